Background: an optimization exercise with open tools, aiming at small area. Do not read the settings as production practice.
RTL that was checked went through simulation tests only; none was proved equivalent to the original.
The runs stand in the order in which they began. Some may have run side by side, so a run need not build on the results above it, and the first need not be the original design.
Some runs may be left out. An edit can pass the tests and still lose a function that they never use.
Function not checked in runs 13 and 14: the RTL went through the layout flow alone.
Power is estimated from default activity; no workload was simulated. The flow treats the clock pin as an ideal source, which a real chip does not have.

$ cat design/flow/config.mk
export PLATFORM = sky130hd
export DESIGN_NAME = locomm_fcd
export DESIGN_NICKNAME = locomm_fcd
export VERILOG_FILES = /design/flow/design.v
export SDC_FILE = /design/flow/constraint.sdc
export NUM_CORES = 4
export LEC_CHECK = 0
export CAP_MARGIN = 20
export CORE_MARGIN = 2
export CORE_UTILIZATION = 40
export PLACE_DENSITY = 0.6
export SLEW_MARGIN = 20
$ cat design/flow/constraint.sdc
create_clock -name core_clock -period 10.0 [get_ports {clk}]
set_input_delay 2.0000 -clock core_clock [delete_from_list [all_inputs] [get_ports {clk}]]
set_output_delay 2.0000 -clock core_clock [all_outputs]
set_load 0.01 [all_outputs]
$ cat design/flow/design.v
module locomm_crc16_byte (
    input  wire [15:0] crc_in,
    input  wire [7:0]  data,
    output reg  [15:0] crc_out
);
    integer i;
    always @* begin
        crc_out = crc_in ^ {8'h00, data};
        for (i = 0; i < 8; i = i + 1) begin
            if (crc_out[0])
                crc_out = (crc_out >> 1) ^ 16'h8408;
            else
                crc_out = crc_out >> 1;
        end
    end
endmodule
module locomm_fcd (
    input  wire        clk,
    input  wire        rst,
    input  wire        rx_valid,
    input  wire [7:0]  rx_data,
    output wire        rx_ready,
    output reg         fr_valid,
    output reg  [3:0]  fr_route,
    output reg  [2:0]  fr_status,
    output reg  [15:0] fr_size,
    output reg  [31:0] fr_type,
    output reg  [31:0] fr_tag,
    input  wire [3:0]  mb_sel,
    input  wire        mb_take,
    output wire [8:0]  mb_ready,
    output wire [31:0] mb_tag,
    output wire [15:0] mb_size,
    output wire [2:0]  mb_status,
    input  wire        iq_pop,
    output wire [2:0]  iq_level,
    output wire [31:0] iq_tag,
    output wire [15:0] iq_size,
    output wire [2:0]  iq_status
);
    localparam [3:0] R_QUEUE = 4'd9;
    localparam [3:0] R_DROP  = 4'd10;
    localparam [3:0] R_RUNT  = 4'd11;
    localparam [2:0] S_OK    = 3'd0;
    localparam [2:0] S_START = 3'd1;
    localparam [2:0] S_SIZE  = 3'd2;
    localparam [2:0] S_CRC   = 3'd3;
    localparam [2:0] S_END   = 3'd4;
    localparam IQ_DEPTH = 4;
    reg  [15:0] idx;         
    reg  [15:0] size;        
    reg  [15:0] start_m;     
    reg  [31:0] type_r;      
    reg  [31:0] tag_r;       
    reg  [15:0] crc;         
    reg  [15:0] crc_st;      
    reg  [15:0] end_m;       
    assign rx_ready = 1'b1;
    wire take_byte = rx_valid & rx_ready;
    wire [15:0] size_n  = (idx == 16'd3) ? {size[15:8], rx_data} : size;
    wire [15:0] total_n = (size_n < 16'd4) ? 16'd4 : size_n;
    wire last_byte = take_byte && (idx >= 16'd3) && (idx == total_n - 16'd1);
    wire [15:0] crc_upd;
    locomm_crc16_byte u_crc (.crc_in(crc), .data(rx_data), .crc_out(crc_upd));
    reg [15:0] start_n;
    reg [31:0] type_n;
    reg [31:0] tag_n;
    reg [15:0] crc_n;
    reg [15:0] crc_st_n;
    reg [15:0] end_n;
    always @* begin
        start_n  = start_m;
        type_n   = type_r;
        tag_n    = tag_r;
        crc_n    = crc;
        crc_st_n = crc_st;
        end_n    = end_m;
        if (take_byte) begin
            case (idx)
                16'd0: start_n[15:8]  = rx_data;
                16'd1: start_n[7:0]   = rx_data;
                16'd4: type_n[31:24]  = rx_data;
                16'd5: type_n[23:16]  = rx_data;
                16'd6: type_n[15:8]   = rx_data;
                16'd7: type_n[7:0]    = rx_data;
                16'd8: tag_n[31:24]   = rx_data;
                16'd9: tag_n[23:16]   = rx_data;
                16'd10: tag_n[15:8]   = rx_data;
                16'd11: tag_n[7:0]    = rx_data;
                default: ;
            endcase
            if (idx == 16'd0)
                crc_n = 16'h0000;
            else if (idx == 16'd2 || idx == 16'd3 ||
                     (idx >= 16'd4 && idx < total_n - 16'd4))
                crc_n = crc_upd;
            if (idx >= 16'd4) begin
                if (idx == total_n - 16'd4) crc_st_n[15:8] = rx_data;
                if (idx == total_n - 16'd3) crc_st_n[7:0]  = rx_data;
                if (idx == total_n - 16'd2) end_n[15:8]    = rx_data;
                if (idx == total_n - 16'd1) end_n[7:0]     = rx_data;
            end
        end
    end
    always @(posedge clk) begin
        if (rst) begin
            idx    <= 16'd0;
            size   <= 16'd0;
            start_m <= 16'd0;
            type_r <= 32'd0;
            tag_r  <= 32'd0;
            crc    <= 16'd0;
            crc_st <= 16'd0;
            end_m  <= 16'd0;
        end else begin
            start_m <= start_n;
            type_r  <= type_n;
            tag_r   <= tag_n;
            crc     <= crc_n;
            crc_st  <= crc_st_n;
            end_m   <= end_n;
            if (take_byte) begin
                if (idx == 16'd2) size[15:8] <= rx_data;
                if (idx == 16'd3) size[7:0]  <= rx_data;
                if (last_byte)
                    idx <= 16'd0;
                else
                    idx <= idx + 16'd1;
            end
        end
    end
    reg [2:0] status_n;
    always @* begin
        if (start_n != 16'h1234)
            status_n = S_START;
        else if (size_n < 16'd16)
            status_n = S_SIZE;
        else if (crc_n != crc_st_n)
            status_n = S_CRC;
        else if (end_n != 16'h5678)
            status_n = S_END;
        else
            status_n = S_OK;
    end
    reg [3:0] route_n;
    always @* begin
        if (size_n < 16'd8)
            route_n = R_RUNT;
        else begin
            case (type_n)
                32'h5057414B: route_n = 4'd0;    
                32'h5350414B: route_n = 4'd1;    
                32'h5250414B: route_n = 4'd2;    
                32'h5341434B: route_n = 4'd3;    
                32'h4443414B: route_n = 4'd4;    
                32'h534E414B: route_n = 4'd5;    
                32'h5343414B: route_n = 4'd6;    
                32'h4550414B: route_n = 4'd7;    
                32'h4750414B: route_n = 4'd8;    
                32'h53454E44: route_n = R_QUEUE;  
                default:      route_n = R_DROP;
            endcase
        end
    end
    always @(posedge clk) begin
        if (rst) begin
            fr_valid  <= 1'b0;
            fr_route  <= 4'd0;
            fr_status <= 3'd0;
            fr_size   <= 16'd0;
            fr_type   <= 32'd0;
            fr_tag    <= 32'd0;
        end else begin
            fr_valid <= last_byte;
            if (last_byte) begin
                fr_route  <= route_n;
                fr_status <= status_n;
                fr_size   <= size_n;
                fr_type   <= type_n;
                fr_tag    <= tag_n;
            end
        end
    end
    reg        mb_rdy [0:8];
    reg [31:0] mb_tg  [0:8];
    reg [15:0] mb_sz  [0:8];
    reg [2:0]  mb_st  [0:8];
    integer k;
    always @(posedge clk) begin
        if (rst) begin
            for (k = 0; k < 9; k = k + 1) begin
                mb_rdy[k] <= 1'b0;
                mb_tg[k]  <= 32'd0;
                mb_sz[k]  <= 16'd0;
                mb_st[k]  <= 3'd0;
            end
        end else begin
            for (k = 0; k < 9; k = k + 1) begin
                if (mb_take && mb_sel == k)
                    mb_rdy[k] <= 1'b0;
                if (fr_valid && fr_route == k) begin
                    mb_rdy[k] <= 1'b1;
                    mb_tg[k]  <= fr_tag;
                    mb_sz[k]  <= fr_size;
                    mb_st[k]  <= fr_status;
                end
            end
        end
    end
    genvar g;
    generate
        for (g = 0; g < 9; g = g + 1) begin : g_rdy
            assign mb_ready[g] = mb_rdy[g];
        end
    endgenerate
    wire sel_ok = (mb_sel < 4'd9);
    assign mb_tag    = sel_ok ? mb_tg[mb_sel] : 32'd0;
    assign mb_size   = sel_ok ? mb_sz[mb_sel] : 16'd0;
    assign mb_status = sel_ok ? mb_st[mb_sel] : 3'd0;
    reg [31:0] iq_tg [0:IQ_DEPTH-1];
    reg [15:0] iq_sz [0:IQ_DEPTH-1];
    reg [2:0]  iq_st [0:IQ_DEPTH-1];
    reg [1:0]  iq_rd;
    reg [1:0]  iq_wr;
    reg [2:0]  iq_cnt;
    wire do_pop  = iq_pop && (iq_cnt != 3'd0);
    wire [2:0] cnt_after_pop = do_pop ? iq_cnt - 3'd1 : iq_cnt;
    wire do_push = fr_valid && (fr_route == R_QUEUE) && (cnt_after_pop < IQ_DEPTH);
    always @(posedge clk) begin
        if (rst) begin
            iq_rd  <= 2'd0;
            iq_wr  <= 2'd0;
            iq_cnt <= 3'd0;
            for (k = 0; k < IQ_DEPTH; k = k + 1) begin
                iq_tg[k] <= 32'd0;
                iq_sz[k] <= 16'd0;
                iq_st[k] <= 3'd0;
            end
        end else begin
            if (do_pop)
                iq_rd <= iq_rd + 2'd1;
            if (do_push) begin
                iq_tg[iq_wr] <= fr_tag;
                iq_sz[iq_wr] <= fr_size;
                iq_st[iq_wr] <= fr_status;
                iq_wr <= iq_wr + 2'd1;
            end
            iq_cnt <= iq_cnt - {2'd0, do_pop} + {2'd0, do_push};
        end
    end
    assign iq_level  = iq_cnt;
    assign iq_tag    = iq_tg[iq_rd];
    assign iq_size   = iq_sz[iq_rd];
    assign iq_status = iq_st[iq_rd];
endmodule
$ cat design/flow/run.sh
#!/bin/bash
# synth_recipe.tcl (not shown) runs the flow's synth.tcl, then flattens the netlist and writes it again
# the make line also repeats each setting of config.mk as NAME=value (left out here)
make -C /OpenROAD-flow-scripts/flow DESIGN_CONFIG=/design/flow/config.mk WORK_HOME=/design/flow/orfs CLKGATE_MAP_FILE= SYNTH_SCRIPT=/design/flow/synth_recipe.tcl finish
==> out/qor.csv, run 1 <==
metric,value,unit
status,timing/DRC/antenna clean,
Post-Syn Nets,4808,
initial core utilization,40.3,%
wire length after detailed routing,145,mm
Synth Flop Type,dfxtp_1,
DRC viols,0,
Post-Place Setup Slack,1.67,ns
Setup CP Type,input pin to flip-flop,
post-synthesis sequential area ratio,50.3,%
share of post-route cells with drive strength above 1,7.70,%
final worst setup slack,2.20,ns
Final nets,4788,
TritonCTS clock tree,done,
GPL Wtd Cong,0.972,
gr usage total,26.7,%
setup TNS,0,ns
vias per inst,5.69,
Setup crit start,rx_data[6],
"Remaining Overflow, GRT",0,
period utilization,78.0,%
Unique masters post-synth,90,
first-pass GRT wire length,216,mm
detailed-route wire length per cell,23.3,um
Slew headroom,24.5,%
CTS Buf Count,102,
CP endpoint kind,flip-flop,
final hold vios,0,
I/O pin cnt,220,
Async SR Flop Fraction,0,%
Setup crit start kind,input pin,
Initial DRT Pass Iterations,5,
reg2reg start,idx[1]$_SDFFE_PP0P_,
Post-DRT Antenna Nets,0,
dpl cells,6008,
Mapped Cells,4764,
yosys warns,6,
RSZ-0062 raised after global routing,false,
Die X-Extent,324,um
Worst-Margin Slew,1.13,ns
Critical Path RT,10.57,ns
Clock Root Buffer,clkbuf_16,
Die H,324,um
Clock transition at path regs,0.06,ns
vias in the first global route,33300,
CTS sink count,929,
fill count,9775,
Crit path arrival time,8.38,ns
"Clk Latency, worst-skew pair",0.70,ns
PD cells,181,mW/mm^2
Diodes inserted,0,
maximum VDD drop,0.136,mV
cell row count,117,
"EDFF count, synth",204,
max-slew violations,0,
Hold Path Class,flip-flop to flip-flop,
H-tree depth,3,
largest net degree at the start of global routing,108,
CP max FO,20,
port bufs,218,
initial antenna violation count,2,
Hold Startpoint,mb_sz[0][10]$_SDFFE_PP0P_,
CTS Hold Buffers Added,0,
core footprint,0.102,sq mm
1st-iter DRT viols,3828,
DR vias,35200,
PostCTS Resize Cnt,0,
Area Growth Syn to Fin,15.5,%
CTS Buffer Depth,3,
Fmax,128,MHz
post-layout minimum cycle time,7.80,ns
post-CTS setup buffers,0,
MaxCap Viol Count,0,
"non-filler cells, final",6197,
Setup Viol. Count Final,0,
Fin Clk Skew,0.0542,ns
cell area after synthesis,0.0410,sq mm
leakage power,16.0,nW
Mean Syn Cell Area,8.61,sq um
Seq cells post-synth,929,
die area,0.105,sq mm
HPWL after detailed placement,85.9,mm
## cell usage after synthesis, types with 21 or more instances
| master | instances | area [sq um] |
|---|---|---|
| nand3_1 | 47 | 235 |
| and2_1 | 64 | 400 |
| buf_2 | 21 | 105 |
| ha_1 | 26 | 325 |
| dfxtp_1 | 725 | 14500 |
| buf_1 | 30 | 113 |
| mux2i_1 | 92 | 921 |
| nand2_1 | 1074 | 4030 |
| a31oi_1 | 60 | 375 |
| xor2_1 | 34 | 298 |
| o21ai_0 | 83 | 415 |
| a22o_1 | 57 | 499 |
| nand4_1 | 28 | 175 |
| mux4_2 | 51 | 1150 |
| a22oi_1 | 57 | 428 |
| a21oi_1 | 674 | 3370 |
| clkbuf_1 | 350 | 1310 |
| nor2_1 | 447 | 1680 |
| a211oi_1 | 78 | 586 |
| nor3_1 | 46 | 230 |
| xnor2_1 | 43 | 377 |
| inv_1 | 121 | 454 |
| a221oi_1 | 57 | 499 |
| edfxtp_1 | 204 | 6130 |
## metrics by stage
stage	power, mW	util (%)	hold WS, ns	area (sq um)
after global routing	8.83	46.6	0.467	47400
final	8.56	46.6	0.450	47400
after global placement	4.91	43.3	0.438	44100
after CTS	8.62	46.6	0.450	47400
after floorplan	4.53	-	0.427	41000
after detailed placement	4.91	43.3	0.443	44100
## final timing paths
path | to | slack (ns) | depth (start not counted)
worst max-delay path | fr_status[1]$_SDFFE_PP0P_ | 2.20 | 22
worst min-delay path | mb_sz[0][10]$_SDFFE_PP0P_ | 0.45 | 2
worst max register to register | fr_status[1]$_SDFFE_PP0P_ | 2.90 | 23
worst min register to register | mb_sz[0][10]$_SDFFE_PP0P_ | 0.45 | 2
## cell families after synthesis
family,synth area share (%)
xor+xnor,1.64
other cells,0.00914
fa+ha+maj,0.842
compound gates,17.0
buf+inv,5.31
mux,5.29
flops,50.3
simple gates,19.7
## flip-flops by register name (all words and copies together), names as in the netlist, 27 cells and up, named ones only
register	count
iq_sz	64
type_r	32
fr_tag	32
iq_tg	128
fr_type	32
mb_sz	144
tag_r	32
mb_tg	288
mb_st	27
## layout by cell type, fill, tap and decap left out, drive strengths merged, types with 11 or more instances in the layout
cell and n:
clkinv 34, a221oi 57, a22o 57, mux4 51
nor2 448, dfxtp 725, or4 14, and2 65
nand2b 20, xnor2 43, a211oi 81, clkdlybuf4s50 216
nand4 30, nand2 1074, inv 126, nor2b 20
a21oi 674, nand3 47, and3 14, ha 26
nor3 49, or2 11, buf 83, edfxtp 204
mux2i 92, a31oi 60, o21ai 84, xor2 34
a22oi 57, nor4 22, clkbuf 145, a21boi 11
## metal layers
metal / part of all wire, % / GRT usage, % / wire [um] / vias up
met4: 3.7 / 10.2 / 5370 / 2
li1: - / - / - / 16300
met1: 43 / 35.9 / 62000 / 17200
met2: 46 / 43.0 / 66600 / 1425
met3: 7.3 / 4.19 / 10600 / 255
met5: 0.011 / 0 / 16 / -
## critical path: stages
cell,delay (ns)
clkdlybuf4s50_1,0.93
or3_1,0.59
nor3_2,0.24
a211o_4,0.25
and2_1,0.40
o21a_1,0.16
nor2_1,0.05
ha_1,0.30
and4_1,0.23
and3_1,0.16
o31a_1,0.31
o31ai_1,0.26
buf_4,0.22
and2_0,0.39
buf_4,0.26
a221oi_1,0.09
nor4_1,0.37
nand4_1,0.19
a211oi_1,0.24
o221ai_1,0.24
o41ai_1,0.34
nand2_1,0.09
## cell type report
class / count / area (sq um) / share of cell area, %
Clock buffer: 145 / 2930 / 6.18
Clock inverter: 44 / 384 / 0.811
Inverter: 124 / 465 / 0.982
Multi-Input combinational cell: 3288 / 18400 / 38.9
Sequential cell: 929 / 20600 / 43.6
Tap cell: 1368 / 1710 / 3.61
Timing Repair Buffer: 299 / 2820 / 5.94
## where the power goes
group | switching [mW] | internal (mW)
Clock | 1.59 | 2.14
Sequential | 0.0619 | 3.88
Combinational | 0.495 | 0.391
Total | 2.15 | 6.41
==> run 2: changes to the inputs <==
==> design/flow/design.v (replaced) <==
module locomm_fcd (
    input  wire        clk,
    input  wire        rst,
    input  wire        rx_valid,
    input  wire [7:0]  rx_data,
    output wire        rx_ready,
    output reg         fr_valid,
    output reg  [3:0]  fr_route,
    output wire [2:0]  fr_status,
    output wire [15:0] fr_size,
    output wire [31:0] fr_type,
    output wire [31:0] fr_tag,
    input  wire [3:0]  mb_sel,
    input  wire        mb_take,
    output wire [8:0]  mb_ready,
    output wire [31:0] mb_tag,
    output wire [15:0] mb_size,
    output wire [2:0]  mb_status,
    input  wire        iq_pop,
    output wire [2:0]  iq_level,
    output wire [31:0] iq_tag,
    output wire [15:0] iq_size,
    output wire [2:0]  iq_status
);
    reg  [15:0] cnt;         
    reg  [1:0]  tph;         
    reg  [15:0] size;        
    reg  [31:0] type_r;      
    reg  [31:0] tag_r;       
    reg  [15:0] crc;         
    reg         st_bad;      
    reg         crc_bad;     
    reg         end_bad;     
    assign rx_ready = 1'b1;
    wire take = rx_valid;
    wire [15:0] size_n = {size[7:0], rx_data};        
    wire hdr    = (cnt[15:4] == 12'd0);
    wire b0     = hdr && (cnt[3:0] == 4'd4);
    wire b1     = hdr && (cnt[3:0] == 4'd5);
    wire b3     = hdr && (cnt[3:0] == 4'd7);
    wire b23    = hdr && (cnt[3:1] == 3'd3);          
    wire b01    = hdr && (cnt[3:1] == 3'd2);          
    wire btype  = hdr && (cnt[3:2] == 2'd2);          
    wire btag   = hdr && (cnt[3:2] == 2'd3);          
    wire past3  = (cnt[15:3] != 13'd0);                
    wire tstart = (tph == 2'd0) && past3 && (cnt == size);
    wire short3 = b3 && (size_n[15:3] == 13'd0);     
    wire last   = (tph == 2'd3) ||
                  (short3 && (size_n[2:0] <= 3'd4));
    reg [15:0] crc_upd;
    integer i;
    always @* begin
        crc_upd = crc ^ {8'h00, rx_data};
        for (i = 0; i < 8; i = i + 1)
            crc_upd = crc_upd[0] ? ((crc_upd >> 1) ^ 16'h8408) : (crc_upd >> 1);
    end
    wire [7:0] crc_byte = (tph == 2'd0) ? crc[15:8] : crc[7:0];
    wire       crc_ne   = (rx_data != crc_byte);
    always @(posedge clk) begin
        if (rst) begin
            cnt <= 16'd4;
            tph <= 2'd0;
        end else if (take) begin
            cnt <= last ? 16'd4 : cnt + 16'd1;
            if (last)
                tph <= 2'd0;
            else if (short3)
                tph <= 2'd0 - size_n[1:0];
            else if (tstart || tph != 2'd0)
                tph <= tph + 2'd1;
        end
    end
    always @(posedge clk) begin
        if (take) begin
            if (b23)   size   <= size_n;
            if (btype) type_r <= {type_r[23:0], rx_data};
            if (btag)  tag_r  <= {tag_r[23:0], rx_data};
            if (b0)      st_bad <= (rx_data != 8'h12);
            else if (b1) st_bad <= st_bad | (rx_data != 8'h34);
            if (b01)
                crc <= 16'h0000;
            else if (tph == 2'd0 && !tstart)
                crc <= crc_upd;
            if (tstart)          crc_bad <= crc_ne;
            else if (tph == 2'd1) crc_bad <= crc_bad | crc_ne;
            if (tph == 2'd2)      end_bad <= (rx_data != 8'h56);
            else if (tph == 2'd3) end_bad <= end_bad | (rx_data != 8'h78);
        end
    end
    always @(posedge clk) begin
        if (rst) fr_valid <= 1'b0;
        else     fr_valid <= take && last;
    end
    wire short16 = (size[15:4] == 12'd0);
    wire [1:0] st_code = st_bad  ? 2'b01 :
                         short16   ? 2'b10 :
                         crc_bad ? 2'b11 :
                         end_bad ? 2'b10 : 2'b00;
    function [2:0] st_dec(input [1:0] e, input sm);
        st_dec = {e[1] & ~e[0] & ~sm, e[1] & (e[0] | sm), e[0]};
    endfunction
    assign fr_status = st_dec(st_code, short16);
    assign fr_size   = size;
    assign fr_type   = type_r;
    assign fr_tag    = tag_r;
    always @* begin
        if (size[15:3] == 13'd0)
            fr_route = 4'd11;
        else begin
            case (type_r)
                32'h5057414B: fr_route = 4'd0;    
                32'h5350414B: fr_route = 4'd1;    
                32'h5250414B: fr_route = 4'd2;    
                32'h5341434B: fr_route = 4'd3;    
                32'h4443414B: fr_route = 4'd4;    
                32'h534E414B: fr_route = 4'd5;    
                32'h5343414B: fr_route = 4'd6;    
                32'h4550414B: fr_route = 4'd7;    
                32'h4750414B: fr_route = 4'd8;    
                32'h53454E44: fr_route = 4'd9;    
                default:      fr_route = 4'd10;
            endcase
        end
    end
    wire [49:0] entry = {tag_r, size, st_code};
    reg [8:0]  mb_rdy;
    reg [49:0] mb_d [0:8];
    integer k;
    always @(posedge clk) begin
        for (k = 0; k < 9; k = k + 1) begin
            if (rst)
                mb_rdy[k] <= 1'b0;
            else if (fr_valid && fr_route == k)
                mb_rdy[k] <= 1'b1;
            else if (mb_take && mb_sel == k)
                mb_rdy[k] <= 1'b0;
            if (fr_valid && fr_route == k)
                mb_d[k] <= entry;
        end
    end
    assign mb_ready = mb_rdy;
    wire [49:0] mb_q = mb_sel[3] ? mb_d[8] : mb_d[mb_sel[2:0]];
    assign mb_tag    = mb_q[49:18];
    assign mb_size   = mb_q[17:2];
    assign mb_status = st_dec(mb_q[1:0], mb_q[17:6] == 12'd0);
    reg [49:0] iq_d [0:3];
    reg [1:0]  iq_rd;
    reg [2:0]  iq_cnt;
    wire       do_pop  = iq_pop && (iq_cnt != 3'd0);
    wire       do_push = fr_valid && (fr_route == 4'd9) && (!iq_cnt[2] || iq_pop);
    wire [1:0] iq_wr   = iq_rd + iq_cnt[1:0];
    always @(posedge clk) begin
        if (rst) begin
            iq_rd  <= 2'd0;
            iq_cnt <= 3'd0;
        end else begin
            if (do_pop)
                iq_rd <= iq_rd + 2'd1;
            iq_cnt <= iq_cnt - {2'd0, do_pop} + {2'd0, do_push};
        end
        if (do_push)
            iq_d[iq_wr] <= entry;
    end
    wire [49:0] iq_q = iq_d[iq_rd];
    assign iq_level  = iq_cnt;
    assign iq_tag    = iq_q[49:18];
    assign iq_size   = iq_q[17:2];
    assign iq_status = st_dec(iq_q[1:0], iq_q[17:6] == 12'd0);
endmodule
==> run 2 against run 1 <==
Against the previous run: flip-flop and latch count shrank 145; hold slack better by 0.039 ns; via count is 52% lower; count of clock-buffer cells in the layout is 46 lower; utilization up 1.4 points; critical path type is now input pin to output pin; largest power group unchanged.
==> out/qor.csv, run 2 <==
metric,value,unit,change
Final nets,2058,,-57%
CP max FO,46,,+130%
Worst-Margin Slew,1.04,ns,-0.0808 ns
CTS Buf Count,82,,-20%
1st-iter DRT viols,1402,,-63%
post-CTS setup buffers,0,,unchanged
Clock transition at path regs,0.06,ns,about the same
die area,0.0794,sq mm,-24%
most common cell in the netlist,edfxtp_1,,
Mapped Cells,1824,,-62%
I/O pin cnt,220,,unchanged
Critical Path RT,8.00,ns,-2.57 ns
cell row count,101,,-14%
wire length after detailed routing,76.5,mm,-47%
share of post-route cells with drive strength above 1,14.0,%,+6.3 points
Mean Syn Cell Area,16.9,sq um,+97%
top cell types by occurrence after synthesis,"749 x edfxtp_1, 111 x nand2_1, 108 x nor2_1, 97 x o21ai_0, 78 x mux4_2",,
Async SR Flop Fraction,0,%,unchanged
Post-Place Setup Slack,2.14,ns,+0.476 ns
TritonCTS clock tree,done,,
cell area after synthesis,0.0309,sq mm,-25%
Setup CP Type,input pin to output pin,,
Fmax,128,MHz,about the same
critical path cell sequence,"buf_4, clkinv_1, buf_4, a22oi_1, o211ai_1, a22o_1, nor4_1, a41o_1, nor2b_1, clkdlybuf4s50_1",,
Unique masters post-synth,81,,-10%
RSZ-0062 raised after global routing,false,,
detailed-route wire length per cell,24.5,um,+5.0%
Diodes inserted,0,,unchanged
DRC viols,0,,unchanged
CP endpoint kind,output pin,,
CTS sink count,784,,-16%
Synth Flop Type,edfxtp_1,,
Slew headroom,30.3,%,+5.8 points
period utilization,78.0,%,about the same
Post-Syn Nets,1854,,-61%
cell family with most CP delay,buffers and inverters,,
status,timing/DRC/antenna clean,,
"Clk Latency, worst-skew pair",0.64,ns,-0.06 ns
post-synthesis sequential area ratio,75.1,%,+25 points
GPL Wtd Cong,0.884,,-9.1%
"most used cell, CP",buf_4,,
vias in the first global route,17200,,-48%
post-layout minimum cycle time,7.80,ns,-0.00502 ns
Post-DRT Antenna Nets,0,,unchanged
Reg with most FFs,mb_d,,
registers with the most flip-flops,"mb_d x450, iq_d x200",,
Synth area leader,edfxtp_1,,
"Remaining Overflow, GRT",0,,unchanged
yosys warns,2,,-4
largest net degree at the start of global routing,104,,-3.7%
CTS Hold Buffers Added,0,,unchanged
Setup crit start kind,input pin,,
Setup Viol. Count Final,0,,unchanged
Die X-Extent,282,um,-13%
Worst Path Buf+Inv,4,,+1
initial core utilization,40.5,%,+0.18 points
final hold vios,0,,unchanged
gr usage total,19.2,%,-7.4 points
top cell type's share of synthesized area,72.8,%,+37 points
DR vias,17100,,-52%
Seq cells post-synth,784,,-16%
initial antenna violation count,3,,+1
Clock Root Buffer,clkbuf_16,,
"commonest non-fill, non-tap cell in the layout",edfxtp_1,,
core footprint,0.0762,sq mm,-25%
Crit path arrival time,5.80,ns,-2.58 ns
max-slew violations,0,,unchanged
Area Growth Syn to Fin,18.5,%,
leakage power,11.7,nW,-26%
most frequent cells in the layout,"749 x edfxtp_1, 214 x clkdlybuf4s50_1, 111 x nand2_1, 98 x nor2_1, 97 x o21ai_0",,
setup TNS,0,ns,unchanged
final worst setup slack,2.20,ns,+0.00502 ns
H-tree depth,3,,unchanged
HPWL after detailed placement,44.4,mm,-48%
Largest register FFs,450,,+56%
Die H,282,um,-13%
slowest library cell on the worst path,clkinv_1,,
CTS Buffer Depth,3,,unchanged
first-pass GRT wire length,112,mm,-48%
port bufs,218,,unchanged
vias per inst,5.47,,-3.9%
Hold Path Class,flip-flop to flip-flop,,
PostCTS Resize Cnt,0,,unchanged
Initial DRT Pass Iterations,7,,+2
PD cells,198,mW/mm^2,+9.4%
"EDFF count, synth",749,,+270%
maximum VDD drop,0.139,mV,+2.2%
Max stage delay on crit path,0.79,ns,-0.14 ns
MaxCap Viol Count,0,,unchanged
Synth area leaders,"edfxtp_1 73%, mux4_2 5.7%, dfxtp_1 2.3%",,
Fin Clk Skew,0.0324,ns,-0.0218 ns
==> run 2: worst paths after layout <==
kind / start / end / slack (ns) / depth (start not counted)
max: mb_sel[0] / mb_status[1] / 2.20 / 10
min: type_r[14]$_DFFE_PP_ / type_r[22]$_DFFE_PP_ / 0.49 / 0
max reg2reg: size[6]$_DFFE_PP_ / iq_d[3][40]$_DFFE_PP_ / 5.06 / 7
min reg2reg: type_r[14]$_DFFE_PP_ / type_r[22]$_DFFE_PP_ / 0.49 / 0
==> run 2: worst reg2reg max path: cells and delay by family, from the launching register on <==
kind | cells | cell delay, ns
compound gates | 3 | 1.02
buf+inv | 1 | 0.74
flops | 1 | 0.71
simple gates | 3 | 1.95
==> run 2: cell families after synthesis <==
| logic type | Yosys count | share of synthesized area, % |
|---|---|---|
| AOI/OAI and AO/OA | 300 | 6.27 |
| xor gates and xnor gates | 69 | 1.96 |
| adders and majority gates | 13 | 0.551 |
| buffers and inverters | 159 | 2.60 |
| DFF | 784 | 75.1 |
| muxes | 135 | 7.63 |
| other | 1 | 0.0121 |
| and+or+nand+nor | 363 | 5.86 |
==> run 2: per-stage QoR <==
stage          total power, mW  utilization (%)  instances  hold slack [ns]  cell area (sq um)
2_1_floorplan             4.09                -       1824            0.511              30900
5_1_grt                   7.46             48.0       3123            0.496              36600
3_3_place_gp              4.40             44.6       2973            0.468              34000
3_5_place_dp              4.40             44.6       2973            0.471              34000
6_report                  7.23             48.0       3123            0.488              36600
4_1_cts                   7.30             48.0       3122            0.484              36600
==> run 2: cell type report <==
class	instances	area [sq um]
clock buffer	99	2160
clock inverter	50	398
fill	6400	39600
inverter	25	93.8
multi-input combinational	881	6980
sequential	784	23200
tap	1030	1290
timing repair buffer	254	2450
==> run 2: where the power goes <==
part | internal (mW) | switching (mW)
Sequential | 3.58 | 0.0519
Combinational | 0.358 | 0.340
Clock | 1.65 | 1.25
==> run 2: metal layers <==
metal  global-route usage (%)  up-vias  part of all wire (%)
met3                     5.13       93                   8.1
met1                     25.6     8847                    42
met4                     4.69        2                   1.5
met5                        0        -                 0.010
met2                     31.5      601                    48
li1                         -     7531                     -
==> run 3: changes to the inputs <==
--- a/design/flow/config.mk
+++ b/design/flow/config.mk
@@ -9,4 +9,6 @@
 export CORE_MARGIN = 2
 export CORE_UTILIZATION = 40
+export CTS_BUF_LIST = sky130_fd_sc_hd__clkbuf_4
+export CTS_CLUSTER_SIZE = 20
 export PLACE_DENSITY = 0.6
 export SLEW_MARGIN = 20
==> run 3 against run 2 <==
Against the previous run: clock power is 11% lower; global-route usage increased by 0.45 points; worst setup slack got worse by 0.023 ns; first-iteration DRC count fell by 14%; critical path depth is the same; flip-flop and latch count stayed put; cell area is 0.41% lower; non-clock buffer count unchanged; register-to-register slack about the same; cell count increased by 5.9%; largest cell class unchanged.
==> out/qor.csv, run 3 <==
metric,value,unit,change
status,timing/DRC/antenna clean,,
Reg with most FFs,mb_d,,
CTS sink count,784,,unchanged
Worst Path Buf+Inv,4,,unchanged
setup TNS,0,ns,unchanged
slowest library cell on the worst path,clkinv_1,,
fin util,47.8,%,-0.20 points
max-slew violations,0,,unchanged
Mean Syn Cell Area,16.9,sq um,unchanged
gr usage total,19.7,%,+0.45 points
top cell types by occurrence after synthesis,"749 x edfxtp_1, 111 x nand2_1, 108 x nor2_1, 97 x o21ai_0, 78 x mux4_2",,
CTS Buffer Depth,3,,unchanged
MaxCap Viol Count,0,,unchanged
wire length after detailed routing,77.4,mm,+1.2%
CTS Hold Buffers Added,0,,unchanged
first-pass GRT wire length,114,mm,+1.8%
vias per inst,5.33,,-2.5%
Hold Path Class,flip-flop to flip-flop,,
Setup CP Type,input pin to output pin,,
"Remaining Overflow, GRT",0,,unchanged
DRC viols,0,,unchanged
Final nets,2171,,+5.5%
Seq cells post-synth,784,,unchanged
DR vias,17600,,+3.2%
Synth area leaders,"edfxtp_1 73%, mux4_2 5.7%, dfxtp_1 2.3%",,
cell family with most CP delay,buffers and inverters,,
vias in the first global route,18100,,+5.4%
HPWL after detailed placement,44.4,mm,unchanged
cell row count,101,,unchanged
Die X-Extent,282,um,unchanged
port bufs,218,,unchanged
PD cells,190,mW/mm^2,-4.0%
Post-Syn Nets,1854,,unchanged
1st-iter DRT viols,1212,,-14%
Initial DRT Pass Iterations,7,,unchanged
final hold vios,0,,unchanged
maximum VDD drop,0.135,mV,-2.6%
Fin Clk Skew,0.0732,ns,+0.0409 ns
Max stage delay on crit path,0.80,ns,about the same
I/O pin cnt,220,,unchanged
die area,0.0794,sq mm,unchanged
Slew headroom,30.3,%,+0.055 points
CTS Buf Count,195,,+140%
CP max FO,46,,unchanged
critical path cell sequence,"buf_4, clkinv_1, buf_4, a22oi_1, o211ai_1, a22o_1, nor4_1, a41o_1, nor2b_1, clkdlybuf4s50_1",,
post-layout minimum cycle time,7.82,ns,+0.0232 ns
PostCTS Resize Cnt,0,,unchanged
Area Growth Syn to Fin,18.0,%,
RSZ-0062 raised after global routing,false,,
yosys warns,2,,unchanged
Async SR Flop Fraction,0,%,unchanged
GPL Wtd Cong,0.884,,unchanged
period utilization,78.2,%,+0.23 points
most common cell in the netlist,edfxtp_1,,
initial core utilization,40.5,%,unchanged
Mapped Cells,1824,,unchanged
largest net degree at the start of global routing,104,,unchanged
Critical Path RT,8.00,ns,about the same
initial antenna violation count,4,,+1
share of post-route cells with drive strength above 1,20.6,%,+6.6 points
post-synthesis sequential area ratio,75.1,%,unchanged
Post-DRT Antenna Nets,0,,unchanged
"Clk Latency, worst-skew pair",1.05,ns,+0.41 ns
H-tree depth,4,,+1
Die H,282,um,unchanged
Synth area leader,edfxtp_1,,
cell area after synthesis,0.0309,sq mm,unchanged
detailed-route wire length per cell,23.4,um,-4.4%
registers with the most flip-flops,"mb_d x450, iq_d x200",,
Crit path arrival time,5.82,ns,+0.02 ns
Largest register FFs,450,,unchanged
Clock Root Buffer,clkbuf_4,,
leakage power,11.9,nW,+1.6%
Fmax,128,MHz,-0.30%
Worst-Margin Slew,1.04,ns,-0.000823 ns
core footprint,0.0762,sq mm,unchanged
Setup crit start kind,input pin,,
"EDFF count, synth",749,,unchanged
top cell type's share of synthesized area,72.8,%,unchanged
CP endpoint kind,output pin,,
Clock transition at path regs,0.06,ns,about the same
Post-DP Area,0.0340,sq mm,unchanged
"most used cell, CP",buf_4,,
Synth Flop Type,edfxtp_1,,
TritonCTS clock tree,done,,
"commonest non-fill, non-tap cell in the layout",edfxtp_1,,
most frequent cells in the layout,"749 x edfxtp_1, 276 x clkbuf_4, 214 x clkdlybuf4s50_1, 111 x nand2_1, 98 x nor2_1",,
Setup Viol. Count Final,0,,unchanged
Final Cell Area,0.0364,sq mm,-0.41%
post-CTS setup buffers,0,,unchanged
Unique masters post-synth,81,,unchanged
[run 3: cell counts after synthesis]
Identical to the previous run, type by type.
[run 3: path summary, 6_finish.rpt]
| check | slack [ns] | depth (start not counted) | endpoint | start |
|---|---|---|---|---|
| max | 2.18 | 10 | mb_status[1] | mb_sel[0] |
| min | 0.49 | 0 | type_r[14]$_DFFE_PP_ | type_r[6]$_DFFE_PP_ |
| max reg2reg | 5.05 | 7 | iq_d[3][39]$_DFFE_PP_ | size[6]$_DFFE_PP_ |
| min reg2reg | 0.49 | 0 | type_r[14]$_DFFE_PP_ | type_r[6]$_DFFE_PP_ |
[run 3: metal layers]
layer / up-vias / track usage [%] / share of wire [%]
met4: 2 / 5.73 / 1.6
met1: 8916 / 25.2 / 41
li1: 7866 / - / -
met2: 725 / 31.8 / 48
met5: - / 0 / 0.010
met3: 118 / 6.81 / 9.1
[run 3: worst reg2reg max path, stage by stage (launching register included)]
cell	delay, ns
edfxtp_1	0.71
or4_1	0.73
nor3_1	0.49
a311oi_2	0.17
a221o_2	0.46
a211o_4	0.38
nor3_2	0.74
buf_4	0.74
[run 3: logic make-up (layout without fill, tap and decap cells)]
logic type | count (synthesis) | after routing | synth area share, %
AOI/OAI and AO/OA | 300 | 300 | 6.27
xor gates and xnor gates | 69 | 69 | 1.96
adders and majority gates | 13 | 13 | 0.551
buffers and inverters | 159 | 610 | 2.60
DFF | 784 | 784 | 75.1
muxes | 135 | 135 | 7.63
other | 1 | 2 | 0.0121
and+or+nand+nor | 363 | 363 | 5.86
[run 3: metrics by stage]
stage	setup WS, ns	hold WS [ns]	cells	total power, mW
after floorplan	3.57	0.511	1824	4.09
after global placement	2.18	0.468	2973	4.40
after detailed placement	2.14	0.471	2973	4.40
after CTS	2.13	0.485	3304	7.01
after global routing	1.93	0.503	3306	7.22
final	2.18	0.486	3306	6.91
[run 3: area by class of cell]
cell class	instances	area [sq um]
antenna	1	2.50
clock buffer	276	2070
clock inverter	55	333
fill	6550	39800
inverter	25	93.8
multi-input combinational	881	6980
sequential	784	23200
tap	1030	1290
timing repair buffer	254	2450
[run 3: power breakdown]
group	switching (mW)	internal [mW]
combinational	0.340	0.358
clock	1.24	1.34
sequential	0.0518	3.58
total	1.63	5.28
==> run 4: changes to the inputs <==
--- a/design/flow/config.mk
+++ b/design/flow/config.mk
@@ -8,7 +8,8 @@
 export CAP_MARGIN = 20
 export CORE_MARGIN = 2
-export CORE_UTILIZATION = 40
-export CTS_BUF_LIST = sky130_fd_sc_hd__clkbuf_4
-export CTS_CLUSTER_SIZE = 20
-export PLACE_DENSITY = 0.6
+export CORE_UTILIZATION = 60
+export CTS_BUF_LIST = sky130_fd_sc_hd__clkbuf_8
+export CTS_CLUSTER_DIAMETER = 50
+export CTS_CLUSTER_SIZE = 14
+export PLACE_DENSITY = 0.7
 export SLEW_MARGIN = 20
==> run 4 against run 3 <==
Against the previous run: still clean on timing, DRC and antenna; die area decreased by 33%; sequential power barely moved; hold slack better by 0.011 ns; count of clock-buffer cells in the layout shrank 199; combinational power fell by 2%; critical path depth unchanged; highest routed layer is now met4.
==> out/qor.csv, run 4 <==
metric,value,unit,change
Post-DRT Antenna Nets,0,,unchanged
Mapped Cells,1824,,unchanged
vias in the first global route,17300,,-4.9%
Unique masters post-synth,81,,unchanged
Fmax,133,MHz,+4.1%
Clock Root Buffer,clkbuf_8,,
Die X-Extent,231,um,-18%
vias per inst,6.18,,+16%
"EDFF count, synth",749,,unchanged
Hold Path Class,flip-flop to flip-flop,,
CTS Buffer Depth,3,,unchanged
CTS Buf Count,70,,-64%
DR vias,16900,,-4.3%
initial antenna violation count,1,,-3
fill count,3502,,-47%
cell area after synthesis,0.0309,sq mm,unchanged
Mean Syn Cell Area,16.9,sq um,unchanged
Clock transition at path regs,0.08,ns,+0.02 ns
H-tree depth,3,,-1
Synth Flop Type,edfxtp_1,,
maximum VDD drop,0.130,mV,-3.6%
final worst setup slack,2.49,ns,+0.307 ns
1st-iter DRT viols,1592,,+31%
Area Growth Syn to Fin,12.9,%,
largest net degree at the start of global routing,104,,unchanged
Async SR Flop Fraction,0,%,unchanged
"Clk Latency, worst-skew pair",0.66,ns,-0.39 ns
CP max FO,37,,-20%
Reg with most FFs,mb_d,,
RSZ-0062 raised after global routing,false,,
top cell type's share of synthesized area,72.8,%,unchanged
final hold vios,0,,unchanged
first-pass GRT wire length,106,mm,-6.4%
Synth area leader,edfxtp_1,,
most frequent cells in the layout,"749 x edfxtp_1, 214 x clkdlybuf4s50_1, 111 x nand2_1, 98 x nor2_1, 97 x o21ai_0",,
Synth area leaders,"edfxtp_1 73%, mux4_2 5.7%, dfxtp_1 2.3%",,
top cell types by occurrence after synthesis,"749 x edfxtp_1, 111 x nand2_1, 108 x nor2_1, 97 x o21ai_0, 78 x mux4_2",,
max-slew violations,0,,unchanged
wire length after detailed routing,71.0,mm,-8.2%
PostCTS Resize Cnt,0,,unchanged
post-synthesis sequential area ratio,75.1,%,unchanged
Die H,231,um,-18%
TritonCTS clock tree,done,,
die area,0.0533,sq mm,-33%
port bufs,218,,unchanged
GPL Wtd Cong,0.853,,-3.5%
Setup CP Type,input pin to output pin,,
yosys warns,2,,unchanged
Seq cells post-synth,784,,unchanged
post-layout minimum cycle time,7.51,ns,-0.307 ns
Initial DRT Pass Iterations,5,,-2
Crit path arrival time,5.51,ns,-0.31 ns
MaxCap Viol Count,0,,unchanged
DRC viols,0,,unchanged
Post-Place Setup Slack,2.39,ns,+0.241 ns
CTS sink count,784,,unchanged
Largest register FFs,450,,unchanged
registers with the most flip-flops,"mb_d x450, iq_d x200",,
Setup Viol. Count Final,0,,unchanged
most common cell in the netlist,edfxtp_1,,
setup TNS,0,ns,unchanged
Fin Clk Skew,0.0291,ns,-0.0441 ns
total power,6.07,mW,-12%
core footprint,0.0511,sq mm,-33%
initial core utilization,60.4,%,+20 points
Post-Syn Nets,1854,,unchanged
gr usage total,27.1,%,+7.4 points
I/O pin cnt,220,,unchanged
share of post-route cells with drive strength above 1,12.8,%,-7.8 points
period utilization,75.1,%,-3.1 points
Worst-Margin Slew,1.10,ns,+0.0526 ns
PD cells,174,mW/mm^2,-8.1%
Critical Path RT,8.00,ns,about the same
post-CTS setup buffers,0,,unchanged
CTS Hold Buffers Added,0,,unchanged
Slew headroom,26.7,%,-3.6 points
cell row count,83,,-18%
"commonest non-fill, non-tap cell in the layout",edfxtp_1,,
detailed-route wire length per cell,26.0,um,+11%
Setup crit start kind,input pin,,
"Remaining Overflow, GRT",0,,unchanged
CP endpoint kind,output pin,,
HPWL after detailed placement,40.6,mm,-8.7%
leakage power,11.2,nW,-6.2%
Final nets,2046,,-5.8%
status,timing/DRC/antenna clean,,
-- run 4: cell counts after synthesis --
Identical to the previous run, type by type.
-- run 4: worst paths after layout --
path | startpoint | slack [ns] | end | depth (start not counted)
setup reg to reg | type_r[13]$_DFFE_PP_ | 5.65 | iq_cnt[2]$_SDFF_PP0_ | 14
setup / recovery | mb_sel[0] | 2.49 | mb_status[1] | 10
hold / removal | type_r[15]$_DFFE_PP_ | 0.50 | type_r[23]$_DFFE_PP_ | 0
hold reg to reg | type_r[15]$_DFFE_PP_ | 0.50 | type_r[23]$_DFFE_PP_ | 0
-- run 4: kinds of logic after synthesis --
group / after synthesis / share of synthesized area [%]
other: 1 / 0.0121
XOR/XNOR: 69 / 1.96
AO/OA/AOI/OAI: 300 / 6.27
multiplexers: 135 / 7.63
AND/OR/NAND/NOR: 363 / 5.86
flip-flops: 784 / 75.1
buffers and inverters: 159 / 2.60
adder cells (fa/ha/maj): 13 / 0.551
-- run 4: critical path, cell delays in order --
cell and delay, ns:
buf_4 0.39, buf_4 0.55, buf_4 0.56, nand2_1 0.45, nor2_1 0.23, o32ai_1 0.09
o21ai_0 0.32, a41o_1 0.17, nor2b_1 0.14, clkdlybuf4s50_1 0.56
-- run 4: area by class of cell --
cell class / count / area (sq um) / share of cell area [%]
Clock buffer: 77 / 1060 / 3.04
Multi-Input combinational cell: 881 / 6990 / 20.1
Sequential cell: 784 / 23200 / 66.6
Antenna cell: 1 / 2.50 / 0.00718
Tap cell: 680 / 851 / 2.44
Inverter: 25 / 93.8 / 0.269
Timing Repair Buffer: 254 / 2470 / 7.10
Clock inverter: 27 / 178 / 0.510
-- run 4: stage by stage --
stage,cells,utilization [%],hold WS [ns],instance area [sq um]
global placement,2622,65.7,0.470,33600
floorplan,1824,-,0.511,30900
detailed placement,2623,65.7,0.471,33600
global route,2729,68.2,0.485,34800
CTS,2727,68.2,0.491,34800
finish,2729,68.2,0.496,34800
-- run 4: per-layer routing --
metal  GRT usage [%]  part of all wire, %
met1            37.3                   42
met2            44.7                   49
met3            5.16                  7.5
met4            8.25                  2.3
met5               0                    0
-- run 4: power breakdown --
part | internal [mW] | switching (mW) | total (mW)
clock | 0.739 | 1.03 | 1.77
sequential | 3.57 | 0.0508 | 3.62
combinational | 0.358 | 0.323 | 0.681
==> run 5: changes to the inputs <==
--- a/design/flow/config.mk
+++ b/design/flow/config.mk
@@ -8,8 +8,8 @@
 export CAP_MARGIN = 20
 export CORE_MARGIN = 2
-export CORE_UTILIZATION = 60
+export CORE_UTILIZATION = 70
 export CTS_BUF_LIST = sky130_fd_sc_hd__clkbuf_8
 export CTS_CLUSTER_DIAMETER = 50
-export CTS_CLUSTER_SIZE = 14
-export PLACE_DENSITY = 0.7
+export CTS_CLUSTER_SIZE = 20
+export PLACE_DENSITY = 0.8
 export SLEW_MARGIN = 20
==> run 5 against run 4 <==
Against the previous run: register-to-register slack worse by 0.31 ns; via count up 1.2%; non-clock buffer count did not move; still clean on timing, DRC and antenna; critical endpoint is now mb_status[2]; cell count is 3.8% lower; count of clock-buffer cells in the layout is 21 lower; first-iteration DRC count increased by 32%.
==> out/qor.csv, run 5 <==
metric,value,unit,change
Fin Clk Skew,0.0272,ns,-0.00189 ns
"Clk Latency, worst-skew pair",0.69,ns,+0.03 ns
vias in the first global route,17200,,-0.54%
CTS Buf Count,54,,-23%
PostCTS Resize Cnt,0,,unchanged
yosys warns,2,,unchanged
1st-iter DRT viols,2105,,+32%
Synth Flop Type,edfxtp_1,,
Synth area leader,edfxtp_1,,
P_int,4.51,mW,-3.3%
"Remaining Overflow, GRT",0,,unchanged
share of post-route cells with drive strength above 1,12.8,%,-0.041 points
post-CTS setup buffers,0,,unchanged
Setup Viol. Count Final,0,,unchanged
CP endpoint kind,output pin,,
period utilization,75.8,%,+0.63 points
status,timing/DRC/antenna clean,,
cell area after synthesis,0.0309,sq mm,unchanged
Clk network pwr share,27.3,%,-1.8 points
CP max FO,44,,+19%
wire length after detailed routing,68.9,mm,-3.0%
PD cells,171,mW/mm^2,-1.6%
reg2reg start,size[4]$_DFFE_PP_,,
cell row count,76,,-8.4%
post-synthesis sequential area ratio,75.1,%,unchanged
Final nets,2030,,-0.78%
Setup crit start,mb_sel[2],,
Seq cells post-synth,784,,unchanged
Crit path arrival time,5.58,ns,+0.07 ns
"EDFF count, synth",749,,unchanged
Hold Path Class,flip-flop to flip-flop,,
detailed-route wire length per cell,26.3,um,+0.91%
leakage power,11.1,nW,-0.97%
top cell types by occurrence after synthesis,"749 x edfxtp_1, 111 x nand2_1, 108 x nor2_1, 97 x o21ai_0, 78 x mux4_2",,
TritonCTS clock tree,done,,
final hold vios,0,,unchanged
I/O pin cnt,220,,unchanged
Initial DRT Pass Iterations,6,,+1
setup TNS,0,ns,unchanged
Slew headroom,32.7,%,+5.9 points
Psw,1.41,mW,+0.44%
CTS sink count,784,,unchanged
Die X-Extent,214,um,-7.3%
HPWL after detailed placement,41.2,mm,+1.4%
Post-Place Setup Slack,2.49,ns,+0.101 ns
critical path cell sequence,"buf_4, buf_4, nand2b_1, a2bb2oi_1, nor2_1, o31ai_1, nor4_1, a41o_1, nor2_1, clkdlybuf4s50_1",,
maximum VDD drop,0.168,mV,+29%
Post-DRT Antenna Nets,0,,unchanged
largest net degree at the start of global routing,55,,-47%
H-tree depth,2,,-1
first-pass GRT wire length,104,mm,-2.3%
Hold Startpoint,size[13]$_DFFE_PP_,,
Worst-Margin Slew,1.01,ns,-0.0881 ns
port bufs,218,,unchanged
Diodes inserted,0,,-1
Largest register FFs,450,,unchanged
sequential share of power,60.9,%,+1.3 points
CTS Buffer Depth,3,,unchanged
final worst setup slack,2.42,ns,-0.0631 ns
Die H,214,um,-7.3%
gr usage total,30.4,%,+3.2 points
Critical Path RT,8.00,ns,about the same
RSZ-0062 raised after global routing,false,,
Area Growth Syn to Fin,11.9,%,
DR vias,17100,,+1.2%
top cell type's share of synthesized area,72.8,%,unchanged
core footprint,0.0433,sq mm,-15%
Synth area leaders,"edfxtp_1 73%, mux4_2 5.7%, dfxtp_1 2.3%",,
WHS Path Cells,0,,unchanged
Setup crit start kind,input pin,,
most common cell in the netlist,edfxtp_1,,
Max stage delay on crit path,0.78,ns,+0.22 ns
Sw Share,23.8,%,+0.68 points
Setup CP Type,input pin to output pin,,
Reg with most FFs,mb_d,,
vias per inst,6.51,,+5.3%
Final Cell Area,0.0345,sq mm,-0.86%
Mean Syn Cell Area,16.9,sq um,unchanged
Clock Root Buffer,clkbuf_8,,
post-layout minimum cycle time,7.58,ns,+0.0631 ns
Mapped Cells,1824,,unchanged
"commonest non-fill, non-tap cell in the layout",edfxtp_1,,
DRC viols,0,,unchanged
die area,0.0458,sq mm,-14%
Clock transition at path regs,0.11,ns,+0.03 ns
slowest library cell on the worst path,nand2b_1,,
Post-DP Area,0.0334,sq mm,-0.42%
Fmax,132,MHz,-0.83%
MaxCap Viol Count,0,,unchanged
Post-Syn Nets,1854,,unchanged
Unique masters post-synth,81,,unchanged
fill count,2326,,-34%
worst-case reg-to-reg path depth,7,,-7
Async SR Flop Fraction,0,%,unchanged
Comb power frac,11.8,%,+0.6 points
initial antenna violation count,1,,unchanged
registers with the most flip-flops,"mb_d x450, iq_d x200",,
max-slew violations,0,,unchanged
initial core utilization,71.4,%,+11 points
CTS Hold Buffers Added,0,,unchanged
GPL Wtd Cong,0.863,,+1.2%
most frequent cells in the layout,"749 x edfxtp_1, 214 x clkdlybuf4s50_1, 111 x nand2_1, 98 x nor2_1, 97 x o21ai_0",,
-- run 5: through the flow --
stage	utilization [%]	hold WS, ns	std cells	total power, mW
after floorplan	-	0.511	1824	4.09
after global placement	77.3	0.467	2528	4.37
after detailed placement	77.3	0.464	2528	4.38
after CTS	79.8	0.489	2623	5.95
after global routing	79.8	0.496	2624	6.10
final	79.8	0.483	2624	5.92
-- run 5: path summary, 6_finish.rpt --
path | endpoint | slack (ns)
max | mb_status[2] | 2.42
min | iq_d[2][15]$_DFFE_PP_ | 0.48
max reg2reg | iq_d[1][26]$_DFFE_PP_ | 5.34
min reg2reg | iq_d[2][15]$_DFFE_PP_ | 0.48
-- run 5: routing by layer --
| layer | vias to the layer above | global-route usage [%] | part of all wire [%] | wire [um] |
|---|---|---|---|---|
| met5 | - | 0 | 0.017 | 12 |
| met4 | 2 | 8.11 | 2.3 | 1560 |
| met3 | 111 | 4.61 | 9.3 | 6430 |
| met2 | 911 | 49.7 | 50 | 34100 |
| met1 | 8634 | 43.8 | 39 | 26800 |
| li1 | 7424 | - | - | - |
-- run 5: cell type report --
| class | count | area, sq um | area share, % |
|---|---|---|---|
| well taps | 585 | 732 | 2.12 |
| repair buffers | 254 | 2450 | 7.11 |
| clock inverters | 39 | 312 | 0.902 |
| flip-flops and latches | 784 | 23200 | 67.2 |
| clock buffers | 56 | 771 | 2.23 |
| inverters | 25 | 93.8 | 0.272 |
| multi-input cells | 881 | 6980 | 20.2 |
-- run 5: power by group through the flow --
stage          sequential [mW]  combinational (mW)  clock, mW
2_1_floorplan             3.66               0.423          0
3_3_place_gp              3.68               0.692          0
5_1_grt                   3.61               0.748       1.74
3_5_place_dp              3.68               0.702          0
4_1_cts                   3.61               0.708       1.63
6_report                  3.61               0.701       1.62
-- run 5: logic make-up (layout without fill, tap and decap cells) --
family                     after synthesis  count (layout)  share of synthesized area, %
DFF                                    784             784                          75.1
other                                    1               1                        0.0121
buffers and inverters                  159             374                          2.60
adders and majority gates               13              13                         0.551
xor gates and xnor gates                69              69                          1.96
and+or+nand+nor                        363             363                          5.86
AOI/OAI and AO/OA                      300             300                          6.27
muxes                                  135             135                          7.63
-- run 5: critical path, delay by kind of cell --
family          cells  cell delay, ns
buf+inv             3            1.55
simple gates        4            1.07
compound gates      3            0.88
==> run 6: changes to the inputs <==
==> design/flow/config.mk (replaced) <==
export PLATFORM = sky130hd
export DESIGN_NAME = locomm_fcd
export DESIGN_NICKNAME = locomm_fcd
export VERILOG_FILES = /design/flow/design.v
export SDC_FILE = /design/flow/constraint.sdc
export NUM_CORES = 4
export LEC_CHECK = 0
export CAP_MARGIN = 20
export CORE_MARGIN = 2
export CORE_UTILIZATION = 60
export CTS_BUF_LIST = sky130_fd_sc_hd__clkbuf_16
export CTS_CLUSTER_DIAMETER = 60
export CTS_CLUSTER_SIZE = 25
export PLACE_DENSITY = 0.7
export SLEW_MARGIN = 20
==> run 6 against run 5 <==
Against the previous run: synthesized cell count unchanged; count of clock-buffer cells in the layout fell by 9; cell count increased by 3.0%; worst setup slack improved by 0.055 ns; total power up 7.8%; highest routed layer is now met4; clock power up 29%; critical endpoint is now mb_status[1]; routed wire length grew 2.8%; area after synthesis stayed put; die area increased by 16%; fmax up 0.73%; clock skew is 0.0089 ns lower.
==> out/qor.csv, run 6 <==
metric,value,unit,change
Synth area leader,edfxtp_1,,
Unique masters post-synth,81,,unchanged
total power,6.39,mW,+7.8%
Critical Path RT,8.00,ns,about the same
Crit path arrival time,5.52,ns,-0.06 ns
Clock Root Buffer,clkbuf_16,,
Mean Syn Cell Area,16.9,sq um,unchanged
fill count,3431,,+48%
R2R Setup Slk,5.67,ns,+0.33 ns
Setup Viol. Count Final,0,,unchanged
RSZ-0062 raised after global routing,false,,
slowest library cell on the worst path,clkdlybuf4s50_1,,
Slew headroom,25.4,%,-7.3 points
Mapped Cells,1824,,unchanged
DRC viols,0,,unchanged
reg2reg start,size[6]$_DFFE_PP_,,
first-pass GRT wire length,106,mm,+1.9%
Synth area leaders,"edfxtp_1 73%, mux4_2 5.7%, dfxtp_1 2.3%",,
Initial DRT Pass Iterations,5,,-1
Worst-Margin Slew,1.12,ns,+0.111 ns
cell area after synthesis,0.0309,sq mm,unchanged
status,timing/DRC/antenna clean,,
most common cell in the netlist,edfxtp_1,,
area of the multi-input gates,0.00699,sq mm,about the same
Crit Reg-Reg Endpoint,iq_cnt[2]$_SDFF_PP0_,,
Min-Delay Endpoint,type_r[22]$_DFFE_PP_,,
CTS Buf Count,45,,-17%
detailed-route wire length per cell,26.2,um,-0.25%
top cell type's share of synthesized area,72.8,%,unchanged
PD cells,182,mW/mm^2,+6.0%
Fin Clk Skew,0.0184,ns,-0.00887 ns
CTS Hold Buffers Added,0,,unchanged
initial core utilization,60.4,%,-11 points
largest net degree at the start of global routing,104,,+89%
CTS Buffer Depth,3,,unchanged
final hold vios,0,,unchanged
1st-iter DRT viols,1647,,-22%
CP endpoint kind,output pin,,
Hold Path Class,flip-flop to flip-flop,,
Worst Path Buf+Inv,4,,+1
GPL Wtd Cong,0.853,,-1.2%
cell row count,83,,+9.2%
Fmax,133,MHz,+0.73%
maximum VDD drop,0.123,mV,-27%
TritonCTS clock tree,done,,
wire length after detailed routing,70.8,mm,+2.8%
setup TNS,0,ns,unchanged
initial antenna violation count,0,,-1
Setup crit start kind,input pin,,
HPWL after detailed placement,40.6,mm,-1.4%
Post-DRT Antenna Nets,0,,unchanged
"commonest non-fill, non-tap cell in the layout",edfxtp_1,,
H-tree depth,2,,unchanged
critical path cell sequence,"buf_4, buf_4, buf_4, nand2_1, nor2_1, o32ai_1, o21ai_0, a41o_1, nor2b_1, clkdlybuf4s50_1",,
"most used cell, CP",buf_4,,
vias in the first global route,17100,,-0.61%
Max stage delay on crit path,0.57,ns,-0.21 ns
MaxCap Viol Count,0,,unchanged
"Clk Latency, worst-skew pair",0.61,ns,-0.08 ns
Clock transition at path regs,0.08,ns,-0.03 ns
Largest register FFs,450,,unchanged
Async SR Flop Fraction,0,%,unchanged
Post-Syn Nets,1854,,unchanged
post-CTS setup buffers,0,,unchanged
Final nets,2020,,-0.49%
DR vias,16900,,-0.85%
leakage power,11.2,nW,+1.5%
gr usage total,27.0,%,-3.4 points
Setup CP Type,input pin to output pin,,
cell family with most CP delay,buffers and inverters,,
post-layout minimum cycle time,7.52,ns,-0.0547 ns
I/O pin cnt,220,,unchanged
period utilization,75.2,%,-0.55 points
top cell types by occurrence after synthesis,"749 x edfxtp_1, 111 x nand2_1, 108 x nor2_1, 97 x o21ai_0, 78 x mux4_2",,
post-synthesis sequential area ratio,75.1,%,unchanged
PostCTS Resize Cnt,0,,unchanged
"Remaining Overflow, GRT",0,,unchanged
vias per inst,6.27,,-3.8%
Seq cells post-synth,784,,unchanged
Synth Flop Type,edfxtp_1,,
Diodes inserted,0,,unchanged
dpl cells,2623,,+3.8%
Die H,231,um,+7.9%
Hold Startpoint,type_r[14]$_DFFE_PP_,,
port bufs,218,,unchanged
CP max FO,37,,-16%
"EDFF count, synth",749,,unchanged
fin util,68.8,%,-11 points
CTS sink count,784,,unchanged
worst-case reg-to-reg path depth,13,,+6
max-slew violations,0,,unchanged
"non-filler cells, final",2703,,+3.0%
yosys warns,2,,unchanged
WHS Path Cells,0,,unchanged
Reg with most FFs,mb_d,,
Seq. cell area,0.0232,sq mm,unchanged
share of post-route cells with drive strength above 1,12.2,%,-0.59 points
Die X-Extent,231,um,+7.9%
die area,0.0533,sq mm,+16%
Area Growth Syn to Fin,13.8,%,
most frequent cells in the layout,"749 x edfxtp_1, 214 x clkdlybuf4s50_1, 111 x nand2_1, 98 x nor2_1, 97 x o21ai_0",,
core footprint,0.0511,sq mm,+18%
registers with the most flip-flops,"mb_d x450, iq_d x200",,
==> run 6: changes by cell type in the layout (fill, tap and decap cells not counted), moves of 2 or more <==
cell	change
clkbuf_8	-56
inv_1	-7
clkbuf_16	+47
clkinv_1	+5
bufinv_16	+2
clkinv_4	-6
clkinv_8	+4
clkinv_2	-5
==> run 6: routing by layer <==
| layer | part of all wire, % | global-route usage, % |
|---|---|---|
| met5 | 0 | 0 |
| met4 | 2.6 | 8.06 |
| met3 | 7.3 | 4.21 |
| met2 | 49 | 44.5 |
| met1 | 41 | 37.7 |
==> run 6: logic make-up (layout without fill, tap and decap cells) <==
family / Yosys count / in the layout / share of synthesized area [%]
DFF: 784 / 784 / 75.1
and+or+nand+nor: 363 / 363 / 5.86
AOI/OAI and AO/OA: 300 / 300 / 6.27
buffers and inverters: 159 / 358 / 2.60
muxes: 135 / 135 / 7.63
xor gates and xnor gates: 69 / 69 / 1.96
adders and majority gates: 13 / 13 / 0.551
other: 1 / 1 / 0.0121
==> run 6: layout make-up <==
| cell class | instances | share of cell area (%) |
|---|---|---|
| Inverter | 25 | 0.267 |
| Timing Repair Buffer | 253 | 6.99 |
| Multi-Input combinational cell | 881 | 19.9 |
| Sequential cell | 784 | 66.0 |
| Clock inverter | 33 | 1.06 |
| Tap cell | 680 | 2.42 |
| Clock buffer | 47 | 3.35 |
==> run 6: worst max path at each step <==
stage / from / to / slack [ns] / cells past startpoint
6_report: mb_sel[0] / mb_status[1] / 2.48 / 10
5_1_grt: mb_sel[0] / mb_status[1] / 2.18 / 10
4_1_cts: mb_sel[0] / mb_status[1] / 2.38 / 10
3_5_place_dp: mb_sel[0] / mb_status[1] / 2.39 / 10
3_3_place_gp: mb_sel[0] / mb_status[1] / 2.49 / 10
2_1_floorplan: type_r[27]$_DFFE_PP_ / iq_d[2][0]$_DFFE_PP_ / 3.57 / 7
==> run 6: power by group <==
group,total (mW),leakage (nW),internal (mW),switching [mW]
clock network,2.09,0.748,0.979,1.11
registers,3.62,7.03,3.57,0.0517
logic,0.681,3.45,0.357,0.324
==> run 6: stage by stage <==
step	hold slack [ns]	setup slack (ns)	cell area, sq um
after floorplan	0.511	3.57	30900
after global placement	0.470	2.49	33600
after detailed placement	0.471	2.39	33600
after CTS	0.498	2.38	35100
after global routing	0.508	2.18	35100
final	0.498	2.48	35100
==> run 7: changes to the inputs <==
--- a/design/flow/design.v
+++ b/design/flow/design.v
@@ -125,5 +125,5 @@
     wire [49:0] entry = {tag_r, size, st_code};
     reg [8:0]  mb_rdy;
-    reg [49:0] mb_d [0:8];
+    reg [9*50-1:0] mb_d;     
     integer k;
     always @(posedge clk) begin
@@ -136,13 +136,19 @@
                 mb_rdy[k] <= 1'b0;
             if (fr_valid && fr_route == k)
-                mb_d[k] <= entry;
+                mb_d[k*50 +: 50] <= entry;
         end
     end
     assign mb_ready = mb_rdy;
-    wire [49:0] mb_q = mb_sel[3] ? mb_d[8] : mb_d[mb_sel[2:0]];
+    reg [49:0] mb_q;
+    integer r;
+    always @* begin
+        mb_q = {50{mb_sel[3]}} & mb_d[8*50 +: 50];
+        for (r = 0; r < 8; r = r + 1)
+            mb_q = mb_q | ({50{~mb_sel[3] && mb_sel[2:0] == r}} & mb_d[r*50 +: 50]);
+    end
     assign mb_tag    = mb_q[49:18];
     assign mb_size   = mb_q[17:2];
     assign mb_status = st_dec(mb_q[1:0], mb_q[17:6] == 12'd0);
-    reg [49:0] iq_d [0:3];
+    reg [4*50-1:0] iq_d;     
     reg [1:0]  iq_rd;
     reg [2:0]  iq_cnt;
@@ -159,8 +165,14 @@
             iq_cnt <= iq_cnt - {2'd0, do_pop} + {2'd0, do_push};
         end
-        if (do_push)
-            iq_d[iq_wr] <= entry;
+        for (k = 0; k < 4; k = k + 1)
+            if (do_push && iq_wr == k)
+                iq_d[k*50 +: 50] <= entry;
     end
-    wire [49:0] iq_q = iq_d[iq_rd];
+    reg [49:0] iq_q;
+    always @* begin
+        iq_q = 50'd0;
+        for (r = 0; r < 4; r = r + 1)
+            iq_q = iq_q | ({50{iq_rd == r}} & iq_d[r*50 +: 50]);
+    end
     assign iq_level  = iq_cnt;
     assign iq_tag    = iq_q[49:18];
==> design/flow/flow/run.sh (new file) <==
#!/bin/bash
# Standard layout (standard.sh) with two changes:
#  - synthesis maps with an area-oriented abc script (flow/synth.tcl);
#  - every port still gets a buffer, but a buf_1 rather than clkdlybuf4s50_1.
set -euo pipefail
W=$PWD
export AREA_ABC_SCRIPT=$W/flow/abc_area.script
bash standard.sh SYNTH_SCRIPT=$W/flow/synth.tcl \
  "BUFFER_PORTS_ARGS=-buffer_cell sky130_fd_sc_hd__buf_1" finish > $W/standard.log 2>&1
==> design/flow/flow/abc_area.script (new file) <==
strash
dch -f
amap
strash
dch -f
amap
buffer -c
topo
==> design/flow/flow/synth.tcl (new file) <==
# The standard flow's synthesis (synth_recipe.tcl) with one change: abc maps with an
# area-oriented script (flow/abc_area.script) in place of ORFS's.
proc synth {args} { yosys synth -nofsm -noshare {*}$args }
proc abc {args} {
  set i [lsearch -exact $args -script]
  if { $i >= 0 } {
    lset args [expr { $i + 1 }] $::env(AREA_ABC_SCRIPT)
  }
  yosys abc {*}$args
}
source $::env(SCRIPTS_DIR)/synth.tcl
# left out here: clear keep_hierarchy, flatten, clean up, hide names made inside functions, write 1_2_yosys.v
==> design/flow/standard.sh (new file) <==
#!/bin/bash
# synth_recipe.tcl (not shown) runs the flow's synth.tcl, then flattens the netlist and writes it again
# the make line also repeats each setting of config.mk as NAME=value (left out here)
make -C /OpenROAD-flow-scripts/flow DESIGN_CONFIG=/design/flow/config.mk WORK_HOME=/design/flow/orfs CLKGATE_MAP_FILE= SYNTH_SCRIPT=/design/flow/synth_recipe.tcl "${@:-finish}"
==> design/flow/config.mk (replaced) <==
export PLATFORM = sky130hd
export DESIGN_NAME = locomm_fcd
export DESIGN_NICKNAME = locomm_fcd
export VERILOG_FILES = /design/flow/design.v
export SDC_FILE = /design/flow/constraint.sdc
export NUM_CORES = 4
export LEC_CHECK = 0
export CAP_MARGIN = 20
export CORE_MARGIN = 2
export CORE_UTILIZATION = 70
export CTS_BUF_LIST = sky130_fd_sc_hd__clkbuf_8
export CTS_CLUSTER_DIAMETER = 50
export CTS_CLUSTER_SIZE = 16
export PLACE_DENSITY = 0.8
export SLEW_MARGIN = 20
removed: design/flow/run.sh
==> run 7 against run 6 <==
Against the previous run: still clean; worst setup slack worse by 0.061 ns; die area shrank 18%; combinational power down about 20%; global-route usage is 3.0 points higher; cell count is 9.5% lower; first-iteration DRC count rose by 52%; register-to-register slack worse by 0.30 ns; total power shrank 11%; fmax down 0.80%; utilization up 5.7 points; critical path depth grew 1; non-clock buffer count rose by 2; critical path type unchanged; critical endpoint is now mb_status[2].
==> out/qor.csv, run 7 <==
metric,value,unit,change
Unique masters post-synth,53,,-35%
Setup CP Type,input pin to output pin,,
Post-Syn Nets,1722,,-7.1%
post-layout minimum cycle time,7.58,ns,+0.0608 ns
cell row count,75,,-9.6%
Setup Viol. Count Final,0,,unchanged
"EDFF count, synth",749,,unchanged
largest net degree at the start of global routing,56,,-46%
most common cell in the netlist,edfxtp_1,,
Max stage delay on crit path,0.76,ns,+0.19 ns
Setup crit start,mb_sel[3],,
top cell types by occurrence after synthesis,"749 x edfxtp_1, 193 x a222oi_1, 127 x nand2_1, 112 x nor2_1",,
PD cells,182,mW/mm^2,+0.27%
DR vias,16800,,-0.77%
DRC viols,0,,unchanged
Clock transition at path regs,0.09,ns,about the same
Diodes inserted,0,,unchanged
CP endpoint kind,output pin,,
CTS sink count,782,,-0.26%
Final nets,1915,,-5.2%
setup TNS,0,ns,unchanged
period utilization,75.8,%,+0.61 points
initial core utilization,70.7,%,+10 points
CTS Buffer Depth,3,,unchanged
Final Cell Area,0.0312,sq mm,-11%
RSZ-0062 raised after global routing,false,,
die area,0.0439,sq mm,-18%
registers with the most flip-flops,"mb_d x450, iq_d x200",,
Synth area leader,edfxtp_1,,
initial antenna violation count,0,,unchanged
wire length after detailed routing,65.8,mm,-7.1%
Post-DP Area,0.0301,sq mm,-10%
slowest library cell on the worst path,clkinv_1,,
first-pass GRT wire length,97.5,mm,-8.0%
HPWL after detailed placement,38.6,mm,-4.8%
Slew headroom,34.3,%,+9.0 points
gr usage total,29.9,%,+3.0 points
Die X-Extent,210,um,-9.2%
status,timing/DRC/antenna clean,,
Synth Flop Type,edfxtp_1,,
Mean Syn Cell Area,17.5,sq um,+3.5%
MaxCap Viol Count,0,,unchanged
critical path cell sequence,"clkbuf_2, buf_4, inv_1, nand4_1, clkinv_1, a222oi_1, nand3_1, nor4_1, a31oi_1, and2b_2, buf_1",,
post-CTS setup buffers,0,,unchanged
final worst setup slack,2.42,ns,-0.0608 ns
GPL Wtd Cong,0.876,,+2.7%
TritonCTS clock tree,done,,
maximum VDD drop,0.119,mV,-3.4%
Hold Path Class,flip-flop to flip-flop,,
core footprint,0.0419,sq mm,-18%
worst-case reg-to-reg path depth,12,,-1
Area Growth Syn to Fin,5.35,%,
detailed-route wire length per cell,26.9,um,+2.7%
Crit Reg-Reg Endpoint,iq_d[99]$_DFFE_PP_,,
port bufs,218,,unchanged
Mapped Cells,1688,,-7.5%
Critical Path RT,8.00,ns,about the same
I/O pin cnt,220,,unchanged
vias per inst,6.87,,+9.7%
"Clk Latency, worst-skew pair",0.70,ns,+0.09 ns
PostCTS Resize Cnt,0,,unchanged
Async SR Flop Fraction,0,%,unchanged
yosys warns,1,,-1
1st-iter DRT viols,2497,,+52%
CP max FO,55,,+49%
Seq cells post-synth,782,,-0.26%
CTS Buf Count,58,,+29%
"commonest non-fill, non-tap cell in the layout",edfxtp_1,,
max-slew violations,0,,unchanged
share of post-route cells with drive strength above 1,9.65,%,-2.6 points
"Remaining Overflow, GRT",0,,unchanged
vias in the first global route,16600,,-2.8%
CTS Hold Buffers Added,0,,unchanged
Clock Root Buffer,clkbuf_8,,
Post-DRT Antenna Nets,0,,unchanged
crit path to,mb_status[2],,
H-tree depth,2,,unchanged
Largest register FFs,450,,unchanged
leakage power,9.70,nW,-14%
Synth area leaders,"edfxtp_1 76%, a222oi_1 6.5%, clkbuf_8 3.3%",,
reg2reg start,type_r[19]$_DFFE_PP_,,
Worst-Margin Slew,0.985,ns,-0.135 ns
most frequent cells in the layout,"749 x edfxtp_1, 217 x buf_1, 193 x a222oi_1, 127 x nand2_1, 99 x nor2_1",,
final hold vios,0,,unchanged
post-synthesis sequential area ratio,78.3,%,+3.2 points
Fmax,132,MHz,-0.80%
R2R Setup Slk,5.37,ns,-0.30 ns
Reg with most FFs,mb_d,,
Crit path arrival time,5.58,ns,+0.06 ns
cell area after synthesis,0.0296,sq mm,-4.2%
Die H,210,um,-9.2%
Fin Clk Skew,0.0264,ns,+0.00805 ns
Post-Place Setup Slack,2.24,ns,-0.150 ns
Setup crit start kind,input pin,,
top cell type's share of synthesized area,76.0,%,+3.2 points
Initial DRT Pass Iterations,9,,+4
run 7: cell count changes after synthesis, moves of 22 or more:
cell,before,now
a21oi_1,50,28
a222oi_1,1,193
clkbuf_1,55,0
clkbuf_8,0,71
inv_1,23,71
mux2_2,24,0
mux2i_1,33,0
mux4_2,78,0
nand3_1,20,54
o21ai_0,97,11
o22ai_1,36,5
xnor2_1,27,1
xor2_1,42,1
run 7: power by group:
group | internal, mW | switching (mW)
logic | 0.175 | 0.367
clock network | 0.596 | 0.962
registers | 3.56 | 0.0242
run 7: area by class of cell:
cell class                      count  area (sq um)
Inverter                           71           267
Sequential cell                   782         23200
Clock inverter                     27           201
Multi-Input combinational cell    713          4910
Fill cell                        2420         10700
Clock buffer                       58           798
Tap cell                          539           674
Timing Repair Buffer              255          1160
run 7: logic make-up (layout without fill, tap and decap cells):
group	Yosys count	after routing	share of synthesized area [%]
flops	782	782	78.3
buf+inv	193	411	5.58
simple gates	388	388	6.09
fa+ha+maj	17	17	0.745
compound gates	305	305	9.23
xor+xnor	2	2	0.0592
other cells	1	1	0.0127
run 7: worst max-delay path: cells and delay by family:
kind                   cells  cell delay [ns]
AOI/OAI and AO/OA          2             0.83
buffers and inverters      5             1.75
and+or+nand+nor            4             0.99
run 7: per-layer routing:
layer	global-route usage, %	vias up	wire length, um
met2	49.0	1150	32200
met5	0	-	0
met3	5.24	143	7560
met1	41.1	8288	23800
li1	-	7225	-
met4	11.9	0	2200
run 7: metrics by stage:
stage	hold WS [ns]	total power, mW	std cells	utilization, %
finish	0.483	5.68	2445	74.5
global route	0.496	5.85	2445	74.5
CTS	0.483	5.70	2443	74.3
detailed placement	0.462	4.19	2358	71.9
global placement	0.457	4.18	2357	71.9
floorplan	0.456	4.03	1688	-
run 7: how the worst min path moves through the flow:
stage / startpoint / end / slack (ns) / depth (start not counted)
global route: type_r[23]$_DFFE_PP_ / type_r[31]$_DFFE_PP_ / 0.50 / 0
CTS: type_r[6]$_DFFE_PP_ / type_r[14]$_DFFE_PP_ / 0.48 / 0
detailed placement: type_r[6]$_DFFE_PP_ / type_r[14]$_DFFE_PP_ / 0.46 / 0
floorplan: cnt[3]$_SDFFE_PP0P_ / cnt[3]$_SDFFE_PP0P_ / 0.46 / 1
finish: type_r[6]$_DFFE_PP_ / type_r[14]$_DFFE_PP_ / 0.48 / 0
global placement: type_r[5]$_DFFE_PP_ / type_r[13]$_DFFE_PP_ / 0.46 / 0
==> run 8: changes to the inputs <==
==> design/flow/run.sh (new file) <==
#!/bin/bash
# synth_recipe.tcl (not shown) runs the flow's synth.tcl, then flattens the netlist and writes it again
# the make line also repeats each setting of config.mk as NAME=value (left out here)
make -C /OpenROAD-flow-scripts/flow DESIGN_CONFIG=/design/flow/config.mk WORK_HOME=/design/flow/orfs CLKGATE_MAP_FILE= SYNTH_SCRIPT=/design/flow/synth_recipe.tcl finish
removed: design/flow/flow/run.sh
removed: design/flow/flow/abc_area.script
removed: design/flow/flow/synth.tcl
removed: design/flow/standard.sh
==> run 8 against run 7 <==
Against the previous run: clock power barely moved; utilization is 4.8 points higher; register-to-register slack improved by 0.18 ns; cell area up 6.0%; total power grew 4.4%; fmax down 4.0%; largest power group unchanged; sequential power about the same; still clean; critical endpoint is now mb_status[1]; first-iteration DRC count down 14%; critical path depth is the same.
==> out/qor.csv, run 8 <==
metric,value,unit,change
status,timing/DRC/antenna clean,,
vias per inst,6.81,,-0.94%
gr usage total,31.4,%,+1.5 points
CTS sink count,782,,unchanged
most frequent cells in the layout,"749 x edfxtp_1, 217 x clkdlybuf4s50_1, 147 x a22oi_1, 77 x nand2_1, 68 x nand3_1",,
TritonCTS clock tree,done,,
Synth area leaders,"edfxtp_1 77%, a22oi_1 3.8%, dfxtp_1 2.2%",,
Simple-Gate Fraction of Synth Area,5.89,%,-0.21 points
complex-gate fraction of the synthesized area,9.63,%,+0.40 points
CTS Buffer Depth,3,,unchanged
Clock Root Buffer,clkbuf_8,,
Hold Startpoint,mb_rdy[8]$_SDFFE_PP0P_,,
wire length after detailed routing,68.2,mm,+3.6%
maximum VDD drop,0.145,mV,+23%
cell row count,75,,unchanged
final worst setup slack,2.10,ns,-0.317 ns
area of the multi-input gates,0.00561,sq mm,+14%
CP max FO,48,,-13%
Largest register FFs,450,,unchanged
MaxCap Viol Count,0,,unchanged
R2R Setup Slk,5.55,ns,+0.18 ns
Die X-Extent,209,um,-0.30%
top cell type's share of synthesized area,76.5,%,+0.46 points
Die H,209,um,-0.30%
DRC viols,0,,unchanged
RSZ-0062 raised after global routing,false,,
GPL Wtd Cong,0.866,,-1.1%
Fmax,127,MHz,-4.0%
die area,0.0437,sq mm,-0.59%
Crit path arrival time,5.90,ns,+0.32 ns
post-CTS setup buffers,0,,unchanged
top cell types by occurrence after synthesis,"749 x edfxtp_1, 147 x a22oi_1, 77 x nand2_1, 68 x nand3_1, 62 x clkbuf_1",,
Setup crit start,mb_sel[3],,
H-tree depth,2,,unchanged
leakage power,10.6,nW,+8.8%
Async SR Flop Fraction,0,%,unchanged
"EDFF count, synth",749,,unchanged
portion of netlist area occupied by mux cells,0.311,%,+0.31 points
post-synthesis sequential area ratio,78.8,%,+0.47 points
XOR/XNOR share of the synthesized area,2.03,%,+2.0 points
largest net degree at the start of global routing,52,,-7.1%
Synth Flop Type,edfxtp_1,,
CP endpoint kind,output pin,,
PostCTS Resize Cnt,0,,unchanged
registers with the most flip-flops,"mb_d x450, iq_d x200",,
CTS Buf Count,58,,unchanged
Final nets,1915,,unchanged
share of post-route cells with drive strength above 1,8.43,%,-1.2 points
DR vias,16700,,-0.78%
Initial DRT Pass Iterations,10,,+1
HPWL after detailed placement,39.7,mm,+2.8%
adder-cell share of the synthesized area,0.749,%,+0.0045 points
final hold vios,0,,unchanged
"commonest non-fill, non-tap cell in the layout",edfxtp_1,,
Unique masters post-synth,72,,+36%
CTS Hold Buffers Added,0,,unchanged
Setup crit start kind,input pin,,
I/O pin cnt,220,,unchanged
Fin Clk Skew,0.0321,ns,+0.00564 ns
port bufs,218,,unchanged
largest family of logic cells by synthesized area,compound AO/OA/AOI/OAI gates,,
vias in the first global route,16700,,+0.68%
first-pass GRT wire length,102,mm,+4.2%
Synth area leader,edfxtp_1,,
Post-DRT Antenna Nets,0,,unchanged
Mapped Cells,1694,,+0.36%
Seq. cell area,0.0232,sq mm,unchanged
max-slew violations,0,,unchanged
"Remaining Overflow, GRT",0,,unchanged
total power,5.93,mW,+4.4%
Diodes inserted,0,,unchanged
cell area after synthesis,0.0294,sq mm,-0.60%
initial core utilization,70.6,%,-0.11 points
Slew headroom,34.5,%,+0.20 points
1st-iter DRT viols,2153,,-14%
Seq cells post-synth,782,,unchanged
Post-Place Setup Slack,2.23,ns,-0.00428 ns
Hold Slack,0.482,ns,-0.00137 ns
post-layout minimum cycle time,7.90,ns,+0.317 ns
"Clk Latency, worst-skew pair",0.71,ns,about the same
detailed-route wire length per cell,27.8,um,+3.5%
PD cells,180,mW/mm^2,-1.5%
Reg with most FFs,mb_d,,
Mean Syn Cell Area,17.4,sq um,-0.95%
Critical Path RT,8.00,ns,about the same
Post-Syn Nets,1728,,+0.35%
Hold Path Class,flip-flop to flip-flop,,
Setup Viol. Count Final,0,,unchanged
Area Growth Syn to Fin,12.3,%,
period utilization,79.0,%,+3.2 points
Clock transition at path regs,0.10,ns,about the same
fill count,2258,,-6.7%
initial antenna violation count,0,,unchanged
Worst-Margin Slew,0.978,ns,-0.00662 ns
Setup CP Type,input pin to output pin,,
core footprint,0.0417,sq mm,-0.45%
setup TNS,0,ns,unchanged
most common cell in the netlist,edfxtp_1,,
reg2reg start,size[14]$_DFFE_PP_,,
yosys warns,1,,unchanged
run 8: changes by cell type in the layout (fill, tap and decap cells not counted), sizes merged, moves of 37 or more:
cell           change
a221oi            +40
clkdlybuf4s50    +217
inv               -46
a222oi           -145
a22oi            +136
a22o              +45
buf              -214
xor2              +37
nand2             -50
nor2              -51
run 8: worst paths after layout:
path | endpoint | cells past startpoint
min | mb_rdy[8]$_SDFFE_PP0P_ | 2
max | mb_status[1] | 11
max reg2reg | iq_d[155]$_DFFE_PP_ | 8
min reg2reg | mb_rdy[8]$_SDFFE_PP0P_ | 2
run 8: metal layers:
layer	track usage, %	vias to the layer above	share of wire [%]
met5	0	-	0
met4	9.14	0	2.3
met3	5.95	133	11
met2	51.8	1032	50
met1	43.8	8346	37
li1	-	7164	-
run 8: logic make-up after synthesis:
logic type               after synthesis
other                                  1
AO/OA/AOI/OAI                        342
adder cells (fa/ha/maj)               17
flip-flops                           782
buffers and inverters                152
XOR/XNOR                              68
multiplexers                           9
AND/OR/NAND/NOR                      323
run 8: where the power goes:
part	switching [mW]	internal, mW
Sequential	0.0270	3.56
Clock	0.975	0.586
Combinational	0.435	0.350
Total	1.44	4.49
run 8: metrics by stage:
step | cells | utilization, % | area, sq um
6_report | 2449 | 79.2 | 33000
2_1_floorplan | 1694 | - | 29400
3_3_place_gp | 2359 | 76.8 | 32000
5_1_grt | 2449 | 79.2 | 33000
4_1_cts | 2448 | 79.2 | 33000
3_5_place_dp | 2359 | 76.8 | 32000
run 8: cell type report:
type	instances	area share, %
flip-flops and latches	782	70.1
multi-input cells	760	17.0
repair buffers	257	7.54
clock buffers	60	2.50
well taps	539	2.04
clock inverters	29	0.557
inverters	22	0.250
run 8: worst max-delay path: stages:
cell and delay (ns):
buf_2 0.61, buf_4 0.52, nor4_2 0.12, buf_4 0.37, a22o_1 0.33, a221oi_1 0.22
nand3_1 0.14, nor4_1 0.44, nand4_1 0.21, a21boi_1 0.28, clkdlybuf4s50_1 0.59
==> run 9: changes to the inputs <==
==> design/flow/flow/run.sh (new file) <==
#!/bin/bash
# Standard layout (standard.sh) with these changes:
#  - synthesis maps with an area-oriented abc script (flow/synth.tcl);
#  - every port still gets a buffer, but a buf_1 rather than clkdlybuf4s50_1;
#  - clock tree: clkbuf_8 buffers, larger sink clusters, no dummy loads.
set -euo pipefail
W=$PWD
export AREA_ABC_SCRIPT=$W/flow/abc_area.script
bash standard.sh SYNTH_SCRIPT=$W/flow/synth.tcl \
  "BUFFER_PORTS_ARGS=-buffer_cell sky130_fd_sc_hd__buf_1" \
  "CTS_ARGS=-sink_clustering_enable -repair_clock_nets -sink_clustering_size 16 -sink_clustering_max_diameter 50 -buf_list sky130_fd_sc_hd__clkbuf_8 -dont_use_dummy_load" \
  finish > $W/standard.log 2>&1
==> design/flow/flow/abc_area.script (new file) <==
strash
dch -f
amap
strash
dch -f
amap
buffer -c
topo
==> design/flow/flow/synth.tcl (new file) <==
# The standard flow's synthesis (synth_recipe.tcl) with one change: abc maps with an
# area-oriented script (flow/abc_area.script) in place of ORFS's.
proc synth {args} { yosys synth -nofsm -noshare {*}$args }
proc abc {args} {
  set i [lsearch -exact $args -script]
  if { $i >= 0 } {
    lset args [expr { $i + 1 }] $::env(AREA_ABC_SCRIPT)
  }
  yosys abc {*}$args
}
source $::env(SCRIPTS_DIR)/synth.tcl
# left out here: clear keep_hierarchy, flatten, clean up, hide names made inside functions, write 1_2_yosys.v
==> design/flow/standard.sh (new file) <==
#!/bin/bash
# synth_recipe.tcl (not shown) runs the flow's synth.tcl, then flattens the netlist and writes it again
# the make line also repeats each setting of config.mk as NAME=value (left out here)
make -C /OpenROAD-flow-scripts/flow DESIGN_CONFIG=/design/flow/config.mk WORK_HOME=/design/flow/orfs CLKGATE_MAP_FILE= SYNTH_SCRIPT=/design/flow/synth_recipe.tcl "${@:-finish}"
removed: design/flow/run.sh
==> run 9 against run 8 <==
Against the previous run: still clean on timing, DRC and antenna; sequential share of layout area rose by 4.7 points; first-iteration DRC count rose by 18%; non-clock buffer count fell by 2; fmax rose by 4.1%; worst setup slack improved by 0.31 ns; routed wire length fell by 3.6%; cell count fell by 1.3%; critical path depth did not move; synthesized cell count fell by 0.35%; highest routed layer unchanged.
==> out/qor.csv, run 9 <==
metric,value,unit,change
CP endpoint kind,output pin,,
top layer reached by signal wires,met4,,
GPL Wtd Cong,0.876,,+1.1%
Unique masters post-synth,53,,-26%
Mapped Cells,1688,,-0.35%
DR vias,16700,,+0.36%
setup TNS,0,ns,unchanged
CP max FO,55,,+15%
top cell type's share of synthesized area,76.0,%,-0.46 points
Crit path arrival time,5.59,ns,-0.31 ns
core footprint,0.0419,sq mm,+0.45%
CTS sink count,782,,unchanged
most frequent cells in the layout,"749 x edfxtp_1, 217 x buf_1, 193 x a222oi_1, 127 x nand2_1, 99 x nor2_1",,
post-synthesis sequential area ratio,78.3,%,-0.47 points
Mean Syn Cell Area,17.5,sq um,+0.96%
cell row count,75,,unchanged
post-layout minimum cycle time,7.59,ns,-0.314 ns
registers with the most flip-flops,"mb_d x450, iq_d x200",,
Max stage delay on crit path,0.77,ns,+0.16 ns
cell area after synthesis,0.0296,sq mm,+0.60%
maximum VDD drop,0.113,mV,-22%
1st-iter DRT viols,2535,,+18%
share of post-route cells with drive strength above 1,8.94,%,+0.51 points
status,timing/DRC/antenna clean,,
slowest library cell on the worst path,clkinv_1,,
Hold Slack,0.483,ns,+0.000830 ns
initial core utilization,70.7,%,+0.11 points
Slew headroom,34.6,%,+0.11 points
H-tree depth,2,,unchanged
Post-DP Area,0.0301,sq mm,-5.9%
PD cells,179,mW/mm^2,-0.26%
Synth area leaders,"edfxtp_1 76%, a222oi_1 6.5%, clkbuf_8 3.3%",,
leakage power,9.57,nW,-9.4%
Critical Path RT,8.00,ns,about the same
Die H,210,um,+0.30%
Initial DRT Pass Iterations,7,,-3
Clock Root Buffer,clkbuf_8,,
Setup Viol. Count Final,0,,unchanged
top cell types by occurrence after synthesis,"749 x edfxtp_1, 193 x a222oi_1, 127 x nand2_1, 112 x nor2_1",,
Reg with most FFs,mb_d,,
Fin Clk Skew,0.0554,ns,+0.0234 ns
vias per inst,6.92,,+1.6%
"commonest non-fill, non-tap cell in the layout",edfxtp_1,,
TritonCTS clock tree,done,,
I/O pin cnt,220,,unchanged
Area Growth Syn to Fin,4.67,%,
DRC viols,0,,unchanged
gr usage total,29.9,%,-1.6 points
period utilization,75.9,%,-3.1 points
Final nets,1915,,unchanged
CTS Hold Buffers Added,0,,unchanged
"EDFF count, synth",749,,unchanged
CTS Buffer Depth,3,,unchanged
HPWL after detailed placement,38.6,mm,-2.8%
wire length after detailed routing,65.7,mm,-3.6%
most common cell in the netlist,edfxtp_1,,
Worst Path Buf+Inv,5,,+1
RSZ-0062 raised after global routing,false,,
detailed-route wire length per cell,27.2,um,-2.3%
Setup crit start kind,input pin,,
Clock transition at path regs,0.09,ns,about the same
CTS Buf Count,58,,unchanged
DR WL met2,32.1,mm,-5.0%
Post-DRT Antenna Nets,0,,unchanged
routed wl met3,7.40,mm,+1.3%
PostCTS Resize Cnt,0,,unchanged
Largest register FFs,450,,unchanged
Synth area leader,edfxtp_1,,
Synth Flop Type,edfxtp_1,,
MaxCap Viol Count,0,,unchanged
wire length on met1,23.9,mm,-5.9%
initial antenna violation count,0,,unchanged
Final Cell Area,0.0310,sq mm,-6.2%
fin util,74.0,%,-5.3 points
Die X-Extent,210,um,+0.30%
Worst-Margin Slew,0.974,ns,-0.00399 ns
Diodes inserted,0,,unchanged
post-CTS setup buffers,0,,unchanged
Post-Syn Nets,1722,,-0.35%
largest net degree at the start of global routing,56,,+7.7%
"Clk Latency, worst-skew pair",0.70,ns,about the same
yosys warns,1,,unchanged
Setup CP Type,input pin to output pin,,
max-slew violations,0,,unchanged
die area,0.0439,sq mm,+0.59%
port bufs,218,,unchanged
Fmax,132,MHz,+4.1%
Async SR Flop Fraction,0,%,unchanged
"Remaining Overflow, GRT",0,,unchanged
first-pass GRT wire length,97.3,mm,-4.2%
cell family with most CP delay,buffers and inverters,,
vias in the first global route,16500,,-0.96%
critical path cell sequence,"clkbuf_2, buf_4, inv_1, nand4_1, clkinv_1, a222oi_1, nand3_1, nor4_1, a31oi_1, and2b_2, buf_1",,
final hold vios,0,,unchanged
Seq cells post-synth,782,,unchanged
Hold Path Class,flip-flop to flip-flop,,
-- run 9: worst paths after layout --
path / start / endpoint / slack (ns) / cells past startpoint
max: mb_sel[3] / mb_status[2] / 2.41 / 11
min: type_r[6]$_DFFE_PP_ / type_r[14]$_DFFE_PP_ / 0.48 / 0
max reg2reg: type_r[19]$_DFFE_PP_ / iq_d[72]$_DFFE_PP_ / 5.37 / 12
min reg2reg: type_r[6]$_DFFE_PP_ / type_r[14]$_DFFE_PP_ / 0.48 / 0
-- run 9: area by class of cell --
class                           instances  area (sq um)
Inverter                               71           267
Tap cell                              539           674
Clock buffer                           58           798
Fill cell                            2447         10900
Timing Repair Buffer                  255          1160
Multi-Input combinational cell        713          4910
Sequential cell                       782         23200
-- run 9: logic make-up after synthesis --
family / after synthesis / synth area share, %
fa+ha+maj: 17 / 0.745
simple gates: 388 / 6.09
xor+xnor: 2 / 0.0592
flops: 782 / 78.3
other cells: 1 / 0.0127
compound gates: 305 / 9.23
buf+inv: 193 / 5.58
-- run 9: worst register-to-register path, delay by kind of cell, from the launching register on --
| kind | cells | cell delay (ns) |
|---|---|---|
| buffers and inverters | 2 | 0.68 |
| AND/OR/NAND/NOR | 9 | 2.75 |
| flip-flops | 1 | 0.46 |
| AO/OA/AOI/OAI | 1 | 0.33 |
-- run 9: power by group --
| part | switching (mW) | internal, mW | leakage [nW] | total, mW |
|---|---|---|---|---|
| Sequential | 0.0240 | 3.56 | 7.02 | 3.58 |
| Combinational | 0.365 | 0.175 | 2.14 | 0.540 |
| Clock | 0.908 | 0.517 | 0.417 | 1.42 |
-- run 9: metal layers --
metal  up-vias  GRT usage, %
li1       7192             -
met1      8276          41.0
met2      1117          48.9
met3       150          5.70
met4         0          11.0
met5         -             0
-- run 9: stage by stage --
step	power (mW)	cells	setup slack, ns
after floorplan	4.03	1688	3.44
after global placement	4.18	2357	2.26
after detailed placement	4.19	2358	2.24
after CTS	5.56	2416	2.22
after global routing	5.71	2418	2.07
final	5.55	2418	2.41
==> run 10: changes to the inputs <==
--- a/design/flow/flow/run.sh
+++ b/design/flow/flow/run.sh
@@ -9,4 +9,4 @@
 bash standard.sh SYNTH_SCRIPT=$W/flow/synth.tcl \
   "BUFFER_PORTS_ARGS=-buffer_cell sky130_fd_sc_hd__buf_1" \
-  "CTS_ARGS=-sink_clustering_enable -repair_clock_nets -sink_clustering_size 16 -sink_clustering_max_diameter 50 -buf_list sky130_fd_sc_hd__clkbuf_8 -dont_use_dummy_load" \
+  "CTS_ARGS=-sink_clustering_enable -repair_clock_nets -sink_clustering_size 20 -sink_clustering_max_diameter 50 -buf_list sky130_fd_sc_hd__clkbuf_8 -dont_use_dummy_load" \
   finish > $W/standard.log 2>&1
==> design/flow/flow/abc_area.script (replaced) <==
strash
dc2
dch -f
amap -F 3 -A 5
buffer -c
topo
==> run 10 against run 9 <==
Against the previous run: via count up 0.85%; critical path type unchanged; critical endpoint unchanged; count of clock-buffer cells in the layout down 5; area after synthesis down 0.28%; routed wire length up 3.0%; utilization down 0.18 points.
==> out/qor.csv, run 10 <==
metric,value,unit,change
Unique masters post-synth,45,,-15%
post-CTS setup buffers,0,,unchanged
setup TNS,0,ns,unchanged
Synth Flop Type,edfxtp_1,,
Setup crit start kind,input pin,,
status,timing/DRC/antenna clean,,
leakage power,9.64,nW,+0.71%
detailed-route wire length per cell,28.0,um,+2.9%
CTS Hold Buffers Added,0,,unchanged
Die H,209,um,-0.14%
H-tree depth,2,,unchanged
cell row count,75,,unchanged
"EDFF count, synth",749,,unchanged
Worst Path Buf+Inv,5,,unchanged
Setup CP Type,input pin to output pin,,
Synth area leader,edfxtp_1,,
port bufs,218,,unchanged
Initial DRT Pass Iterations,8,,+1
registers with the most flip-flops,"mb_d x450, iq_d x200",,
Synth area leaders,"edfxtp_1 76%, a222oi_1 6.8%, clkbuf_8 3.3%",,
Clock transition at path regs,0.11,ns,+0.02 ns
Crit path arrival time,5.52,ns,-0.07 ns
"Remaining Overflow, GRT",0,,unchanged
fill count,2433,,-0.57%
Setup Viol. Count Final,0,,unchanged
CP max FO,51,,-7.3%
HPWL after detailed placement,38.2,mm,-1.2%
critical path cell sequence,"clkbuf_2, buf_4, inv_1, nand2_1, nor3_2, buf_4, a222oi_1, nand3_1, nor4_1, a31oi_1, and2b_2, buf_1",,
Fin Clk Skew,0.0751,ns,+0.0197 ns
Post-Place Setup Slack,2.52,ns,+0.289 ns
initial antenna violation count,0,,unchanged
period utilization,75.2,%,-0.64 points
Crit Reg-Reg Endpoint,iq_d[84]$_DFFE_PP_,,
maximum VDD drop,0.113,mV,+0.28%
wire length after detailed routing,67.7,mm,+3.0%
Seq cells post-synth,782,,unchanged
Hold Startpoint,type_r[22]$_DFFE_PP_,,
Worst-Margin Slew,1.08,ns,+0.105 ns
top cell types by occurrence after synthesis,"749 x edfxtp_1, 201 x a222oi_1, 134 x nand2_1, 104 x nor2_1, 71 x inv_1",,
largest net degree at the start of global routing,52,,-7.1%
PD cells,179,mW/mm^2,-0.33%
die area,0.0438,sq mm,-0.27%
CP endpoint kind,output pin,,
yosys warns,1,,unchanged
post-layout minimum cycle time,7.52,ns,-0.0644 ns
1st-iter DRT viols,2862,,+13%
worst-case reg-to-reg path depth,17,,+5
PostCTS Resize Cnt,0,,unchanged
RSZ-0062 raised after global routing,false,,
Async SR Flop Fraction,0,%,unchanged
vias per inst,6.97,,+0.77%
DRC viols,0,,unchanged
Slew headroom,27.7,%,-7.0 points
crit path to,mb_status[2],,
Reg with most FFs,mb_d,,
Critical Path RT,8.00,ns,about the same
DR vias,16900,,+0.85%
"most used cell, CP",buf_4,,
first-pass GRT wire length,100,mm,+3.1%
gr usage total,31.1,%,+1.2 points
TritonCTS clock tree,done,,
Largest register FFs,450,,unchanged
Final Cell Area,0.0308,sq mm,-0.47%
MaxCap Viol Count,0,,unchanged
final worst setup slack,2.48,ns,+0.0644 ns
CTS sink count,782,,unchanged
Mean Syn Cell Area,17.4,sq um,-0.46%
max-slew violations,0,,unchanged
Critical Path Stages,12,,+1
CTS Buffer Depth,3,,unchanged
Final nets,1915,,unchanged
most common cell in the netlist,edfxtp_1,,
total power,5.50,mW,-0.80%
I/O pin cnt,220,,unchanged
Die X-Extent,209,um,-0.14%
reg2reg start,type_r[4]$_DFFE_PP_,,
GPL Wtd Cong,0.860,,-1.9%
"Clk Latency, worst-skew pair",0.68,ns,-0.02 ns
post-synthesis sequential area ratio,78.5,%,+0.22 points
R2R Setup Slk,4.12,ns,-1.25 ns
Fmax,133,MHz,+0.86%
CTS Buf Count,53,,-8.6%
Setup crit start,mb_sel[3],,
most frequent cells in the layout,"749 x edfxtp_1, 217 x buf_1, 201 x a222oi_1, 134 x nand2_1, 92 x nor2_1",,
Clock Root Buffer,clkbuf_8,,
Post-DP Area,0.0301,sq mm,about the same
area of the multi-input gates,0.00488,sq mm,-0.61%
Area Growth Syn to Fin,4.47,%,
final hold vios,0,,unchanged
top cell type's share of synthesized area,76.3,%,+0.21 points
slowest library cell on the worst path,nor4_1,,
"commonest non-fill, non-tap cell in the layout",edfxtp_1,,
core footprint,0.0418,sq mm,-0.22%
Mapped Cells,1691,,+0.18%
share of post-route cells with drive strength above 1,8.41,%,-0.53 points
vias in the first global route,16900,,+2.2%
initial core utilization,70.6,%,about the same
Post-Syn Nets,1725,,+0.17%
Seq. cell area,0.0232,sq mm,unchanged
cell area after synthesis,0.0295,sq mm,-0.28%
Post-DRT Antenna Nets,0,,unchanged
cell family with most CP delay,buffers and inverters,,
Max stage delay on crit path,0.58,ns,-0.19 ns
Hold Slack,0.466,ns,-0.0169 ns
Hold Path Class,flip-flop to flip-flop,,
run 10: layer usage:
metal | vias up | share of wire (%) | global-route usage (%)
li1 | 7207 | - | -
met3 | 133 | 12 | 5.67
met4 | 0 | 2.8 | 11.2
met2 | 1204 | 49 | 50.4
met1 | 8333 | 37 | 43.3
met5 | - | 0 | 0
run 10: cell families after synthesis:
family | Yosys count | share of synthesized area [%]
adders and majority gates | 17 | 0.747
and+or+nand+nor | 390 | 6.20
AOI/OAI and AO/OA | 308 | 9.08
buffers and inverters | 193 | 5.47
DFF | 782 | 78.5
other | 1 | 0.0127
run 10: final cells by class:
cell class	instances	share of cell area, %
Sequential cell	782	75.1
Multi-Input combinational cell	716	15.8
Timing Repair Buffer	255	3.56
Clock buffer	53	2.37
Tap cell	539	2.19
Inverter	73	0.889
Antenna cell	2	0.0162
run 10: worst reg2reg max path, cell delays in order (launching register included):
cell and delay (ns):
edfxtp_1 0.48, or4b_2 0.74, nor4_1 0.51, nand4_1 0.22, or3_2 0.52, nor3b_1 0.37, nor4_1 0.16, inv_1 0.10
nor3_1 0.06, inv_1 0.06, o211ai_1 0.11, inv_1 0.11, o21ai_0 0.13, nor2_1 0.38, o211ai_1 0.27, or2_2 0.43
nor2_4 0.08, buf_4 0.69
run 10: how the worst min path moves through the flow:
stage                     cells after the start                    to  slack [ns]
final                                         0  type_r[30]$_DFFE_PP_        0.47
after global routing                          0  type_r[30]$_DFFE_PP_        0.48
after CTS                                     0  type_r[30]$_DFFE_PP_        0.47
after detailed placement                      0  type_r[20]$_DFFE_PP_        0.45
after global placement                        0  type_r[23]$_DFFE_PP_        0.45
after floorplan                               1   cnt[8]$_SDFFE_PP0P_        0.45
run 10: where the power goes:
part,internal (mW),switching (mW),leakage (nW)
clock,0.475,0.899,0.381
sequential,3.56,0.0262,7.01
combinational,0.170,0.372,2.24
run 10: per-stage QoR:
stage                     instances  utilization [%]
final                          2420             73.8
after global routing           2418             73.8
after floorplan                1691                -
after detailed placement       2365             72.0
after global placement         2365             72.0
after CTS                      2418             73.8
==> run 11: changes to the inputs <==
--- a/design/flow/flow/run.sh
+++ b/design/flow/flow/run.sh
@@ -9,4 +9,4 @@
 bash standard.sh SYNTH_SCRIPT=$W/flow/synth.tcl \
   "BUFFER_PORTS_ARGS=-buffer_cell sky130_fd_sc_hd__buf_1" \
-  "CTS_ARGS=-sink_clustering_enable -repair_clock_nets -sink_clustering_size 20 -sink_clustering_max_diameter 50 -buf_list sky130_fd_sc_hd__clkbuf_8 -dont_use_dummy_load" \
+  "CTS_ARGS=-sink_clustering_enable -repair_clock_nets -sink_clustering_size 16 -sink_clustering_max_diameter 50 -buf_list sky130_fd_sc_hd__clkbuf_8 -dont_use_dummy_load" \
   finish > $W/standard.log 2>&1
==> design/flow/config.mk (replaced) <==
export PLATFORM = sky130hd
export DESIGN_NAME = locomm_fcd
export DESIGN_NICKNAME = locomm_fcd
export VERILOG_FILES = /design/flow/design.v
export SDC_FILE = /design/flow/constraint.sdc
export NUM_CORES = 4
export LEC_CHECK = 0
export CAP_MARGIN = 0
export CORE_MARGIN = 2
export CORE_UTILIZATION = 80
export PLACE_DENSITY = 0.88
export SLEW_MARGIN = 0
==> run 11 against run 10 <==
Against the previous run: sequential share of layout area increased by 0.076 points; utilization up 11 points; clock power up 3%; routed wire length up 3.9%; cell area shrank 0.10%; register-to-register slack got worse by 0.15 ns; global-route usage up 5.8 points; critical path depth is 1 lower; worst setup slack improved by 0.40 ns; synthesized cell count did not move; critical endpoint unchanged.
==> out/qor.csv, run 11 <==
metric,value,unit,change
status,timing/DRC/antenna clean,,
registers with the most flip-flops,"mb_d x450, iq_d x200",,
Hold Startpoint,type_r[6]$_DFFE_PP_,,
Initial DRT Pass Iterations,10,,+2
Post-Syn Nets,1725,,unchanged
Reg with most FFs,mb_d,,
"non-filler cells, final",2352,,-2.8%
Clock transition at path regs,0.08,ns,-0.03 ns
vias per inst,7.45,,+6.8%
slowest library cell on the worst path,nor4_1,,
Setup crit start kind,input pin,,
post-layout minimum cycle time,7.13,ns,-0.395 ns
RSZ-0062 raised after global routing,false,,
reg2reg start,type_r[4]$_DFFE_PP_,,
Mapped Cells,1691,,unchanged
Final Cell Area,0.0308,sq mm,-0.10%
CTS Buf Count,57,,+7.5%
Clock Root Buffer,clkbuf_8,,
Fin Clk Skew,0.0482,ns,-0.0269 ns
Max stage delay on crit path,0.55,ns,-0.03 ns
period utilization,71.3,%,-4.0 points
Diodes inserted,0,,-2
port bufs,218,,unchanged
Fmax,140,MHz,+5.5%
largest net degree at the start of global routing,52,,unchanged
Seq cells post-synth,782,,unchanged
gr usage total,36.9,%,+5.8 points
critical path cell sequence,"clkbuf_2, inv_1, nand2_1, nor2_4, buf_4, a222oi_1, nand3_1, nor4_1, a31oi_1, and2b_2, buf_1",,
CP endpoint kind,output pin,,
DRC viols,0,,unchanged
"EDFF count, synth",749,,unchanged
Post-DRT Antenna Nets,0,,unchanged
yosys warns,1,,unchanged
post-synthesis sequential area ratio,78.5,%,unchanged
Synth Flop Type,edfxtp_1,,
Async SR Flop Fraction,0,%,unchanged
top cell type's share of synthesized area,76.3,%,unchanged
crit path to,mb_status[2],,
dpl cells,2295,,-3.0%
vias in the first global route,17500,,+3.6%
DR vias,17500,,+3.8%
Area Growth Syn to Fin,4.36,%,
cell row count,70,,-6.7%
CTS Buffer Depth,3,,unchanged
initial core utilization,81.0,%,+10 points
Synth area leaders,"edfxtp_1 76%, a222oi_1 6.8%, clkbuf_8 3.3%",,
Crit path arrival time,5.13,ns,-0.39 ns
core footprint,0.0364,sq mm,-13%
Hold Slack,0.481,ns,+0.0155 ns
H-tree depth,2,,unchanged
Worst-Margin Slew,0.952,ns,-0.127 ns
maximum VDD drop,0.187,mV,+65%
1st-iter DRT viols,3133,,+9.5%
max-slew violations,0,,unchanged
Setup CP Type,input pin to output pin,,
Largest register FFs,450,,unchanged
Synth area leader,edfxtp_1,,
post-CTS setup buffers,0,,unchanged
R2R Setup Slk,3.97,ns,-0.15 ns
leakage power,9.67,nW,+0.35%
initial antenna violation count,0,,unchanged
fin util,84.5,%,+11 points
Mean Syn Cell Area,17.4,sq um,unchanged
Critical Path RT,8.00,ns,about the same
TritonCTS clock tree,done,,
worst-case reg-to-reg path depth,17,,unchanged
share of post-route cells with drive strength above 1,8.65,%,+0.24 points
Setup Viol. Count Final,0,,unchanged
CP max FO,33,,-35%
Slew headroom,36.5,%,+8.9 points
final worst setup slack,2.87,ns,+0.395 ns
MaxCap Viol Count,0,,unchanged
GPL Wtd Cong,0.936,,+8.9%
Die X-Extent,196,um,-6.3%
setup TNS,0,ns,unchanged
HPWL after detailed placement,39.5,mm,+3.4%
"Remaining Overflow, GRT",0,,unchanged
Crit Reg-Reg Endpoint,iq_d[92]$_DFFE_PP_,,
PD cells,181,mW/mm^2,+1.1%
top cell types by occurrence after synthesis,"749 x edfxtp_1, 201 x a222oi_1, 134 x nand2_1, 104 x nor2_1, 71 x inv_1",,
detailed-route wire length per cell,29.9,um,+6.9%
I/O pin cnt,220,,unchanged
final hold vios,0,,unchanged
Final nets,1920,,+0.26%
first-pass GRT wire length,104,mm,+3.6%
Post-Place Setup Slack,3.04,ns,+0.521 ns
Hold Path Class,flip-flop to flip-flop,,
CTS Hold Buffers Added,0,,unchanged
most frequent cells in the layout,"749 x edfxtp_1, 217 x buf_1, 201 x a222oi_1, 134 x nand2_1, 92 x nor2_1",,
Post-DP Area,0.0300,sq mm,-0.27%
Unique masters post-synth,45,,unchanged
total power,5.56,mW,+1.0%
CTS sink count,782,,unchanged
"Clk Latency, worst-skew pair",0.71,ns,+0.03 ns
Setup crit start,mb_sel[3],,
wire length after detailed routing,70.3,mm,+3.9%
Die H,196,um,-6.3%
cell area after synthesis,0.0295,sq mm,unchanged
die area,0.0384,sq mm,-12%
PostCTS Resize Cnt,0,,unchanged
most common cell in the netlist,edfxtp_1,,
"commonest non-fill, non-tap cell in the layout",edfxtp_1,,
## run 11: worst max-delay path, delay by kind of cell
kind	cells	cell delay [ns]
AND/OR/NAND/NOR	5	1.43
buffers and inverters	4	1.00
AO/OA/AOI/OAI	2	0.66
## run 11: report_power, final
part / switching [mW] / internal (mW)
Sequential: 0.0273 / 3.56
Clock: 0.906 / 0.508
Combinational: 0.386 / 0.170
Total: 1.32 / 4.24
## run 11: area by class of cell
class | count | area (sq um)
timing repair buffer | 256 | 1100
multi-input combinational | 716 | 4880
inverter | 73 | 274
tap | 468 | 586
clock buffer | 57 | 785
fill | 1566 | 5650
sequential | 782 | 23200
## run 11: cell families after synthesis
logic type	share of synthesized area [%]
and+or+nand+nor	6.20
adders and majority gates	0.747
other	0.0127
DFF	78.5
AOI/OAI and AO/OA	9.08
buffers and inverters	5.47
## run 11: worst min path at each step
| stage | slack (ns) | depth (start not counted) | endpoint |
|---|---|---|---|
| 4_1_cts | 0.49 | 0 | type_r[14]$_DFFE_PP_ |
| 6_report | 0.48 | 0 | type_r[14]$_DFFE_PP_ |
| 3_3_place_gp | 0.46 | 2 | mb_rdy[6]$_SDFFE_PP0P_ |
| 3_5_place_dp | 0.47 | 0 | type_r[23]$_DFFE_PP_ |
| 5_1_grt | 0.50 | 0 | type_r[14]$_DFFE_PP_ |
| 2_1_floorplan | 0.45 | 1 | cnt[8]$_SDFFE_PP0P_ |
## run 11: per-layer routing
| layer | up-vias | share of wire (%) | track usage [%] |
|---|---|---|---|
| met1 | 8419 | 32 | 49.0 |
| met5 | - | 0 | 0 |
| met3 | 240 | 15 | 8.13 |
| li1 | 7199 | - | - |
| met2 | 1662 | 48 | 59.8 |
| met4 | 0 | 4.5 | 17.4 |
==> run 12: changes to the inputs <==
--- a/design/flow/config.mk
+++ b/design/flow/config.mk
@@ -6,7 +6,7 @@
 export NUM_CORES = 4
 export LEC_CHECK = 0
-export CAP_MARGIN = 0
+export CAP_MARGIN = 20
 export CORE_MARGIN = 2
-export CORE_UTILIZATION = 80
-export PLACE_DENSITY = 0.88
-export SLEW_MARGIN = 0
+export CORE_UTILIZATION = 70
+export PLACE_DENSITY = 0.8
+export SLEW_MARGIN = 20
==> run 12 against run 11 <==
Against the previous run: count of clock-buffer cells in the layout stayed put; sequential share of layout area shrank 0.20 points; routed wire length shrank 4.0%; global-route usage down 5.9 points; combinational power is 3% lower; largest power group unchanged; critical path depth rose by 1; critical endpoint unchanged.
==> out/qor.csv, run 12 <==
metric,value,unit,change
Setup Viol. Count Final,0,,unchanged
"Remaining Overflow, GRT",0,,unchanged
Hold Startpoint,type_r[15]$_DFFE_PP_,,
port bufs,218,,unchanged
Hold Slack,0.474,ns,-0.00728 ns
Synth area leader,edfxtp_1,,
gr usage total,31.1,%,-5.9 points
Clk network pwr share,25.6,%,about the same
leakage power,9.66,nW,about the same
die area,0.0438,sq mm,+14%
Worst-Margin Slew,1.13,ns,+0.180 ns
core footprint,0.0418,sq mm,+15%
wire length after detailed routing,67.5,mm,-4.0%
cell area after synthesis,0.0295,sq mm,unchanged
fill count,2437,,+56%
PD cells,180,mW/mm^2,-0.52%
"non-filler cells, final",2422,,+3.0%
period utilization,75.1,%,+3.8 points
Post-DRT Antenna Nets,0,,unchanged
RSZ-0062 raised after global routing,false,,
CTS Buffer Depth,3,,unchanged
"EDFF count, synth",749,,unchanged
Comb power frac,9.7,%,-0.3 points
worst-case reg-to-reg path depth,17,,unchanged
Fmax,133,MHz,-5.1%
Reg with most FFs,mb_d,,
"commonest non-fill, non-tap cell in the layout",edfxtp_1,,
Crit path arrival time,5.51,ns,+0.38 ns
Diodes inserted,0,,unchanged
Die H,209,um,+6.8%
Psw,1.31,mW,-1.0%
Unique masters post-synth,45,,unchanged
1st-iter DRT viols,3018,,-3.7%
I/O pin cnt,220,,unchanged
HPWL after detailed placement,38.2,mm,-3.3%
most frequent cells in the layout,"749 x edfxtp_1, 217 x buf_1, 201 x a222oi_1, 134 x nand2_1, 92 x nor2_1",,
total power,5.54,mW,-0.25%
Hold Path Class,flip-flop to flip-flop,,
max-slew violations,0,,unchanged
WHS Path Cells,0,,unchanged
vias in the first global route,16900,,-3.3%
yosys warns,1,,unchanged
Slew headroom,24.1,%,-12 points
CTS Hold Buffers Added,0,,unchanged
Crit Reg-Reg Endpoint,iq_d[84]$_DFFE_PP_,,
CP max FO,51,,+55%
Clock transition at path regs,0.08,ns,about the same
GPL Wtd Cong,0.860,,-8.2%
largest net degree at the start of global routing,52,,unchanged
registers with the most flip-flops,"mb_d x450, iq_d x200",,
PostCTS Resize Cnt,0,,unchanged
MaxCap Viol Count,0,,unchanged
Mapped Cells,1691,,unchanged
most common cell in the netlist,edfxtp_1,,
final hold vios,0,,unchanged
CTS Buf Count,57,,unchanged
dpl cells,2365,,+3.1%
Die X-Extent,209,um,+6.8%
top cell types by occurrence after synthesis,"749 x edfxtp_1, 201 x a222oi_1, 134 x nand2_1, 104 x nor2_1, 71 x inv_1",,
Critical Path RT,8.00,ns,about the same
Mean Syn Cell Area,17.4,sq um,unchanged
CP endpoint kind,output pin,,
Largest register FFs,450,,unchanged
setup TNS,0,ns,unchanged
top cell type's share of synthesized area,76.3,%,unchanged
detailed-route wire length per cell,27.9,um,-6.8%
H-tree depth,2,,unchanged
R2R Setup Slk,4.06,ns,+0.09 ns
initial core utilization,70.6,%,-10 points
cell row count,75,,+7.1%
Synth Flop Type,edfxtp_1,,
reg2reg start,type_r[4]$_DFFE_PP_,,
fin util,73.9,%,-11 points
Setup crit start kind,input pin,,
DR vias,17000,,-2.9%
Area Growth Syn to Fin,4.64,%,
share of post-route cells with drive strength above 1,8.60,%,-0.049 points
DRC viols,0,,unchanged
Fin Clk Skew,0.0500,ns,+0.00178 ns
vias per inst,7.02,,-5.7%
maximum VDD drop,0.113,mV,-40%
Setup CP Type,input pin to output pin,,
P_int,4.24,mW,about the same
Synth area leaders,"edfxtp_1 76%, a222oi_1 6.8%, clkbuf_8 3.3%",,
Initial DRT Pass Iterations,10,,unchanged
post-synthesis sequential area ratio,78.5,%,unchanged
post-layout minimum cycle time,7.51,ns,+0.385 ns
TritonCTS clock tree,done,,
Post-Syn Nets,1725,,unchanged
Final nets,1919,,-0.052%
sequential share of power,64.7,%,+0.2 points
"Clk Latency, worst-skew pair",0.69,ns,-0.02 ns
Min-Delay Endpoint,type_r[23]$_DFFE_PP_,,
Clock Root Buffer,clkbuf_8,,
Async SR Flop Fraction,0,%,unchanged
Seq cells post-synth,782,,unchanged
CTS sink count,782,,unchanged
Sw Share,23.6,%,-0.19 points
initial antenna violation count,1,,+1
status,timing/DRC/antenna clean,,
post-CTS setup buffers,0,,unchanged
first-pass GRT wire length,101,mm,-3.3%
run 12: power by group through the flow:
stage | Combinational (mW) | Sequential (mW) | Clock [mW]
after CTS | 0.541 | 3.59 | 1.43
after detailed placement | 0.539 | 3.66 | 0
final | 0.540 | 3.59 | 1.42
after global placement | 0.526 | 3.66 | 0
after floorplan | 0.384 | 3.65 | 0
after global routing | 0.587 | 3.59 | 1.53
run 12: layout make-up:
cell class,instances,area [sq um],share of cell area (%)
tap,539,674,2.19
clock buffer,57,785,2.54
sequential,782,23200,75.0
multi-input combinational,716,4880,15.8
timing repair buffer,255,1100,3.56
inverter,73,274,0.888
run 12: worst max-delay path by stage:
stage,startpoint,end,depth (start not counted)
global route,mb_sel[3],mb_status[2],12
global placement,mb_sel[3],mb_status[2],12
detailed placement,mb_sel[3],mb_status[2],12
finish,mb_sel[3],mb_status[2],12
floorplan,type_r[4]$_DFFE_PP_,iq_d[100]$_DFFE_PP_,15
CTS,mb_sel[3],mb_status[2],12
run 12: cell families (layout without fill, tap and decap cells):
group	after synthesis	in the layout	synth area share, %
other	1	1	0.0127
buffers and inverters	193	385	5.47
AO/OA/AOI/OAI	308	308	9.08
adder cells (fa/ha/maj)	17	17	0.747
flip-flops	782	782	78.5
AND/OR/NAND/NOR	390	390	6.20
run 12: layer usage:
metal	GRT usage, %	share of wire (%)
met1	43.7	36
met4	9.43	2.4
met3	6.08	13
met2	50.5	49
met5	0	0
run 12: critical path: stages:
cell	delay, ns
clkbuf_2	0.41
buf_4	0.53
inv_1	0.11
nand2_1	0.23
nor3_2	0.07
buf_4	0.35
a222oi_1	0.41
nand3_1	0.17
nor4_1	0.58
a31oi_1	0.24
and2b_2	0.24
buf_1	0.12
run 12: per-stage QoR:
stage / area, sq um / setup slack [ns]
floorplan: 29500 / 2.58
global placement: 30100 / 2.59
detailed placement: 30100 / 2.52
CTS: 30900 / 2.52
global route: 30900 / 2.35
finish: 30900 / 2.49
==> run 13: changes to the inputs <==
--- a/design/flow/design.v
+++ b/design/flow/design.v
@@ -29,7 +29,5 @@
     reg  [31:0] tag_r;       
     reg  [15:0] crc;         
-    reg         st_bad;      
-    reg         crc_bad;     
-    reg         end_bad;     
+    reg  [1:0]  chk;         
     assign rx_ready = 1'b1;
     wire take = rx_valid;
@@ -76,14 +74,16 @@
             if (btype) type_r <= {type_r[23:0], rx_data};
             if (btag)  tag_r  <= {tag_r[23:0], rx_data};
-            if (b0)      st_bad <= (rx_data != 8'h12);
-            else if (b1) st_bad <= st_bad | (rx_data != 8'h34);
             if (b01)
                 crc <= 16'h0000;
             else if (tph == 2'd0 && !tstart)
                 crc <= crc_upd;
-            if (tstart)          crc_bad <= crc_ne;
-            else if (tph == 2'd1) crc_bad <= crc_bad | crc_ne;
-            if (tph == 2'd2)      end_bad <= (rx_data != 8'h56);
-            else if (tph == 2'd3) end_bad <= end_bad | (rx_data != 8'h78);
+            if (b0)
+                chk <= (rx_data != 8'h12) ? 2'b01 : 2'b00;
+            else if (chk == 2'b00) begin
+                if (b1 && rx_data != 8'h34)                   chk <= 2'b01;
+                if ((tstart || tph == 2'd1) && crc_ne)        chk <= 2'b11;
+                if (tph == 2'd2 && rx_data != 8'h56)          chk <= 2'b10;
+                if (tph == 2'd3 && rx_data != 8'h78)          chk <= 2'b10;
+            end
         end
     end
@@ -93,8 +93,6 @@
     end
     wire short16 = (size[15:4] == 12'd0);
-    wire [1:0] st_code = st_bad  ? 2'b01 :
-                         short16   ? 2'b10 :
-                         crc_bad ? 2'b11 :
-                         end_bad ? 2'b10 : 2'b00;
+    wire [1:0] st_code = (chk == 2'b01) ? 2'b01 :
+                         short16        ? 2'b10 : chk;
     function [2:0] st_dec(input [1:0] e, input sm);
         st_dec = {e[1] & ~e[0] & ~sm, e[1] & (e[0] | sm), e[0]};
--- a/design/flow/flow/run.sh
+++ b/design/flow/flow/run.sh
@@ -9,4 +9,4 @@
 bash standard.sh SYNTH_SCRIPT=$W/flow/synth.tcl \
   "BUFFER_PORTS_ARGS=-buffer_cell sky130_fd_sc_hd__buf_1" \
-  "CTS_ARGS=-sink_clustering_enable -repair_clock_nets -sink_clustering_size 16 -sink_clustering_max_diameter 50 -buf_list sky130_fd_sc_hd__clkbuf_8 -dont_use_dummy_load" \
+  "CTS_ARGS=-sink_clustering_enable -repair_clock_nets -sink_clustering_size 18 -sink_clustering_max_diameter 60 -buf_list sky130_fd_sc_hd__clkbuf_8 -dont_use_dummy_load" \
   finish > $W/standard.log 2>&1
==> run 13 against run 12 <==
Against the previous run: flip-flop and latch count is 1 lower; first-iteration DRC count fell by 8.3%; clock skew up 0.0098 ns; utilization is 0.10 points lower; routed wire length up 0.39%; sequential share of layout area down 0.16 points; total power fell by 1.5%; hold slack worse by 0.0031 ns; worst setup slack gained 0.15 ns; critical path depth unchanged; synthesized cell count up 2.1%; largest cell class unchanged; largest power group unchanged; highest routed layer is now met5.
==> out/qor.csv, run 13 <==
metric,value,unit,change
status,timing/DRC/antenna clean,,
routed wl met3,7.99,mm,-9.3%
share of post-route cells with drive strength above 1,8.41,%,-0.19 points
MaxCap Viol Count,0,,unchanged
TritonCTS clock tree,done,,
cell row count,75,,unchanged
Async SR Flop Fraction,0,%,unchanged
P_int,4.17,mW,-1.6%
I/O pin cnt,220,,unchanged
Seq cells post-synth,781,,-0.13%
top cell types by occurrence after synthesis,"748 x edfxtp_1, 188 x nand2_1, 154 x a222oi_1, 87 x nor2_1, 74 x inv_1",,
post-synthesis sequential area ratio,78.2,%,-0.32 points
vias in the first global route,16200,,-4.3%
"Remaining Overflow, GRT",0,,unchanged
top layer reached by signal wires,met5,,
Mapped Cells,1727,,+2.1%
Crit path arrival time,5.36,ns,-0.15 ns
setup TNS,0,ns,unchanged
Unique masters post-synth,50,,+11%
Initial DRT Pass Iterations,10,,unchanged
most frequent cells in the layout,"748 x edfxtp_1, 217 x buf_1, 188 x nand2_1, 154 x a222oi_1, 75 x nor2_1",,
initial core utilization,70.7,%,about the same
Reg with most FFs,mb_d,,
Fin Clk Skew,0.0598,ns,+0.00977 ns
core footprint,0.0419,sq mm,+0.22%
Worst-Margin Slew,0.955,ns,-0.176 ns
cell area after synthesis,0.0296,sq mm,+0.28%
wire length after detailed routing,67.8,mm,+0.39%
Synth area leader,edfxtp_1,,
leakage power,9.65,nW,-0.19%
Synth area leaders,"edfxtp_1 76%, a222oi_1 5.2%, clkbuf_8 3.2%",,
"Clk Latency, worst-skew pair",0.67,ns,-0.02 ns
Fmax,136,MHz,+2.0%
Setup Viol. Count Final,0,,unchanged
max-slew violations,0,,unchanged
Synth Flop Type,edfxtp_1,,
Largest register FFs,450,,unchanged
DR vias,16900,,-0.52%
H-tree depth,2,,unchanged
CTS Buf Count,50,,-12%
Seq. cell area,0.0231,sq mm,-0.13%
Post-DRT Antenna Nets,0,,unchanged
GPL Wtd Cong,0.911,,+6.0%
Clock Root Buffer,clkbuf_8,,
"EDFF count, synth",748,,-0.13%
RSZ-0062 raised after global routing,false,,
Critical Path RT,8.00,ns,about the same
HPWL after detailed placement,39.5,mm,+3.6%
die area,0.0439,sq mm,+0.27%
DRC viols,0,,unchanged
PostCTS Resize Cnt,0,,unchanged
detailed-route wire length per cell,27.6,um,-0.88%
Die X-Extent,210,um,+0.13%
port bufs,218,,unchanged
Setup CP Type,input pin to output pin,,
Hold Path Class,flip-flop to flip-flop,,
Die H,210,um,+0.13%
most common cell in the netlist,edfxtp_1,,
Final nets,1950,,+1.6%
PD cells,177,mW/mm^2,-1.6%
yosys warns,1,,unchanged
wire length on met1,24.3,mm,about the same
sequential share of power,65.6,%,+0.9 points
Psw,1.29,mW,-1.5%
R2R Setup Slk,4.52,ns,+0.46 ns
Setup crit start kind,input pin,,
final hold vios,0,,unchanged
maximum VDD drop,0.115,mV,+2.5%
area of the multi-input gates,0.00502,sq mm,+2.8%
Clk network pwr share,24.4,%,-1.2 points
post-layout minimum cycle time,7.36,ns,-0.147 ns
CTS sink count,781,,-0.13%
largest net degree at the start of global routing,53,,+1.9%
DR WL met2,33.3,mm,+1.6%
fill count,2469,,+1.3%
1st-iter DRT viols,2766,,-8.3%
top cell type's share of synthesized area,75.9,%,-0.31 points
Clock transition at path regs,0.11,ns,+0.03 ns
CP max FO,52,,+2.0%
vias per inst,6.90,,-1.8%
CTS Hold Buffers Added,0,,unchanged
Mean Syn Cell Area,17.1,sq um,-1.8%
CP endpoint kind,output pin,,
Sw Share,23.6,%,about the same
"commonest non-fill, non-tap cell in the layout",edfxtp_1,,
period utilization,73.6,%,-1.5 points
Slew headroom,36.3,%,+12 points
Comb power frac,10.0,%,+0.3 points
Area Growth Syn to Fin,4.44,%,
initial antenna violation count,1,,unchanged
gr usage total,30.9,%,-0.11 points
CTS Buffer Depth,3,,unchanged
Post-Syn Nets,1761,,+2.1%
registers with the most flip-flops,"mb_d x450, iq_d x200",,
first-pass GRT wire length,99.7,mm,-0.93%
Hold Slack,0.471,ns,-0.00307 ns
post-CTS setup buffers,0,,unchanged
Diodes inserted,0,,unchanged
## run 13: cell types whose count changed in the layout (fill, tap and decap cells not counted), moves of 4 or more
cell,change
nand3_1,-50
a21oi_1,-7
a222oi_1,-47
and2b_2,+4
a22oi_1,+47
nor2_1,-17
nand2_1,+54
or3_2,-5
clkbuf_8,-7
nand4_1,+47
o21ai_0,+7
## run 13: path summary, 6_finish.rpt
path / cells past startpoint / from / to
min reg2reg: 0 / type_r[13]$_DFFE_PP_ / type_r[21]$_DFFE_PP_
max reg2reg: 15 / type_r[4]$_DFFE_PP_ / iq_d[11]$_DFFE_PP_
max: 12 / mb_sel[3] / mb_status[2]
min: 0 / type_r[13]$_DFFE_PP_ / type_r[21]$_DFFE_PP_
## run 13: area by class of cell
type                    instances  share of cell area (%)
inverters                      75                   0.911
flip-flops and latches        781                    74.9
multi-input cells             752                    16.2
clock buffers                  50                    2.23
repair buffers                256                    3.58
well taps                     539                    2.18
## run 13: through the flow
step                      area [sq um]  total power [mW]  instances  utilization [%]  setup WS, ns
after floorplan                  29600              4.02       1727                -          2.99
after global placement           30200              4.18       2403             72.1          2.83
after detailed placement         30200              4.19       2403             72.1          2.79
after CTS                        30900              5.47       2453             73.8          2.76
after global routing             30900              5.62       2453             73.8          2.56
final                            30900              5.46       2453             73.8          2.64
## run 13: worst max-delay path, stage by stage
cell      delay [ns]
clkbuf_2        0.08
buf_4           0.61
inv_1           0.15
nand2_1         0.31
nor3_2          0.06
buf_4           0.36
a222oi_1        0.46
nand4_1         0.20
nor4_1          0.51
a31oi_1         0.24
and2b_2         0.25
buf_1           0.12
## run 13: cells by family after synthesis
kind of cell / Yosys count / synth area share [%]
flops: 781 / 78.2
simple gates: 423 / 6.79
other cells: 1 / 0.0127
compound gates: 311 / 8.84
buf+inv: 194 / 5.43
fa+ha+maj: 17 / 0.745
## run 13: routing by layer
layer,GRT usage (%),vias up
met2,50.4,1204
met4,10.3,2
met5,0,-
li1,-,7263
met1,43.2,8297
met3,5.93,154
## run 13: power groups by stage
stage / clock [mW] / combinational [mW] / sequential [mW]
final: 1.33 / 0.546 / 3.58
after global routing: 1.45 / 0.590 / 3.58
after CTS: 1.35 / 0.544 / 3.58
after detailed placement: 0 / 0.541 / 3.65
after global placement: 0 / 0.532 / 3.65
after floorplan: 0 / 0.377 / 3.65
==> run 14: changes to the inputs <==
--- a/design/flow/flow/run.sh
+++ b/design/flow/flow/run.sh
@@ -9,4 +9,4 @@
 bash standard.sh SYNTH_SCRIPT=$W/flow/synth.tcl \
   "BUFFER_PORTS_ARGS=-buffer_cell sky130_fd_sc_hd__buf_1" \
-  "CTS_ARGS=-sink_clustering_enable -repair_clock_nets -sink_clustering_size 18 -sink_clustering_max_diameter 60 -buf_list sky130_fd_sc_hd__clkbuf_8 -dont_use_dummy_load" \
+  "CTS_ARGS=-sink_clustering_enable -repair_clock_nets -sink_clustering_size 32 -sink_clustering_max_diameter 80 -buf_list sky130_fd_sc_hd__clkbuf_16 -dont_use_dummy_load" \
   finish > $W/standard.log 2>&1
==> run 14 against run 13 <==
Against the previous run: worst setup slack improved by 0.039 ns; still clean on timing, DRC and antenna; die area did not move; largest power group unchanged; routed wire length unchanged; first-iteration DRC count increased by 1.3%; clock power is 5% higher; global-route usage fell by 0.18 points; largest cell class unchanged; utilization rose by 0.096 points; sequential share of layout area down 0.097 points; clock skew decreased by 0.028 ns; critical endpoint unchanged.
==> out/qor.csv, run 14 <==
metric,value,unit,change
largest net degree at the start of global routing,53,,unchanged
gr usage total,30.8,%,-0.18 points
Crit Reg-Reg Endpoint,iq_d[10]$_DFFE_PP_,,
critical path cell sequence,"clkbuf_2, buf_4, inv_1, nand2_1, nor3_2, buf_4, a222oi_1, nand4_1, nor4_1, a31oi_1, and2b_2, buf_1",,
port bufs,218,,unchanged
Hold Path Class,flip-flop to flip-flop,,
top cell types by occurrence after synthesis,"748 x edfxtp_1, 188 x nand2_1, 154 x a222oi_1, 87 x nor2_1, 74 x inv_1",,
H-tree depth,1,,-1
"commonest non-fill, non-tap cell in the layout",edfxtp_1,,
Largest register FFs,450,,unchanged
yosys warns,1,,unchanged
Clock Root Buffer,clkbuf_16,,
I/O pin cnt,220,,unchanged
period utilization,73.2,%,-0.39 points
reg2reg start,type_r[4]$_DFFE_PP_,,
R2R Setup Slk,4.51,ns,about the same
post-layout minimum cycle time,7.32,ns,-0.0386 ns
Fin Clk Skew,0.0313,ns,-0.0285 ns
setup TNS,0,ns,unchanged
Synth area leaders,"edfxtp_1 76%, a222oi_1 5.2%, clkbuf_8 3.2%",,
most common cell in the netlist,edfxtp_1,,
Hold Startpoint,type_r[14]$_DFFE_PP_,,
TritonCTS clock tree,done,,
vias in the first global route,16200,,+0.35%
RSZ-0062 raised after global routing,false,,
Synth area leader,edfxtp_1,,
vias per inst,6.97,,+1.0%
Setup CP Type,input pin to output pin,,
share of post-route cells with drive strength above 1,7.40,%,-1.0 points
Mean Syn Cell Area,17.1,sq um,unchanged
Crit path arrival time,5.32,ns,-0.04 ns
Post-Place Setup Slack,2.79,ns,unchanged
Post-DRT Antenna Nets,0,,unchanged
max-slew violations,0,,unchanged
"Clk Latency, worst-skew pair",0.61,ns,-0.06 ns
Seq cells post-synth,781,,unchanged
Die H,210,um,unchanged
registers with the most flip-flops,"mb_d x450, iq_d x200",,
Unique masters post-synth,50,,unchanged
"most used cell, CP",buf_4,,
worst-case reg-to-reg path depth,15,,unchanged
CTS Buffer Depth,3,,unchanged
met1 usage,43.6,%,+0.44 points
cell area after synthesis,0.0296,sq mm,unchanged
initial antenna violation count,0,,-1
Min-Delay Endpoint,type_r[22]$_DFFE_PP_,,
Post-Syn Nets,1761,,unchanged
gr busiest metal,met2,,
final hold vios,0,,unchanged
final worst setup slack,2.68,ns,+0.0386 ns
Clock transition at path regs,0.10,ns,about the same
initial core utilization,70.7,%,unchanged
status,timing/DRC/antenna clean,,
Slew headroom,34.6,%,-1.7 points
MaxCap Viol Count,0,,unchanged
DR vias,17000,,+0.22%
first-pass GRT wire length,99.7,mm,about the same
detailed-route wire length per cell,27.9,um,+0.82%
most frequent cells in the layout,"748 x edfxtp_1, 217 x buf_1, 188 x nand2_1, 154 x a222oi_1, 75 x nor2_1",,
Worst-Margin Slew,0.981,ns,+0.0253 ns
Setup Viol. Count Final,0,,unchanged
leakage power,9.64,nW,about the same
wire length after detailed routing,67.8,mm,unchanged
HPWL after detailed placement,39.5,mm,unchanged
Die X-Extent,210,um,unchanged
Async SR Flop Fraction,0,%,unchanged
Critical Path RT,8.00,ns,about the same
Final nets,1929,,-1.1%
GPL Wtd Cong,0.911,,unchanged
maximum VDD drop,0.137,mV,+19%
PD cells,178,mW/mm^2,+0.93%
CP endpoint kind,output pin,,
CP max FO,52,,unchanged
Fmax,137,MHz,+0.53%
Area Growth Syn to Fin,4.57,%,
cell row count,75,,unchanged
DRC viols,0,,unchanged
post-synthesis sequential area ratio,78.2,%,unchanged
Synth Flop Type,edfxtp_1,,
Mapped Cells,1727,,unchanged
CTS Hold Buffers Added,0,,unchanged
WHS Path Cells,0,,unchanged
die area,0.0439,sq mm,unchanged
"Remaining Overflow, GRT",0,,unchanged
grt met2 use,50.3,%,-0.13 points
Initial DRT Pass Iterations,7,,-3
1st-iter DRT viols,2803,,+1.3%
top cell type's share of synthesized area,75.9,%,unchanged
Max stage delay on crit path,0.62,ns,about the same
PostCTS Resize Cnt,0,,unchanged
CTS sink count,781,,unchanged
post-CTS setup buffers,0,,unchanged
met3 usage,4.20,%,-1.7 points
CTS Buf Count,29,,-42%
core footprint,0.0419,sq mm,unchanged
slowest library cell on the worst path,buf_4,,
Setup crit start kind,input pin,,
Reg with most FFs,mb_d,,
"EDFF count, synth",748,,unchanged
## run 14: cell counts after synthesis
No cell type changed its count.
## run 14: stage by stage
step / power (mW) / util (%) / instance area (sq um) / hold WS, ns / instances
finish: 5.52 / 73.9 / 30900 / 0.481 / 2433
global route: 5.66 / 73.9 / 30900 / 0.504 / 2432
CTS: 5.52 / 73.9 / 30900 / 0.478 / 2432
detailed placement: 4.19 / 72.1 / 30200 / 0.459 / 2403
global placement: 4.18 / 72.1 / 30200 / 0.449 / 2403
floorplan: 4.02 / - / 29600 / 0.451 / 1727
## run 14: layout make-up
cell class                      count  area (sq um)
Fill cell                        2475         10900
Antenna cell                        1          2.50
Sequential cell                   781         23100
Clock buffer                       29           726
Multi-Input combinational cell    752          5020
Inverter                           75           282
Tap cell                          539           674
Timing Repair Buffer              256          1100
## run 14: layer usage
metal  routed length, um  share of wire, %
met1               24100                36
met2               33100                49
met3                8220                12
met4                2310               3.4
met5                   0                 0
## run 14: power by group
part | switching, mW | internal (mW) | leakage (nW) | total [mW]
registers | 0.0268 | 3.55 | 7.00 | 3.58
clock network | 0.864 | 0.522 | 0.357 | 1.39
logic | 0.380 | 0.170 | 2.28 | 0.549
total | 1.27 | 4.25 | 9.64 | 5.52
## run 14: kinds of logic after synthesis
| kind of cell | Yosys count | share of synthesized area (%) |
|---|---|---|
| compound gates | 311 | 8.84 |
| simple gates | 423 | 6.79 |
| fa+ha+maj | 17 | 0.745 |
| other cells | 1 | 0.0127 |
| buf+inv | 194 | 5.43 |
| flops | 781 | 78.2 |
## run 14: critical path, delay by kind of cell
kind	cells	cell delay [ns]
buffers and inverters	5	1.31
and+or+nand+nor	5	1.31
AOI/OAI and AO/OA	2	0.66
## run 14: worst max-delay path by stage
stage | startpoint | to | slack [ns] | cells past startpoint
after floorplan | type_r[4]$_DFFE_PP_ | iq_d[100]$_DFFE_PP_ | 2.99 | 13
after CTS | mb_sel[3] | mb_status[2] | 2.78 | 12
after detailed placement | mb_sel[3] | mb_status[2] | 2.79 | 12
final | mb_sel[3] | mb_status[2] | 2.68 | 12
after global placement | mb_sel[3] | mb_status[2] | 2.83 | 12
after global routing | mb_sel[3] | mb_status[2] | 2.57 | 12
==> run 15: changes to the inputs <==
--- a/design/flow/design.v
+++ b/design/flow/design.v
@@ -29,5 +29,7 @@
     reg  [31:0] tag_r;       
     reg  [15:0] crc;         
-    reg  [1:0]  chk;         
+    reg         st_bad;      
+    reg         crc_bad;     
+    reg         end_bad;     
     assign rx_ready = 1'b1;
     wire take = rx_valid;
@@ -74,16 +76,14 @@
             if (btype) type_r <= {type_r[23:0], rx_data};
             if (btag)  tag_r  <= {tag_r[23:0], rx_data};
+            if (b0)      st_bad <= (rx_data != 8'h12);
+            else if (b1) st_bad <= st_bad | (rx_data != 8'h34);
             if (b01)
                 crc <= 16'h0000;
             else if (tph == 2'd0 && !tstart)
                 crc <= crc_upd;
-            if (b0)
-                chk <= (rx_data != 8'h12) ? 2'b01 : 2'b00;
-            else if (chk == 2'b00) begin
-                if (b1 && rx_data != 8'h34)                   chk <= 2'b01;
-                if ((tstart || tph == 2'd1) && crc_ne)        chk <= 2'b11;
-                if (tph == 2'd2 && rx_data != 8'h56)          chk <= 2'b10;
-                if (tph == 2'd3 && rx_data != 8'h78)          chk <= 2'b10;
-            end
+            if (tstart)          crc_bad <= crc_ne;
+            else if (tph == 2'd1) crc_bad <= crc_bad | crc_ne;
+            if (tph == 2'd2)      end_bad <= (rx_data != 8'h56);
+            else if (tph == 2'd3) end_bad <= end_bad | (rx_data != 8'h78);
         end
     end
@@ -93,6 +93,8 @@
     end
     wire short16 = (size[15:4] == 12'd0);
-    wire [1:0] st_code = (chk == 2'b01) ? 2'b01 :
-                         short16        ? 2'b10 : chk;
+    wire [1:0] st_code = st_bad  ? 2'b01 :
+                         short16   ? 2'b10 :
+                         crc_bad ? 2'b11 :
+                         end_bad ? 2'b10 : 2'b00;
     function [2:0] st_dec(input [1:0] e, input sm);
         st_dec = {e[1] & ~e[0] & ~sm, e[1] & (e[0] | sm), e[0]};
--- a/design/flow/flow/run.sh
+++ b/design/flow/flow/run.sh
@@ -9,4 +9,4 @@
 bash standard.sh SYNTH_SCRIPT=$W/flow/synth.tcl \
   "BUFFER_PORTS_ARGS=-buffer_cell sky130_fd_sc_hd__buf_1" \
-  "CTS_ARGS=-sink_clustering_enable -repair_clock_nets -sink_clustering_size 32 -sink_clustering_max_diameter 80 -buf_list sky130_fd_sc_hd__clkbuf_16 -dont_use_dummy_load" \
+  "CTS_ARGS=-sink_clustering_enable -repair_clock_nets -sink_clustering_size 18 -sink_clustering_max_diameter 60 -buf_list sky130_fd_sc_hd__clkbuf_8 -dont_use_dummy_load" \
   finish > $W/standard.log 2>&1
==> run 15 against run 14 <==
Against the previous run: via count is 0.32% lower; register-to-register slack worse by 0.37 ns; clock skew is 0.023 ns higher; critical endpoint unchanged; largest power group unchanged.
==> out/qor.csv, run 15 <==
metric,value,unit,change
status,timing/DRC/antenna clean,,
core footprint,0.0418,sq mm,-0.22%
Clock Root Buffer,clkbuf_8,,
largest family of logic cells by synthesized area,compound AO/OA/AOI/OAI gates,,
dpl cells,2365,,-1.6%
vias in the first global route,16900,,+3.8%
Synth area leaders,"edfxtp_1 76%, a222oi_1 6.8%, clkbuf_8 3.3%",,
"non-filler cells, final",2416,,-0.70%
CTS Buffer Depth,3,,unchanged
"commonest non-fill, non-tap cell in the layout",edfxtp_1,,
Critical Path RT,8.00,ns,about the same
PD cells,178,mW/mm^2,-0.18%
leakage power,9.62,nW,-0.23%
portion of netlist area occupied by mux cells,0,%,unchanged
CTS Hold Buffers Added,0,,unchanged
port bufs,218,,unchanged
Setup CP Type,input pin to output pin,,
Synth Flop Type,edfxtp_1,,
Synth area leader,edfxtp_1,,
Setup crit start kind,input pin,,
Simple-Gate Fraction of Synth Area,6.20,%,-0.59 points
share of post-route cells with drive strength above 1,8.31,%,+0.92 points
fill count,2463,,-0.48%
setup TNS,0,ns,unchanged
HPWL after detailed placement,38.2,mm,-3.5%
Worst-Margin Slew,1.08,ns,+0.0962 ns
post-layout minimum cycle time,7.51,ns,+0.187 ns
vias per inst,7.00,,+0.38%
RSZ-0062 raised after global routing,false,,
Clock transition at path regs,0.08,ns,-0.02 ns
Hold Path Class,flip-flop to flip-flop,,
CP endpoint kind,output pin,,
yosys warns,1,,unchanged
Mean Syn Cell Area,17.4,sq um,+1.8%
Seq cells post-synth,782,,+0.13%
max-slew violations,0,,unchanged
Slew headroom,27.8,%,-6.8 points
adder-cell share of the synthesized area,0.747,%,+0.0021 points
top cell types by occurrence after synthesis,"749 x edfxtp_1, 201 x a222oi_1, 134 x nand2_1, 104 x nor2_1, 71 x inv_1",,
period utilization,75.1,%,+1.9 points
Area Growth Syn to Fin,4.36,%,
Final nets,1913,,-0.83%
initial antenna violation count,1,,+1
"EDFF count, synth",749,,+0.13%
initial core utilization,70.6,%,about the same
Diodes inserted,0,,-1
Unique masters post-synth,45,,-10%
Async SR Flop Fraction,0,%,unchanged
registers with the most flip-flops,"mb_d x450, iq_d x200",,
TritonCTS clock tree,done,,
PostCTS Resize Cnt,0,,unchanged
H-tree depth,2,,+1
Post-DRT Antenna Nets,0,,unchanged
Post-Syn Nets,1725,,-2.0%
Largest register FFs,450,,unchanged
DR vias,16900,,-0.32%
Die X-Extent,209,um,-0.13%
Reg with most FFs,mb_d,,
most frequent cells in the layout,"749 x edfxtp_1, 217 x buf_1, 201 x a222oi_1, 134 x nand2_1, 92 x nor2_1",,
CTS Buf Count,51,,+76%
GPL Wtd Cong,0.860,,-5.7%
complex-gate fraction of the synthesized area,9.08,%,+0.24 points
detailed-route wire length per cell,27.8,um,-0.30%
wire length after detailed routing,67.1,mm,-0.99%
gr usage total,30.9,%,+0.15 points
1st-iter DRT viols,2867,,+2.3%
CTS sink count,782,,+0.13%
Crit path arrival time,5.51,ns,+0.19 ns
final hold vios,0,,unchanged
cell row count,75,,unchanged
"Remaining Overflow, GRT",0,,unchanged
maximum VDD drop,0.111,mV,-19%
Fin Clk Skew,0.0546,ns,+0.0233 ns
first-pass GRT wire length,100,mm,+0.59%
Mapped Cells,1691,,-2.1%
XOR/XNOR share of the synthesized area,0,%,unchanged
Post-DP Area,0.0301,sq mm,-0.36%
cell area after synthesis,0.0295,sq mm,-0.27%
Die H,209,um,-0.13%
die area,0.0438,sq mm,-0.27%
post-CTS setup buffers,0,,unchanged
Fmax,133,MHz,-2.5%
"Clk Latency, worst-skew pair",0.66,ns,+0.05 ns
post-synthesis sequential area ratio,78.5,%,+0.32 points
I/O pin cnt,220,,unchanged
top cell type's share of synthesized area,76.3,%,+0.31 points
Initial DRT Pass Iterations,11,,+4
R2R Setup Slk,4.14,ns,-0.37 ns
most common cell in the netlist,edfxtp_1,,
CP max FO,51,,-1.9%
MaxCap Viol Count,0,,unchanged
Setup Viol. Count Final,0,,unchanged
Final Cell Area,0.0308,sq mm,-0.48%
largest net degree at the start of global routing,52,,-1.9%
DRC viols,0,,unchanged
run 15: cells by family (layout without fill, tap and decap cells):
kind of cell    Yosys count  after routing
flops                   782            782
simple gates            390            390
compound gates          308            308
buf+inv                 193            379
fa+ha+maj                17             17
other cells               1              1
run 15: where the power goes:
part	internal [mW]	switching, mW
logic	0.170	0.371
registers	3.56	0.0259
clock network	0.458	0.894
run 15: worst paths after layout:
kind | start | cells after the start | end
max | mb_sel[3] | 12 | mb_status[2]
min | type_r[12]$_DFFE_PP_ | 0 | type_r[20]$_DFFE_PP_
max reg2reg | type_r[4]$_DFFE_PP_ | 17 | iq_d[78]$_DFFE_PP_
min reg2reg | type_r[12]$_DFFE_PP_ | 0 | type_r[20]$_DFFE_PP_
run 15: layout make-up:
class / instances / area [sq um] / area share [%]
Tap cell: 539 / 674 / 2.19
Clock buffer: 51 / 702 / 2.28
Multi-Input combinational cell: 716 / 4880 / 15.9
Inverter: 73 / 274 / 0.890
Timing Repair Buffer: 255 / 1100 / 3.57
Sequential cell: 782 / 23200 / 75.2
run 15: layer usage:
| layer | global-route usage, % | vias to the layer above | wire, um |
|---|---|---|---|
| li1 | - | 7196 | - |
| met1 | 43.9 | 8355 | 24800 |
| met2 | 50.3 | 1210 | 32500 |
| met3 | 4.80 | 142 | 7960 |
| met4 | 10.5 | 0 | 1900 |
| met5 | 0 | - | 0 |
run 15: per-stage QoR:
step	total power, mW	setup WS [ns]	util [%]	hold slack, ns
floorplan	4.04	2.58	-	0.451
global placement	4.18	2.59	72.0	0.453
finish	5.48	2.49	73.7	0.475
detailed placement	4.20	2.52	72.0	0.454
CTS	5.49	2.53	73.7	0.476
global route	5.64	2.36	73.7	0.488
run 15: critical path: stages:
cell and delay (ns):
clkbuf_2 0.40, buf_4 0.52, inv_1 0.11, nand2_1 0.23, nor3_2 0.07, buf_4 0.36, a222oi_1 0.41, nand3_1 0.17
nor4_1 0.58, a31oi_1 0.24, and2b_2 0.24, buf_1 0.12
==> run 16: changes to the inputs <==
--- a/design/flow/flow/run.sh
+++ b/design/flow/flow/run.sh
@@ -9,4 +9,4 @@
 bash standard.sh SYNTH_SCRIPT=$W/flow/synth.tcl \
   "BUFFER_PORTS_ARGS=-buffer_cell sky130_fd_sc_hd__buf_1" \
-  "CTS_ARGS=-sink_clustering_enable -repair_clock_nets -sink_clustering_size 18 -sink_clustering_max_diameter 60 -buf_list sky130_fd_sc_hd__clkbuf_8 -dont_use_dummy_load" \
+  "CTS_ARGS=-sink_clustering_enable -sink_clustering_size 18 -sink_clustering_max_diameter 60 -buf_list sky130_fd_sc_hd__clkbuf_8 -dont_use_dummy_load" \
   finish > $W/standard.log 2>&1
==> run 16 against run 15 <==
Against the previous run: worst setup slack is the same; synthesized cell count stayed put; count of clock-buffer cells in the layout stayed put; non-clock buffer count stayed put; register-to-register slack about the same; clock power barely moved; via count unchanged; hold slack stayed put; fmax did not move; area after synthesis stayed put; still clean on timing, DRC and antenna; total power unchanged; die area unchanged.
==> out/qor.csv, run 16 <==
metric,value,unit,change
period utilization,75.1,%,unchanged
post-layout minimum cycle time,7.51,ns,unchanged
Die X-Extent,209,um,unchanged
Critical Path RT,8.00,ns,about the same
MaxCap Viol Count,0,,unchanged
Clock Root Buffer,clkbuf_8,,
HPWL after detailed placement,38.2,mm,unchanged
top cell type's share of synthesized area,76.3,%,unchanged
I/O pin cnt,220,,unchanged
CP max FO,51,,unchanged
leakage power,9.62,nW,unchanged
Simple-Gate Fraction of Synth Area,6.20,%,unchanged
PostCTS Resize Cnt,0,,unchanged
Post-DRT Antenna Nets,0,,unchanged
wire length after detailed routing,67.1,mm,unchanged
Worst Path Buf+Inv,5,,unchanged
total power,5.48,mW,unchanged
CTS Hold Buffers Added,0,,unchanged
core footprint,0.0418,sq mm,unchanged
slowest library cell on the worst path,nor4_1,,
vias per inst,7.00,,unchanged
cell row count,75,,unchanged
complex-gate fraction of the synthesized area,9.08,%,unchanged
"commonest non-fill, non-tap cell in the layout",edfxtp_1,,
CTS sink count,782,,unchanged
Initial DRT Pass Iterations,11,,unchanged
Mapped Cells,1691,,unchanged
H-tree depth,2,,unchanged
adder-cell share of the synthesized area,0.747,%,unchanged
first-pass GRT wire length,100,mm,unchanged
Die H,209,um,unchanged
most frequent cells in the layout,"749 x edfxtp_1, 217 x buf_1, 201 x a222oi_1, 134 x nand2_1, 92 x nor2_1",,
Mean Syn Cell Area,17.4,sq um,unchanged
Final Cell Area,0.0308,sq mm,unchanged
Max stage delay on crit path,0.58,ns,about the same
Async SR Flop Fraction,0,%,unchanged
critical path cell sequence,"clkbuf_2, buf_4, inv_1, nand2_1, nor3_2, buf_4, a222oi_1, nand3_1, nor4_1, a31oi_1, and2b_2, buf_1",,
DRC viols,0,,unchanged
"Clk Latency, worst-skew pair",0.66,ns,about the same
"EDFF count, synth",749,,unchanged
RSZ-0062 raised after global routing,false,,
"Remaining Overflow, GRT",0,,unchanged
"most used cell, CP",buf_4,,
Slew headroom,27.8,%,unchanged
Diodes inserted,0,,unchanged
initial core utilization,70.6,%,unchanged
CTS Buffer Depth,3,,unchanged
Reg with most FFs,mb_d,,
XOR/XNOR share of the synthesized area,0,%,unchanged
Setup crit start kind,input pin,,
fill count,2463,,unchanged
cell family with most CP delay,buffers and inverters,,
Area Growth Syn to Fin,4.36,%,unchanged
port bufs,218,,unchanged
Synth area leader,edfxtp_1,,
vias in the first global route,16900,,unchanged
Clock transition at path regs,0.08,ns,about the same
share of post-route cells with drive strength above 1,8.31,%,unchanged
cell area after synthesis,0.0295,sq mm,unchanged
status,timing/DRC/antenna clean,,
initial antenna violation count,1,,unchanged
Setup Viol. Count Final,0,,unchanged
Fin Clk Skew,0.0546,ns,unchanged
Seq. cell area,0.0232,sq mm,unchanged
gr usage total,30.9,%,unchanged
post-CTS setup buffers,0,,unchanged
Synth Flop Type,edfxtp_1,,
portion of netlist area occupied by mux cells,0,%,unchanged
Largest register FFs,450,,unchanged
Setup CP Type,input pin to output pin,,
largest net degree at the start of global routing,52,,unchanged
fin util,73.7,%,unchanged
Fmax,133,MHz,unchanged
TritonCTS clock tree,done,,
Seq cells post-synth,782,,unchanged
setup TNS,0,ns,unchanged
post-synthesis sequential area ratio,78.5,%,unchanged
top cell types by occurrence after synthesis,"749 x edfxtp_1, 201 x a222oi_1, 134 x nand2_1, 104 x nor2_1, 71 x inv_1",,
Final nets,1913,,unchanged
Post-DP Area,0.0301,sq mm,unchanged
CP endpoint kind,output pin,,
area of the multi-input gates,0.00488,sq mm,unchanged
max-slew violations,0,,unchanged
most common cell in the netlist,edfxtp_1,,
Synth area leaders,"edfxtp_1 76%, a222oi_1 6.8%, clkbuf_8 3.3%",,
Post-Syn Nets,1725,,unchanged
Hold Path Class,flip-flop to flip-flop,,
yosys warns,1,,unchanged
registers with the most flip-flops,"mb_d x450, iq_d x200",,
largest family of logic cells by synthesized area,compound AO/OA/AOI/OAI gates,,
detailed-route wire length per cell,27.8,um,unchanged
GPL Wtd Cong,0.860,,unchanged
maximum VDD drop,0.111,mV,unchanged
1st-iter DRT viols,2867,,unchanged
Unique masters post-synth,45,,unchanged
Hold Slack,0.475,ns,unchanged
final hold vios,0,,unchanged
PD cells,178,mW/mm^2,unchanged
DR vias,16900,,unchanged
Crit path arrival time,5.51,ns,about the same
CTS Buf Count,51,,unchanged
die area,0.0438,sq mm,unchanged
Worst-Margin Slew,1.08,ns,unchanged
## run 16: worst reg2reg max path, delay by kind of cell (launching register included)
family,cells,cell delay [ns]
DFF,1,0.49
AOI/OAI and AO/OA,3,0.51
buffers and inverters,4,0.96
and+or+nand+nor,10,3.48
## run 16: path summary, 6_finish.rpt
kind	slack [ns]	startpoint	to	cells after the start
worst max-delay path	2.49	mb_sel[3]	mb_status[2]	12
worst min-delay path	0.48	type_r[12]$_DFFE_PP_	type_r[20]$_DFFE_PP_	0
worst max register to register	4.14	type_r[4]$_DFFE_PP_	iq_d[78]$_DFFE_PP_	17
worst min register to register	0.48	type_r[12]$_DFFE_PP_	type_r[20]$_DFFE_PP_	0
## run 16: through the flow
| stage | cells | setup slack, ns |
|---|---|---|
| 5_1_grt | 2416 | 2.36 |
| 3_5_place_dp | 2365 | 2.52 |
| 6_report | 2416 | 2.49 |
| 3_3_place_gp | 2365 | 2.59 |
| 2_1_floorplan | 1691 | 2.58 |
| 4_1_cts | 2416 | 2.53 |
## run 16: per-layer routing
layer	global-route usage, %	wire length, um	up-vias	share of wire (%)
met1	43.9	24800	8355	37
met5	0	0	-	0
met4	10.5	1900	0	2.8
met3	4.80	7960	142	12
met2	50.3	32500	1210	48
li1	-	-	7196	-
## run 16: power by group
| group | switching (mW) | internal, mW | leakage [nW] |
|---|---|---|---|
| logic | 0.371 | 0.170 | 2.24 |
| registers | 0.0259 | 3.56 | 7.01 |
| clock network | 0.894 | 0.458 | 0.367 |
## run 16: cell type report
cell class	instances	area share [%]
sequential	782	75.2
multi-input combinational	716	15.9
timing repair buffer	255	3.57
clock buffer	51	2.28
tap	539	2.19
inverter	73	0.890
## run 16: cells by family after synthesis
group	Yosys count
buffers and inverters	193
flip-flops	782
AND/OR/NAND/NOR	390
other	1
AO/OA/AOI/OAI	308
adder cells (fa/ha/maj)	17
==> run 17: changes to the inputs <==
--- a/design/flow/flow/run.sh
+++ b/design/flow/flow/run.sh
@@ -9,4 +9,4 @@
 bash standard.sh SYNTH_SCRIPT=$W/flow/synth.tcl \
   "BUFFER_PORTS_ARGS=-buffer_cell sky130_fd_sc_hd__buf_1" \
-  "CTS_ARGS=-sink_clustering_enable -sink_clustering_size 18 -sink_clustering_max_diameter 60 -buf_list sky130_fd_sc_hd__clkbuf_8 -dont_use_dummy_load" \
+  "CTS_ARGS=-sink_clustering_enable -repair_clock_nets -sink_clustering_size 20 -sink_clustering_max_diameter 60 -buf_list sky130_fd_sc_hd__clkbuf_8 -dont_use_dummy_load" \
   finish > $W/standard.log 2>&1
--- a/design/flow/config.mk
+++ b/design/flow/config.mk
@@ -9,4 +9,5 @@
 export CORE_MARGIN = 2
 export CORE_UTILIZATION = 70
+export GPL_TIMING_DRIVEN = 0
 export PLACE_DENSITY = 0.8
 export SLEW_MARGIN = 20
==> run 17 against run 16 <==
Against the previous run: cell area rose by 5.5%; die area unchanged; global-route usage up 2.2 points; area after synthesis unchanged; clock power is essentially flat; critical path type unchanged.
==> out/qor.csv, run 17 <==
metric,value,unit,change
Reg with most FFs,mb_d,,
MaxCap Viol Count,0,,unchanged
sequential share of power,64.8,%,-0.7 points
PD cells,170,mW/mm^2,-4.3%
Diodes inserted,0,,unchanged
CP max FO,10,,-80%
I/O pin cnt,220,,unchanged
first-pass GRT wire length,105,mm,+5.1%
status,timing/DRC/antenna clean,,
Sw Share,23.9,%,+0.35 points
top cell type's share of synthesized area,76.3,%,unchanged
Clock Root Buffer,clkbuf_8,,
Crit path arrival time,4.72,ns,-0.79 ns
DRC viols,0,,unchanged
Setup crit start kind,input pin,,
"non-filler cells, final",2539,,+5.1%
final hold vios,0,,unchanged
post-layout minimum cycle time,6.72,ns,-0.794 ns
Setup Viol. Count Final,0,,unchanged
CTS Buffer Depth,3,,unchanged
slowest library cell on the worst path,nor3_1,,
H-tree depth,2,,unchanged
leakage power,10.5,nW,+8.7%
fin util,77.8,%,+4.1 points
"EDFF count, synth",749,,unchanged
Slew headroom,29.1,%,+1.2 points
Post-Syn Nets,1725,,unchanged
grt met2 use,52.7,%,+2.4 points
RSZ-0062 raised after global routing,false,,
Setup CP Type,input pin to output pin,,
initial antenna violation count,0,,-1
top cell types by occurrence after synthesis,"749 x edfxtp_1, 201 x a222oi_1, 134 x nand2_1, 104 x nor2_1, 71 x inv_1",,
gr busiest metal,met2,,
HPWL after detailed placement,48.4,mm,+27%
Area Growth Syn to Fin,10.1,%,
GPL Wtd Cong,0.881,,+2.4%
yosys warns,1,,unchanged
Die X-Extent,209,um,unchanged
registers with the most flip-flops,"mb_d x450, iq_d x200",,
Synth area leaders,"edfxtp_1 76%, a222oi_1 6.8%, clkbuf_8 3.3%",,
CP endpoint kind,output pin,,
met1 usage,46.5,%,+2.6 points
PostCTS Resize Cnt,0,,unchanged
DR vias,17700,,+4.6%
cell row count,75,,unchanged
Fin Clk Skew,0.0603,ns,+0.00572 ns
most frequent cells in the layout,"749 x edfxtp_1, 216 x buf_1, 201 x a222oi_1, 134 x nand2_1, 117 x clkbuf_8",,
"Remaining Overflow, GRT",0,,unchanged
cell area after synthesis,0.0295,sq mm,unchanged
Psw,1.32,mW,+2.5%
Mean Syn Cell Area,17.4,sq um,unchanged
CTS Hold Buffers Added,0,,unchanged
"commonest non-fill, non-tap cell in the layout",edfxtp_1,,
Initial DRT Pass Iterations,10,,-1
die area,0.0438,sq mm,unchanged
Largest register FFs,450,,unchanged
Unique masters post-synth,45,,unchanged
Async SR Flop Fraction,0,%,unchanged
1st-iter DRT viols,3281,,+14%
Comb power frac,11.4,%,+1.5 points
dpl cells,2492,,+5.4%
Synth Flop Type,edfxtp_1,,
Clock transition at path regs,0.09,ns,about the same
most common cell in the netlist,edfxtp_1,,
vias per inst,6.96,,-0.46%
detailed-route wire length per cell,28.7,um,+3.2%
TritonCTS clock tree,done,,
vias in the first global route,17000,,+0.91%
Mapped Cells,1691,,unchanged
share of post-route cells with drive strength above 1,13.6,%,+5.3 points
Synth area leader,edfxtp_1,,
P_int,4.21,mW,+0.53%
Post-Place Setup Slack,3.40,ns,+0.878 ns
post-synthesis sequential area ratio,78.5,%,unchanged
Hold Path Class,flip-flop to flip-flop,,
met3 usage,7.11,%,+2.3 points
max-slew violations,0,,unchanged
"Clk Latency, worst-skew pair",0.68,ns,+0.02 ns
Worst-Margin Slew,1.06,ns,-0.0210 ns
CTS Buf Count,47,,-7.8%
Final nets,2036,,+6.4%
Max stage delay on crit path,0.81,ns,+0.23 ns
CTS sink count,782,,unchanged
initial core utilization,70.6,%,unchanged
port bufs,216,,-0.92%
Post-DRT Antenna Nets,0,,unchanged
largest net degree at the start of global routing,30,,-42%
Critical Path RT,8.00,ns,about the same
Fmax,149,MHz,+12%
wire length after detailed routing,72.8,mm,+8.4%
post-CTS setup buffers,0,,unchanged
final worst setup slack,3.28,ns,+0.794 ns
total power,5.53,mW,+1.0%
gr usage total,33.1,%,+2.2 points
core footprint,0.0418,sq mm,unchanged
Die H,209,um,unchanged
period utilization,67.2,%,-7.9 points
R2R Setup Slk,3.83,ns,-0.31 ns
Clk network pwr share,23.8,%,-0.9 points
maximum VDD drop,0.115,mV,+4.0%
critical path cell sequence,"buf_1, or2_2, nor3_1, clkbuf_8, a222oi_1, nand3_1, nor4_1, a31oi_1, and2b_2, buf_1",,
fill count,2254,,-8.5%
Seq cells post-synth,782,,unchanged
"most used cell, CP",buf_1,,
[run 17: critical path: cells and delay by family]
family | cells | cell delay (ns)
AOI/OAI and AO/OA | 2 | 0.33
and+or+nand+nor | 5 | 1.70
buffers and inverters | 3 | 0.69
[run 17: logic make-up (layout without fill, tap and decap cells)]
kind of cell    count (synthesis)  count (layout)  share of synthesized area [%]
compound gates                308             308                           9.08
simple gates                  390             390                           6.20
flops                         782             782                           78.5
other cells                     1               1                         0.0127
buf+inv                       193             502                           5.47
fa+ha+maj                      17              17                          0.747
[run 17: layer usage]
layer / routed length [um] / vias up
met5: 0 / -
met3: 9900 / 153
met4: 2360 / 0
li1: - / 7443
met2: 34700 / 1352
met1: 25800 / 8734
[run 17: layout make-up]
class / instances / area (sq um) / area share, %
Timing Repair Buffer: 262 / 1550 / 4.77
Sequential cell: 782 / 23200 / 71.3
Inverter: 73 / 274 / 0.844
Buffer: 120 / 1340 / 4.12
Clock buffer: 47 / 647 / 1.99
Tap cell: 539 / 674 / 2.08
Multi-Input combinational cell: 716 / 4840 / 14.9
[run 17: power groups by stage]
stage          Clock (mW)  Sequential [mW]  Combinational [mW]
2_1_floorplan           0             3.65               0.384
3_3_place_gp            0             3.66               0.599
3_5_place_dp            0             3.66               0.624
4_1_cts              1.32             3.59               0.626
5_1_grt              1.42             3.59               0.677
6_report             1.32             3.59               0.632
[run 17: metrics by stage]
step	cell area [sq um]	hold slack, ns	TNS (ns)
2_1_floorplan	29500	0.451	0
3_3_place_gp	31000	0.454	-105.82
3_5_place_dp	31800	0.464	0
4_1_cts	32500	0.485	0
5_1_grt	32500	0.505	0
6_report	32500	0.483	0
[run 17: final timing paths]
| check | startpoint | depth (start not counted) | endpoint |
|---|---|---|---|
| worst max-delay path | mb_sel[3] | 10 | mb_status[2] |
| worst min-delay path | type_r[12]$_DFFE_PP_ | 0 | type_r[20]$_DFFE_PP_ |
| worst max register to register | type_r[4]$_DFFE_PP_ | 20 | iq_d[181]$_DFFE_PP_ |
| worst min register to register | type_r[12]$_DFFE_PP_ | 0 | type_r[20]$_DFFE_PP_ |
==> run 18: changes to the inputs <==
--- a/design/flow/flow/run.sh
+++ b/design/flow/flow/run.sh
@@ -9,4 +9,4 @@
 bash standard.sh SYNTH_SCRIPT=$W/flow/synth.tcl \
   "BUFFER_PORTS_ARGS=-buffer_cell sky130_fd_sc_hd__buf_1" \
-  "CTS_ARGS=-sink_clustering_enable -repair_clock_nets -sink_clustering_size 20 -sink_clustering_max_diameter 60 -buf_list sky130_fd_sc_hd__clkbuf_8 -dont_use_dummy_load" \
+  "CTS_ARGS=-sink_clustering_enable -repair_clock_nets -sink_clustering_size 18 -sink_clustering_max_diameter 60 -buf_list sky130_fd_sc_hd__clkbuf_8 -dont_use_dummy_load" \
   finish > $W/standard.log 2>&1
==> design/flow/flow/abc_area.script (replaced) <==
strash
dc2
dch -f
amap -F 3 -A 5
strash
dch -f
amap -F 3 -A 5
buffer -c
topo
--- a/design/flow/config.mk
+++ b/design/flow/config.mk
@@ -9,5 +9,4 @@
 export CORE_MARGIN = 2
 export CORE_UTILIZATION = 70
-export GPL_TIMING_DRIVEN = 0
 export PLACE_DENSITY = 0.8
 export SLEW_MARGIN = 20
==> run 18 against run 17 <==
Against the previous run: clock skew decreased by 0.015 ns; utilization decreased by 4.1 points; cell count decreased by 4.9%; total power increased by 0.93%; area after synthesis decreased by 0.11%; worst setup slack got worse by 0.32 ns; register-to-register slack about the same; via count decreased by 4.5%; global-route usage decreased by 1.7 points; sequential share of layout area increased by 3.9 points; first-iteration DRC count decreased by 3.6%; largest cell class unchanged.
==> out/qor.csv, run 18 <==
metric,value,unit,change
CP endpoint kind,output pin,,
complex-gate fraction of the synthesized area,9.27,%,+0.19 points
Mapped Cells,1686,,-0.30%
Diodes inserted,0,,unchanged
Setup CP Type,input pin to output pin,,
Post-DRT Antenna Nets,0,,unchanged
Clock Root Buffer,clkbuf_8,,
Async SR Flop Fraction,0,%,unchanged
MaxCap Viol Count,0,,unchanged
registers with the most flip-flops,"mb_d x450, iq_d x200",,
leakage power,9.60,nW,-8.2%
fin util,73.7,%,-4.1 points
Synth area leaders,"edfxtp_1 76%, a222oi_1 6.9%, clkbuf_8 3.2%",,
"non-filler cells, final",2414,,-4.9%
Seq cells post-synth,782,,unchanged
portion of netlist area occupied by mux cells,0,%,unchanged
largest family of logic cells by synthesized area,compound AO/OA/AOI/OAI gates,,
setup TNS,0,ns,unchanged
Simple-Gate Fraction of Synth Area,5.93,%,-0.26 points
Synth area leader,edfxtp_1,,
Critical Path RT,8.00,ns,about the same
HPWL after detailed placement,39.6,mm,-18%
dpl cells,2364,,-5.1%
vias per inst,7.00,,+0.47%
I/O pin cnt,220,,unchanged
Hold Slack,0.483,ns,+0.000237 ns
Die X-Extent,209,um,about the same
RSZ-0062 raised after global routing,false,,
largest net degree at the start of global routing,52,,+73%
Post-Place Setup Slack,3.03,ns,-0.370 ns
CTS Buffer Depth,3,,unchanged
Crit path arrival time,5.04,ns,+0.32 ns
die area,0.0437,sq mm,-0.11%
post-synthesis sequential area ratio,78.6,%,+0.090 points
WHS Path Cells,0,,unchanged
Final Cell Area,0.0308,sq mm,-5.2%
Setup crit start kind,input pin,,
share of post-route cells with drive strength above 1,8.37,%,-5.2 points
worst-case reg-to-reg path depth,20,,unchanged
1st-iter DRT viols,3163,,-3.6%
DRC viols,0,,unchanged
post-layout minimum cycle time,7.04,ns,+0.324 ns
CTS Buf Count,50,,+6.4%
Hold Path Class,flip-flop to flip-flop,,
Post-Syn Nets,1720,,-0.29%
CTS Hold Buffers Added,0,,unchanged
CP max FO,51,,+41
most frequent cells in the layout,"749 x edfxtp_1, 217 x buf_1, 203 x a222oi_1, 135 x nand2_1, 89 x nor2_1",,
Clk network pwr share,24.0,%,+0.2 points
Setup Viol. Count Final,0,,unchanged
Area Growth Syn to Fin,4.45,%,
status,timing/DRC/antenna clean,,
P_int,4.22,mW,+0.12%
gr usage total,31.4,%,-1.7 points
Die H,209,um,about the same
Reg with most FFs,mb_d,,
top cell type's share of synthesized area,76.3,%,+0.087 points
final hold vios,0,,unchanged
Worst-Margin Slew,0.935,ns,-0.121 ns
Slew headroom,37.6,%,+8.6 points
Mean Syn Cell Area,17.5,sq um,+0.18%
"Clk Latency, worst-skew pair",0.69,ns,about the same
cell area after synthesis,0.0295,sq mm,-0.11%
Sw Share,24.5,%,+0.61 points
maximum VDD drop,0.132,mV,+14%
adder-cell share of the synthesized area,0.747,%,+0.00086 points
top cell types by occurrence after synthesis,"749 x edfxtp_1, 203 x a222oi_1, 135 x nand2_1, 101 x nor2_1, 74 x inv_1",,
Largest register FFs,450,,unchanged
vias in the first global route,16500,,-3.2%
cell row count,75,,unchanged
Psw,1.37,mW,+3.5%
Unique masters post-synth,49,,+8.9%
H-tree depth,2,,unchanged
Fmax,142,MHz,-4.6%
detailed-route wire length per cell,28.4,um,-0.96%
total power,5.59,mW,+0.93%
core footprint,0.0418,sq mm,unchanged
most common cell in the netlist,edfxtp_1,,
GPL Wtd Cong,0.894,,+1.6%
XOR/XNOR share of the synthesized area,0,%,unchanged
max-slew violations,0,,unchanged
yosys warns,1,,unchanged
PostCTS Resize Cnt,0,,unchanged
Synth Flop Type,edfxtp_1,,
final worst setup slack,2.96,ns,-0.324 ns
Fin Clk Skew,0.0453,ns,-0.0150 ns
Comb power frac,11.8,%,+0.4 points
post-CTS setup buffers,0,,unchanged
DR vias,16900,,-4.5%
wire length after detailed routing,68.5,mm,-5.8%
period utilization,70.4,%,+3.2 points
"EDFF count, synth",749,,unchanged
sequential share of power,64.2,%,-0.6 points
CTS sink count,782,,unchanged
PD cells,182,mW/mm^2,+6.5%
Clock transition at path regs,0.08,ns,about the same
port bufs,218,,+0.93%
initial antenna violation count,0,,unchanged
first-pass GRT wire length,101,mm,-4.0%
"commonest non-fill, non-tap cell in the layout",edfxtp_1,,
Initial DRT Pass Iterations,8,,-2
Final nets,1911,,-6.1%
Post-DP Area,0.0301,sq mm,-5.5%
"Remaining Overflow, GRT",0,,unchanged
TritonCTS clock tree,done,,
fill count,2456,,+9.0%
initial core utilization,70.5,%,-0.081 points
## run 18: kinds of logic (layout without fill, tap and decap cells)
family,count (synthesis),count (layout)
adders and majority gates,17,17
and+or+nand+nor,381,381
DFF,782,782
other,1,1
AOI/OAI and AO/OA,311,311
buffers and inverters,194,383
## run 18: area by class of cell
class,count,area (sq um),area share (%)
inverters,75,282,0.915
clock buffers,50,688,2.24
repair buffers,258,1120,3.64
multi-input cells,710,4860,15.8
flip-flops and latches,782,23200,75.2
well taps,539,674,2.19
## run 18: worst paths after layout
kind | from | end | slack (ns)
hold / removal | type_r[14]$_DFFE_PP_ | type_r[22]$_DFFE_PP_ | 0.48
setup reg to reg | type_r[4]$_DFFE_PP_ | iq_d[29]$_DFFE_PP_ | 3.84
setup / recovery | mb_sel[3] | mb_status[2] | 2.96
hold reg to reg | type_r[14]$_DFFE_PP_ | type_r[22]$_DFFE_PP_ | 0.48
## run 18: worst max-delay path, stage by stage
cell      delay [ns]
clkbuf_2        0.38
inv_1           0.13
nand2_1         0.25
nor3_2          0.07
buf_4           0.35
a222oi_1        0.48
nand3_1         0.18
nor4_1          0.44
a41oi_1         0.34
and2b_2         0.29
buf_1           0.12
## run 18: layer usage
layer,part of all wire (%),global-route usage [%],vias up,wire length [um]
met2,48,50.3,1235,32600
met4,3.3,10.8,0,2280
met3,12,6.34,144,8320
li1,-,-,7183,-
met1,37,44.2,8329,25300
met5,0,0,-,0
## run 18: power by group through the flow
stage                     logic [mW]  clock network, mW  registers (mW)
final                          0.659               1.34            3.58
after floorplan                0.466                  0            3.65
after detailed placement       0.651                  0            3.66
after CTS                      0.654               1.36            3.58
after global placement         0.639                  0            3.66
after global routing           0.712               1.47            3.59
==> run 19: changes to the inputs <==
==> design/flow/flow/abc_area.script (replaced) <==
strash
dc2
dch -f
amap -F 3 -A 5
buffer -c
topo
--- a/design/flow/config.mk
+++ b/design/flow/config.mk
@@ -9,4 +9,4 @@
 export CORE_MARGIN = 2
 export CORE_UTILIZATION = 70
-export PLACE_DENSITY = 0.8
+export PLACE_DENSITY = 0.9
 export SLEW_MARGIN = 20
==> run 19 against run 18 <==
Against the previous run: synthesized cell count is 0.30% higher; sequential power barely moved; via count increased by 2.9%; clock skew rose by 0.077 ns; register-to-register slack better by 0.54 ns; area after synthesis grew 0.11%.
==> out/qor.csv, run 19 <==
metric,value,unit,change
status,timing/DRC/antenna clean,,
DRC viols,0,,unchanged
I/O pin cnt,220,,unchanged
"non-filler cells, final",2422,,+0.33%
final hold vios,0,,unchanged
core footprint,0.0418,sq mm,unchanged
WHS Path Cells,0,,unchanged
Sw Share,23.8,%,-0.74 points
Clock Root Buffer,clkbuf_8,,
Synth area leader,edfxtp_1,,
Clk network pwr share,24.8,%,+0.8 points
RSZ-0062 raised after global routing,false,,
cell area after synthesis,0.0295,sq mm,+0.11%
most frequent cells in the layout,"749 x edfxtp_1, 217 x buf_1, 201 x a222oi_1, 134 x nand2_1, 92 x nor2_1",,
Crit Reg-Reg Endpoint,iq_d[18]$_DFFE_PP_,,
final worst setup slack,2.62,ns,-0.337 ns
period utilization,73.8,%,+3.4 points
Largest register FFs,450,,unchanged
Min-Delay Endpoint,type_r[13]$_DFFE_PP_,,
Seq cells post-synth,782,,unchanged
PD cells,179,mW/mm^2,-1.6%
reg2reg start,type_r[4]$_DFFE_PP_,,
CP max FO,52,,+2.0%
Worst-Margin Slew,0.967,ns,+0.0319 ns
P_int,4.20,mW,-0.34%
first-pass GRT wire length,104,mm,+3.2%
TritonCTS clock tree,done,,
Unique masters post-synth,45,,-8.2%
largest net degree at the start of global routing,53,,+1.9%
leakage power,9.66,nW,+0.60%
maximum VDD drop,0.109,mV,-17%
share of post-route cells with drive strength above 1,8.60,%,+0.23 points
Diodes inserted,0,,unchanged
die area,0.0438,sq mm,+0.11%
port bufs,218,,unchanged
vias per inst,7.17,,+2.5%
post-synthesis sequential area ratio,78.5,%,-0.090 points
top cell types by occurrence after synthesis,"749 x edfxtp_1, 201 x a222oi_1, 134 x nand2_1, 104 x nor2_1, 71 x inv_1",,
Setup CP Type,input pin to output pin,,
Slew headroom,35.4,%,-2.3 points
"Clk Latency, worst-skew pair",0.73,ns,+0.04 ns
CTS Hold Buffers Added,0,,unchanged
Fin Clk Skew,0.123,ns,+0.0774 ns
total power,5.51,mW,-1.3%
Setup crit start kind,input pin,,
Hold Startpoint,type_r[5]$_DFFE_PP_,,
DR vias,17400,,+2.9%
Async SR Flop Fraction,0,%,unchanged
GPL Wtd Cong,0.903,,+0.94%
sequential share of power,65.1,%,+0.9 points
"commonest non-fill, non-tap cell in the layout",edfxtp_1,,
"Remaining Overflow, GRT",0,,unchanged
Reg with most FFs,mb_d,,
Area Growth Syn to Fin,4.59,%,
CTS sink count,782,,unchanged
met3 usage,6.09,%,-0.25 points
initial antenna violation count,0,,unchanged
CTS Buf Count,52,,+4.0%
grt met2 use,52.3,%,+2.0 points
Setup Viol. Count Final,0,,unchanged
1st-iter DRT viols,3662,,+16%
MaxCap Viol Count,0,,unchanged
Initial DRT Pass Iterations,11,,+3
HPWL after detailed placement,39.9,mm,+0.80%
CP endpoint kind,output pin,,
Die H,209,um,about the same
max-slew violations,0,,unchanged
Psw,1.31,mW,-4.3%
fin util,73.9,%,+0.19 points
setup TNS,0,ns,unchanged
CTS Buffer Depth,3,,unchanged
Synth area leaders,"edfxtp_1 76%, a222oi_1 6.8%, clkbuf_8 3.3%",,
PostCTS Resize Cnt,0,,unchanged
wire length after detailed routing,70.8,mm,+3.4%
detailed-route wire length per cell,29.2,um,+3.0%
Crit path arrival time,5.38,ns,+0.34 ns
Die X-Extent,209,um,about the same
most common cell in the netlist,edfxtp_1,,
Mapped Cells,1691,,+0.30%
top cell type's share of synthesized area,76.3,%,-0.087 points
Mean Syn Cell Area,17.4,sq um,-0.18%
Synth Flop Type,edfxtp_1,,
yosys warns,1,,unchanged
Critical Path RT,8.00,ns,about the same
gr busiest metal,met2,,
Post-DP Area,0.0301,sq mm,about the same
initial core utilization,70.6,%,+0.081 points
Final nets,1919,,+0.42%
met1 usage,44.1,%,about the same
Hold Slack,0.474,ns,-0.00969 ns
Clock transition at path regs,0.11,ns,+0.03 ns
H-tree depth,2,,unchanged
Post-Syn Nets,1725,,+0.29%
Hold Path Class,flip-flop to flip-flop,,
vias in the first global route,17200,,+4.2%
"EDFF count, synth",749,,unchanged
Post-Place Setup Slack,2.66,ns,-0.371 ns
fill count,2237,,-8.9%
Final Cell Area,0.0308,sq mm,+0.25%
dpl cells,2369,,+0.21%
post-layout minimum cycle time,7.38,ns,+0.337 ns
R2R Setup Slk,4.38,ns,+0.54 ns
worst-case reg-to-reg path depth,17,,-15%
Post-DRT Antenna Nets,0,,unchanged
Comb power frac,10.2,%,-1.6 points
Fmax,136,MHz,-4.6%
gr usage total,32.4,%,+0.99 points
registers with the most flip-flops,"mb_d x450, iq_d x200",,
cell row count,75,,unchanged
post-CTS setup buffers,0,,unchanged
## run 19: cell count changes after synthesis, sizes merged, moves of 3 or more
cell,change
o21ai,-3
or4b,+3
a22oi,+3
inv,-3
nor4,+5
nor3,-7
o221ai,+3
nor2,+3
a21oi,+6
## run 19: cells by family after synthesis
kind of cell / after synthesis / synth area share, %
buffers and inverters: 193 / 5.47
other: 1 / 0.0127
and+or+nand+nor: 390 / 6.20
adders and majority gates: 17 / 0.747
AOI/OAI and AO/OA: 308 / 9.08
DFF: 782 / 78.5
## run 19: final cells by class
| type | count | area [sq um] | share of cell area, % |
|---|---|---|---|
| Sequential cell | 782 | 23200 | 75.0 |
| Multi-Input combinational cell | 716 | 4890 | 15.8 |
| Timing Repair Buffer | 260 | 1150 | 3.72 |
| Clock buffer | 52 | 716 | 2.32 |
| Tap cell | 539 | 674 | 2.19 |
| Inverter | 73 | 274 | 0.888 |
## run 19: layer usage
layer / vias up / routed length (um)
li1: 7211 / -
met1: 8299 / 23300
met5: - / 0
met3: 213 / 10700
met2: 1652 / 34100
met4: 0 / 2710
## run 19: worst max-delay path by stage
stage / cells after the start / start / end
after global placement: 11 / mb_sel[3] / mb_status[2]
after global routing: 12 / mb_sel[3] / mb_status[2]
after detailed placement: 11 / mb_sel[3] / mb_status[2]
after floorplan: 15 / type_r[4]$_DFFE_PP_ / iq_d[100]$_DFFE_PP_
final: 12 / mb_sel[3] / mb_status[2]
after CTS: 11 / mb_sel[3] / mb_status[2]
## run 19: worst max-delay path: stages
cell,delay (ns)
clkbuf_2,0.09
buf_4,0.55
inv_1,0.12
nand2_1,0.28
nor3_2,0.06
buf_4,0.35
a222oi_1,0.57
nand3_1,0.22
nor4_1,0.44
a31oi_1,0.26
and2b_2,0.26
buf_1,0.12
## run 19: power groups by stage
stage / Sequential [mW] / Clock [mW] / Combinational, mW
floorplan: 3.65 / 0 / 0.384
global placement: 3.66 / 0 / 0.528
detailed placement: 3.66 / 0 / 0.546
CTS: 3.59 / 1.37 / 0.552
global route: 3.59 / 1.46 / 0.598
finish: 3.59 / 1.36 / 0.560
==> run 20: changes to the inputs <==
--- a/design/flow/flow/run.sh
+++ b/design/flow/flow/run.sh
@@ -9,4 +9,4 @@
 bash standard.sh SYNTH_SCRIPT=$W/flow/synth.tcl \
   "BUFFER_PORTS_ARGS=-buffer_cell sky130_fd_sc_hd__buf_1" \
-  "CTS_ARGS=-sink_clustering_enable -repair_clock_nets -sink_clustering_size 18 -sink_clustering_max_diameter 60 -buf_list sky130_fd_sc_hd__clkbuf_8 -dont_use_dummy_load" \
+  "CTS_ARGS=-sink_clustering_enable -sink_clustering_size 20 -sink_clustering_max_diameter 70 -buf_list sky130_fd_sc_hd__clkbuf_8 -dont_use_dummy_load" \
   finish > $W/standard.log 2>&1
--- a/design/flow/config.mk
+++ b/design/flow/config.mk
@@ -9,4 +9,4 @@
 export CORE_MARGIN = 2
 export CORE_UTILIZATION = 70
-export PLACE_DENSITY = 0.9
+export PLACE_DENSITY = 0.8
 export SLEW_MARGIN = 20
==> run 20 against run 19 <==
Against the previous run: cell count fell by 0.50%; hold slack improved by 0.0075 ns; flip-flop and latch count did not move; fmax fell by 2.1%; register-to-register slack got worse by 0.26 ns; non-clock buffer count fell by 5; area after synthesis did not move; first-iteration DRC count fell by 18%; utilization fell by 0.37 points; cell area fell by 0.49%; worst setup slack got worse by 0.16 ns; largest cell class unchanged.
==> out/qor.csv, run 20 <==
metric,value,unit,change
"Clk Latency, worst-skew pair",0.67,ns,-0.06 ns
area of the multi-input gates,0.00488,sq mm,-0.13%
Setup crit start kind,input pin,,
HPWL after detailed placement,38.2,mm,-4.4%
Post-DRT Antenna Nets,0,,unchanged
Synth area leaders,"edfxtp_1 76%, a222oi_1 6.8%, clkbuf_8 3.3%",,
share of post-route cells with drive strength above 1,8.02,%,-0.59 points
Hold Path Class,flip-flop to flip-flop,,
max-slew violations,0,,unchanged
CTS sink count,782,,unchanged
vias in the first global route,16800,,-2.1%
Setup CP Type,input pin to output pin,,
PD cells,176,mW/mm^2,-1.3%
largest net degree at the start of global routing,52,,-1.9%
Crit path arrival time,5.54,ns,+0.16 ns
fill count,2449,,+9.5%
cell area after synthesis,0.0295,sq mm,unchanged
Fmax,133,MHz,-2.1%
vias per inst,7.05,,-1.7%
Mean Syn Cell Area,17.4,sq um,unchanged
most frequent cells in the layout,"749 x edfxtp_1, 217 x buf_1, 201 x a222oi_1, 134 x nand2_1, 92 x nor2_1",,
slowest library cell on the worst path,nor4_1,,
"most used cell, CP",buf_4,,
status,timing/DRC/antenna clean,,
H-tree depth,2,,unchanged
TritonCTS clock tree,done,,
Synth area leader,edfxtp_1,,
final worst setup slack,2.46,ns,-0.161 ns
registers with the most flip-flops,"mb_d x450, iq_d x200",,
Slew headroom,25.6,%,-9.8 points
most common cell in the netlist,edfxtp_1,,
Reg with most FFs,mb_d,,
Critical Path RT,8.00,ns,about the same
GPL Wtd Cong,0.860,,-4.8%
CTS Buf Count,45,,-13%
"Remaining Overflow, GRT",0,,unchanged
"EDFF count, synth",749,,unchanged
Comb power frac,10.0,%,-0.2 points
post-layout minimum cycle time,7.54,ns,+0.161 ns
final hold vios,0,,unchanged
CTS Hold Buffers Added,0,,unchanged
gr usage total,31.0,%,-1.4 points
Async SR Flop Fraction,0,%,unchanged
Worst-Margin Slew,1.11,ns,+0.143 ns
Unique masters post-synth,45,,unchanged
Initial DRT Pass Iterations,11,,unchanged
"commonest non-fill, non-tap cell in the layout",edfxtp_1,,
DR vias,17000,,-2.2%
critical path cell sequence,"clkbuf_2, buf_4, inv_1, nand2_1, nor3_2, buf_4, a222oi_1, nand3_1, nor4_1, a31oi_1, and2b_2, buf_1",,
core footprint,0.0418,sq mm,unchanged
top cell types by occurrence after synthesis,"749 x edfxtp_1, 201 x a222oi_1, 134 x nand2_1, 104 x nor2_1, 71 x inv_1",,
wire length after detailed routing,67.3,mm,-4.9%
yosys warns,1,,unchanged
period utilization,75.4,%,+1.6 points
total power,5.41,mW,-1.8%
Clock transition at path regs,0.11,ns,about the same
reg2reg start,type_r[4]$_DFFE_PP_,,
Clk network pwr share,23.8,%,-1.0 points
Area Growth Syn to Fin,4.08,%,
Setup crit start,mb_sel[3],,
RSZ-0062 raised after global routing,false,,
Setup Viol. Count Final,0,,unchanged
initial antenna violation count,0,,unchanged
PostCTS Resize Cnt,0,,unchanged
detailed-route wire length per cell,27.9,um,-4.5%
first-pass GRT wire length,100,mm,-3.8%
Sw Share,23.6,%,-0.21 points
MaxCap Viol Count,0,,unchanged
port bufs,218,,unchanged
initial core utilization,70.6,%,unchanged
Largest register FFs,450,,unchanged
Seq cells post-synth,782,,unchanged
1st-iter DRT viols,2995,,-18%
Die X-Extent,209,um,unchanged
Synth Flop Type,edfxtp_1,,
post-synthesis sequential area ratio,78.5,%,unchanged
top cell type's share of synthesized area,76.3,%,unchanged
cell family with most CP delay,buffers and inverters,,
CP endpoint kind,output pin,,
leakage power,9.58,nW,-0.83%
maximum VDD drop,0.116,mV,+6.3%
Clock Root Buffer,clkbuf_8,,
Post-DP Area,0.0301,sq mm,about the same
P_int,4.14,mW,-1.5%
Fin Clk Skew,0.0351,ns,-0.0876 ns
Hold Slack,0.481,ns,+0.00751 ns
Post-Place Setup Slack,2.52,ns,-0.137 ns
cell row count,75,,unchanged
sequential share of power,66.2,%,+1.1 points
Final Cell Area,0.0307,sq mm,-0.49%
die area,0.0438,sq mm,unchanged
Max stage delay on crit path,0.59,ns,+0.02 ns
setup TNS,0,ns,unchanged
post-CTS setup buffers,0,,unchanged
Final nets,1907,,-0.63%
I/O pin cnt,220,,unchanged
Mapped Cells,1691,,unchanged
Die H,209,um,unchanged
Hold Startpoint,type_r[12]$_DFFE_PP_,,
Psw,1.28,mW,-2.6%
Post-Syn Nets,1725,,unchanged
Worst Path Buf+Inv,5,,unchanged
Seq. cell area,0.0232,sq mm,unchanged
Diodes inserted,0,,unchanged
CTS Buffer Depth,3,,unchanged
CP max FO,51,,-1.9%
DRC viols,0,,unchanged
[run 20: cell types whose count changed in the layout (fill, tap and decap cells not counted)]
cell | before | now
nor3_4 | 1 | 0
clkbuf_8 | 52 | 45
buf_12 | 1 | 0
buf_4 | 41 | 37
nor3_2 | 9 | 10
[run 20: cell type report]
cell class / instances / area share [%]
Clock buffer: 45 / 2.02
Inverter: 73 / 0.893
Multi-Input combinational cell: 716 / 15.9
Sequential cell: 782 / 75.4
Tap cell: 539 / 2.20
Timing Repair Buffer: 255 / 3.57
[run 20: through the flow]
stage / cells / utilization, %
after floorplan: 1691 / -
after global placement: 2365 / 72.0
after detailed placement: 2365 / 72.0
after CTS: 2410 / 73.5
after global routing: 2410 / 73.5
final: 2410 / 73.5
[run 20: worst paths after layout]
| kind | endpoint | slack [ns] | depth (start not counted) |
|---|---|---|---|
| min reg2reg | type_r[20]$_DFFE_PP_ | 0.48 | 0 |
| max reg2reg | iq_d[82]$_DFFE_PP_ | 4.12 | 17 |
| min | type_r[20]$_DFFE_PP_ | 0.48 | 0 |
| max | mb_status[2] | 2.46 | 12 |
[run 20: kinds of logic (layout without fill, tap and decap cells)]
group	after synthesis	in the layout	synth area share [%]
flops	782	782	78.5
simple gates	390	390	6.20
compound gates	308	308	9.08
other cells	1	1	0.0127
fa+ha+maj	17	17	0.747
buf+inv	193	373	5.47
[run 20: routing by layer]
| layer | share of wire, % | global-route usage, % | vias up |
|---|---|---|---|
| met1 | 37 | 43.9 | 8432 |
| met4 | 2.7 | 9.88 | 0 |
| met3 | 12 | 5.66 | 130 |
| met2 | 49 | 50.3 | 1243 |
| met5 | 0 | 0 | - |
| li1 | - | - | 7185 |
[run 20: power groups by stage]
stage	Sequential, mW	Clock [mW]	Combinational, mW
finish	3.59	1.29	0.540
global route	3.59	1.40	0.588
CTS	3.59	1.30	0.538
detailed placement	3.66	0	0.539
global placement	3.66	0	0.526
floorplan	3.65	0	0.384
==> run 21: changes to the inputs <==
--- a/design/flow/flow/run.sh
+++ b/design/flow/flow/run.sh
@@ -9,4 +9,4 @@
 bash standard.sh SYNTH_SCRIPT=$W/flow/synth.tcl \
   "BUFFER_PORTS_ARGS=-buffer_cell sky130_fd_sc_hd__buf_1" \
-  "CTS_ARGS=-sink_clustering_enable -sink_clustering_size 20 -sink_clustering_max_diameter 70 -buf_list sky130_fd_sc_hd__clkbuf_8 -dont_use_dummy_load" \
+  "CTS_ARGS=-sink_clustering_enable -sink_clustering_size 20 -sink_clustering_max_diameter 60 -buf_list sky130_fd_sc_hd__clkbuf_8 -dont_use_dummy_load" \
   finish > $W/standard.log 2>&1
==> run 21 against run 20 <==
Against the previous run: fmax is 0.43% higher; worst setup slack better by 0.032 ns; utilization is 0.099 points higher; critical endpoint unchanged; cell count is 0.12% higher; total power is 0.70% higher; synthesized cell count stayed put; die area stayed put; via count is 0.12% lower.
==> out/qor.csv, run 21 <==
metric,value,unit,change
status,timing/DRC/antenna clean,,
Reg with most FFs,mb_d,,
reg2reg start,type_r[4]$_DFFE_PP_,,
Synth area leader,edfxtp_1,,
portion of netlist area occupied by mux cells,0,%,unchanged
Clock Root Buffer,clkbuf_8,,
Hold Slack,0.480,ns,-0.000896 ns
Die X-Extent,209,um,unchanged
Fmax,133,MHz,+0.43%
Fin Clk Skew,0.0592,ns,+0.0241 ns
CP endpoint kind,output pin,,
CTS Hold Buffers Added,0,,unchanged
Setup Viol. Count Final,0,,unchanged
I/O pin cnt,220,,unchanged
Setup CP Type,input pin to output pin,,
CTS Buf Count,48,,+6.7%
Worst-Margin Slew,1.13,ns,+0.0157 ns
Area Growth Syn to Fin,4.22,%,
initial core utilization,70.6,%,unchanged
Diodes inserted,0,,unchanged
Synth area leaders,"edfxtp_1 76%, a222oi_1 6.8%, clkbuf_8 3.3%",,
"commonest non-fill, non-tap cell in the layout",edfxtp_1,,
"EDFF count, synth",749,,unchanged
max-slew violations,0,,unchanged
Hold Startpoint,type_r[15]$_DFFE_PP_,,
DR vias,17000,,-0.12%
Die H,209,um,unchanged
Setup crit start kind,input pin,,
PostCTS Resize Cnt,0,,unchanged
post-synthesis sequential area ratio,78.5,%,unchanged
HPWL after detailed placement,38.2,mm,unchanged
cell area after synthesis,0.0295,sq mm,unchanged
Critical Path RT,8.00,ns,about the same
DRC viols,0,,unchanged
cell row count,75,,unchanged
Post-Syn Nets,1725,,unchanged
most common cell in the netlist,edfxtp_1,,
detailed-route wire length per cell,27.9,um,about the same
Hold Path Class,flip-flop to flip-flop,,
share of post-route cells with drive strength above 1,8.16,%,+0.15 points
1st-iter DRT viols,2856,,-4.6%
yosys warns,1,,unchanged
CTS Buffer Depth,3,,unchanged
TritonCTS clock tree,done,,
complex-gate fraction of the synthesized area,9.08,%,unchanged
registers with the most flip-flops,"mb_d x450, iq_d x200",,
Mapped Cells,1691,,unchanged
post-CTS setup buffers,0,,unchanged
vias per inst,7.03,,-0.25%
gr usage total,31.0,%,about the same
die area,0.0438,sq mm,unchanged
vias in the first global route,16800,,+0.077%
Largest register FFs,450,,unchanged
Post-DRT Antenna Nets,0,,unchanged
fin util,73.6,%,+0.099 points
Synth Flop Type,edfxtp_1,,
Simple-Gate Fraction of Synth Area,6.20,%,unchanged
GPL Wtd Cong,0.860,,unchanged
final hold vios,0,,unchanged
Async SR Flop Fraction,0,%,unchanged
Seq cells post-synth,782,,unchanged
Unique masters post-synth,45,,unchanged
CTS sink count,782,,unchanged
core footprint,0.0418,sq mm,unchanged
top cell type's share of synthesized area,76.3,%,unchanged
"Clk Latency, worst-skew pair",0.68,ns,about the same
first-pass GRT wire length,100,mm,-0.23%
RSZ-0062 raised after global routing,false,,
Seq. cell area,0.0232,sq mm,unchanged
post-layout minimum cycle time,7.51,ns,-0.0321 ns
XOR/XNOR share of the synthesized area,0,%,unchanged
initial antenna violation count,1,,+1
"Remaining Overflow, GRT",0,,unchanged
Mean Syn Cell Area,17.4,sq um,unchanged
largest net degree at the start of global routing,52,,unchanged
largest family of logic cells by synthesized area,compound AO/OA/AOI/OAI gates,,
setup TNS,0,ns,unchanged
maximum VDD drop,0.0949,mV,-18%
Initial DRT Pass Iterations,8,,-3
port bufs,218,,unchanged
leakage power,9.60,nW,+0.23%
H-tree depth,2,,unchanged
CP max FO,34,,-33%
fill count,2463,,+0.57%
top cell types by occurrence after synthesis,"749 x edfxtp_1, 201 x a222oi_1, 134 x nand2_1, 104 x nor2_1, 71 x inv_1",,
wire length after detailed routing,67.4,mm,+0.11%
Clock transition at path regs,0.11,ns,about the same
area of the multi-input gates,0.00488,sq mm,unchanged
MaxCap Viol Count,0,,unchanged
Crit path arrival time,5.51,ns,-0.03 ns
Final nets,1910,,+0.16%
period utilization,75.1,%,-0.32 points
PD cells,177,mW/mm^2,+0.57%
adder-cell share of the synthesized area,0.747,%,unchanged
Setup crit start,mb_sel[3],,
Slew headroom,24.5,%,-1.1 points
most frequent cells in the layout,"749 x edfxtp_1, 217 x buf_1, 201 x a222oi_1, 134 x nand2_1, 92 x nor2_1",,
==> run 21: cell count changes in the layout (fill, tap and decap cells not counted), sizes merged <==
cell    previous run  this run
clkbuf            46        49
==> run 21: where the power goes <==
| group | internal [mW] | switching, mW | leakage (nW) |
|---|---|---|---|
| Clock | 0.433 | 0.892 | 0.345 |
| Combinational | 0.170 | 0.372 | 2.24 |
| Sequential | 3.56 | 0.0260 | 7.01 |
==> run 21: routing by layer <==
layer,GRT usage (%),up-vias,share of wire [%]
li1,-,7188,-
met5,0,-,0
met4,9.83,0,2.7
met2,50.3,1294,48
met1,42.9,8360,36
met3,6.90,127,13
==> run 21: stage by stage <==
stage | total power, mW | std cells | instance area, sq um | setup slack (ns)
after detailed placement | 4.20 | 2365 | 30100 | 2.52
after floorplan | 4.04 | 1691 | 29500 | 2.58
after global routing | 5.61 | 2413 | 30700 | 2.36
after CTS | 5.46 | 2413 | 30700 | 2.52
final | 5.45 | 2413 | 30700 | 2.49
after global placement | 4.18 | 2365 | 30100 | 2.59
==> run 21: final timing paths <==
check	endpoint	slack, ns	cells past startpoint
max	mb_status[2]	2.49	11
min	type_r[23]$_DFFE_PP_	0.48	0
max reg2reg	iq_d[68]$_DFFE_PP_	4.18	17
min reg2reg	type_r[23]$_DFFE_PP_	0.48	0
==> run 21: area by class of cell <==
class	count	share of cell area (%)
Inverter	73	0.891
Sequential cell	782	75.3
Timing Repair Buffer	255	3.57
Tap cell	539	2.19
Multi-Input combinational cell	716	15.9
Clock buffer	48	2.15
==> run 21: logic make-up after synthesis <==
| logic type | after synthesis |
|---|---|
| flip-flops | 782 |
| AO/OA/AOI/OAI | 308 |
| buffers and inverters | 193 |
| other | 1 |
| AND/OR/NAND/NOR | 390 |
| adder cells (fa/ha/maj) | 17 |
==> run 21: worst max-delay path: stages <==
cell and delay [ns]:
clkbuf_2 0.33, buf_4 0.43, or2_2 0.43, nor3_2 0.87
buf_4 0.44, a222oi_1 0.14, nand3_1 0.15, nor4_1 0.07
a31oi_1 0.29, and2b_2 0.19, buf_1 0.15
==> run 22: changes to the inputs <==
--- a/design/flow/flow/run.sh
+++ b/design/flow/flow/run.sh
@@ -9,4 +9,4 @@
 bash standard.sh SYNTH_SCRIPT=$W/flow/synth.tcl \
   "BUFFER_PORTS_ARGS=-buffer_cell sky130_fd_sc_hd__buf_1" \
-  "CTS_ARGS=-sink_clustering_enable -sink_clustering_size 20 -sink_clustering_max_diameter 60 -buf_list sky130_fd_sc_hd__clkbuf_8 -dont_use_dummy_load" \
+  "CTS_ARGS=-sink_clustering_enable -sink_clustering_size 19 -sink_clustering_max_diameter 70 -buf_list sky130_fd_sc_hd__clkbuf_8 -dont_use_dummy_load" \
   finish > $W/standard.log 2>&1
==> run 22 against run 21 <==
Against the previous run: still clean; cell count hardly changed; die area unchanged; synthesized cell count is the same; hold slack improved by 0.0020 ns; clock power hardly changed; utilization about the same; non-clock buffer count did not move; clock skew decreased by 0.024 ns; worst setup slack better by 0.046 ns; first-iteration DRC count up 3.4%; largest cell class unchanged.
==> out/qor.csv, run 22 <==
metric,value,unit,change
Critical Path Stages,12,,+1
CP endpoint kind,output pin,,
Unique masters post-synth,45,,unchanged
Setup CP Type,input pin to output pin,,
Clock transition at path regs,0.10,ns,about the same
Diodes inserted,0,,unchanged
post-CTS setup buffers,0,,unchanged
1st-iter DRT viols,2952,,+3.4%
yosys warns,1,,unchanged
slowest library cell on the worst path,nor4_1,,
maximum VDD drop,0.120,mV,+27%
most frequent cells in the layout,"749 x edfxtp_1, 217 x buf_1, 201 x a222oi_1, 134 x nand2_1, 92 x nor2_1",,
total power,5.43,mW,-0.45%
PostCTS Resize Cnt,0,,unchanged
period utilization,74.6,%,-0.46 points
post-layout minimum cycle time,7.46,ns,-0.0455 ns
most common cell in the netlist,edfxtp_1,,
GPL Wtd Cong,0.860,,unchanged
"Clk Latency, worst-skew pair",0.65,ns,-0.03 ns
R2R Setup Slk,4.13,ns,-0.05 ns
Mapped Cells,1691,,unchanged
Crit path arrival time,5.46,ns,-0.05 ns
core footprint,0.0418,sq mm,unchanged
"Remaining Overflow, GRT",0,,unchanged
CTS Hold Buffers Added,0,,unchanged
cell area after synthesis,0.0295,sq mm,unchanged
"commonest non-fill, non-tap cell in the layout",edfxtp_1,,
registers with the most flip-flops,"mb_d x450, iq_d x200",,
Fmax,134,MHz,+0.61%
Mean Syn Cell Area,17.4,sq um,unchanged
PD cells,177,mW/mm^2,-0.40%
initial core utilization,70.6,%,unchanged
detailed-route wire length per cell,27.9,um,-0.23%
Setup crit start,mb_sel[3],,
top cell type's share of synthesized area,76.3,%,unchanged
Die H,209,um,unchanged
CTS sink count,782,,unchanged
Hold Path Class,flip-flop to flip-flop,,
Async SR Flop Fraction,0,%,unchanged
CTS Buffer Depth,3,,unchanged
"EDFF count, synth",749,,unchanged
Area Growth Syn to Fin,4.17,%,about the same
TritonCTS clock tree,done,,
H-tree depth,2,,unchanged
Setup Viol. Count Final,0,,unchanged
Critical Path RT,8.00,ns,about the same
Post-DRT Antenna Nets,0,,unchanged
wire length after detailed routing,67.2,mm,-0.27%
XOR/XNOR share of the synthesized area,0,%,unchanged
adder-cell share of the synthesized area,0.747,%,unchanged
Crit Reg-Reg Endpoint,iq_d[79]$_DFFE_PP_,,
MaxCap Viol Count,0,,unchanged
Largest register FFs,450,,unchanged
Synth area leaders,"edfxtp_1 76%, a222oi_1 6.8%, clkbuf_8 3.3%",,
Initial DRT Pass Iterations,9,,+1
max-slew violations,0,,unchanged
portion of netlist area occupied by mux cells,0,%,unchanged
reg2reg start,type_r[4]$_DFFE_PP_,,
die area,0.0438,sq mm,unchanged
Clock Root Buffer,clkbuf_8,,
fill count,2438,,-1.0%
Fin Clk Skew,0.0350,ns,-0.0242 ns
Synth Flop Type,edfxtp_1,,
gr usage total,30.9,%,-0.10 points
share of post-route cells with drive strength above 1,8.12,%,-0.049 points
DR vias,17000,,-0.041%
Final nets,1909,,-0.052%
DRC viols,0,,unchanged
RSZ-0062 raised after global routing,false,,
port bufs,218,,unchanged
I/O pin cnt,220,,unchanged
cell row count,75,,unchanged
Synth area leader,edfxtp_1,,
"most used cell, CP",buf_4,,
final hold vios,0,,unchanged
Slew headroom,27.4,%,+2.8 points
largest net degree at the start of global routing,52,,unchanged
HPWL after detailed placement,38.2,mm,unchanged
critical path cell sequence,"clkbuf_2, buf_4, inv_1, nand2_1, nor3_2, buf_4, a222oi_1, nand3_1, nor4_1, a31oi_1, and2b_2, buf_1",,
largest family of logic cells by synthesized area,compound AO/OA/AOI/OAI gates,,
Worst Path Buf+Inv,5,,+1
Seq cells post-synth,782,,unchanged
complex-gate fraction of the synthesized area,9.08,%,unchanged
status,timing/DRC/antenna clean,,
cell family with most CP delay,buffers and inverters,,
Die X-Extent,209,um,unchanged
Post-Syn Nets,1725,,unchanged
post-synthesis sequential area ratio,78.5,%,unchanged
Worst-Margin Slew,1.08,ns,-0.0421 ns
Max stage delay on crit path,0.54,ns,-0.33 ns
vias per inst,7.03,,about the same
initial antenna violation count,0,,-1
Reg with most FFs,mb_d,,
first-pass GRT wire length,100,mm,about the same
CTS Buf Count,47,,-2.1%
top cell types by occurrence after synthesis,"749 x edfxtp_1, 201 x a222oi_1, 134 x nand2_1, 104 x nor2_1, 71 x inv_1",,
CP max FO,51,,+50%
leakage power,9.59,nW,about the same
Simple-Gate Fraction of Synth Area,6.20,%,unchanged
crit path to,mb_status[2],,
setup TNS,0,ns,unchanged
Setup crit start kind,input pin,,
vias in the first global route,16800,,+0.089%
worst-case reg-to-reg path depth,17,,unchanged
## run 22: cell counts after synthesis
No cell type changed its count.
## run 22: through the flow
step           util (%)  instances  area, sq um  hold slack (ns)  worst slack [ns]
2_1_floorplan         -       1691        29500            0.451              2.58
3_3_place_gp       72.0       2365        30100            0.453              2.59
3_5_place_dp       72.0       2365        30100            0.454              2.52
4_1_cts            73.6       2412        30700            0.481              2.54
5_1_grt            73.6       2412        30700            0.512              2.29
6_report           73.6       2412        30700            0.482              2.54
## run 22: layout make-up
type | instances | area (sq um) | area share [%]
well taps | 539 | 674 | 2.19
repair buffers | 255 | 1100 | 3.57
flip-flops and latches | 782 | 23200 | 75.4
inverters | 73 | 274 | 0.892
multi-input cells | 716 | 4880 | 15.9
clock buffers | 47 | 647 | 2.11
## run 22: worst min-delay path by stage
stage / startpoint / end / cells after the start
floorplan: cnt[8]$_SDFFE_PP0P_ / cnt[8]$_SDFFE_PP0P_ / 1
global placement: type_r[15]$_DFFE_PP_ / type_r[23]$_DFFE_PP_ / 0
detailed placement: type_r[12]$_DFFE_PP_ / type_r[20]$_DFFE_PP_ / 0
CTS: type_r[15]$_DFFE_PP_ / type_r[23]$_DFFE_PP_ / 0
global route: type_r[12]$_DFFE_PP_ / type_r[20]$_DFFE_PP_ / 0
finish: type_r[12]$_DFFE_PP_ / type_r[20]$_DFFE_PP_ / 0
## run 22: metal layers
layer / vias up / wire length [um] / global-route usage, % / share of wire (%)
li1: 7192 / - / - / -
met1: 8407 / 24400 / 43.4 / 36
met5: - / 0 / 0 / 0
met2: 1230 / 32600 / 50.7 / 48
met3: 133 / 8360 / 5.09 / 12
met4: 0 / 1940 / 10.1 / 2.9
## run 22: kinds of logic (layout without fill, tap and decap cells)
group           after synthesis  in the layout
flops                       782            782
simple gates                390            390
compound gates              308            308
buf+inv                     193            375
fa+ha+maj                    17             17
other cells                   1              1
## run 22: power by group
part           internal, mW  switching [mW]  leakage, nW  total [mW]
sequential             3.56          0.0261         7.01        3.59
clock                 0.425           0.874        0.338        1.30
combinational         0.170           0.373         2.24       0.543
total                  4.16            1.27         9.59        5.43
## run 22: worst reg2reg max path, delay by kind of cell, from the launching register on
kind | cells | cell delay (ns)
simple gates | 10 | 3.51
buf+inv | 4 | 0.94
compound gates | 3 | 0.53
flops | 1 | 0.49

separate check: timing with driven ports:
The flow's constraints put no driver on any port. The routed layouts listed below were extracted and timed again, unchanged, in two steps. Step 1, drivers: a clkbuf_16 drives clk and a buf_2 each remaining input, both assumed. Step 2 also shifts input and output timing later by t, the mid clock arrival at the registers, as if the neighbouring blocks saw the same clock. a / b / c = no drivers / after step 1 / after step 2; a / b = the first two.
| run | t, ns | slack for setup (ns) | hold slack, ns |
|---|---|---|---|
| run 1 | 0.741 | 2.197 / 2.245 / 1.504 | 0.450 / 0.450 / 0.450 |
| run 2 | 0.683 | 2.202 / 2.168 / 2.168 | 0.488 / 0.488 / 0.488 |
| run 3 | 1.063 | 2.179 / 2.146 / 2.146 | 0.486 / 0.486 / 0.486 |
| run 4 | 0.704 | 2.486 / 2.444 / 2.444 | 0.496 / 0.496 / 0.496 |
| run 5 | 0.736 | 2.423 / 2.391 / 2.391 | 0.483 / 0.483 / 0.483 |
| run 6 | 0.663 | 2.478 / 2.438 / 2.438 | 0.498 / 0.498 / 0.498 |
| run 7 | 0.742 | 2.417 / 2.390 / 2.390 | 0.483 / 0.483 / 0.483 |
| run 8 | 0.746 | 2.100 / 2.075 / 2.075 | 0.482 / 0.482 / 0.482 |
| run 9 | 0.722 | 2.415 / 2.388 / 2.388 | 0.483 / 0.483 / 0.483 |
| run 10 | 0.696 | 2.479 / 2.437 / 2.437 | 0.466 / 0.466 / 0.466 |
| run 11 | 0.734 | 2.874 / 2.843 / 2.843 | 0.481 / 0.481 / 0.481 |
| run 12 | 0.723 | 2.489 / 2.445 / 2.445 | 0.474 / 0.474 / 0.474 |
| run 13 | 0.696 | 2.636 / 2.610 / 2.610 | 0.471 / 0.471 / 0.471 |
| run 14 | 0.651 | 2.675 / 2.648 / 2.648 | 0.481 / 0.481 / 0.481 |
| run 15 | 0.691 | 2.488 / 2.442 / 2.442 | 0.475 / 0.475 / 0.475 |
| run 16 | 0.691 | 2.488 / 2.442 / 2.442 | 0.475 / 0.475 / 0.475 |
| run 17 | 0.701 | 3.282 / 3.262 / 3.262 | 0.483 / 0.483 / 0.483 |
| run 18 | 0.716 | 2.959 / 2.906 / 2.906 | 0.483 / 0.483 / 0.483 |
| run 19 | 0.720 | 2.622 / 2.576 / 2.576 | 0.474 / 0.474 / 0.474 |
| run 20 | 0.706 | 2.461 / 2.419 / 2.419 | 0.481 / 0.481 / 0.481 |
| run 21 | 0.702 | 2.493 / 2.451 / 2.451 | 0.480 / 0.480 / 0.480 |
| run 22 | 0.686 | 2.539 / 2.493 / 2.493 | 0.482 / 0.482 / 0.482 |
After both steps setup and hold are still met in every run listed. The setup slack of run 1, which loses most, moves by +0.048 ns with the drivers and by -0.693 ns with both steps.
